What follows belongs to an exercise in optimizing a design on an open flow for small area; a production flow would make more cautious choices.
Where RTL was checked, it was by simulation tests only, not by an equivalence proof against the original.
Runs are listed by start time; runs that overlapped did not see each other's results, and the first one shown may already differ from the original design.
Some runs may be left out. An edit can pass the tests and still lose a function that they never use.
Only the layout flow was run in runs 3 to 5, 8, 9 and 12; the RTL was not checked for function there.
In runs 7 to 21 the design's own scripts or RTL, not TritonCTS, make the clock network.
No driver is modelled on the clock port, so clock power and skew are understated where the tree is cut down; a real chip needs a root buffer or a tree.
No activity file was given, so power comes from the tool's default toggle rates.

<file path="run.sh">
#!/bin/bash
# synth_recipe.tcl (not shown) runs the flow's synth.tcl, then flattens the netlist and writes it again
# the make line also repeats each setting of config.mk as NAME=value (left out here)
make -C /OpenROAD-flow-scripts/flow DESIGN_CONFIG=/design/flow/config.mk WORK_HOME=/design/flow/orfs CLKGATE_MAP_FILE= SYNTH_SCRIPT=/design/flow/synth_recipe.tcl finish
</file>
<file path="config.mk">
export PLATFORM = sky130hd
export DESIGN_NAME = flashcart
export DESIGN_NICKNAME = flashcart
export VERILOG_FILES = /design/flow/design.v
export SDC_FILE = /design/flow/constraint.sdc
export NUM_CORES = 4
export LEC_CHECK = 0
export CAP_MARGIN = 20
export CORE_MARGIN = 2
export CORE_UTILIZATION = 40
export SLEW_MARGIN = 20
</file>
<file path="constraint.sdc">
create_clock -name core_clock -period 5.0 [get_ports {clk}]
set_input_delay 1.0000 -clock core_clock [delete_from_list [all_inputs] [get_ports {clk}]]
set_output_delay 1.0000 -clock core_clock [all_outputs]
set_load 0.01 [all_outputs]
</file>
<file path="design.v">
module flashcart (
    input  wire        clk,
    input  wire        rst,           
    input  wire        req_valid,
    output wire        req_ready,
    input  wire        req_ev,        
    input  wire [2:0]  req_code,      
    input  wire [1:0]  req_win,       
    input  wire        req_we,        
    input  wire [12:0] req_off,
    input  wire [7:0]  req_data,
    input  wire        cfg_fj,        
    input  wire        cfg_bj,
    input  wire        cfg_cp,
    output wire        rsp_valid,
    output wire [7:0]  rsp_data,
    output wire        rsp_ok,        
    output wire        rsp_fwd,       
    output wire        rsp_map,       
    output wire [1:0]  rsp_ge,
    output wire [3:0]  rsp_bank,
    output wire [3:0]  rsp_flags,     
    output wire        rsp_bsel,      
    output wire        rsp_cpchg,     
    output wire        fl_en,
    output wire        fl_we,
    output wire [16:0] fl_addr,
    output wire [7:0]  fl_wdata,
    input  wire [7:0]  fl_rdata,
    output wire        ram_en,
    output wire        ram_we,
    output wire [14:0] ram_addr,
    output wire [7:0]  ram_wdata,
    input  wire [7:0]  ram_rdata
);
    localparam [3:0] F_READ = 4'd0, F_UNLOCK1 = 4'd1, F_UNLOCK2 = 4'd2,
                     F_AUTOSELECT = 4'd3, F_PROGRAM = 4'd4,
                     F_PROGRAM_ERROR = 4'd5, F_ERASE_SETUP = 4'd6,
                     F_ERASE_UNLOCK1 = 4'd7, F_ERASE_UNLOCK2 = 4'd8;
    reg        fj, bj, cp_dev;
    reg        att;
    reg        active;
    reg [3:0]  bank;
    reg        allow_bank, no_freeze, reu_mapping;
    reg        wol, cpe, export_ram;
    reg [3:0]  fstate;
    reg        fpd7;           
    reg        ftoggle;        
    reg        ph;             
    reg        er;             
    reg        chip;           
    reg [16:0] cnt;            
    wire [7:0]  o8  = req_off[7:0];
    wire [7:0]  d   = req_data;
    wire        io1 = (req_win == 2'd0);
    wire        io2 = (req_win == 2'd1);
    wire [12:0] bank_off = req_win[1] ? req_off : {4'b1111, req_win[0], o8};
    wire [16:0] fl_a     = {bank[3] ^ ~bj, bank[2:0], bank_off};
    wire is_reg   = io1 && (o8[7:1] == 7'd0);
    wire engaged  = io1 && att && cpe && cp_dev && (o8[7:4] == 4'd0);
    wire serviced = att && active && (io1 ? reu_mapping : (io2 && !reu_mapping));
    wire is_rom   = req_win[1] && att;
    wire mem_access  = !is_reg && !engaged && (serviced || is_rom);
    wire mem_read    = mem_access && !req_we;
    wire mem_write   = mem_access && req_we && (req_win != 2'd3);
    wire ram_write   = mem_write && export_ram;
    wire flash_store = mem_write && !export_ram && fj;
    wire [14:0] am  = fl_a[14:0];
    wire        u1  = (am == 15'h5555);
    wire        u2  = (am == 15'h2AAA);
    wire        dAA = (d == 8'hAA);
    wire        d55 = (d == 8'h55);
    wire        dF0 = (d == 8'hF0);
    reg  [3:0]  f_next;
    reg         f_erase;
    always @(*) begin
        f_next  = F_READ;
        f_erase = 1'b0;
        case (fstate)
            F_READ:
                if (u1 && dAA)                 f_next = F_UNLOCK1;
            F_UNLOCK1:
                if (u2 && d55)                 f_next = F_UNLOCK2;
            F_UNLOCK2:
                if (u1 && d == 8'h90)          f_next = F_AUTOSELECT;
                else if (u1 && d == 8'hA0)     f_next = F_PROGRAM;
                else if (u1 && d == 8'h80)     f_next = F_ERASE_SETUP;
            F_AUTOSELECT:
                if (u1 && dAA)                 f_next = F_UNLOCK1;
                else if (!dF0)                 f_next = F_AUTOSELECT;
            F_PROGRAM_ERROR:
                if (!dF0)                      f_next = F_PROGRAM_ERROR;
            F_ERASE_SETUP:
                if (u1 && dAA)                 f_next = F_ERASE_UNLOCK1;
            F_ERASE_UNLOCK1:
                if (u2 && d55)                 f_next = F_ERASE_UNLOCK2;
            F_ERASE_UNLOCK2:
                f_erase = (u1 && d == 8'h10) || (d == 8'h30);
            default: ;
        endcase
    end
    wire f_prog    = (fstate == F_PROGRAM);
    wire rd_ident  = (fstate == F_AUTOSELECT) && (o8 <= 8'h02);
    wire rd_status = (fstate == F_PROGRAM_ERROR);
    wire mem_rd2   = mem_read && (export_ram || !(rd_ident || rd_status));
    wire prog      = flash_store && f_prog;
    wire two       = !req_ev && (mem_rd2 || prog);
    assign req_ready = !er && (ph || !two);
    wire   acc       = req_valid && req_ready;
    wire   er_last   = (cnt[13:0] == 14'h3FFF) && (!chip || cnt[16:14] == 3'h7);
    wire   er_start  = !req_ev && flash_store && f_erase;
    assign rsp_valid = (acc && !er_start) || (er && er_last);
    wire [7:0] pgm_new = fl_rdata & d;
    wire       pgm_ok  = (pgm_new == d);
    wire fl_rd_req = !req_ev && mem_read && !export_ram && !rd_ident && !rd_status;
    assign fl_en    = er || (req_valid && !req_ev && (fl_rd_req || prog));
    assign fl_we    = er || (ph && prog);
    assign fl_addr  = er ? cnt : fl_a;
    assign fl_wdata = er ? 8'hFF : pgm_new;
    assign ram_en    = !er && req_valid && !req_ev &&
                       ((mem_read && export_ram) || ram_write);
    assign ram_we    = ram_write;
    assign ram_addr  = {(req_win[1] || allow_bank) ? bank[1:0] : 2'b00, bank_off};
    assign ram_wdata = d;
    wire       reg_ok = att && active;
    wire [7:0] status = {bank[2], reu_mapping, bank[3], bank[1:0], 1'b0,
                         allow_bank, fj};
    wire [7:0] ident  = {2'b00, o8 == 8'h01, 4'b0000, o8 == 8'h00};
    wire [7:0] fstat  = {~fpd7, ftoggle, 1'b1, 5'd0};
    assign rsp_data = ph        ? (export_ram ? ram_rdata : fl_rdata) :
                      req_ev    ? {7'd0, !att || !no_freeze} :
                      is_reg    ? (reg_ok ? status : 8'h00) :
                      mem_read  ? (rd_status ? fstat : ident) :
                                  8'h00;
    assign rsp_ok   = !req_win[1] && (is_reg ? reg_ok : mem_read);
    wire reg_wr   = !req_ev && is_reg && reg_ok && req_we;
    wire ev_attach = (req_code == 3'd0) && !att;
    wire ev_reset  = (req_code == 3'd1) && att;
    wire ev_freeze = ((req_code == 3'd2) || (req_code == 3'd3 && !no_freeze)) &&
                     att && !fj;
    assign rsp_fwd   = !er && !req_ev && !is_reg && engaged;
    assign rsp_map   = !er && (req_ev ? (ev_attach || ev_reset || ev_freeze)
                                      : (reg_wr && !o8[0]));
    assign rsp_bsel  = !er && reg_wr && o8[0] && fj;
    assign rsp_cpchg = !er && reg_wr && o8[0] && !fj && !wol && (cpe != d[0]);
    assign rsp_ge    = req_ev ? {req_code[1] || (req_code[0] ? fj : cfg_fj), req_code[1]}
                              : {d[1] && !(fj && d[0]), d[0] && !fj};
    assign rsp_bank  = req_ev ? ((req_code[1:0] == 2'b01) ? bank : 4'd0)
                              : {o8[0] && bj && !d[5], d[7], d[4], d[3]};
    assign rsp_flags = req_ev ? {req_code[1], 1'b0, 1'b1, 1'b0}
                              : {d[5], d[6], 1'b0, 1'b1};
    always @(posedge clk) begin
        ph <= req_valid && !er && two && !ph;
        if (er) begin
            cnt <= cnt + 17'd1;
        end else begin
            cnt  <= {fl_a[16:14] & {3{d[5]}}, 14'd0};
            chip <= !d[5];
        end
        if (rst) begin
            att <= 1'b0;
            er  <= 1'b0;
        end else if (er) begin
            if (er_last) er <= 1'b0;
        end else if (acc) begin
            if (req_ev) begin
                case (req_code)
                3'd0: if (!att) begin
                    fj          <= cfg_fj;
                    bj          <= cfg_bj;
                    cp_dev      <= cfg_cp;
                    active      <= 1'b1;
                    cpe         <= 1'b0;
                    wol         <= 1'b0;
                    no_freeze   <= 1'b0;
                    reu_mapping <= 1'b0;
                    allow_bank  <= 1'b0;
                    bank        <= 4'd0;
                    export_ram  <= 1'b0;
                    fstate      <= F_READ;
                    att         <= 1'b1;
                end
                3'd1: if (att) begin
                    active      <= 1'b1;
                    wol         <= 1'b0;
                    export_ram  <= 1'b0;
                    fstate      <= F_READ;
                end
                3'd2, 3'd3: if (ev_freeze) begin
                    active      <= 1'b1;
                    export_ram  <= 1'b1;
                end
                3'd5: att <= 1'b0;
                default: ;
                endcase
            end else if (is_reg) begin
                if (reg_wr) begin
                    if (!o8[0]) begin
                        bank       <= {1'b0, d[7], d[4], d[3]};
                        export_ram <= d[5];
                        if (d[2]) active <= 1'b0;
                    end else if (fj) begin
                        bank        <= {bj & ~d[5], d[7], d[4], d[3]};
                        allow_bank  <= d[1];
                        no_freeze   <= d[2];
                        reu_mapping <= 1'b0;
                    end else if (!wol) begin
                        bank        <= {1'b0, d[7], d[4], d[3]};
                        allow_bank  <= d[1];
                        no_freeze   <= d[2];
                        reu_mapping <= d[6];
                        cpe         <= d[0];
                        wol         <= 1'b1;
                    end
                end
            end else if (engaged) begin
            end else if (mem_read) begin
                if (!export_ram && rd_status) ftoggle <= ~ftoggle;
            end else if (flash_store) begin
                if (f_prog) begin
                    if (pgm_ok) begin
                        fstate <= F_READ;
                    end else begin
                        fpd7    <= d[7];
                        ftoggle <= 1'b0;
                        fstate  <= F_PROGRAM_ERROR;
                    end
                end else begin
                    fstate <= f_next;
                    if (f_erase) er <= 1'b1;
                end
            end
        end
    end
endmodule
</file>
==> flow_summary.json, run 1 <==
{
  "synth_top_flop_cell": "edfxtp_1",
  "setup-violations-final": 0,
  "cpPeakStageDelay_ns": 0.62,
  "leakage_nw": 1.75,
  "synth_edf_count": 21,
  "die-area_sq_mm": 0.00914,
  "drtAntennaViolNets": 0,
  "fin_area_sq_mm": 0.00477,
  "wirelength_mm": 12.4,
  "dr.pass1.iters": 5,
  "coreArea_sq_mm": 0.00818,
  "cpMostUsedCell": "clkdlybuf4s50_1",
  "gr-total-overflow": 0,
  "yosysTopAreaCellShare_pct": 18.8,
  "yosysTopAreaCell": "edfxtp_1",
  "required_ns": 4.00,
  "max_slew_margin_pct": 37.4,
  "tightest_slew_ns": 0.938,
  "cp_cell_sequence": "clkdlybuf4s50_1 > or4_4 > or3_2 > nor3_4 > a32oi_1 > a22oi_1 > clkdlybuf4s50_1",
  "via_per_inst": 5.80,
  "hold_path_class": "register to register",
  "path_class": "primary input to output port",
  "grt_first_pass_wirelength_mm": 18.5,
  "min_period_over_period_pct": 97.7,
  "fill_cells": 769,
  "grt_use_total_pct": 26.8,
  "dpl_cell_area_sq_mm": 0.00466,
  "seq_area_frac_synth_pct": 30.7,
  "ys_ff_latch": 41,
  "cts_root_buf": "clkbuf_8",
  "top_register": "cnt",
  "cts_tree": "done",
  "cts_max_level": 2,
  "skew_ns": 0.00905,
  "num_rows": 33,
  "initialDrtViolationCount": 264,
  "die_x_um": 95.6,
  "arrival_ns": 3.89,
  "cpLargestDelayFamily": "simple AND/OR/NAND/NOR gates",
  "crit_path_max_fanout": 7,
  "avgSynthCellArea_sq_um": 8.19,
  "grt_max_degree": 37,
  "drive_gt1_share_pct": 12.2,
  "max_cap_viol_count": 0,
  "largest_reg_flops": 17,
  "clock.fmax_mhz": 205,
  "slew_viol_final": 0,
  "fin_tns_setup_ns": 0,
  "min_period_ns": 4.89,
  "status": "complete, no violations",
  "dpl.hpwl_mm": 9.67,
  "rsz0062_at_grt": "false",
  "cp-end-kind": "output port",
  "path_buf_inv": 2,
  "hold_viol_final": 0,
  "gp_congestion": 0.954,
  "die_h_um": 95.6,
  "avgRoutedWirePerCell_um": 19.7,
  "start_util_pct": 41.1,
  "diodes": 0,
  "ys_types": 64,
  "power.density_mw_per_mm2": 167,
  "place_ws_ns": 0.0766,
  "io_pins": 127,
  "drc": 0,
  "setup_ws_ns": 0.115,
  "finalNetCount": 576,
  "vias": 3657,
  "numPortBuffers": 126,
  "grt_pass1_vias": 3379,
  "top_regs": "cnt: 17 flops, bank: 4 flops, fstate: 4 flops",
  "clk_path_buf_depth": 2,
  "cp_slowest_cell": "or4_4",
  "synthArstFlopShare_pct": 0,
  "syn-cell-area_sq_mm": 0.00336,
  "syn_inst": 410,
  "ir_worst_vdd_v": 0.000116,
  "area_growth_pct": 41.9,
  "clk_latency_ns": 0.30,
  "path_clk_slew_ns": 0.09,
  "synth_area_leaders": "edfxtp_1, dfxtp_1, buf_4, nor2_1, mux2_2",
  "grt_antenna_before_repair": 0,
  "clock-sinks": 41,
  "numCtsBuffers": 5,
  "crit_path_start_kind": "primary input",
  "ys_warn_count": 1
}
cells by family (layout without fill, tap and decap cells):
logic type               after synthesis  count (layout)  share of synthesized area [%]
AND/OR/NAND/NOR                      196             196                           31.5
AO/OA/AOI/OAI                         71              71                           15.2
buffers and inverters                 59             175                           9.84
flip-flops                            41              41                           30.7
multiplexers                          25              25                           8.01
XOR/XNOR                              17              17                           4.43
adder cells (fa/ha/maj)                1               1                          0.373
cell usage in the layout, fill, tap and decap left out, types with 4 or more instances in the layout:
master             n
nand4b_1           4
mux2_2            15
xnor2_1            6
mux2i_1           10
a21oi_1           17
xor2_1            11
o22ai_1            4
a31oi_1            4
and3_1             5
dfxtp_1           20
edfxtp_1          21
nand3b_1           4
nand4_1           10
a31o_2             4
buf_4             23
nor4_1             5
nand2_1           43
o21ai_0           10
nor3_1            14
or3_1              5
nand2b_1           6
a21o_1             4
or4_1              6
clkdlybuf4s50_1  125
nand3_1           18
inv_1             15
nor2_1            46
clkbuf_8           5
path summary, 6_finish.rpt:
kind,slack (ns),startpoint,cells after the start,end
hold reg to reg,0.50,cnt[0],1,cnt[0]
setup reg to reg,2.01,att,5,bank[1]
hold / removal,0.50,cnt[0],1,cnt[0]
setup / recovery,0.11,req_off[7],7,rsp_data[5]
Yosys cell counts (all sizes together), types with 5 or more instances:
library cell / n
mux2: 15
nand2b: 6
buf: 31
nand4: 10
inv: 16
xnor2: 6
or4: 7
xor2: 11
or3: 7
nor2: 46
a21oi: 17
nand2: 43
and3: 5
edfxtp: 21
clkbuf: 10
nand3: 18
dfxtp: 20
o21ai: 10
nor4: 7
mux2i: 10
nor3: 16
power by group:
group	internal (W)	switching (W)	total [W]
clock	0.0000987	0.000132	0.000231
combinational	0.000110	0.0000941	0.000204
sequential	0.000355	0.00000468	0.000360
total	0.000564	0.000231	0.000795
routing by layer:
metal  up-vias  part of all wire [%]  track usage (%)
li1       1725                     -                -
met2       146                    47             43.8
met3        19                   6.5             4.19
met4         0                   1.8             6.67
met5         -                     0                0
met1      1767                    45             36.9
timing repair:
| action | in CTS | in global routing |
|---|---|---|
| hold buffers | 0 | 0 |
| setup endpoints to repair | 0 | 6 |
| setup buffers | 0 | 0 |
| gates resized for setup | 0 | 3 |
worst reg2reg max path: stages (launching register included):
cell and delay [ns]:
dfxtp_1 0.56, nand3_1 0.28, a2111oi_4 0.54, nor3_2 0.18, a311o_1 0.56, a221oi_2 0.51
per-stage QoR:
stage	utilization, %	hold WS (ns)	std cells	total power (W)
global route	58.3	0.543	631	0.000825
detailed placement	57.0	0.485	623	0.000570
floorplan	-	0.438	410	0.000450
finish	58.3	0.500	631	0.000795
global placement	57.0	0.481	623	0.000570
CTS	58.1	0.506	631	0.000797
layout make-up:
cell class / count / area (sq um) / area share, %
clock buffer: 6 / 72.6 / 1.52
sequential: 41 / 1030 / 21.6
clock inverter: 2 / 15.0 / 0.315
multi-input combinational: 310 / 2010 / 42.2
tap: 105 / 131 / 2.76
inverter: 18 / 67.6 / 1.42
timing repair buffer: 149 / 1440 / 30.1
==> run 2: changes to the inputs <==
==> flow/run.sh (new file) <==
#!/bin/bash
# Standard ORFS layout, except that the port buffers are the smallest
# buffer (buf_1) and the buffers ABC inserts are removed at floorplan.
set -euo pipefail
bash standard.sh synth > synth.log 2>&1
bash standard.sh \
  BUFFER_PORTS_ARGS="-buffer_cell sky130_fd_sc_hd__buf_1" \
  REMOVE_ABC_BUFFERS=1 \
  finish > layout.log 2>&1
==> standard.sh (new file) <==
#!/bin/bash
# synth_recipe.tcl (not shown) runs the flow's synth.tcl, then flattens the netlist and writes it again
# the make line also repeats each setting of config.mk as NAME=value (left out here)
make -C /OpenROAD-flow-scripts/flow DESIGN_CONFIG=/design/flow/config.mk WORK_HOME=/design/flow/orfs CLKGATE_MAP_FILE= SYNTH_SCRIPT=/design/flow/synth_recipe.tcl "${@:-finish}"
removed: run.sh
==> run 2 against run 1 <==
Effect of this change: still clean on timing, DRC and antenna; total power fell by 9.0%; critical path depth unchanged; routed wire length shrank 10%; core utilization down 11 points; critical path type unchanged; largest cell class unchanged; largest power group unchanged; highest routed layer unchanged.
==> flow_summary.json, run 2 <==
{
  "status": "complete, no violations",
  "crit_path_max_fanout": 7,
  "die_x_um": 95.6,
  "cp_slowest_cell": "nor3_1",
  "drc": 0,
  "gr-total-overflow": 0,
  "numCtsBuffers": 5,
  "reg2reg_to": "fstate[1]",
  "post_cts_buffers": 0,
  "clk_latency_ns": 0.29,
  "top_regs": "cnt: 17 flops, bank: 4 flops, fstate: 4 flops",
  "die-area_sq_mm": 0.00914,
  "dpl.hpwl_mm": 8.53,
  "syn-cell-area_sq_mm": 0.00336,
  "clock.fmax_mhz": 228,
  "die_h_um": 95.6,
  "timing.rr.start": "att",
  "io_pins": 127,
  "ys_warn_count": 1,
  "cts_resized": 0,
  "synth_area_leaders": "edfxtp_1, dfxtp_1, buf_4, nor2_1, mux2_2",
  "cts_root_buf": "clkbuf_8",
  "numPortBuffers": 126,
  "grt_antenna_before_repair": 0,
  "hold_start": "cnt[0]",
  "synthArstFlopShare_pct": 0,
  "worst-r2r-cell-count": 5,
  "diodes": 0,
  "synth.most_common_cell": "nor2_1",
  "cts_hold_buf": 0,
  "grt_use_total_pct": 24.4,
  "clk_path_buf_depth": 2,
  "leakage_nw": 1.30,
  "hold_path_class": "register to register",
  "yosysTopAreaCellShare_pct": 18.8,
  "drive_gt1_share_pct": 9.04,
  "finalNetCount": 559,
  "ys_ff_latch": 41,
  "required_ns": 4.00,
  "crit_path_start_kind": "primary input",
  "min_period_over_period_pct": 87.8,
  "via_per_inst": 5.73,
  "num_rows": 33,
  "setup-violations-final": 0,
  "reg2reg_slack_ns": 1.92,
  "slew_viol_final": 0,
  "avgSynthCellArea_sq_um": 8.19,
  "final_common_cell": "buf_1",
  "clock-sinks": 41,
  "cp-end-kind": "output port",
  "cpPeakStageDelay_ns": 0.64,
  "max_slew_margin_pct": 47.1,
  "yosysTopAreaCell": "edfxtp_1",
  "cpMostUsedCell": "buf_1",
  "gp_congestion": 0.924,
  "ir_worst_vdd_v": 0.000105,
  "tightest_slew_ns": 0.774,
  "dr.pass1.iters": 5,
  "ys_types": 64,
  "synth_edf_count": 21,
  "skew_ns": 0.00519,
  "power.density_mw_per_mm2": 189,
  "path_class": "primary input to output port",
  "grt_pass1_vias": 3179,
  "largest_reg_flops": 17,
  "fin_area_sq_mm": 0.00383,
  "syn_inst": 410,
  "vias": 3518,
  "dpl_cell_area_sq_mm": 0.00374,
  "coreArea_sq_mm": 0.00818,
  "drtAntennaViolNets": 0,
  "synth_top_flop_cell": "edfxtp_1",
  "hold_depth": 1,
  "top_register": "cnt",
  "ys_top_cells_by_count": "nor2_1, nand2_1, buf_4",
  "rsz0062_at_grt": "false",
  "fin_tns_setup_ns": 0,
  "grt_first_pass_wirelength_mm": 17.0,
  "min_period_ns": 4.39,
  "cts_tree": "done",
  "max_cap_viol_count": 0,
  "wirelength_mm": 11.1,
  "grt_max_degree": 37,
  "path_clk_slew_ns": 0.08,
  "area_growth_pct": 14.2,
  "initialDrtViolationCount": 330,
  "min_to": "cnt[0]",
  "seq_area_frac_synth_pct": 30.7,
  "avgRoutedWirePerCell_um": 18.1,
  "cts_max_level": 2,
  "arrival_ns": 3.39,
  "final_cell_mix": "buf_1, nor2_1, nand2_1, edfxtp_1, dfxtp_1",
  "cp_cell_sequence": "buf_1 > or4_4 > or3_2 > nor3_1 > o21ai_0 > nor2_1 > buf_1",
  "start_util_pct": 41.1,
  "hold_viol_final": 0
}
-- run 2: cell counts after synthesis --
Identical to the previous run, type by type.
-- run 2: logic make-up after synthesis --
kind of cell | Yosys count | synth area share, %
AOI/OAI and AO/OA | 71 | 15.2
adders and majority gates | 1 | 0.373
xor gates and xnor gates | 17 | 4.43
DFF | 41 | 30.7
buffers and inverters | 59 | 9.84
muxes | 25 | 8.01
and+or+nand+nor | 196 | 31.5
-- run 2: cell type report --
cell class | count | area (sq um)
Sequential cell | 41 | 1030
Timing Repair Buffer | 132 | 518
Inverter | 18 | 67.6
Fill cell | 864 | 4340
Clock buffer | 8 | 90.1
Tap cell | 105 | 131
Multi-Input combinational cell | 310 | 2000
-- run 2: report_power, final --
part | leakage, nW | internal, W | switching (W)
registers | 0.356 | 0.000355 | 0.00000474
clock network | 0.0455 | 0.000113 | 0.000116
logic | 0.894 | 0.0000471 | 0.0000875
total | 1.30 | 0.000515 | 0.000209
-- run 2: worst max path at each step --
stage	depth (start not counted)	to	from
6_report	7	rsp_map	req_off[7]
3_3_place_gp	7	rsp_data[0]	req_off[7]
5_1_grt	7	rsp_map	req_off[7]
4_1_cts	7	rsp_data[0]	req_off[7]
2_1_floorplan	5	rsp_valid	req_off[7]
3_5_place_dp	7	rsp_data[0]	req_off[7]
-- run 2: layer usage --
metal  share of wire (%)  GRT usage (%)
met5                   0              0
met4                 1.6           5.48
met3                 8.0           3.87
met2                  47           39.6
met1                  43           34.3
-- run 2: per-stage QoR --
step           total power [W]  worst slack, ns  utilization [%]  hold slack [ns]  instances
6_report              0.000724            0.608             46.9            0.499        614
2_1_floorplan         0.000426             1.08                -            0.438        369
3_5_place_dp          0.000501            0.616             45.8            0.478        606
3_3_place_gp          0.000500            0.659             45.8            0.473        606
4_1_cts               0.000729            0.614             46.9            0.498        614
5_1_grt               0.000752            0.426             46.9            0.529        614
-- run 2: critical path, delay by kind of cell --
family	cells	cell delay, ns
buffers and inverters	2	0.28
AND/OR/NAND/NOR	4	1.89
AO/OA/AOI/OAI	1	0.21
==> run 3: changes to the inputs <==
--- a/design.v
+++ b/design.v
@@ -49,7 +49,8 @@
     reg        ph;             
     reg        er;             
     reg        chip;           
-    reg [16:0] cnt;            
+    reg [2:0]  ehi;            
+    reg [13:0] elo;            
     wire [7:0]  o8  = req_off[7:0];
     wire [7:0]  d   = req_data;
     wire        io1 = (req_win == 2'd0);
@@ -107,7 +108,10 @@
     wire two       = !req_ev && (mem_rd2 || prog);
     assign req_ready = !er && (ph || !two);
     wire   acc       = req_valid && req_ready;
-    wire   er_last   = (cnt[13:0] == 14'h3FFF) && (!chip || cnt[16:14] == 3'h7);
+    wire   elo_z     = (elo[12:0] == 13'd0);
+    wire   elo_fb    = elo[13] ^ elo[4] ^ elo[2] ^ elo[0] ^ elo_z;
+    wire   elo_end   = elo_z && elo[13];
+    wire   er_last   = elo_end && (!chip || ehi == 3'h7);
     wire   er_start  = !req_ev && flash_store && f_erase;
     assign rsp_valid = (acc && !er_start) || (er && er_last);
     wire [7:0] pgm_new = fl_rdata & d;
@@ -115,7 +119,7 @@
     wire fl_rd_req = !req_ev && mem_read && !export_ram && !rd_ident && !rd_status;
     assign fl_en    = er || (req_valid && !req_ev && (fl_rd_req || prog));
     assign fl_we    = er || (ph && prog);
-    assign fl_addr  = er ? cnt : fl_a;
+    assign fl_addr  = {er ? ehi : fl_a[16:14], elo | (fl_a[13:0] & {14{!er}})};
     assign fl_wdata = er ? 8'hFF : pgm_new;
     assign ram_en    = !er && req_valid && !req_ev &&
                        ((mem_read && export_ram) || ram_write);
@@ -151,10 +155,11 @@
                               : {d[5], d[6], 1'b0, 1'b1};
     always @(posedge clk) begin
         ph <= req_valid && !er && two && !ph;
+        elo <= er ? {elo[12:0], elo_fb} : 14'd0;
         if (er) begin
-            cnt <= cnt + 17'd1;
+            if (elo_end) ehi <= ehi + 3'd1;
         end else begin
-            cnt  <= {fl_a[16:14] & {3{d[5]}}, 14'd0};
+            ehi  <= fl_a[16:14] & {3{d[5]}};
             chip <= !d[5];
         end
         if (rst) begin
==> flow/run.sh (replaced) <==
#!/bin/bash
# ORFS layout as standard.sh runs it, with three changes:
#  - synthesis maps the logic with an area-oriented ABC script (flow/synth.tcl);
#  - the buffers ABC inserts are removed at floorplan;
#  - the port buffers are the smallest buffer, buf_1.
set -euo pipefail
export FLOW_ABC_SCRIPT=$PWD/flow/abc_area.script
bash standard.sh SYNTH_SCRIPT=$PWD/flow/synth.tcl synth > synth.log 2>&1
bash standard.sh \
  BUFFER_PORTS_ARGS="-buffer_cell sky130_fd_sc_hd__buf_1" \
  REMOVE_ABC_BUFFERS=1 \
  finish > layout.log 2>&1
==> flow/abc_area.script (new file) <==
strash
&get -n
&st
&dch -f
&nf -R 1000 -F 8 -A 4 -C 32
&st
&syn2
&dch -f
&nf -R 1000 -F 8 -A 4 -C 32
&st
&syn3
&dch -f
&nf -R 1000 -F 8 -A 4 -C 32
&put
topo
==> flow/synth.tcl (new file) <==
# synth_recipe.tcl (the standard synthesis) with one change: ABC maps the
# logic with flow/abc_area.script instead of ORFS's speed script.
proc synth {args} { yosys synth -nofsm -noshare {*}$args }
proc abc {args} {
  set i [lsearch $args -script]
  if {$i >= 0} { lset args [expr {$i+1}] $::env(FLOW_ABC_SCRIPT) }
  yosys abc {*}$args
}
source $::env(SCRIPTS_DIR)/synth.tcl
# left out here: clear keep_hierarchy, flatten, clean up, hide names made inside functions, write 1_2_yosys.v
==> run 3 against run 2 <==
Effect of this change: still clean; critical path depth is 5 higher; via count is 5.6% lower; clock skew up 0.0043 ns; global-route usage grew 0.86 points.
==> flow_summary.json, run 3 <==
{
  "drive_gt1_share_pct": 2.84,
  "area_growth_pct": 20.0,
  "max_cap_viol_count": 0,
  "die_x_um": 89.8,
  "path_buf_inv": 2,
  "cp_cell_sequence": "buf_1 > nor3_1 > nand3b_1 > nor3_1 > nor4b_1 > and3_1 > nand3_1 > nor4_1 > o21ai_0 > nand3_1 > o21ai_0 > buf_1",
  "slew_viol_final": 0,
  "numPortBuffers": 126,
  "hold_viol_final": 0,
  "ys_ff_latch": 41,
  "grt_first_pass_wirelength_mm": 16.3,
  "final_cell_mix": "buf_1, nand2_1, nor2_1, edfxtp_1, o21ai_0",
  "min_period_ns": 4.58,
  "grt_antenna_before_repair": 0,
  "hold_path_class": "register to register",
  "fin_tns_setup_ns": 0,
  "cp-end-kind": "output port",
  "avgRoutedWirePerCell_um": 17.7,
  "start_util_pct": 41.1,
  "syn_inst": 375,
  "synthArstFlopShare_pct": 0,
  "gp_congestion": 0.945,
  "cts_resized": 0,
  "ir_worst_vdd_v": 0.000155,
  "synth_area_leaders": "edfxtp_1, dfxtp_1, nand2_1, nor2_1, buf_4",
  "cts_hold_buf": 0,
  "max_slew_margin_pct": 60.6,
  "ys_warn_count": 1,
  "reg2reg_slack_ns": 1.58,
  "min_period_over_period_pct": 91.7,
  "dr.pass1.iters": 5,
  "ys_top_cells_by_count": "nand2_1, nor2_1, edfxtp_1",
  "io_pins": 127,
  "path_class": "primary input to output port",
  "cp_slowest_cell": "nor3_1",
  "critPathCapture": "rsp_valid",
  "status": "complete, no violations",
  "syn-cell-area_sq_mm": 0.00295,
  "dpl_cell_area_sq_mm": 0.00342,
  "required_ns": 4.00,
  "yosysTopAreaCellShare_pct": 24.5,
  "finalPower_w": 0.000765,
  "clock.fmax_mhz": 218,
  "path_clk_slew_ns": 0.08,
  "yosysTopAreaCell": "edfxtp_1",
  "cts_root_buf": "clkbuf_8",
  "dpl.hpwl_mm": 8.33,
  "num_rows": 31,
  "finalNetCount": 544,
  "seq_area_frac_synth_pct": 36.0,
  "final_common_cell": "buf_1",
  "drtAntennaViolNets": 0,
  "die-area_sq_mm": 0.00807,
  "cpLargestDelayFamily": "simple AND/OR/NAND/NOR gates",
  "setup-violations-final": 0,
  "synth.most_common_cell": "nand2_1",
  "via_per_inst": 5.61,
  "skew_ns": 0.00951,
  "fin_area_sq_mm": 0.00354,
  "startpoint": "req_off[4]",
  "crit_path_max_fanout": 6,
  "gr-total-overflow": 0,
  "synth_edf_count": 24,
  "initialDrtViolationCount": 217,
  "grt_use_total_pct": 25.3,
  "grt_pass1_vias": 3075,
  "top_regs": "elo: 14 flops, bank: 4 flops, fstate: 4 flops",
  "clk_path_buf_depth": 2,
  "post_cts_buffers": 0,
  "worst-r2r-cell-count": 11,
  "largest_reg_flops": 14,
  "clk_latency_ns": 0.30,
  "leakage_nw": 1.28,
  "reg2reg_to": "active",
  "vias": 3322,
  "grt_max_degree": 32,
  "timing.rr.start": "att",
  "arrival_ns": 3.58,
  "die_h_um": 89.8,
  "numCtsBuffers": 5,
  "synth_top_flop_cell": "edfxtp_1",
  "wirelength_mm": 10.5,
  "path_depth": 12,
  "cpPeakStageDelay_ns": 0.39,
  "cts_tree": "done",
  "power.density_mw_per_mm2": 216,
  "rsz0062_at_grt": "false",
  "top_register": "elo",
  "coreArea_sq_mm": 0.00718,
  "ys_types": 41,
  "tightest_slew_ns": 0.590,
  "diodes": 0,
  "cts_max_level": 2,
  "clock-sinks": 41,
  "avgSynthCellArea_sq_um": 7.86,
  "crit_path_start_kind": "primary input",
  "drc": 0
}
run 3: cell count changes in the layout (fill, tap and decap cells not counted), sizes merged, moves of 6 or more:
cell / before / now
clkinv: 2 / 19
inv: 16 / 1
and2: 3 / 17
a21o: 4 / 17
mux2: 15 / 2
o21ai: 10 / 22
nand2: 43 / 53
nor4: 7 / 16
nand3: 18 / 12
xor2: 11 / 5
run 3: worst min path at each step:
stage / from / end / slack (ns) / cells after the start
floorplan: elo[6] / elo[7] / 0.45 / 1
global placement: elo[8] / elo[9] / 0.48 / 1
detailed placement: elo[6] / elo[7] / 0.49 / 1
CTS: elo[6] / elo[7] / 0.51 / 1
global route: elo[3] / elo[4] / 0.53 / 1
finish: elo[6] / elo[7] / 0.50 / 1
run 3: area by class of cell:
type                    count  area, sq um
multi-input cells         293         1650
inverters                  19         71.3
repair buffers            132          518
flip-flops and latches     41         1060
fillers                   765         3640
clock buffers               7          108
clock inverters             1         6.26
well taps                  99          124
run 3: cells by family after synthesis:
| family | share of synthesized area [%] |
|---|---|
| AND/OR/NAND/NOR | 33.0 |
| AO/OA/AOI/OAI | 17.3 |
| buffers and inverters | 8.03 |
| flip-flops | 36.0 |
| multiplexers | 2.80 |
| XOR/XNOR | 2.08 |
| adder cells (fa/ha/maj) | 0.849 |
run 3: layer usage:
layer | share of wire (%) | vias up | global-route usage, %
li1 | - | 1582 | -
met1 | 43 | 1580 | 34.2
met2 | 48 | 142 | 41.8
met3 | 6.9 | 18 | 4.02
met4 | 1.9 | 0 | 7.82
met5 | 0 | - | 0
run 3: report_power, final:
part | switching, W | total [W] | internal (W)
Combinational | 0.0000883 | 0.000133 | 0.0000443
Clock | 0.000125 | 0.000268 | 0.000143
Sequential | 0.00000502 | 0.000365 | 0.000360
run 3: metrics by stage:
| step | utilization [%] | worst slack (ns) | std cells | hold WS (ns) |
|---|---|---|---|---|
| 5_1_grt | 49.3 | 0.0913 | 592 | 0.526 |
| 2_1_floorplan | - | 1.08 | 353 | 0.451 |
| 4_1_cts | 49.3 | 0.435 | 592 | 0.506 |
| 3_5_place_dp | 47.7 | 0.465 | 584 | 0.486 |
| 6_report | 49.3 | 0.417 | 592 | 0.501 |
| 3_3_place_gp | 47.7 | 0.559 | 584 | 0.477 |
==> run 4: changes to the inputs <==
--- a/design.v
+++ b/design.v
@@ -129,13 +129,18 @@
     wire       reg_ok = att && active;
     wire [7:0] status = {bank[2], reu_mapping, bank[3], bank[1:0], 1'b0,
                          allow_bank, fj};
-    wire [7:0] ident  = {2'b00, o8 == 8'h01, 4'b0000, o8 == 8'h00};
     wire [7:0] fstat  = {~fpd7, ftoggle, 1'b1, 5'd0};
-    assign rsp_data = ph        ? (export_ram ? ram_rdata : fl_rdata) :
-                      req_ev    ? {7'd0, !att || !no_freeze} :
-                      is_reg    ? (reg_ok ? status : 8'h00) :
-                      mem_read  ? (rd_status ? fstat : ident) :
-                                  8'h00;
+    wire t_ram  = ph && export_ram;
+    wire t_fl   = ph && !export_ram;
+    wire t_fa   = req_ev && (!att || !no_freeze);
+    wire t_reg  = !req_ev && is_reg && reg_ok;
+    wire fl_spc = !req_ev && mem_read && !export_ram;
+    wire t_st   = fl_spc && rd_status;
+    wire t_id   = fl_spc && (fstate == F_AUTOSELECT);
+    assign rsp_data = ({8{t_ram}} & ram_rdata) | ({8{t_fl}} & fl_rdata) |
+                      ({8{t_reg}} & status) | ({8{t_st}} & fstat) |
+                      {2'b00, t_id && o8 == 8'h01, 4'b0000,
+                       (t_id && o8 == 8'h00) || t_fa};
     assign rsp_ok   = !req_win[1] && (is_reg ? reg_ok : mem_read);
     wire reg_wr   = !req_ev && is_reg && reg_ok && req_we;
     wire ev_attach = (req_code == 3'd0) && !att;
--- a/flow/run.sh
+++ b/flow/run.sh
@@ -9,4 +9,5 @@
 bash standard.sh \
   BUFFER_PORTS_ARGS="-buffer_cell sky130_fd_sc_hd__buf_1" \
   REMOVE_ABC_BUFFERS=1 \
+  CTS_ARGS="-sink_clustering_enable -repair_clock_nets -sink_clustering_size 50 -sink_clustering_max_diameter 500 -buf_list sky130_fd_sc_hd__clkbuf_8 -root_buf sky130_fd_sc_hd__clkbuf_8 -dont_use_dummy_load" \
   finish > layout.log 2>&1
--- a/config.mk
+++ b/config.mk
@@ -5,7 +5,7 @@
 export SDC_FILE = /design/flow/constraint.sdc
 export NUM_CORES = 4
 export LEC_CHECK = 0
-export CAP_MARGIN = 20
+export CAP_MARGIN = 0
 export CORE_MARGIN = 2
-export CORE_UTILIZATION = 40
-export SLEW_MARGIN = 20
+export CORE_UTILIZATION = 45
+export SLEW_MARGIN = 0
==> run 4 against run 3 <==
Effect of this change: clock power decreased by 26%; sequential cell count unchanged; still clean on timing, DRC and antenna; sequential power about the same.
==> flow_summary.json, run 4 <==
{
  "required_ns": 4.00,
  "dr.pass1.iters": 7,
  "area_growth_pct": 18.0,
  "path_class": "primary input to output port",
  "ir_worst_vdd_v": 0.000138,
  "slew_viol_final": 0,
  "io_pins": 127,
  "max_cap_viol_count": 0,
  "rsz0062_at_grt": "false",
  "syn-cell-area_sq_mm": 0.00287,
  "synth_edf_count": 24,
  "final_cell_mix": "buf_1, nand2_1, nor2_1, o21ai_0, edfxtp_1",
  "cts_hold_buf": 0,
  "wirelength_mm": 9.75,
  "yosysTopAreaCell": "edfxtp_1",
  "path_clk_slew_ns": 0.08,
  "status": "complete, no violations",
  "die_x_um": 83.9,
  "ys_warn_count": 1,
  "grt_pass1_vias": 2906,
  "hold_path_class": "register to register",
  "cts_tree": "done",
  "hold_depth": 1,
  "cts_root_buf": "clkbuf_8",
  "worst-r2r-cell-count": 13,
  "grt_antenna_before_repair": 0,
  "start_util_pct": 45.8,
  "cp-end-kind": "output port",
  "dpl.hpwl_mm": 7.57,
  "drtAntennaViolNets": 0,
  "tightest_slew_ns": 0.848,
  "drive_gt1_share_pct": 2.30,
  "initialDrtViolationCount": 193,
  "fill_cells": 660,
  "hold_viol_final": 0,
  "use_met1_pct": 37.4,
  "die-area_sq_mm": 0.00704,
  "die_h_um": 83.9,
  "avgRoutedWirePerCell_um": 17.5,
  "synth_top_flop_cell": "edfxtp_1",
  "setup-violations-final": 0,
  "synth_area_leaders": "edfxtp_1, dfxtp_1, nand2_1, buf_4, nor2_1",
  "fin_util_pct": 54.0,
  "clk_latency_ns": 0.30,
  "cts_resized": 0,
  "synthArstFlopShare_pct": 0,
  "grt_use_total_pct": 27.4,
  "ys_types": 45,
  "top_usage_layer": "met2",
  "grtUsageMet2_pct": 45.5,
  "avgSynthCellArea_sq_um": 7.89,
  "drc": 0,
  "cts_max_level": 2,
  "grt_max_degree": 31,
  "syn_inst": 364,
  "seq_area_frac_synth_pct": 36.9,
  "coreArea_sq_mm": 0.00628,
  "clk_path_buf_depth": 2,
  "arrival_ns": 3.55,
  "leakage_nw": 1.28,
  "ys_ff_latch": 41,
  "ff_latch_area_sq_mm": 0.00106,
  "ys_top_cells_by_count": "nand2_1, nor2_1, o21ai_0",
  "top_register": "elo",
  "vias": 3208,
  "largest_reg_flops": 14,
  "gr-total-overflow": 0,
  "max_slew_margin_pct": 43.3,
  "fin_tns_setup_ns": 0,
  "finalNetCount": 533,
  "power.density_mw_per_mm2": 203,
  "top_regs": "elo: 14 flops, bank: 4 flops, fstate: 4 flops",
  "min_period_ns": 4.55,
  "gp_congestion": 0.938,
  "numPortBuffers": 126,
  "post_cts_buffers": 0,
  "via_per_inst": 5.77,
  "clock.fmax_mhz": 220,
  "diodes": 0,
  "clock-sinks": 41,
  "grtUsageMet3_pct": 4.95,
  "grt_first_pass_wirelength_mm": 15.2,
  "crit_path_start_kind": "primary input",
  "min_period_over_period_pct": 91.0,
  "num_rows": 29,
  "skew_ns": 0.0119,
  "crit_path_max_fanout": 5,
  "synth.most_common_cell": "nand2_1",
  "numCtsBuffers": 5,
  "yosysTopAreaCellShare_pct": 25.1,
  "final_common_cell": "buf_1",
  "multi_input_area_sq_mm": 0.00158
}
[run 4: cell type report]
| class | count | area share [%] |
|---|---|---|
| multi-input cells | 283 | 46.6 |
| flip-flops and latches | 41 | 31.3 |
| repair buffers | 132 | 15.3 |
| well taps | 77 | 2.84 |
| clock buffers | 5 | 2.03 |
| inverters | 18 | 1.99 |
[run 4: critical path: stages]
cell and delay, ns:
buf_1 0.13, nor4_1 0.51, and3_1 0.30, nand2b_1 0.14
nor3b_1 0.07, and3_1 0.21, nand3_1 0.17, nor3_1 0.10
o21ai_0 0.30, nand3_1 0.22, o21ai_0 0.22, buf_1 0.17
[run 4: path summary, 6_finish.rpt]
path	end	slack, ns	startpoint
max	rsp_valid	0.45	req_off[1]
min reg2reg	elo[2]	0.49	elo[1]
max reg2reg	bank[2]	1.65	att
min	elo[2]	0.49	elo[1]
[run 4: kinds of logic after synthesis]
logic type                 Yosys count  share of synthesized area, %
muxes                                4                          1.52
adders and majority gates            2                         0.871
and+or+nand+nor                    185                          31.5
AOI/OAI and AO/OA                   86                          19.3
xor gates and xnor gates             6                          1.83
DFF                                 41                          36.9
buffers and inverters               40                          8.10
[run 4: where the power goes]
group / total (W) / internal [W] / switching [W]
logic: 0.000126 / 0.0000428 / 0.0000833
registers: 0.000365 / 0.000360 / 0.00000469
clock network: 0.000198 / 0.0000901 / 0.000108
total: 0.000689 / 0.000493 / 0.000196
[run 4: stage by stage]
step	area, sq um	power, W	cells	hold slack [ns]	worst slack [ns]
finish	3390	0.000689	556	0.492	0.449
detailed placement	3320	0.000496	551	0.478	0.540
CTS	3390	0.000690	556	0.491	0.504
floorplan	2710	0.000425	342	0.450	1.11
global route	3390	0.000717	556	0.520	0.226
global placement	3320	0.000497	551	0.480	0.583
[run 4: per-layer routing]
layer	routed length, um	up-vias
li1	-	1529
met1	4080	1474
met2	4500	187
met3	989	18
met4	176	0
met5	0	-
==> run 5: changes to the inputs <==
--- a/flow/run.sh
+++ b/flow/run.sh
@@ -9,5 +9,5 @@
 bash standard.sh \
   BUFFER_PORTS_ARGS="-buffer_cell sky130_fd_sc_hd__buf_1" \
   REMOVE_ABC_BUFFERS=1 \
-  CTS_ARGS="-sink_clustering_enable -repair_clock_nets -sink_clustering_size 50 -sink_clustering_max_diameter 500 -buf_list sky130_fd_sc_hd__clkbuf_8 -root_buf sky130_fd_sc_hd__clkbuf_8 -dont_use_dummy_load" \
+  CTS_ARGS="-repair_clock_nets -buf_list sky130_fd_sc_hd__clkbuf_8 -root_buf sky130_fd_sc_hd__clkbuf_8 -dont_use_dummy_load" \
   finish > layout.log 2>&1
==> run 5 against run 4 <==
Effect of this change: clock power is essentially flat; critical path depth unchanged; critical path type unchanged; non-clock buffer count stayed put; first-iteration DRC count did not move; core utilization unchanged.
==> flow_summary.json, run 5 <==
{
  "setup_ws_ns": 0.449,
  "required_ns": 4.00,
  "gr-total-overflow": 0,
  "grt_pass1_vias": 2906,
  "post_cts_buffers": 0,
  "synth_area_leaders": "edfxtp_1, dfxtp_1, nand2_1, buf_4, nor2_1",
  "min_period_ns": 4.55,
  "syn_inst": 364,
  "path_class": "primary input to output port",
  "drc": 0,
  "top_register": "elo",
  "num_rows": 29,
  "clock-sinks": 41,
  "diodes": 0,
  "largest_reg_flops": 14,
  "rsz0062_at_grt": "false",
  "fin_util_pct": 54.0,
  "area_growth_pct": 18.0,
  "max_slew_margin_pct": 43.3,
  "internal-power_w": 0.000493,
  "grt_max_degree": 31,
  "crit_path_start_kind": "primary input",
  "yosysTopAreaCell": "edfxtp_1",
  "min_period_over_period_pct": 91.0,
  "grt_use_total_pct": 27.4,
  "setup-violations-final": 0,
  "drtAntennaViolNets": 0,
  "finalPower_w": 0.000689,
  "synthArstFlopShare_pct": 0,
  "cts_resized": 0,
  "power.density_mw_per_mm2": 203,
  "fin_tns_setup_ns": 0,
  "cts_hold_buf": 0,
  "skew_ns": 0.0119,
  "start_util_pct": 45.8,
  "place_ws_ns": 0.540,
  "via_per_inst": 5.77,
  "seq_area_frac_synth_pct": 36.9,
  "hold_path_class": "register to register",
  "tightest_slew_ns": 0.848,
  "p_seq_share_pct": 52.9,
  "avgSynthCellArea_sq_um": 7.89,
  "leakage_nw": 1.28,
  "fin_area_sq_mm": 0.00339,
  "switching_share_pct": 28.5,
  "clock.fmax_mhz": 220,
  "ir_worst_vdd_v": 0.000138,
  "max_cap_viol_count": 0,
  "avgRoutedWirePerCell_um": 17.5,
  "cp-end-kind": "output port",
  "coreArea_sq_mm": 0.00628,
  "initialDrtViolationCount": 193,
  "cts_max_level": 2,
  "synth_top_flop_cell": "edfxtp_1",
  "hold_viol_final": 0,
  "io_pins": 127,
  "ys_warn_count": 1,
  "path_clk_slew_ns": 0.08,
  "numPortBuffers": 126,
  "die_h_um": 83.9,
  "gp_congestion": 0.938,
  "p_comb_share_pct": 18.3,
  "drive_gt1_share_pct": 2.30,
  "dpl.hpwl_mm": 7.57,
  "finalNetCount": 533,
  "vias": 3208,
  "grt_first_pass_wirelength_mm": 15.2,
  "dpl_cell_area_sq_mm": 0.00332,
  "grt_antenna_before_repair": 0,
  "cts_tree": "done",
  "final_cell_mix": "buf_1, nand2_1, nor2_1, o21ai_0, edfxtp_1",
  "synth_edf_count": 24,
  "ys_types": 45,
  "slew_viol_final": 0,
  "clock_power_share_pct": 28.8,
  "numCtsBuffers": 5,
  "die_x_um": 83.9,
  "power.switching_w": 0.000196,
  "final_common_cell": "buf_1",
  "clk_path_buf_depth": 2,
  "ys_ff_latch": 41,
  "cts_root_buf": "clkbuf_8",
  "status": "complete, no violations",
  "dr.pass1.iters": 7,
  "syn-cell-area_sq_mm": 0.00287,
  "top_regs": "elo: 14 flops, bank: 4 flops, fstate: 4 flops",
  "fill_cells": 660,
  "yosysTopAreaCellShare_pct": 25.1,
  "wirelength_mm": 9.75,
  "ys_top_cells_by_count": "nand2_1, nor2_1, o21ai_0",
  "die-area_sq_mm": 0.00704,
  "arrival_ns": 3.55,
  "synth.most_common_cell": "nand2_1",
  "clk_latency_ns": 0.30,
  "crit_path_max_fanout": 5
}
[run 5: cells by family after synthesis]
logic type	after synthesis	share of synthesized area [%]
xor gates and xnor gates	6	1.83
DFF	41	36.9
AOI/OAI and AO/OA	86	19.3
and+or+nand+nor	185	31.5
adders and majority gates	2	0.871
muxes	4	1.52
buffers and inverters	40	8.10
[run 5: per-stage QoR]
| step | std cells | hold slack [ns] |
|---|---|---|
| after global placement | 551 | 0.480 |
| after floorplan | 342 | 0.450 |
| after detailed placement | 551 | 0.478 |
| after global routing | 556 | 0.520 |
| after CTS | 556 | 0.491 |
| final | 556 | 0.492 |
[run 5: area by class of cell]
| cell class | instances | area (sq um) | area share, % |
|---|---|---|---|
| inverter | 18 | 67.6 | 1.99 |
| tap | 77 | 96.3 | 2.84 |
| sequential | 41 | 1060 | 31.3 |
| timing repair buffer | 132 | 518 | 15.3 |
| multi-input combinational | 283 | 1580 | 46.6 |
| clock buffer | 5 | 68.8 | 2.03 |
[run 5: power groups by stage]
stage	Clock [W]	Combinational, W	Sequential (W)
after floorplan	0	0.0000541	0.000370
after global placement	0	0.000125	0.000372
after detailed placement	0	0.000124	0.000372
after CTS	0.000200	0.000125	0.000365
after global routing	0.000213	0.000139	0.000365
final	0.000198	0.000126	0.000365
[run 5: metal layers]
metal / GRT usage, % / wire length (um)
met1: 37.4 / 4080
met2: 45.5 / 4500
met5: 0 / 0
met3: 4.95 / 989
met4: 5.72 / 176
[run 5: worst paths after layout]
kind              depth (start not counted)       start  slack (ns)        end
setup / recovery                         12  req_off[1]        0.45  rsp_valid
setup reg to reg                         13         att        1.65    bank[2]
hold / removal                            1      elo[1]        0.49     elo[2]
hold reg to reg                           1      elo[1]        0.49     elo[2]
[run 5: critical path: stages]
cell	delay [ns]
buf_1	0.13
nor4_1	0.51
and3_1	0.30
nand2b_1	0.14
nor3b_1	0.07
and3_1	0.21
nand3_1	0.17
nor3_1	0.10
o21ai_0	0.30
nand3_1	0.22
o21ai_0	0.22
buf_1	0.17
==> run 6: changes to the inputs <==
--- a/design.v
+++ b/design.v
@@ -119,7 +119,7 @@
     wire fl_rd_req = !req_ev && mem_read && !export_ram && !rd_ident && !rd_status;
     assign fl_en    = er || (req_valid && !req_ev && (fl_rd_req || prog));
     assign fl_we    = er || (ph && prog);
-    assign fl_addr  = {er ? ehi : fl_a[16:14], elo | (fl_a[13:0] & {14{!er}})};
+    assign fl_addr  = {fl_a[16:14] ^ ehi, elo | (fl_a[13:0] & {14{!er}})};
     assign fl_wdata = er ? 8'hFF : pgm_new;
     assign ram_en    = !er && req_valid && !req_ev &&
                        ((mem_read && export_ram) || ram_write);
@@ -158,88 +158,52 @@
                               : {o8[0] && bj && !d[5], d[7], d[4], d[3]};
     assign rsp_flags = req_ev ? {req_code[1], 1'b0, 1'b1, 1'b0}
                               : {d[5], d[6], 1'b0, 1'b1};
+    wire a_ev  = acc && req_ev;
+    wire a_att = a_ev && ev_attach;
+    wire a_rst = a_ev && ev_reset;
+    wire a_frz = a_ev && (req_code[2:1] == 2'b01) && ev_freeze;
+    wire a_det = a_ev && (req_code == 3'd5);
+    wire a_wr  = acc && reg_wr;
+    wire a_r0  = a_wr && !o8[0];
+    wire a_r1f = a_wr && o8[0] && fj;
+    wire a_r1n = a_wr && o8[0] && !fj && !wol;
+    wire a_r1  = a_r1f || a_r1n;
+    wire a_tog = acc && !req_ev && mem_read && !export_ram && rd_status;
+    wire a_fs  = acc && !req_ev && flash_store;
+    wire a_pe  = a_fs && f_prog && !pgm_ok;
+    wire a_bk  = a_r0 || a_r1;
     always @(posedge clk) begin
-        ph <= req_valid && !er && two && !ph;
+        ph  <= req_valid && !er && two && !ph;
         elo <= er ? {elo[12:0], elo_fb} : 14'd0;
-        if (er) begin
-            if (elo_end) ehi <= ehi + 3'd1;
-        end else begin
-            ehi  <= fl_a[16:14] & {3{d[5]}};
-            chip <= !d[5];
+        if (rst)
+            ehi <= 3'd0;
+        else if (er && chip && elo_end)
+            ehi <= ehi + 3'd1;
+        if (!er) chip <= !d[5];
+        er  <= !rst && (er ? !er_last : (a_fs && f_erase));
+        att <= !rst && (a_att || (att && !a_det));
+        if (a_att) begin
+            fj     <= cfg_fj;
+            bj     <= cfg_bj;
+            cp_dev <= cfg_cp;
         end
-        if (rst) begin
-            att <= 1'b0;
-            er  <= 1'b0;
-        end else if (er) begin
-            if (er_last) er <= 1'b0;
-        end else if (acc) begin
-            if (req_ev) begin
-                case (req_code)
-                3'd0: if (!att) begin
-                    fj          <= cfg_fj;
-                    bj          <= cfg_bj;
-                    cp_dev      <= cfg_cp;
-                    active      <= 1'b1;
-                    cpe         <= 1'b0;
-                    wol         <= 1'b0;
-                    no_freeze   <= 1'b0;
-                    reu_mapping <= 1'b0;
-                    allow_bank  <= 1'b0;
-                    bank        <= 4'd0;
-                    export_ram  <= 1'b0;
-                    fstate      <= F_READ;
-                    att         <= 1'b1;
-                end
-                3'd1: if (att) begin
-                    active      <= 1'b1;
-                    wol         <= 1'b0;
-                    export_ram  <= 1'b0;
-                    fstate      <= F_READ;
-                end
-                3'd2, 3'd3: if (ev_freeze) begin
-                    active      <= 1'b1;
-                    export_ram  <= 1'b1;
-                end
-                3'd5: att <= 1'b0;
-                default: ;
-                endcase
-            end else if (is_reg) begin
-                if (reg_wr) begin
-                    if (!o8[0]) begin
-                        bank       <= {1'b0, d[7], d[4], d[3]};
-                        export_ram <= d[5];
-                        if (d[2]) active <= 1'b0;
-                    end else if (fj) begin
-                        bank        <= {bj & ~d[5], d[7], d[4], d[3]};
-                        allow_bank  <= d[1];
-                        no_freeze   <= d[2];
-                        reu_mapping <= 1'b0;
-                    end else if (!wol) begin
-                        bank        <= {1'b0, d[7], d[4], d[3]};
-                        allow_bank  <= d[1];
-                        no_freeze   <= d[2];
-                        reu_mapping <= d[6];
-                        cpe         <= d[0];
-                        wol         <= 1'b1;
-                    end
-                end
-            end else if (engaged) begin
-            end else if (mem_read) begin
-                if (!export_ram && rd_status) ftoggle <= ~ftoggle;
-            end else if (flash_store) begin
-                if (f_prog) begin
-                    if (pgm_ok) begin
-                        fstate <= F_READ;
-                    end else begin
-                        fpd7    <= d[7];
-                        ftoggle <= 1'b0;
-                        fstate  <= F_PROGRAM_ERROR;
-                    end
-                end else begin
-                    fstate <= f_next;
-                    if (f_erase) er <= 1'b1;
-                end
-            end
-        end
+        active      <= a_att || a_rst || a_frz ||
+                       (active && !(a_r0 && d[2]));
+        wol         <= a_r1n || (wol && !(a_att || a_rst));
+        cpe         <= (a_r1n && d[0]) || (cpe && !(a_att || a_r1n));
+        no_freeze   <= (a_r1 && d[2]) || (no_freeze && !(a_att || a_r1));
+        allow_bank  <= (a_r1 && d[1]) || (allow_bank && !(a_att || a_r1));
+        reu_mapping <= (a_r1n && d[6]) || (reu_mapping && !(a_att || a_r1));
+        export_ram  <= a_frz || (a_r0 && d[5]) ||
+                       (export_ram && !(a_att || a_rst || a_r0));
+        bank[2:0]   <= ({3{a_bk}} & {d[7], d[4], d[3]}) |
+                       ({3{!(a_att || a_bk)}} & bank[2:0]);
+        bank[3]     <= (a_r1f && bj && !d[5]) || (bank[3] && !(a_att || a_bk));
+        ftoggle     <= !a_pe && (ftoggle ^ a_tog);
+        if (a_pe) fpd7 <= d[7];
+        if (a_att || a_rst)
+            fstate <= F_READ;
+        else if (a_fs)
+            fstate <= f_prog ? (pgm_ok ? F_READ : F_PROGRAM_ERROR) : f_next;
     end
 endmodule
--- a/flow/run.sh
+++ b/flow/run.sh
@@ -9,5 +9,5 @@
 bash standard.sh \
   BUFFER_PORTS_ARGS="-buffer_cell sky130_fd_sc_hd__buf_1" \
   REMOVE_ABC_BUFFERS=1 \
-  CTS_ARGS="-repair_clock_nets -buf_list sky130_fd_sc_hd__clkbuf_8 -root_buf sky130_fd_sc_hd__clkbuf_8 -dont_use_dummy_load" \
+  CTS_ARGS="-sink_clustering_enable -repair_clock_nets -sink_clustering_size 50 -sink_clustering_max_diameter 500 -buf_list sky130_fd_sc_hd__clkbuf_8 -root_buf sky130_fd_sc_hd__clkbuf_8 -dont_use_dummy_load" \
   finish > layout.log 2>&1
==> run 6 against run 5 <==
Effect of this change: still clean; cell count increased by 1.6%; global-route usage grew 1.2 points; hold slack improved by 0.0012 ns; clock power about the same; setup slack better by 0.079 ns; design area fell by 3.4%; register-to-register slack better by 0.15 ns; critical endpoint unchanged.
==> flow_summary.json, run 6 <==
{
  "drc": 0,
  "synthArstFlopShare_pct": 0,
  "synth_edf_count": 5,
  "grt_pass1_vias": 2903,
  "die_h_um": 82.6,
  "required_ns": 4.00,
  "leakage_nw": 1.20,
  "numCtsBuffers": 5,
  "ys_types": 45,
  "numPortBuffers": 126,
  "grt_use_total_pct": 28.6,
  "cts_hold_buf": 0,
  "post_cts_buffers": 0,
  "slew_viol_final": 0,
  "synth-simple-area-share_pct": 32.9,
  "ys_warn_count": 1,
  "synth_xor_xnor_area_share_pct": 3.15,
  "cts_tree": "done",
  "ir_worst_vdd_v": 0.000128,
  "ys_ff_latch": 41,
  "tightest_slew_ns": 0.743,
  "crit_path_max_fanout": 5,
  "fin_tns_setup_ns": 0,
  "cts_max_level": 2,
  "syn_inst": 377,
  "min_period_over_period_pct": 89.5,
  "cp-end-kind": "output port",
  "clock.fmax_mhz": 224,
  "power.density_mw_per_mm2": 201,
  "status": "complete, no violations",
  "gr-total-overflow": 0,
  "grt_antenna_before_repair": 0,
  "avgRoutedWirePerCell_um": 16.8,
  "drtAntennaViolNets": 0,
  "setup-violations-final": 0,
  "avgSynthCellArea_sq_um": 7.36,
  "top_register": "elo",
  "coreArea_sq_mm": 0.00596,
  "die-area_sq_mm": 0.00681,
  "start_util_pct": 46.6,
  "finalPower_w": 0.000660,
  "muxShareOfSynthArea_pct": 1.44,
  "drive_gt1_share_pct": 1.84,
  "final_common_cell": "buf_1",
  "fin_util_pct": 55.0,
  "hold-worst-slack_ns": 0.493,
  "final_cell_mix": "buf_1, nand2_1, nor2_1, dfxtp_1, o21ai_0",
  "hold_path_class": "register to register",
  "path_clk_slew_ns": 0.07,
  "synth-compound-area-share_pct": 20.9,
  "crit_path_start_kind": "primary input",
  "vias": 3266,
  "cts_root_buf": "clkbuf_8",
  "path_class": "primary input to output port",
  "num_rows": 28,
  "min_period_ns": 4.47,
  "cts_resized": 0,
  "finalNetCount": 544,
  "hold_viol_final": 0,
  "yosysTopAreaCell": "dfxtp_1",
  "dr.pass1.iters": 6,
  "diodes": 0,
  "syn-cell-area_sq_mm": 0.00278,
  "area_growth_pct": 18.0,
  "layout.cells.non_filler": 565,
  "initialDrtViolationCount": 267,
  "max_cap_viol_count": 0,
  "clk_latency_ns": 0.29,
  "grt_max_degree": 26,
  "clock-sinks": 41,
  "io_pins": 127,
  "synth.most_common_cell": "nand2_1",
  "clk_path_buf_depth": 2,
  "skew_ns": 0.00854,
  "synth_area_leaders": "dfxtp_1, nand2_1, buf_4, edfxtp_1, nor2_1",
  "largest_reg_flops": 14,
  "via_per_inst": 5.78,
  "yosysTopAreaCellShare_pct": 26.0,
  "rsz0062_at_grt": "false",
  "dpl.hpwl_mm": 7.45,
  "gp_congestion": 0.957,
  "dp_cells": 560,
  "synth_comb_area_leader": "simple AND/OR/NAND/NOR gates",
  "grt_first_pass_wirelength_mm": 14.7,
  "synth_top_flop_cell": "dfxtp_1",
  "ys_top_cells_by_count": "nand2_1, nor2_1, dfxtp_1",
  "max_slew_margin_pct": 50.4,
  "top_regs": "elo: 14 flops, bank: 4 flops, fstate: 4 flops",
  "wirelength_mm": 9.49,
  "die_x_um": 82.6,
  "arrival_ns": 3.47,
  "seq_area_frac_synth_pct": 31.4,
  "synthAdderAreaFrac_pct": 0.901
}
run 6: cell count changes after synthesis, sizes merged, moves of 4 or more:
cell	previous run	this run
a21o	18	12
a21oi	15	22
dfxtp	17	36
clkinv	18	25
and3	9	5
nor2b	3	10
edfxtp	24	5
nor2	44	39
o21ai	25	29
run 6: power breakdown:
group | switching, W | leakage [nW] | internal, W
registers | 0.00000900 | 0.337 | 0.000337
clock network | 0.000108 | 0.0359 | 0.0000902
logic | 0.0000771 | 0.824 | 0.0000391
total | 0.000194 | 1.20 | 0.000466
run 6: cell type report:
type,instances,area [sq um]
Inverter,25,93.8
Multi-Input combinational cell,289,1650
Timing Repair Buffer,130,503
Tap cell,75,93.8
Sequential cell,41,871
Fill cell,645,2680
Clock buffer,5,68.8
run 6: critical path: stages:
cell	delay, ns
buf_1	0.14
nor2_1	0.27
nor4b_1	0.37
a41oi_1	0.09
o221a_1	0.28
and3_1	0.19
nand2_1	0.09
nor3_1	0.08
nor2_1	0.15
nor3_1	0.08
nor2b_1	0.35
a22o_1	0.22
buf_1	0.16
run 6: final timing paths:
path	cells past startpoint	slack [ns]	from	to
worst max-delay path	13	0.53	req_win[0]	rsp_valid
worst max register to register	10	1.80	att	fpd7
worst min-delay path	2	0.49	no_freeze	no_freeze
worst min register to register	2	0.49	no_freeze	no_freeze
run 6: through the flow:
stage | setup slack, ns | instance area, sq um
after floorplan | 1.28 | 2610
after CTS | 0.593 | 3280
after detailed placement | 0.610 | 3210
after global routing | 0.267 | 3280
after global placement | 0.759 | 3210
final | 0.527 | 3280
run 6: cells by family (layout without fill, tap and decap cells):
logic type | count (synthesis) | count (layout)
buf+inv | 47 | 160
xor+xnor | 10 | 10
simple gates | 182 | 182
mux | 4 | 4
compound gates | 91 | 91
fa+ha+maj | 2 | 2
flops | 41 | 41
run 6: layer usage:
layer,vias up,GRT usage [%],wire (um)
met5,-,0,0
met4,0,9.67,253
met3,18,4.57,883
met2,178,42.4,4200
met1,1512,41.9,4150
li1,1558,-,-
==> run 7: changes to the inputs <==
==> flow/run.sh (replaced) <==
#!/bin/bash
# ORFS layout as standard.sh runs it, with three changes:
#  - synthesis maps the logic with an area-oriented ABC script (flow/synth.tcl);
#  - the buffers ABC inserts are removed at floorplan;
#  - the port buffers are the smallest buffer, buf_1;
#  - the clock tree is a one level of clock buffers (flow/cts_hook.tcl).
set -euo pipefail
export FLOW_ABC_SCRIPT=$PWD/flow/abc_area.script
bash standard.sh SYNTH_SCRIPT=$PWD/flow/synth.tcl synth > synth.log 2>&1
bash standard.sh \
  BUFFER_PORTS_ARGS="-buffer_cell sky130_fd_sc_hd__buf_1" \
  REMOVE_ABC_BUFFERS=1 \
  CLK_K=3 CLK_CELL=sky130_fd_sc_hd__clkbuf_8 PRE_CTS_TCL=$PWD/flow/cts_hook.tcl \
  finish > layout.log 2>&1
==> flow/cts_hook.tcl (new file) <==
# PRE_CTS hook: a one-level clock tree. The design has a few dozen
# flip-flops, so TritonCTS's H-tree (a root buffer and four leaf buffers)
# is replaced by CLK_K leaf buffers (CLK_CELL) driven by the clock port,
# each driving the flip-flops of one vertical strip of the core and placed
# at their centre. The rest of ORFS's CTS step (legalisation, timing
# repair) runs unchanged.
proc clock_tree_synthesis {args} {
  set k $::env(CLK_K)
  set block [ord::get_db_block]
  set master [[ord::get_db] findMaster $::env(CLK_CELL)]
  set clk [[$block findBTerm clk] getNet]
  set sinks {}
  foreach it [$clk getITerms] {
    set loc [[$it getInst] getLocation]
    lappend sinks [list [lindex $loc 0] [lindex $loc 1] $it]
  }
  set sinks [lsort -integer -index 0 $sinks]
  set n [llength $sinks]
  for {set g 0} {$g < $k} {incr g} {
    set lo [expr {($g * $n) / $k}]
    set hi [expr {(($g + 1) * $n) / $k - 1}]
    set net [odb::dbNet_create $block clknet_leaf_$g]
    $net setSigType CLOCK
    set inst [odb::dbInst_create $block $master clkbuf_leaf_$g]
    set sx 0; set sy 0
    foreach s [lrange $sinks $lo $hi] {
      set sx [expr {$sx + [lindex $s 0]}]
      set sy [expr {$sy + [lindex $s 1]}]
      set it [lindex $s 2]
      $it disconnect
      $it connect $net
    }
    set m [expr {$hi - $lo + 1}]
    [$inst findITerm A] connect $clk
    [$inst findITerm X] connect $net
    $inst setLocation [expr {$sx / $m}] [expr {$sy / $m}]
    $inst setPlacementStatus PLACED
    puts "clock tree: clkbuf_leaf_$g drives $m clock sinks"
  }
}
==> run 7 against run 6 <==
Effect of this change: critical path type unchanged; critical endpoint unchanged; total power is 8.6% lower; first-iteration DRC count increased by 12%; cell count fell by 0.35%; sequential share of layout area rose by 0.23 points; synthesized area unchanged; routed wire length barely moved; critical path depth is the same; clock power down 29%; sequential power is essentially flat; combinational power hardly changed; global-route usage fell by 0.84 points; highest routed layer unchanged; maximum frequency is 0.29% lower.
==> flow_summary.json, run 7 <==
{
  "ys_ff_latch": 41,
  "dr.pass1.iters": 5,
  "avgRoutedWirePerCell_um": 16.9,
  "hold_path_class": "register to register",
  "hold_depth": 2,
  "initialDrtViolationCount": 298,
  "via_per_inst": 5.81,
  "syn-cell-area_sq_mm": 0.00278,
  "top_regs": "elo: 14 flops, bank: 4 flops, fstate: 4 flops",
  "ys_types": 45,
  "grt_antenna_before_repair": 0,
  "die_x_um": 82.6,
  "setup-violations-final": 0,
  "seq_area_frac_synth_pct": 31.4,
  "synth_top_flop_cell": "dfxtp_1",
  "path_clk_slew_ns": 0.08,
  "dp_cells": 560,
  "hold_viol_final": 0,
  "required_ns": 4.00,
  "fin_tns_setup_ns": 0,
  "tightest_slew_ns": 0.733,
  "min_period_ns": 4.49,
  "numPortBuffers": 126,
  "leakage_nw": 1.18,
  "top_register": "elo",
  "max_cap_viol_count": 0,
  "drc": 0,
  "crit_path_max_fanout": 5,
  "slew_viol_final": 0,
  "max_slew_margin_pct": 51.1,
  "synth.most_common_cell": "nand2_1",
  "yosysTopAreaCellShare_pct": 26.0,
  "final_cell_mix": "buf_1, nand2_1, nor2_1, dfxtp_1, o21ai_0",
  "post_cts_buffers": 0,
  "worst-r2r-cell-count": 10,
  "clock.fmax_mhz": 223,
  "ys_top_cells_by_count": "nand2_1, nor2_1, dfxtp_1",
  "drive_gt1_share_pct": 1.43,
  "vias": 3272,
  "grt_first_pass_wirelength_mm": 14.6,
  "skew_ns": 0.0102,
  "final_common_cell": "buf_1",
  "wirelength_mm": 9.49,
  "min_period_over_period_pct": 89.7,
  "cts_hold_buf": 0,
  "layout.cells.non_filler": 563,
  "fin_util_pct": 54.6,
  "area_growth_pct": 17.0,
  "coreArea_sq_mm": 0.00596,
  "ir_worst_vdd_v": 0.000202,
  "status": "complete, no violations",
  "ys_warn_count": 1,
  "grt_pass1_vias": 2883,
  "path_class": "primary input to output port",
  "largest_reg_flops": 14,
  "dpl.hpwl_mm": 7.45,
  "finalPower_w": 0.000603,
  "num_rows": 28,
  "gr-total-overflow": 0,
  "cp-end-kind": "output port",
  "die_h_um": 82.6,
  "start_util_pct": 46.6,
  "finalNetCount": 542,
  "clk_latency_ns": 0.15,
  "grt_use_total_pct": 27.7,
  "synthArstFlopShare_pct": 0,
  "io_pins": 127,
  "die-area_sq_mm": 0.00681,
  "synth_edf_count": 5,
  "yosysTopAreaCell": "dfxtp_1",
  "rsz0062_at_grt": "false",
  "grt_max_degree": 26,
  "gp_congestion": 0.957,
  "power.density_mw_per_mm2": 186,
  "cts_resized": 0,
  "arrival_ns": 3.49,
  "crit_path_start_kind": "primary input",
  "avgSynthCellArea_sq_um": 7.36,
  "synth_area_leaders": "dfxtp_1, nand2_1, buf_4, edfxtp_1, nor2_1",
  "syn_inst": 377,
  "drtAntennaViolNets": 0,
  "diodes": 0
}
==> run 7: per-stage QoR <==
step / area, sq um / worst slack, ns / hold slack, ns
final: 3250 / 0.515 / 0.498
after global routing: 3250 / 0.267 / 0.526
after CTS: 3250 / 0.593 / 0.482
after detailed placement: 3210 / 0.610 / 0.482
after global placement: 3210 / 0.759 / 0.481
after floorplan: 2610 / 1.28 / 0.450
==> run 7: path summary, 6_finish.rpt <==
check / startpoint / to / slack (ns)
worst max register to register: att / fpd7 / 1.81
worst min-delay path: no_freeze / no_freeze / 0.50
worst max-delay path: req_win[0] / rsp_valid / 0.51
worst min register to register: no_freeze / no_freeze / 0.50
==> run 7: power breakdown <==
group / internal, W / switching (W)
sequential: 0.000337 / 0.00000884
combinational: 0.0000391 / 0.0000775
clock: 0.0000554 / 0.0000854
==> run 7: cell type report <==
class | count | area (sq um)
repair buffers | 130 | 503
plain buffers | 3 | 41.3
multi-input cells | 289 | 1650
fillers | 645 | 2710
flip-flops and latches | 41 | 871
inverters | 25 | 93.8
well taps | 75 | 93.8
==> run 7: cells by family (layout without fill, tap and decap cells) <==
| logic type | Yosys count | count (layout) | share of synthesized area, % |
|---|---|---|---|
| buf+inv | 47 | 158 | 9.33 |
| mux | 4 | 4 | 1.44 |
| fa+ha+maj | 2 | 2 | 0.901 |
| xor+xnor | 10 | 10 | 3.15 |
| compound gates | 91 | 91 | 20.9 |
| simple gates | 182 | 182 | 32.9 |
| flops | 41 | 41 | 31.4 |
==> run 7: routing by layer <==
| metal | global-route usage (%) | part of all wire, % | vias to the layer above |
|---|---|---|---|
| met5 | 0 | 0 | - |
| met3 | 2.28 | 8.3 | 20 |
| met1 | 41.3 | 45 | 1547 |
| met4 | 7.38 | 2.6 | 0 |
| met2 | 42.9 | 44 | 153 |
| li1 | - | - | 1552 |
==> run 7: critical path, cell delays in order <==
cell and delay, ns:
buf_1 0.14, nor2_1 0.28, nor4b_1 0.37, a41oi_1 0.09
o221a_1 0.28, and3_1 0.19, nand2_1 0.09, nor3_1 0.08
nor2_1 0.15, nor3_1 0.08, nor2b_1 0.35, a22o_1 0.22
buf_1 0.16
==> run 8: changes to the inputs <==
--- a/design.v
+++ b/design.v
@@ -33,10 +33,14 @@
     output wire [7:0]  ram_wdata,
     input  wire [7:0]  ram_rdata
 );
-    localparam [3:0] F_READ = 4'd0, F_UNLOCK1 = 4'd1, F_UNLOCK2 = 4'd2,
-                     F_AUTOSELECT = 4'd3, F_PROGRAM = 4'd4,
-                     F_PROGRAM_ERROR = 4'd5, F_ERASE_SETUP = 4'd6,
-                     F_ERASE_UNLOCK1 = 4'd7, F_ERASE_UNLOCK2 = 4'd8;
+    localparam [3:0] F_READ          = 4'b0000,
+                     F_UNLOCK1       = 4'b0001,
+                     F_UNLOCK2       = 4'b0010,
+                     F_AUTOSELECT    = 4'b0011,
+                     F_PROGRAM       = 4'b0100,
+                     F_ERASE_SETUP   = 4'b0101,
+                     F_ERASE_UNLOCK1 = 4'b0110,
+                     F_ERASE_UNLOCK2 = 4'b0111;
     reg        fj, bj, cp_dev;
     reg        att;
     reg        active;
@@ -44,13 +48,12 @@
     reg        allow_bank, no_freeze, reu_mapping;
     reg        wol, cpe, export_ram;
     reg [3:0]  fstate;
-    reg        fpd7;           
-    reg        ftoggle;        
     reg        ph;             
-    reg        er;             
-    reg        chip;           
     reg [2:0]  ehi;            
     reg [13:0] elo;            
+    wire f_perr  = (fstate[3:2] == 2'b10);
+    wire er      = (fstate[3:1] == 3'b111);
+    wire chip    = fstate[0];
     wire [7:0]  o8  = req_off[7:0];
     wire [7:0]  d   = req_data;
     wire        io1 = (req_win == 2'd0);
@@ -61,7 +64,7 @@
     wire engaged  = io1 && att && cpe && cp_dev && (o8[7:4] == 4'd0);
     wire serviced = att && active && (io1 ? reu_mapping : (io2 && !reu_mapping));
     wire is_rom   = req_win[1] && att;
-    wire mem_access  = !is_reg && !engaged && (serviced || is_rom);
+    wire mem_access  = !req_ev && !is_reg && !engaged && (serviced || is_rom);
     wire mem_read    = mem_access && !req_we;
     wire mem_write   = mem_access && req_we && (req_win != 2'd3);
     wire ram_write   = mem_write && export_ram;
@@ -73,10 +76,8 @@
     wire        d55 = (d == 8'h55);
     wire        dF0 = (d == 8'hF0);
     reg  [3:0]  f_next;
-    reg         f_erase;
     always @(*) begin
-        f_next  = F_READ;
-        f_erase = 1'b0;
+        f_next = F_READ;
         case (fstate)
             F_READ:
                 if (u1 && dAA)                 f_next = F_UNLOCK1;
@@ -89,60 +90,55 @@
             F_AUTOSELECT:
                 if (u1 && dAA)                 f_next = F_UNLOCK1;
                 else if (!dF0)                 f_next = F_AUTOSELECT;
-            F_PROGRAM_ERROR:
-                if (!dF0)                      f_next = F_PROGRAM_ERROR;
             F_ERASE_SETUP:
                 if (u1 && dAA)                 f_next = F_ERASE_UNLOCK1;
             F_ERASE_UNLOCK1:
                 if (u2 && d55)                 f_next = F_ERASE_UNLOCK2;
             F_ERASE_UNLOCK2:
-                f_erase = (u1 && d == 8'h10) || (d == 8'h30);
-            default: ;
+                if (u1 && d == 8'h10)          f_next = 4'b1111;
+                else if (d == 8'h30)           f_next = 4'b1110;
+            default:    
+                if (!dF0)                      f_next = fstate;
         endcase
     end
     wire f_prog    = (fstate == F_PROGRAM);
     wire rd_ident  = (fstate == F_AUTOSELECT) && (o8 <= 8'h02);
-    wire rd_status = (fstate == F_PROGRAM_ERROR);
-    wire mem_rd2   = mem_read && (export_ram || !(rd_ident || rd_status));
     wire prog      = flash_store && f_prog;
-    wire two       = !req_ev && (mem_rd2 || prog);
-    assign req_ready = !er && (ph || !two);
-    wire   acc       = req_valid && req_ready;
+    assign req_ready = ph;
+    wire   acc       = req_valid && ph;
     wire   elo_z     = (elo[12:0] == 13'd0);
     wire   elo_fb    = elo[13] ^ elo[4] ^ elo[2] ^ elo[0] ^ elo_z;
     wire   elo_end   = elo_z && elo[13];
     wire   er_last   = elo_end && (!chip || ehi == 3'h7);
-    wire   er_start  = !req_ev && flash_store && f_erase;
+    wire   er_start  = flash_store && f_next[3] && f_next[2];
     assign rsp_valid = (acc && !er_start) || (er && er_last);
     wire [7:0] pgm_new = fl_rdata & d;
     wire       pgm_ok  = (pgm_new == d);
-    wire fl_rd_req = !req_ev && mem_read && !export_ram && !rd_ident && !rd_status;
-    assign fl_en    = er || (req_valid && !req_ev && (fl_rd_req || prog));
+    wire fl_rd  = mem_read && !export_ram && !rd_ident && !f_perr;
+    wire ram_rd = mem_read && export_ram;
+    assign fl_en    = er || (req_valid && ((fl_rd && !ph) || prog));
     assign fl_we    = er || (ph && prog);
     assign fl_addr  = {fl_a[16:14] ^ ehi, elo | (fl_a[13:0] & {14{!er}})};
     assign fl_wdata = er ? 8'hFF : pgm_new;
-    assign ram_en    = !er && req_valid && !req_ev &&
-                       ((mem_read && export_ram) || ram_write);
+    assign ram_en    = !er && req_valid && ((ram_rd && !ph) || (ram_write && ph));
     assign ram_we    = ram_write;
     assign ram_addr  = {(req_win[1] || allow_bank) ? bank[1:0] : 2'b00, bank_off};
     assign ram_wdata = d;
     wire       reg_ok = att && active;
     wire [7:0] status = {bank[2], reu_mapping, bank[3], bank[1:0], 1'b0,
                          allow_bank, fj};
-    wire [7:0] fstat  = {~fpd7, ftoggle, 1'b1, 5'd0};
-    wire t_ram  = ph && export_ram;
-    wire t_fl   = ph && !export_ram;
+    wire [7:0] fstat  = {~fstate[1], fstate[0], 1'b1, 5'd0};
     wire t_fa   = req_ev && (!att || !no_freeze);
     wire t_reg  = !req_ev && is_reg && reg_ok;
-    wire fl_spc = !req_ev && mem_read && !export_ram;
-    wire t_st   = fl_spc && rd_status;
+    wire fl_spc = mem_read && !export_ram;
+    wire t_st   = fl_spc && f_perr;
     wire t_id   = fl_spc && (fstate == F_AUTOSELECT);
-    assign rsp_data = ({8{t_ram}} & ram_rdata) | ({8{t_fl}} & fl_rdata) |
+    assign rsp_data = ({8{ram_rd}} & ram_rdata) | ({8{fl_rd}} & fl_rdata) |
                       ({8{t_reg}} & status) | ({8{t_st}} & fstat) |
                       {2'b00, t_id && o8 == 8'h01, 4'b0000,
                        (t_id && o8 == 8'h00) || t_fa};
     assign rsp_ok   = !req_win[1] && (is_reg ? reg_ok : mem_read);
-    wire reg_wr   = !req_ev && is_reg && reg_ok && req_we;
+    wire reg_wr    = !req_ev && is_reg && reg_ok && req_we;
     wire ev_attach = (req_code == 3'd0) && !att;
     wire ev_reset  = (req_code == 3'd1) && att;
     wire ev_freeze = ((req_code == 3'd2) || (req_code == 3'd3 && !no_freeze)) &&
@@ -168,19 +164,16 @@
     wire a_r1f = a_wr && o8[0] && fj;
     wire a_r1n = a_wr && o8[0] && !fj && !wol;
     wire a_r1  = a_r1f || a_r1n;
-    wire a_tog = acc && !req_ev && mem_read && !export_ram && rd_status;
-    wire a_fs  = acc && !req_ev && flash_store;
-    wire a_pe  = a_fs && f_prog && !pgm_ok;
+    wire a_tog = acc && t_st;
+    wire a_fs  = acc && flash_store;
     wire a_bk  = a_r0 || a_r1;
     always @(posedge clk) begin
-        ph  <= req_valid && !er && two && !ph;
+        ph  <= req_valid && !er && !ph;
         elo <= er ? {elo[12:0], elo_fb} : 14'd0;
         if (rst)
             ehi <= 3'd0;
         else if (er && chip && elo_end)
             ehi <= ehi + 3'd1;
-        if (!er) chip <= !d[5];
-        er  <= !rst && (er ? !er_last : (a_fs && f_erase));
         att <= !rst && (a_att || (att && !a_det));
         if (a_att) begin
             fj     <= cfg_fj;
@@ -199,11 +192,12 @@
         bank[2:0]   <= ({3{a_bk}} & {d[7], d[4], d[3]}) |
                        ({3{!(a_att || a_bk)}} & bank[2:0]);
         bank[3]     <= (a_r1f && bj && !d[5]) || (bank[3] && !(a_att || a_bk));
-        ftoggle     <= !a_pe && (ftoggle ^ a_tog);
-        if (a_pe) fpd7 <= d[7];
-        if (a_att || a_rst)
+        if (a_att || a_rst || (er && er_last))
             fstate <= F_READ;
         else if (a_fs)
-            fstate <= f_prog ? (pgm_ok ? F_READ : F_PROGRAM_ERROR) : f_next;
+            fstate <= f_prog ? (pgm_ok ? F_READ : {2'b10, d[7], 1'b0}) : f_next;
+        else if (a_tog)
+            fstate[0] <= ~fstate[0];
+        if (rst) fstate[1] <= 1'b0;
     end
 endmodule
--- a/flow/run.sh
+++ b/flow/run.sh
@@ -10,5 +10,5 @@
 bash standard.sh \
   BUFFER_PORTS_ARGS="-buffer_cell sky130_fd_sc_hd__buf_1" \
   REMOVE_ABC_BUFFERS=1 \
-  CLK_K=3 CLK_CELL=sky130_fd_sc_hd__clkbuf_8 PRE_CTS_TCL=$PWD/flow/cts_hook.tcl \
+  CLK_KX=3 CLK_KY=1 CLK_CELL=sky130_fd_sc_hd__clkbuf_8 PRE_CTS_TCL=$PWD/flow/cts_hook.tcl \
   finish > layout.log 2>&1
==> flow/cts_hook.tcl (replaced) <==
# PRE_CTS hook: a one-level clock tree. The design has a few dozen
# flip-flops, so TritonCTS's H-tree (a root buffer and four leaf buffers)
# is replaced by CLK_KX x CLK_KY leaf buffers (CLK_CELL) driven by the
# clock port: the flip-flops are split into CLK_KX columns by x and each
# column into CLK_KY groups by y; each group gets a buffer placed at its
# centre. The rest of ORFS's CTS step (legalisation, timing repair) runs
# unchanged.
proc clock_tree_synthesis {args} {
  set kx $::env(CLK_KX)
  set ky $::env(CLK_KY)
  set block [ord::get_db_block]
  set master [[ord::get_db] findMaster $::env(CLK_CELL)]
  set clk [[$block findBTerm clk] getNet]
  set sinks {}
  foreach it [$clk getITerms] {
    set loc [[$it getInst] getLocation]
    lappend sinks [list [lindex $loc 0] [lindex $loc 1] $it]
  }
  set sinks [lsort -integer -index 0 $sinks]
  set n [llength $sinks]
  set g 0
  for {set i 0} {$i < $kx} {incr i} {
    set col [lrange $sinks [expr {($i * $n) / $kx}] [expr {(($i + 1) * $n) / $kx - 1}]]
    set col [lsort -integer -index 1 $col]
    set nc [llength $col]
    for {set j 0} {$j < $ky} {incr j} {
      set grp [lrange $col [expr {($j * $nc) / $ky}] [expr {(($j + 1) * $nc) / $ky - 1}]]
      set net [odb::dbNet_create $block clknet_leaf_$g]
      $net setSigType CLOCK
      set inst [odb::dbInst_create $block $master clkbuf_leaf_$g]
      set sx 0; set sy 0
      foreach s $grp {
        set sx [expr {$sx + [lindex $s 0]}]
        set sy [expr {$sy + [lindex $s 1]}]
        set it [lindex $s 2]
        $it disconnect
        $it connect $net
      }
      set m [llength $grp]
      [$inst findITerm A] connect $clk
      [$inst findITerm X] connect $net
      $inst setLocation [expr {$sx / $m}] [expr {$sy / $m}]
      $inst setPlacementStatus PLACED
      puts "clock tree: clkbuf_leaf_$g drives $m clock sinks"
      incr g
    }
  }
}
==> run 8 against run 7 <==
Effect of this change: routed wire length decreased by 1.4%; setup slack lost 0.11 ns; critical path type unchanged; sequential share of layout area fell by 2.0 points; global-route usage rose by 0.63 points; synthesized area shrank 5.7%; first-iteration DRC count down 12%; highest routed layer unchanged; core utilization increased by 1.1 points; clock power shrank 3%; critical path depth down 3.
==> flow_summary.json, run 8 <==
{
  "status": "complete, no violations",
  "post_cts_buffers": 0,
  "initialDrtViolationCount": 263,
  "seq_area_frac_synth_pct": 29.4,
  "p_seq_share_pct": 55.8,
  "finalNetCount": 515,
  "drive_gt1_share_pct": 1.95,
  "fill_cells": 583,
  "via_per_inst": 5.88,
  "avgSynthCellArea_sq_um": 7.52,
  "cp-end-kind": "output port",
  "gr-total-overflow": 0,
  "cpPeakStageDelay_ns": 0.46,
  "tightest_slew_ns": 1.10,
  "numPortBuffers": 126,
  "coreArea_sq_mm": 0.00557,
  "dpl_cell_area_sq_mm": 0.00306,
  "final_common_cell": "buf_1",
  "crit_path_start_kind": "primary input",
  "fin_area_sq_mm": 0.00310,
  "yosysTopAreaCell": "dfxtp_1",
  "die_h_um": 80.3,
  "grt_pass1_vias": 2722,
  "die_x_um": 80.3,
  "ys_types": 48,
  "gp_congestion": 0.940,
  "max_slew_margin_pct": 26.2,
  "synthArstFlopShare_pct": 0,
  "grt_max_degree": 28,
  "area_growth_pct": 18.5,
  "grt_first_pass_wirelength_mm": 14.3,
  "max_cap_viol_count": 0,
  "reg2reg_slack_ns": 2.57,
  "diodes": 0,
  "io_pins": 127,
  "hold_path_class": "register to register",
  "grt_use_total_pct": 28.4,
  "finalPower_w": 0.000546,
  "start_util_pct": 47.0,
  "syn-cell-area_sq_mm": 0.00262,
  "cp_cell_sequence": "buf_1 > or3_1 > nand2b_1 > nor4_1 > nor4_1 > nor2b_1 > and2_0 > a222oi_1 > o31ai_1 > buf_1",
  "multi_input_area_sq_mm": 0.00162,
  "fin_tns_setup_ns": 0,
  "cts_resized": 0,
  "switching_share_pct": 28.3,
  "grt_antenna_before_repair": 0,
  "cp_slowest_cell": "nor4_1",
  "crit_path_max_fanout": 9,
  "num_rows": 27,
  "top_regs": "elo: 14 flops, bank: 4 flops, fstate: 4 flops",
  "path_class": "primary input to output port",
  "ys_top_cells_by_count": "nand2_1, dfxtp_1, nor2_1",
  "syn_inst": 348,
  "arrival_ns": 3.59,
  "hold_viol_final": 0,
  "drc": 0,
  "rsz0062_at_grt": "false",
  "clock_power_share_pct": 25.2,
  "leakage_nw": 1.18,
  "required_ns": 4.00,
  "clk_latency_ns": 0.15,
  "power.switching_w": 0.000154,
  "internal-power_w": 0.000391,
  "largest_reg_flops": 14,
  "setup_ws_ns": 0.409,
  "vias": 3136,
  "skew_ns": 0.0138,
  "synth_area_leaders": "dfxtp_1, nand2_1, buf_4, and2_0, a21o_1",
  "wirelength_mm": 9.35,
  "path_clk_slew_ns": 0.08,
  "synth_edf_count": 3,
  "min_period_over_period_pct": 91.8,
  "dpl.hpwl_mm": 7.48,
  "final_cell_mix": "buf_1, nand2_1, dfxtp_1, nor2_1",
  "place_ws_ns": 0.503,
  "clock.fmax_mhz": 218,
  "ys_ff_latch": 37,
  "slew_viol_final": 0,
  "setup-violations-final": 0,
  "ff_latch_area_sq_um": 771,
  "avgRoutedWirePerCell_um": 17.5,
  "power.density_mw_per_mm2": 176,
  "cts_hold_buf": 0,
  "p_comb_share_pct": 19.0,
  "yosysTopAreaCellShare_pct": 26.0,
  "synth_top_flop_cell": "dfxtp_1",
  "top_register": "elo",
  "drtAntennaViolNets": 0,
  "die-area_sq_mm": 0.00644,
  "ys_warn_count": 1,
  "synth.most_common_cell": "nand2_1",
  "min_period_ns": 4.59,
  "ir_worst_vdd_v": 0.000179,
  "dr.pass1.iters": 5
}
-- run 8: changes by cell type in the layout (fill, tap and decap cells not counted), moves of 7 or more --
| cell | before | now |
|---|---|---|
| a21oi_1 | 22 | 15 |
| nand3_1 | 7 | 14 |
| o21ai_0 | 29 | 17 |
| nor2b_1 | 10 | 3 |
| nor2_1 | 39 | 25 |
| clkinv_1 | 25 | 16 |
-- run 8: area by class of cell --
cell class              count  area share, %
plain buffers               3           1.33
flip-flops and latches     37           24.8
repair buffers            132           16.7
inverters                  16           1.94
well taps                  72           2.90
multi-input cells         273           52.3
-- run 8: kinds of logic after synthesis --
kind of cell	Yosys count	synth area share [%]
simple gates	173	34.1
compound gates	81	20.9
buf+inv	38	8.60
flops	37	29.4
xor+xnor	11	3.68
mux	6	2.34
fa+ha+maj	2	0.956
-- run 8: path summary, 6_finish.rpt --
| check | depth (start not counted) | from | endpoint |
|---|---|---|---|
| max | 10 | req_off[2] | rsp_data[7] |
| min | 1 | elo[3] | elo[4] |
| max reg2reg | 10 | reu_mapping | fstate[0] |
| min reg2reg | 1 | elo[3] | elo[4] |
-- run 8: power by group through the flow --
stage | Sequential [W] | Combinational (W) | Clock [W]
after floorplan | 0.000311 | 0.0000397 | 0
after global placement | 0.000312 | 0.000103 | 0
after detailed placement | 0.000311 | 0.000102 | 0
after CTS | 0.000311 | 0.000103 | 0.0000991
after global routing | 0.000305 | 0.000113 | 0.000146
final | 0.000305 | 0.000104 | 0.000137
-- run 8: worst max-delay path: cells and delay by family --
family / cells / cell delay, ns
AOI/OAI and AO/OA: 2 / 0.58
and+or+nand+nor: 6 / 1.75
buffers and inverters: 2 / 0.26
-- run 8: metal layers --
layer / wire [um] / vias to the layer above / track usage [%]
met5: 0 / - / 0
met1: 4050 / 1450 / 39.3
met3: 780 / 18 / 2.13
met4: 188 / 0 / 4.41
met2: 4330 / 182 / 48.9
li1: - / 1486 / -
-- run 8: stage by stage --
stage | hold WS (ns) | util, % | cells
6_report | 0.492 | 55.6 | 533
5_1_grt | 0.505 | 55.6 | 533
4_1_cts | 0.478 | 55.6 | 533
3_5_place_dp | 0.478 | 54.9 | 530
3_3_place_gp | 0.480 | 54.9 | 530
2_1_floorplan | 0.447 | - | 326
==> run 9: changes to the inputs <==
--- a/flow/run.sh
+++ b/flow/run.sh
@@ -10,5 +10,5 @@
 bash standard.sh \
   BUFFER_PORTS_ARGS="-buffer_cell sky130_fd_sc_hd__buf_1" \
   REMOVE_ABC_BUFFERS=1 \
-  CLK_KX=3 CLK_KY=1 CLK_CELL=sky130_fd_sc_hd__clkbuf_8 PRE_CTS_TCL=$PWD/flow/cts_hook.tcl \
+  CLK_KX=2 CLK_KY=2 CLK_CELL=sky130_fd_sc_hd__clkbuf_4 PRE_CTS_TCL=$PWD/flow/cts_hook.tcl \
   finish > layout.log 2>&1
==> run 9 against run 8 <==
Effect of this change: sequential power about the same; register-to-register slack better by 0.02 ns; clock power down 15%; cell count up 0.19%; highest routed layer unchanged.
==> flow_summary.json, run 9 <==
{
  "status": "complete, no violations",
  "crit_path_max_fanout": 9,
  "min_period_ns": 4.53,
  "skew_ns": 0.0241,
  "finalNetCount": 516,
  "dpl_cell_area_sq_mm": 0.00306,
  "gr-total-overflow": 0,
  "num_rows": 27,
  "dpl.hpwl_mm": 7.48,
  "place_ws_ns": 0.503,
  "diodes": 0,
  "die_h_um": 80.3,
  "max_cap_viol_count": 0,
  "vias": 3182,
  "largest_reg_flops": 14,
  "path_class": "primary input to output port",
  "power.density_mw_per_mm2": 170,
  "yosysTopAreaCellShare_pct": 26.0,
  "cp-end-kind": "output port",
  "top_regs": "elo: 14 flops, bank: 4 flops, fstate: 4 flops",
  "coreArea_sq_mm": 0.00557,
  "numPortBuffers": 126,
  "avgRoutedWirePerCell_um": 17.6,
  "initialDrtViolationCount": 230,
  "p_seq_share_pct": 58.0,
  "synth_top_flop_cell": "dfxtp_1",
  "setup-violations-final": 0,
  "leakage_nw": 1.18,
  "yosysTopAreaCell": "dfxtp_1",
  "internal-power_w": 0.000375,
  "power.switching_w": 0.000152,
  "ys_warn_count": 1,
  "grt_pass1_vias": 2724,
  "final_cell_mix": "buf_1, nand2_1, dfxtp_1, nor2_1",
  "grt_max_degree": 28,
  "clk_latency_ns": 0.18,
  "dr.pass1.iters": 5,
  "reg2reg_slack_ns": 2.59,
  "avgSynthCellArea_sq_um": 7.52,
  "wirelength_mm": 9.39,
  "ir_worst_vdd_v": 0.000166,
  "slew_viol_final": 0,
  "fin_util_pct": 55.4,
  "synth.most_common_cell": "nand2_1",
  "fin_tns_setup_ns": 0,
  "reg2reg_to": "fstate[0]",
  "clock.fmax_mhz": 221,
  "switching_share_pct": 28.8,
  "setup_ws_ns": 0.466,
  "tightest_slew_ns": 1.11,
  "clock_power_share_pct": 22.3,
  "hold_viol_final": 0,
  "synth_area_leaders": "dfxtp_1, nand2_1, buf_4, and2_0, a21o_1",
  "die_x_um": 80.3,
  "arrival_ns": 3.53,
  "min_to": "elo[4]",
  "grt_antenna_before_repair": 0,
  "top_register": "elo",
  "gp_congestion": 0.940,
  "syn_inst": 348,
  "ys_top_cells_by_count": "nand2_1, dfxtp_1, nor2_1",
  "path_clk_slew_ns": 0.09,
  "syn-cell-area_sq_mm": 0.00262,
  "cts_resized": 0,
  "ys_types": 48,
  "fin_area_sq_mm": 0.00309,
  "min_period_over_period_pct": 90.7,
  "synthArstFlopShare_pct": 0,
  "worst-r2r-cell-count": 10,
  "ys_ff_latch": 37,
  "timing.rr.start": "reu_mapping",
  "post_cts_buffers": 0,
  "cts_hold_buf": 0,
  "grt_use_total_pct": 28.4,
  "finalPower_w": 0.000526,
  "rsz0062_at_grt": "false",
  "max_slew_margin_pct": 25.7,
  "hold_path_class": "register to register",
  "drc": 0,
  "grt_first_pass_wirelength_mm": 14.3,
  "drive_gt1_share_pct": 2.16,
  "io_pins": 127,
  "synth_edf_count": 3,
  "hold_start": "elo[3]",
  "drtAntennaViolNets": 0,
  "crit_path_start_kind": "primary input",
  "seq_area_frac_synth_pct": 29.4,
  "area_growth_pct": 18.1,
  "via_per_inst": 5.96,
  "p_comb_share_pct": 19.7,
  "start_util_pct": 47.0,
  "required_ns": 4.00,
  "die-area_sq_mm": 0.00644,
  "hold_depth": 1,
  "final_common_cell": "buf_1"
}
-- run 9: cell counts after synthesis --
Identical to the previous run, type by type.
-- run 9: worst max-delay path, stage by stage --
cell	delay (ns)
buf_1	0.11
or3_1	0.39
nand2b_1	0.18
nor4_1	0.45
nor4_1	0.14
nor2b_1	0.18
and2_0	0.36
a222oi_1	0.41
o31ai_1	0.15
buf_1	0.15
-- run 9: per-stage QoR --
| stage | hold slack (ns) | std cells |
|---|---|---|
| final | 0.495 | 534 |
| after global routing | 0.507 | 534 |
| after CTS | 0.478 | 534 |
| after detailed placement | 0.478 | 530 |
| after global placement | 0.480 | 530 |
| after floorplan | 0.447 | 326 |
-- run 9: how the worst max path moves through the flow --
stage                     startpoint          end  slack, ns  cells past startpoint
after floorplan           req_off[2]  rsp_data[1]       1.11                      8
after global placement    req_win[0]  rsp_data[7]       0.62                     11
after detailed placement  req_off[2]  rsp_data[7]       0.50                     10
after CTS                 req_off[2]  rsp_data[7]       0.48                     10
after global routing      req_off[2]  rsp_data[7]       0.27                     10
final                     req_off[2]  rsp_data[7]       0.47                     10
-- run 9: final cells by class --
cell class	instances	area, sq um
plain buffers	4	30.0
fillers	589	2480
inverters	16	60.1
multi-input cells	273	1620
flip-flops and latches	37	771
well taps	72	90.1
repair buffers	132	518
-- run 9: cells by family (layout without fill, tap and decap cells) --
kind of cell / count (synthesis) / after routing / synth area share, %
XOR/XNOR: 11 / 11 / 3.68
adder cells (fa/ha/maj): 2 / 2 / 0.956
AND/OR/NAND/NOR: 173 / 173 / 34.1
multiplexers: 6 / 6 / 2.34
flip-flops: 37 / 37 / 29.4
AO/OA/AOI/OAI: 81 / 81 / 20.9
buffers and inverters: 38 / 152 / 8.60
-- run 9: power by group through the flow --
stage	combinational, W	sequential, W	clock, W
after CTS	0.000103	0.000311	0.0000830
after detailed placement	0.000102	0.000311	0
final	0.000104	0.000305	0.000117
after floorplan	0.0000397	0.000311	0
after global placement	0.000103	0.000312	0
after global routing	0.000113	0.000305	0.000127
-- run 9: layer usage --
metal | part of all wire (%) | GRT usage [%] | vias up
li1 | - | - | 1499
met1 | 43 | 39.5 | 1501
met2 | 47 | 48.6 | 172
met3 | 8.6 | 2.81 | 10
met4 | 1.4 | 4.07 | 0
met5 | 0 | 0 | -
==> run 10: changes to the inputs <==
--- a/design.v
+++ b/design.v
@@ -50,7 +50,9 @@
     reg [3:0]  fstate;
     reg        ph;             
     reg [2:0]  ehi;            
-    reg [13:0] elo;            
+    reg [13:0] els;            
+    localparam [13:0] EPOL = 14'h2AAA;
+    wire [13:0] elo = els ^ EPOL;
     wire f_perr  = (fstate[3:2] == 2'b10);
     wire er      = (fstate[3:1] == 3'b111);
     wire chip    = fstate[0];
@@ -169,7 +171,7 @@
     wire a_bk  = a_r0 || a_r1;
     always @(posedge clk) begin
         ph  <= req_valid && !er && !ph;
-        elo <= er ? {elo[12:0], elo_fb} : 14'd0;
+        els <= er ? ({elo[12:0], elo_fb} ^ EPOL) : EPOL;
         if (rst)
             ehi <= 3'd0;
         else if (er && chip && elo_end)
--- a/flow/run.sh
+++ b/flow/run.sh
@@ -10,5 +10,5 @@
 bash standard.sh \
   BUFFER_PORTS_ARGS="-buffer_cell sky130_fd_sc_hd__buf_1" \
   REMOVE_ABC_BUFFERS=1 \
-  CLK_KX=2 CLK_KY=2 CLK_CELL=sky130_fd_sc_hd__clkbuf_4 PRE_CTS_TCL=$PWD/flow/cts_hook.tcl \
+  CLK_KX=3 CLK_KY=1 CLK_CELL=sky130_fd_sc_hd__clkbuf_8 PRE_CTS_TCL=$PWD/flow/cts_hook.tcl \
   finish > layout.log 2>&1
--- a/config.mk
+++ b/config.mk
@@ -8,4 +8,6 @@
 export CAP_MARGIN = 0
 export CORE_MARGIN = 2
 export CORE_UTILIZATION = 45
+export GPL_ROUTABILITY_DRIVEN = 0
+export GPL_TIMING_DRIVEN = 0
 export SLEW_MARGIN = 0
==> run 10 against run 9 <==
Effect of this change: sequential cell count is the same; design area decreased by 1.0%; combinational power is essentially flat; sequential share of layout area rose by 0.26 points; critical path type unchanged; largest power group unchanged.
==> flow_summary.json, run 10 <==
{
  "final_cell_mix": "buf_1, nand2_1, nor2_1, dfxtp_1, o21ai_0",
  "numPortBuffers": 126,
  "fin_tns_setup_ns": 0,
  "ir_worst_vdd_v": 0.000167,
  "cts_hold_buf": 0,
  "ys_top_cells_by_count": "nand2_1, nor2_1, dfxtp_1",
  "rsz0062_at_grt": "false",
  "post_cts_buffers": 0,
  "ys_ff_latch": 37,
  "slew_viol_final": 0,
  "die_h_um": 79.8,
  "initialDrtViolationCount": 227,
  "ys_types": 44,
  "crit_path_start_kind": "primary input",
  "vias": 3115,
  "tightest_slew_ns": 0.799,
  "synthArstFlopShare_pct": 0,
  "fin_area_sq_mm": 0.00306,
  "max_cap_viol_count": 0,
  "skew_ns": 0.0175,
  "hold_viol_final": 0,
  "synth_top_flop_cell": "dfxtp_1",
  "drc": 0,
  "grt_use_total_pct": 28.3,
  "path_clk_slew_ns": 0.07,
  "syn-cell-area_sq_mm": 0.00259,
  "grt_pass1_vias": 2756,
  "min_period_ns": 4.68,
  "clock.fmax_mhz": 214,
  "cp-end-kind": "output port",
  "area_growth_pct": 18.2,
  "wirelength_mm": 9.22,
  "avgRoutedWirePerCell_um": 17.2,
  "drtAntennaViolNets": 0,
  "hold_path_class": "register to register",
  "drive_gt1_share_pct": 1.08,
  "cts_resized": 1,
  "setup-violations-final": 0,
  "yosysTopAreaCell": "dfxtp_1",
  "ys_warn_count": 1,
  "grt_max_degree": 35,
  "avgSynthCellArea_sq_um": 7.27,
  "finalNetCount": 518,
  "dr.pass1.iters": 7,
  "start_util_pct": 46.7,
  "max_slew_margin_pct": 46.6,
  "min_period_over_period_pct": 93.7,
  "status": "complete, no violations",
  "clk_latency_ns": 0.15,
  "via_per_inst": 5.81,
  "dpl_cell_area_sq_mm": 0.00299,
  "diodes": 0,
  "leakage_nw": 1.13,
  "syn_inst": 356,
  "grt_first_pass_wirelength_mm": 14.3,
  "power.density_mw_per_mm2": 179,
  "yosysTopAreaCellShare_pct": 26.3,
  "synth.most_common_cell": "nand2_1",
  "io_pins": 127,
  "synth_edf_count": 3,
  "num_rows": 27,
  "path_class": "primary input to output port",
  "crit_path_max_fanout": 12,
  "arrival_ns": 3.68,
  "gr-total-overflow": 0,
  "top_register": "els",
  "synth_area_leaders": "dfxtp_1, nand2_1, buf_4, nor2_1, o21ai_0",
  "die_x_um": 79.8,
  "die-area_sq_mm": 0.00637,
  "dpl.hpwl_mm": 7.00,
  "grt_antenna_before_repair": 0,
  "final_common_cell": "buf_1",
  "required_ns": 4.00,
  "largest_reg_flops": 14,
  "seq_area_frac_synth_pct": 29.8,
  "coreArea_sq_mm": 0.00554,
  "top_regs": "els: 14 flops, bank: 4 flops, fstate: 4 flops"
}
==> run 10: worst max-delay path, stage by stage <==
cell and delay [ns]:
buf_1 0.25, or4_1 0.58, nor3_1 0.21, nand4_1 0.16, nand2_1 0.10, nor4_1 0.05
nor2b_1 0.20, and2_0 0.37, a222oi_1 0.49, nand2_1 0.12, buf_1 0.15
==> run 10: kinds of logic (layout without fill, tap and decap cells) <==
group	count (synthesis)	count (layout)	synth area share, %
buf+inv	40	148	8.99
xor+xnor	11	11	3.72
compound gates	74	74	19.5
mux	4	4	1.60
flops	37	37	29.8
simple gates	188	188	35.4
fa+ha+maj	2	2	0.967
==> run 10: worst paths after layout <==
| path | from | endpoint | slack, ns | cells past startpoint |
|---|---|---|---|---|
| setup / recovery | req_win[1] | rsp_data[6] | 0.32 | 11 |
| hold / removal | els[8] | els[9] | 0.41 | 1 |
| setup reg to reg | att | cpe | 2.55 | 7 |
| hold reg to reg | els[8] | els[9] | 0.41 | 1 |
==> run 10: layout make-up <==
| type | count | area (sq um) |
|---|---|---|
| Tap cell | 72 | 90.1 |
| Multi-Input combinational cell | 279 | 1590 |
| Sequential cell | 37 | 771 |
| Buffer | 3 | 41.3 |
| Inverter | 18 | 67.6 |
| Timing Repair Buffer | 127 | 500 |
| Fill cell | 589 | 2480 |
==> run 10: metal layers <==
metal  vias up  part of all wire [%]  GRT usage, %  wire (um)
met2       155                    45          45.9       4150
met5         -                     0             0          0
met4         0                   1.3          3.90        119
met3        13                   9.9          5.09        916
met1      1448                    44          40.3       4030
li1       1499                     -             -          -
==> run 10: per-stage QoR <==
step	power, W	hold slack (ns)	utilization, %	worst slack (ns)	instances
2_1_floorplan	0.000351	0.371	-	1.06	334
3_3_place_gp	0.000412	0.387	53.9	-0.00472	532
4_1_cts	0.000512	0.394	54.7	0.377	535
3_5_place_dp	0.000413	0.394	53.9	-0.0239	532
5_1_grt	0.000569	0.437	55.2	0.0885	536
6_report	0.000546	0.412	55.2	0.317	536
==> run 10: power breakdown <==
group / total, W / switching (W) / internal [W]
Combinational: 0.000103 / 0.0000690 / 0.0000336
Sequential: 0.000305 / 0.00000380 / 0.000301
Clock: 0.000139 / 0.0000836 / 0.0000553
Total: 0.000546 / 0.000156 / 0.000390
==> run 11: changes to the inputs <==
--- a/config.mk
+++ b/config.mk
@@ -8,6 +8,5 @@
 export CAP_MARGIN = 0
 export CORE_MARGIN = 2
 export CORE_UTILIZATION = 45
-export GPL_ROUTABILITY_DRIVEN = 0
 export GPL_TIMING_DRIVEN = 0
 export SLEW_MARGIN = 0
==> run 11 against run 10 <==
Effect of this change: still clean on timing, DRC and antenna; clock power down 3%; first-iteration DRC count down 4.0%; critical path depth up 2; sequential share of layout area up 0.19 points; total power down 0.86%; synthesized cell count unchanged; design area down 0.74%; sequential cell count unchanged; routed wire length about the same; setup slack better by 0.023 ns; largest cell class unchanged.
==> flow_summary.json, run 11 <==
{
  "max_slew_margin_pct": 44.3,
  "leakage_nw": 1.12,
  "coreArea_sq_mm": 0.00554,
  "grt_antenna_before_repair": 0,
  "clk_latency_ns": 0.15,
  "path_clk_slew_ns": 0.09,
  "avgRoutedWirePerCell_um": 17.2,
  "seq_area_frac_synth_pct": 29.8,
  "hold_path_class": "register to register",
  "hold_viol_final": 0,
  "grt_max_degree": 35,
  "power.density_mw_per_mm2": 178,
  "gr-total-overflow": 0,
  "skew_ns": 0.0115,
  "area_growth_pct": 17.4,
  "dp_cells": 532,
  "yosysTopAreaCell": "dfxtp_1",
  "finalPower_w": 0.000542,
  "startpoint": "req_win[1]",
  "ys_warn_count": 1,
  "num_rows": 27,
  "final_common_cell": "buf_1",
  "crit_path_max_fanout": 12,
  "wirelength_mm": 9.22,
  "max_cap_viol_count": 0,
  "gp_congestion": 0.930,
  "drive_gt1_share_pct": 1.08,
  "synth.most_common_cell": "nand2_1",
  "cp-end-kind": "output port",
  "numPortBuffers": 126,
  "io_pins": 127,
  "syn_inst": 356,
  "path_class": "primary input to output port",
  "start_util_pct": 46.7,
  "cpPeakStageDelay_ns": 0.62,
  "synth_area_leaders": "dfxtp_1, nand2_1, buf_4, nor2_1, o21ai_0",
  "slew_viol_final": 0,
  "arrival_ns": 3.66,
  "diodes": 0,
  "timing.rr.start": "reu_mapping",
  "grt_use_total_pct": 28.3,
  "dpl.hpwl_mm": 7.14,
  "die_h_um": 79.8,
  "avgSynthCellArea_sq_um": 7.27,
  "grt_first_pass_wirelength_mm": 14.3,
  "crit_path_start_kind": "primary input",
  "layout.cells.non_filler": 535,
  "ir_worst_vdd_v": 0.000256,
  "hold_start": "els[8]",
  "yosysTopAreaCellShare_pct": 26.3,
  "drtAntennaViolNets": 0,
  "path_buf_inv": 2,
  "final_cell_mix": "buf_1, nand2_1, nor2_1, dfxtp_1, o21ai_0",
  "drc": 0,
  "ys_types": 44,
  "post_cts_buffers": 0,
  "clock.fmax_mhz": 215,
  "dr.pass1.iters": 5,
  "finalNetCount": 517,
  "largest_reg_flops": 14,
  "via_per_inst": 5.77,
  "vias": 3089,
  "top_regs": "els: 14 flops, bank: 4 flops, fstate: 4 flops",
  "min_period_over_period_pct": 93.2,
  "status": "complete, no violations",
  "setup-violations-final": 0,
  "required_ns": 4.00,
  "initialDrtViolationCount": 218,
  "synth_top_flop_cell": "dfxtp_1",
  "die-area_sq_mm": 0.00637,
  "cp_cell_sequence": "buf_1 > or4_1 > nor3_1 > nand4_1 > nand2_1 > nor4_1 > nor2b_1 > nand2b_1 > nor3b_2 > nor2b_1 > o21ai_0 > nand2_1 > buf_1",
  "ys_top_cells_by_count": "nand2_1, nor2_1, dfxtp_1",
  "cpLargestDelayFamily": "simple AND/OR/NAND/NOR gates",
  "ys_ff_latch": 37,
  "synthArstFlopShare_pct": 0,
  "syn-cell-area_sq_mm": 0.00259,
  "top_register": "els",
  "grt_pass1_vias": 2819,
  "fin_tns_setup_ns": 0,
  "tightest_slew_ns": 0.833,
  "die_x_um": 79.8,
  "min_period_ns": 4.66,
  "synth_edf_count": 3,
  "rsz0062_at_grt": "false",
  "cp_slowest_cell": "nor3b_2"
}
[run 11: cell counts after synthesis]
Identical to the previous run, type by type.
[run 11: report_power, final]
group / switching [W] / internal (W) / leakage, nW
registers: 0.00000368 / 0.000301 / 0.302
clock network: 0.0000795 / 0.0000552 / 0.0216
logic: 0.0000688 / 0.0000336 / 0.797
[run 11: per-layer routing]
layer	GRT usage [%]	part of all wire [%]	vias up
met3	4.19	8.8	18
met1	39.5	43	1430
li1	-	-	1491
met5	0	0	-
met4	6.78	2.4	0
met2	45.9	45	150
[run 11: worst reg2reg max path, stage by stage (launching register included)]
cell,delay (ns)
dfxtp_1,0.41
xor2_1,0.16
a21oi_1,0.09
nor4_1,0.30
and3_1,0.24
nand3b_1,0.15
nor2_1,0.41
nand2_1,0.17
a2111oi_0,0.39
nor4_1,0.08
[run 11: cell families (layout without fill, tap and decap cells)]
logic type / after synthesis / count (layout) / share of synthesized area (%)
simple gates: 188 / 188 / 35.4
compound gates: 74 / 74 / 19.5
buf+inv: 40 / 147 / 8.99
flops: 37 / 37 / 29.8
xor+xnor: 11 / 11 / 3.72
mux: 4 / 4 / 1.60
fa+ha+maj: 2 / 2 / 0.967
[run 11: final cells by class]
class,count,area (sq um)
timing repair buffer,126,473
buffer,3,41.3
fill,621,2500
multi-input combinational,279,1590
sequential,37,771
inverter,18,67.6
tap,72,90.1
[run 11: path summary, 6_finish.rpt]
kind,to,slack (ns),cells past startpoint
worst min register to register,els[9],0.40,1
worst max-delay path,fl_en,0.34,13
worst max register to register,fstate[1],2.49,9
worst min-delay path,els[9],0.40,1
[run 11: timing repair]
action                                  in CTS  in global routing
hold buffers                                 0                  0
resized for setup                            1                  0
endpoints found under the setup margin       2                  0
[run 11: per-stage QoR]
stage	hold WS [ns]	cell area, sq um	util, %	setup slack [ns]
after floorplan	0.371	2420	-	1.06
after global placement	0.386	2990	53.9	-0.0217
after detailed placement	0.393	2990	53.9	-0.00519
after CTS	0.393	3030	54.7	0.360
after global routing	0.421	3040	54.8	0.111
final	0.401	3040	54.8	0.340
==> run 12: changes to the inputs <==
--- a/design.v
+++ b/design.v
@@ -172,12 +172,9 @@
     always @(posedge clk) begin
         ph  <= req_valid && !er && !ph;
         els <= er ? ({elo[12:0], elo_fb} ^ EPOL) : EPOL;
-        if (rst)
-            ehi <= 3'd0;
-        else if (er && chip && elo_end)
-            ehi <= ehi + 3'd1;
+        ehi <= (er && chip) ? (elo_end ? ehi + 3'd1 : ehi) : 3'd0;
         att <= !rst && (a_att || (att && !a_det));
-        if (a_att) begin
+        if (!att) begin
             fj     <= cfg_fj;
             bj     <= cfg_bj;
             cp_dev <= cfg_cp;
==> run 12 against run 11 <==
Effect of this change: maximum frequency is 1.1% lower; total power rose by 1.6%; setup slack worse by 0.052 ns; critical path type unchanged; first-iteration DRC count down 13%; clock power rose by 3%; global-route usage is 0.95 points lower.
==> flow_summary.json, run 12 <==
{
  "ir_worst_vdd_v": 0.000201,
  "slew_viol_final": 0,
  "synth.most_common_cell": "nand2_1",
  "rsz0062_at_grt": "false",
  "min_period_over_period_pct": 94.2,
  "synth_edf_count": 3,
  "gp_congestion": 0.962,
  "io_pins": 127,
  "synthArstFlopShare_pct": 0,
  "drtAntennaViolNets": 0,
  "worst-r2r-cell-count": 10,
  "gr-total-overflow": 0,
  "top_register": "els",
  "syn-cell-area_sq_mm": 0.00257,
  "syn_inst": 361,
  "die_x_um": 79.5,
  "max_slew_margin_pct": 18.1,
  "ys_warn_count": 1,
  "synth_top_flop_cell": "dfxtp_1",
  "reg2reg_to": "fstate[1]",
  "yosysTopAreaCellShare_pct": 26.5,
  "cts_hold_buf": 0,
  "coreArea_sq_mm": 0.00551,
  "fin_area_sq_mm": 0.00303,
  "place_ws_ns": -0.106,
  "power.density_mw_per_mm2": 182,
  "dr.pass1.iters": 5,
  "avgSynthCellArea_sq_um": 7.11,
  "start_util_pct": 46.6,
  "path_clk_slew_ns": 0.08,
  "num_rows": 27,
  "setup_ws_ns": 0.288,
  "reg2reg_slack_ns": 2.31,
  "die-area_sq_mm": 0.00632,
  "max_cap_viol_count": 0,
  "seq_area_frac_synth_pct": 30.0,
  "area_growth_pct": 17.9,
  "grt_antenna_before_repair": 0,
  "grt_use_total_pct": 27.3,
  "grt_pass1_vias": 2808,
  "numPortBuffers": 126,
  "hold-worst-slack_ns": 0.402,
  "drive_gt1_share_pct": 1.50,
  "dpl_cell_area_sq_mm": 0.00296,
  "arrival_ns": 3.71,
  "crit_path_max_fanout": 10,
  "required_ns": 4.00,
  "crit_path_start_kind": "primary input",
  "finalNetCount": 522,
  "avgRoutedWirePerCell_um": 16.5,
  "yosysTopAreaCell": "dfxtp_1",
  "die_h_um": 79.5,
  "via_per_inst": 5.77,
  "wirelength_mm": 8.92,
  "drc": 0,
  "min_period_ns": 4.71,
  "cp-end-kind": "output port",
  "setup-violations-final": 0,
  "vias": 3114,
  "grt_first_pass_wirelength_mm": 13.9,
  "finalPower_w": 0.000550,
  "grt_max_degree": 31,
  "post_cts_buffers": 0,
  "ys_top_cells_by_count": "nand2_1, nor2_1, dfxtp_1",
  "dpl.hpwl_mm": 7.02,
  "tightest_slew_ns": 1.22,
  "initialDrtViolationCount": 189,
  "synth_area_leaders": "dfxtp_1, nand2_1, buf_4, nor2_1, a21oi_1",
  "hold_start": "els[6]",
  "clock.fmax_mhz": 212,
  "min_to": "els[7]",
  "skew_ns": 0.00769,
  "fill_cells": 562,
  "final_cell_mix": "buf_1, nand2_1, nor2_1, dfxtp_1, clkinv_1",
  "ys_ff_latch": 37,
  "ys_types": 43,
  "clk_latency_ns": 0.15,
  "diodes": 0,
  "leakage_nw": 1.10,
  "path_class": "primary input to output port",
  "hold_depth": 1,
  "hold_path_class": "register to register",
  "timing.rr.start": "cp_dev",
  "top_regs": "els: 14 flops, bank: 4 flops, fstate: 4 flops",
  "hold_viol_final": 0,
  "status": "complete, no violations",
  "largest_reg_flops": 14,
  "final_common_cell": "buf_1"
}
-- run 12: cell types whose count changed after synthesis, sizes merged, moves of 4 or more --
cell / change
nand2: -5
nand3b: -6
nand2b: -4
clkinv: +6
nor4: +5
a21oi: +13
a221oi: -5
nor3: -4
-- run 12: kinds of logic after synthesis --
family	Yosys count	synth area share, %
xor gates and xnor gates	9	3.07
buffers and inverters	46	9.95
and+or+nand+nor	175	32.5
adders and majority gates	2	0.975
AOI/OAI and AO/OA	89	22.3
DFF	37	30.0
muxes	3	1.17
-- run 12: report_power, final --
group,internal [W],total [W],switching (W)
combinational,0.0000339,0.000105,0.0000712
sequential,0.000302,0.000307,0.00000436
clock,0.0000553,0.000139,0.0000833
total,0.000392,0.000550,0.000159
-- run 12: metrics by stage --
step	setup TNS (ns)	utilization [%]	cells
floorplan	0	-	339
global placement	-0.0925	53.8	537
detailed placement	-0.111	53.8	537
CTS	0	54.6	540
global route	0	54.9	540
finish	0	54.9	540
-- run 12: how the worst max path moves through the flow --
stage,start,endpoint,depth (start not counted)
after detailed placement,req_win[1],fl_en,14
after floorplan,req_off[5],fl_en,13
after global placement,req_win[1],fl_en,14
final,req_off[5],rsp_cpchg,9
after global routing,req_off[5],rsp_cpchg,9
after CTS,req_off[0],rsp_valid,13
-- run 12: metal layers --
metal	part of all wire, %	track usage, %
met2	46	45.5
met3	8.1	3.17
met5	0	0
met1	44	38.3
met4	1.7	4.83
-- run 12: area by class of cell --
type	instances	area [sq um]	share of cell area, %
buffer	3	41.3	1.36
timing repair buffer	126	475	15.7
inverter	24	90.1	2.98
multi-input combinational	278	1560	51.5
sequential	37	771	25.5
tap	72	90.1	2.98
-- run 12: worst max-delay path: stages --
cell	delay [ns]
buf_1	0.13
nor4_1	0.56
nand2_1	0.15
nor2_1	0.27
nand4_1	0.16
nor2_1	0.69
nand4_1	0.21
nor4_1	0.34
buf_1	0.19
-- run 12: timing repair --
action / 4_1_cts / 5_1_grt
endpoints found under the setup margin: 1 / 2
resized for setup: 1 / 4
pin swaps: 0 / 0
==> run 13: changes to the inputs <==
--- a/design.v
+++ b/design.v
@@ -45,14 +45,18 @@
     reg        att;
     reg        active;
     reg [3:0]  bank;
-    reg        allow_bank, no_freeze, reu_mapping;
-    reg        wol, cpe, export_ram;
+    reg        allow_bank, no_freeze;
+    reg        export_ram;
     reg [3:0]  fstate;
     reg        ph;             
     reg [2:0]  ehi;            
     reg [13:0] els;            
     localparam [13:0] EPOL = 14'h2AAA;
     wire [13:0] elo = els ^ EPOL;
+    wire cpe         = !fj && fstate[0];
+    wire reu_mapping = !fj && fstate[1];
+    wire wol         = fstate[2];         
+    wire f_auto      = fj && (fstate == F_AUTOSELECT);
     wire f_perr  = (fstate[3:2] == 2'b10);
     wire er      = (fstate[3:1] == 3'b111);
     wire chip    = fstate[0];
@@ -104,7 +108,7 @@
         endcase
     end
     wire f_prog    = (fstate == F_PROGRAM);
-    wire rd_ident  = (fstate == F_AUTOSELECT) && (o8 <= 8'h02);
+    wire rd_ident  = f_auto && (o8 <= 8'h02);
     wire prog      = flash_store && f_prog;
     assign req_ready = ph;
     wire   acc       = req_valid && ph;
@@ -134,7 +138,7 @@
     wire t_reg  = !req_ev && is_reg && reg_ok;
     wire fl_spc = mem_read && !export_ram;
     wire t_st   = fl_spc && f_perr;
-    wire t_id   = fl_spc && (fstate == F_AUTOSELECT);
+    wire t_id   = fl_spc && f_auto;
     assign rsp_data = ({8{ram_rd}} & ram_rdata) | ({8{fl_rd}} & fl_rdata) |
                       ({8{t_reg}} & status) | ({8{t_st}} & fstat) |
                       {2'b00, t_id && o8 == 8'h01, 4'b0000,
@@ -181,18 +185,19 @@
         end
         active      <= a_att || a_rst || a_frz ||
                        (active && !(a_r0 && d[2]));
-        wol         <= a_r1n || (wol && !(a_att || a_rst));
-        cpe         <= (a_r1n && d[0]) || (cpe && !(a_att || a_r1n));
         no_freeze   <= (a_r1 && d[2]) || (no_freeze && !(a_att || a_r1));
         allow_bank  <= (a_r1 && d[1]) || (allow_bank && !(a_att || a_r1));
-        reu_mapping <= (a_r1n && d[6]) || (reu_mapping && !(a_att || a_r1));
         export_ram  <= a_frz || (a_r0 && d[5]) ||
                        (export_ram && !(a_att || a_rst || a_r0));
         bank[2:0]   <= ({3{a_bk}} & {d[7], d[4], d[3]}) |
                        ({3{!(a_att || a_bk)}} & bank[2:0]);
         bank[3]     <= (a_r1f && bj && !d[5]) || (bank[3] && !(a_att || a_bk));
-        if (a_att || a_rst || (er && er_last))
+        if (a_att || (a_rst && fj) || (er && er_last))
             fstate <= F_READ;
+        else if (a_rst)
+            fstate[2] <= 1'b0;                   
+        else if (a_r1n)
+            fstate[2:0] <= {1'b1, d[6], d[0]};   
         else if (a_fs)
             fstate <= f_prog ? (pgm_ok ? F_READ : {2'b10, d[7], 1'b0}) : f_next;
         else if (a_tog)
==> run 13 against run 12 <==
Effect of this change: global-route usage up 1.1 points; critical path depth up 4; synthesized area down 1.4%; clock power down 6%; register-to-register slack worse by 0.11 ns; highest routed layer unchanged; critical endpoint is now rsp_data[4]; routed wire length up 2.6%.
==> flow_summary.json, run 13 <==
{
  "grtUsageMet3_pct": 2.39,
  "finalNetCount": 530,
  "initialDrtViolationCount": 193,
  "grt_max_degree": 34,
  "die_h_um": 79,
  "seq_area_frac_synth_pct": 28.1,
  "synth.most_common_cell": "nand2_1",
  "io_pins": 127,
  "fin_area_sq_mm": 0.00297,
  "max_cap_viol_count": 0,
  "dpl_cell_area_sq_mm": 0.00293,
  "yosysTopAreaCell": "dfxtp_1",
  "multi_input_area_sq_mm": 0.00158,
  "min_period_ns": 4.73,
  "cpLargestDelayFamily": "simple AND/OR/NAND/NOR gates",
  "drc": 0,
  "synthArstFlopShare_pct": 0,
  "fill_cells": 609,
  "avgSynthCellArea_sq_um": 6.86,
  "min_period_over_period_pct": 94.6,
  "final_common_cell": "buf_1",
  "arrival_ns": 3.73,
  "finalPower_w": 0.000521,
  "final_cell_mix": "buf_1, nand2_1, nor2_1, dfxtp_1, clkinv_1",
  "leakage_nw": 1.08,
  "rsz0062_at_grt": "false",
  "tightest_slew_ns": 1.34,
  "largest_reg_flops": 14,
  "ir_worst_vdd_v": 0.000204,
  "dr.pass1.iters": 7,
  "cts_resized": 0,
  "drive_gt1_share_pct": 0.630,
  "setup-violations-final": 0,
  "use_met1_pct": 42.0,
  "synth_area_leaders": "dfxtp_1, nand2_1, buf_4, nor2_1, nor3_1",
  "die_x_um": 79,
  "cts_hold_buf": 0,
  "yosysTopAreaCellShare_pct": 24.5,
  "hold_viol_final": 0,
  "path_clk_slew_ns": 0.07,
  "cp-end-kind": "output port",
  "clk_latency_ns": 0.15,
  "drtAntennaViolNets": 0,
  "grt_pass1_vias": 2682,
  "setup_ws_ns": 0.272,
  "ff_latch_area_sq_um": 711,
  "cpPeakStageDelay_ns": 0.56,
  "cp_slowest_cell": "nor2_1",
  "power.density_mw_per_mm2": 175,
  "syn_inst": 369,
  "numPortBuffers": 126,
  "ys_types": 46,
  "ys_top_cells_by_count": "nand2_1, nor2_1, dfxtp_1",
  "gr-total-overflow": 0,
  "ys_ff_latch": 34,
  "place_ws_ns": 0.306,
  "status": "complete, no violations",
  "fin_tns_setup_ns": 0,
  "required_ns": 4.00,
  "max_slew_margin_pct": 10.4,
  "cp_cell_sequence": "buf_1 > nor4_1 > nand2_1 > a21oi_1 > nor4_1 > nor2b_1 > clkinv_1 > nor2_1 > o21ai_0 > nor2_1 > a222oi_1 > clkinv_1 > buf_1",
  "slew_viol_final": 0,
  "grt_first_pass_wirelength_mm": 14.2,
  "hold_path_class": "register to register",
  "top_usage_layer": "met2",
  "gp_congestion": 0.912,
  "grt_use_total_pct": 28.4,
  "num_rows": 27,
  "syn-cell-area_sq_mm": 0.00253,
  "post_cts_buffers": 0,
  "top_regs": "els: 14 flops, bank: 4 flops, fstate: 4 flops",
  "clock.fmax_mhz": 212,
  "coreArea_sq_mm": 0.00547,
  "wirelength_mm": 9.15,
  "path_buf_inv": 4,
  "dpl.hpwl_mm": 7.14,
  "skew_ns": 0.0129,
  "ys_warn_count": 1,
  "crit_path_max_fanout": 11,
  "top_register": "els",
  "synth_edf_count": 3,
  "die-area_sq_mm": 0.00624,
  "area_growth_pct": 17.4,
  "grtUsageMet2_pct": 45.9,
  "start_util_pct": 46.3,
  "diodes": 0,
  "path_class": "primary input to output port",
  "via_per_inst": 5.76,
  "vias": 3157,
  "grt_antenna_before_repair": 0,
  "avgRoutedWirePerCell_um": 16.7,
  "synth_top_flop_cell": "dfxtp_1",
  "crit_path_start_kind": "primary input"
}
-- run 13: per-layer routing --
| metal | up-vias | share of wire [%] |
|---|---|---|
| li1 | 1528 | - |
| met1 | 1452 | 45 |
| met2 | 163 | 45 |
| met3 | 14 | 8.0 |
| met4 | 0 | 1.2 |
| met5 | - | 0 |
-- run 13: final cells by class --
type / count / area share, %
inverter: 21 / 2.65
sequential: 34 / 23.9
tap: 72 / 3.03
timing repair buffer: 126 / 15.9
buffer: 3 / 1.39
multi-input combinational: 292 / 53.1
-- run 13: worst paths after layout --
path	to	cells past startpoint	from	slack, ns
setup / recovery	rsp_data[4]	13	req_win[1]	0.27
hold / removal	els[13]	1	els[12]	0.41
setup reg to reg	fstate[1]	12	fj	2.20
hold reg to reg	els[13]	1	els[12]	0.41
-- run 13: where the power goes --
part	total, W	switching, W	internal (W)	leakage, nW
combinational	0.000105	0.0000701	0.0000344	0.776
sequential	0.000285	0.00000624	0.000278	0.282
clock	0.000131	0.0000763	0.0000551	0.0216
total	0.000521	0.000153	0.000368	1.08
-- run 13: logic make-up (layout without fill, tap and decap cells) --
kind of cell | after synthesis | in the layout | synth area share [%]
xor+xnor | 9 | 9 | 3.11
simple gates | 203 | 203 | 37.4
compound gates | 75 | 75 | 19.6
flops | 34 | 34 | 28.1
buf+inv | 43 | 150 | 9.64
fa+ha+maj | 2 | 2 | 0.988
mux | 3 | 3 | 1.24
-- run 13: metrics by stage --
stage | hold slack, ns | util, % | cells
6_report | 0.415 | 54.3 | 548
4_1_cts | 0.399 | 54.3 | 548
3_3_place_gp | 0.389 | 53.5 | 545
5_1_grt | 0.440 | 54.3 | 548
2_1_floorplan | 0.366 | - | 347
3_5_place_dp | 0.397 | 53.5 | 545
==> run 14: changes to the inputs <==
==> flow/run.sh (replaced) <==
#!/bin/bash
# ORFS layout as standard.sh runs it, with these changes:
#  - synthesis (flow/synth.tcl, the standard synthesis script) maps the
#    logic with area-oriented ABC scripts instead of ORFS's speed script:
#    it is run once with each script in flow/abc/ and the netlist with the
#    smallest cell area is kept (registers are mapped before ABC runs, so
#    every run has the same registers);
#  - the buffers ABC inserts are removed at floorplan;
#  - the port buffers are the smallest buffer, buf_1;
#  - the clock tree is one level of clock buffers (flow/cts_hook.tcl).
set -euo pipefail
STAT=$PWD/orfs/reports/$FLOW_PLATFORM/flashcart/base/synth_stat.txt
best=""
best_area=""
for s in "$PWD"/flow/abc/*.script; do
  name=$(basename "$s" .script)
  bash standard.sh clean_synth > "clean_$name.log" 2>&1 || true
  if FLOW_ABC_SCRIPT=$s bash standard.sh SYNTH_SCRIPT=$PWD/flow/synth.tcl synth \
       > "synth_$name.log" 2>&1; then
    area=$(grep -oE "Chip area for module .*: [0-9.]+" "$STAT" | awk '{print $NF}')
    echo "$name $area" >> synth_areas.txt
    if [[ -z "$best" ]] || awk -v a="$area" -v b="$best_area" 'BEGIN{exit !(a < b)}'; then
      best=$s
      best_area=$area
    fi
  fi
done
echo "best: $best $best_area" >> synth_areas.txt
bash standard.sh clean_synth > clean_best.log 2>&1 || true
FLOW_ABC_SCRIPT=$best bash standard.sh SYNTH_SCRIPT=$PWD/flow/synth.tcl synth > synth.log 2>&1
bash standard.sh \
  BUFFER_PORTS_ARGS="-buffer_cell sky130_fd_sc_hd__buf_1" \
  REMOVE_ABC_BUFFERS=1 \
  CLK_KX=3 CLK_KY=1 CLK_CELL=sky130_fd_sc_hd__clkbuf_8 PRE_CTS_TCL=$PWD/flow/cts_hook.tcl \
  finish > layout.log 2>&1
==> flow/abc/a.script (new file) <==
&get -n
&st
&dch
&nf -a -R 1000
&st
&syn2
&if -g -K 6
&synch2
&nf -a -R 1000
&st
&dch
&nf -a -R 1000
&put
topo
==> flow/abc/g4s2.script (new file) <==
strash
&get -n
&st
&dch -f
&nf -R 1000 -F 8 -A 4 -C 32
&st
&syn2
&dch -f
&nf -R 1000 -F 8 -A 4 -C 32
&st
&syn2
&dch -f
&nf -R 1000 -F 8 -A 4 -C 32
&st
&syn2
&dch -f
&nf -R 1000 -F 8 -A 4 -C 32
&put
topo
==> flow/abc/g4s3E.script (new file) <==
strash
&get -n
&st
&dch -f
&nf -R 1000 -F 8 -A 4 -C 32 -E 20
&st
&syn3
&dch -f
&nf -R 1000 -F 8 -A 4 -C 32 -E 20
&st
&syn3
&dch -f
&nf -R 1000 -F 8 -A 4 -C 32 -E 20
&st
&syn3
&dch -f
&nf -R 1000 -F 8 -A 4 -C 32 -E 20
&put
topo
==> flow/abc/g4s4.script (new file) <==
strash
&get -n
&st
&dch -f
&nf -R 1000 -F 8 -A 4 -C 32
&st
&syn4
&dch -f
&nf -R 1000 -F 8 -A 4 -C 32
&st
&syn4
&dch -f
&nf -R 1000 -F 8 -A 4 -C 32
&st
&syn4
&dch -f
&nf -R 1000 -F 8 -A 4 -C 32
&put
topo
==> flow/abc/g6s3.script (new file) <==
strash
&get -n
&st
&dch -f
&nf -R 1000 -F 8 -A 4 -C 32
&st
&syn3
&dch -f
&nf -R 1000 -F 8 -A 4 -C 32
&st
&syn3
&dch -f
&nf -R 1000 -F 8 -A 4 -C 32
&st
&syn3
&dch -f
&nf -R 1000 -F 8 -A 4 -C 32
&st
&syn3
&dch -f
&nf -R 1000 -F 8 -A 4 -C 32
&st
&syn3
&dch -f
&nf -R 1000 -F 8 -A 4 -C 32
&put
topo
==> flow/abc/r2.script (new file) <==
strash
&get -n
&st
&dch -f
&nf -R 1000 -F 8 -A 4 -C 32
&st
&syn2
&dch -f
&nf -R 1000 -F 8 -A 4 -C 32
&st
&syn3
&dch -f
&nf -R 1000 -F 8 -A 4 -C 32
&put
topo
==> flow/abc/r2e.script (new file) <==
strash
&get -n
&st
&dch -f
&nf -R 1000 -F 8 -A 4 -C 32 -E 10
&st
&syn2
&dch -f
&nf -R 1000 -F 8 -A 4 -C 32 -E 10
&st
&syn3
&dch -f
&nf -R 1000 -F 8 -A 4 -C 32 -E 10
&put
topo
==> flow/abc/r3.script (new file) <==
strash
&get -n
&st
&dch -f
&nf -R 1000 -F 8 -A 4 -C 32
&st
&syn2
&dch -f
&nf -R 1000 -F 8 -A 4 -C 32
&st
&syn3
&dch -f
&nf -R 1000 -F 8 -A 4 -C 32
&st
&syn3
&dch -f
&nf -R 1000 -F 8 -A 4 -C 32
&st
&syn3
&dch -f
&nf -R 1000 -F 8 -A 4 -C 32
&put
topo
removed: flow/abc_area.script
==> run 14 against run 13 <==
Effect of this change: design area down 1.0%; via count fell by 2.8%; sequential share of layout area rose by 0.24 points; first-iteration DRC count is 48% higher; core utilization fell by 0.22 points; critical endpoint is now rsp_data[7].
==> flow_summary.json, run 14 <==
{
  "status": "complete, no violations",
  "clock.fmax_mhz": 213,
  "gp_congestion": 0.985,
  "required_ns": 4.00,
  "max_slew_margin_pct": 12.0,
  "wirelength_mm": 9.22,
  "syn-cell-area_sq_mm": 0.00249,
  "grt_pass1_vias": 2788,
  "grt_max_degree": 32,
  "clk_latency_ns": 0.14,
  "path_clk_slew_ns": 0.08,
  "synth_top_flop_cell": "dfxtp_1",
  "min_period_ns": 4.69,
  "ys_ff_latch": 34,
  "coreArea_sq_mm": 0.00544,
  "hold_path_class": "register to register",
  "path_buf_inv": 2,
  "path_depth": 8,
  "fill_cells": 602,
  "diodes": 0,
  "rsz0062_at_grt": "false",
  "post_cts_buffers": 0,
  "num_rows": 27,
  "dpl_cell_area_sq_mm": 0.00290,
  "crit_path_start_kind": "primary input",
  "die_x_um": 78.4,
  "drtAntennaViolNets": 0,
  "final_cell_mix": "buf_1, nand2_1, nor2_1, dfxtp_1, a21oi_1",
  "yosysTopAreaCell": "dfxtp_1",
  "max_cap_viol_count": 0,
  "synth_area_leaders": "dfxtp_1, nand2_1, buf_4, nor2_1, a21oi_1",
  "top_register": "els",
  "ys_types": 47,
  "numPortBuffers": 126,
  "multi_input_area_sq_mm": 0.00156,
  "grt_first_pass_wirelength_mm": 14.6,
  "final_common_cell": "buf_1",
  "min_period_over_period_pct": 93.9,
  "layout.cells.non_filler": 532,
  "drive_gt1_share_pct": 1.09,
  "drc": 0,
  "worst-r2r-cell-count": 8,
  "cp-end-kind": "output port",
  "ys_warn_count": 1,
  "grt_use_total_pct": 29.5,
  "cp_cell_sequence": "buf_1 > or4_1 > nor4_1 > nand3_1 > nor2_1 > a222oi_1 > o21ai_0 > buf_1",
  "ff_latch_area_sq_um": 711,
  "skew_ns": 0.00673,
  "slew_viol_final": 0,
  "fin_tns_setup_ns": 0,
  "synth_edf_count": 3,
  "cpMostUsedCell": "buf_1",
  "dp_cells": 529,
  "arrival_ns": 3.69,
  "crit_path_max_fanout": 10,
  "power.density_mw_per_mm2": 176,
  "io_pins": 127,
  "dr.pass1.iters": 5,
  "seq_area_frac_synth_pct": 28.5,
  "avgRoutedWirePerCell_um": 17.3,
  "cpLargestDelayFamily": "simple AND/OR/NAND/NOR gates",
  "fin_area_sq_mm": 0.00294,
  "tightest_slew_ns": 1.32,
  "avgSynthCellArea_sq_um": 7.06,
  "cp_slowest_cell": "nor2_1",
  "ir_worst_vdd_v": 0.000227,
  "finalNetCount": 514,
  "vias": 3070,
  "grt_antenna_before_repair": 0,
  "start_util_pct": 45.8,
  "setup-violations-final": 0,
  "hold_viol_final": 0,
  "synth.most_common_cell": "nand2_1",
  "gr-total-overflow": 0,
  "initialDrtViolationCount": 285,
  "largest_reg_flops": 14,
  "area_growth_pct": 17.9,
  "leakage_nw": 1.06,
  "die_h_um": 78.4,
  "top_regs": "els: 14 flops, bank: 4 flops, fstate: 4 flops",
  "yosysTopAreaCellShare_pct": 24.9,
  "cpPeakStageDelay_ns": 0.65,
  "ys_top_cells_by_count": "nand2_1, nor2_1, dfxtp_1",
  "path_class": "primary input to output port",
  "via_per_inst": 5.77,
  "syn_inst": 353,
  "die-area_sq_mm": 0.00615,
  "hold_depth": 1,
  "synthArstFlopShare_pct": 0,
  "dpl.hpwl_mm": 7.11
}
[run 14: cell types whose count changed in the layout (fill, tap and decap cells not counted), sizes merged, moves of 3 or more]
| cell | previous run | this run |
|---|---|---|
| nor3 | 19 | 7 |
| clkinv | 21 | 18 |
| nand3 | 17 | 13 |
| a221oi | 3 | 0 |
| nand2 | 74 | 68 |
| a21oi | 17 | 22 |
| nor2 | 44 | 35 |
| nor4 | 8 | 13 |
[run 14: cells by family after synthesis]
kind of cell	synth area share [%]
AOI/OAI and AO/OA	23.1
xor gates and xnor gates	3.16
adders and majority gates	1.00
buffers and inverters	9.33
DFF	28.5
muxes	1.20
and+or+nand+nor	33.7
[run 14: layout make-up]
class                   count  area share [%]
plain buffers               3            1.40
inverters                  18            2.30
multi-input cells         279            52.9
flip-flops and latches     34            24.2
well taps                  72            3.06
repair buffers            126            16.1
[run 14: worst reg2reg max path, delay by kind of cell, from the launching register on]
family | cells | cell delay (ns)
AO/OA/AOI/OAI | 3 | 0.45
flip-flops | 1 | 0.51
AND/OR/NAND/NOR | 5 | 1.96
[run 14: per-layer routing]
| metal | share of wire, % | GRT usage [%] | up-vias | wire length (um) |
|---|---|---|---|---|
| met5 | 0 | 0 | - | 0 |
| met4 | 1.1 | 4.56 | 0 | 106 |
| met3 | 8.3 | 2.30 | 10 | 769 |
| met2 | 46 | 47.7 | 153 | 4200 |
| met1 | 45 | 43.6 | 1414 | 4140 |
| li1 | - | - | 1493 | - |
[run 14: path summary, 6_finish.rpt]
| kind | start | endpoint | slack, ns |
|---|---|---|---|
| worst max-delay path | req_off[1] | rsp_data[7] | 0.31 |
| worst min-delay path | els[10] | els[11] | 0.42 |
| worst max register to register | att | bank[1] | 2.02 |
| worst min register to register | els[10] | els[11] | 0.42 |
[run 14: metrics by stage]
stage,total power [W],setup WS (ns),utilization (%),hold WS [ns]
final,0.000518,0.307,54.1,0.417
after global routing,0.000540,0.168,54.1,0.439
after CTS,0.000488,0.172,54.0,0.400
after detailed placement,0.000392,0.176,53.3,0.396
after global placement,0.000392,-0.326,53.2,0.398
after floorplan,0.000329,0.932,-,0.371
[run 14: report_power, final]
group,total [W],switching (W),internal [W]
Clock,0.000130,0.0000751,0.0000551
Sequential,0.000284,0.00000534,0.000278
Combinational,0.000104,0.0000704,0.0000336
Total,0.000518,0.000151,0.000367
[run 14: what timing repair did]
action / in CTS / in global routing
setup endpoints to repair: 0 / 4
hold buffers: 0 / 0
endpoints found under the hold margin: 0 / 0
resized for setup: 0 / 1
==> run 15: changes to the inputs <==
--- a/flow/synth.tcl
+++ b/flow/synth.tcl
@@ -1,5 +1,6 @@
 # synth_recipe.tcl (the standard synthesis) with one change: ABC maps the
-# logic with flow/abc_area.script instead of ORFS's speed script.
+# logic with the script named by FLOW_ABC_SCRIPT (one of flow/abc/)
+# instead of ORFS's speed script.
 proc synth {args} { yosys synth -nofsm -noshare {*}$args }
 proc abc {args} {
   set i [lsearch $args -script]
==> run 15 against run 14 <==
Effect of this change: die area stayed put; sequential cell count stayed put; synthesized cell count stayed put; critical path type unchanged; synthesized area stayed put; clock power hardly changed; first-iteration DRC count stayed put; design area stayed put; global-route usage stayed put; critical endpoint unchanged; routed wire length stayed put; sequential power hardly changed; combinational power hardly changed; cell count stayed put; largest cell class unchanged.
==> flow_summary.json, run 15 <==
{
  "grt_use_total_pct": 29.5,
  "num_rows": 27,
  "diodes": 0,
  "wirelength_mm": 9.22,
  "final_cell_mix": "buf_1, nand2_1, nor2_1, dfxtp_1, a21oi_1",
  "leakage_nw": 1.06,
  "path_clk_slew_ns": 0.08,
  "die_x_um": 78.4,
  "via_per_inst": 5.77,
  "min_period_ns": 4.69,
  "yosysTopAreaCellShare_pct": 24.9,
  "hold_path_class": "register to register",
  "synth.most_common_cell": "nand2_1",
  "area_growth_pct": 17.9,
  "fill_cells": 602,
  "crit_path_start_kind": "primary input",
  "clock.fmax_mhz": 213,
  "seq_area_frac_synth_pct": 28.5,
  "arrival_ns": 3.69,
  "cts_hold_buf": 0,
  "tightest_slew_ns": 1.32,
  "ys_types": 47,
  "grt_first_pass_wirelength_mm": 14.6,
  "syn_inst": 353,
  "ys_ff_latch": 34,
  "skew_ns": 0.00673,
  "min_period_over_period_pct": 93.9,
  "required_ns": 4.00,
  "die_h_um": 78.4,
  "die-area_sq_mm": 0.00615,
  "dp_cells": 529,
  "path_class": "primary input to output port",
  "layout.cells.non_filler": 532,
  "drtAntennaViolNets": 0,
  "hold_viol_final": 0,
  "io_pins": 127,
  "synth_edf_count": 3,
  "synth_top_flop_cell": "dfxtp_1",
  "syn-cell-area_sq_mm": 0.00249,
  "ys_warn_count": 1,
  "coreArea_sq_mm": 0.00544,
  "top_regs": "els: 14 flops, bank: 4 flops, fstate: 4 flops",
  "start_util_pct": 45.8,
  "drc": 0,
  "max_slew_margin_pct": 12.0,
  "post_cts_buffers": 0,
  "max_cap_viol_count": 0,
  "largest_reg_flops": 14,
  "grt_antenna_before_repair": 0,
  "final_common_cell": "buf_1",
  "dpl.hpwl_mm": 7.11,
  "ir_worst_vdd_v": 0.000227,
  "yosysTopAreaCell": "dfxtp_1",
  "grt_pass1_vias": 2788,
  "gp_congestion": 0.985,
  "gr-total-overflow": 0,
  "clk_latency_ns": 0.14,
  "setup-violations-final": 0,
  "initialDrtViolationCount": 285,
  "avgSynthCellArea_sq_um": 7.06,
  "vias": 3070,
  "ff_latch_area_sq_um": 711,
  "avgRoutedWirePerCell_um": 17.3,
  "finalPower_w": 0.000518,
  "drive_gt1_share_pct": 1.09,
  "dr.pass1.iters": 5,
  "cp-end-kind": "output port",
  "synthArstFlopShare_pct": 0,
  "grt_max_degree": 32,
  "crit_path_max_fanout": 10,
  "status": "complete, no violations",
  "finalNetCount": 514,
  "ys_top_cells_by_count": "nand2_1, nor2_1, dfxtp_1",
  "top_register": "els",
  "slew_viol_final": 0,
  "numPortBuffers": 126,
  "power.density_mw_per_mm2": 176,
  "rsz0062_at_grt": "false",
  "multi_input_area_sq_mm": 0.00156,
  "synth_area_leaders": "dfxtp_1, nand2_1, buf_4, nor2_1, a21oi_1",
  "cts_resized": 0
}
==> run 15: critical path: stages <==
cell and delay, ns:
buf_1 0.16, or4_1 0.60, nor4_1 0.45, nand3_1 0.18, nor2_1 0.65, a222oi_1 0.27
o21ai_0 0.19, buf_1 0.18
==> run 15: final timing paths <==
path	start	end	slack [ns]	cells after the start
hold reg to reg	els[10]	els[11]	0.42	1
setup / recovery	req_off[1]	rsp_data[7]	0.31	8
hold / removal	els[10]	els[11]	0.42	1
setup reg to reg	att	bank[1]	2.02	8
==> run 15: routing by layer <==
layer  GRT usage [%]  up-vias  wire length (um)
li1                -     1493                 -
met1            43.6     1414              4140
met2            47.7      153              4200
met3            2.30       10               769
met4            4.56        0               106
met5               0        -                 0
==> run 15: kinds of logic after synthesis <==
group | synth area share, %
compound gates | 23.1
xor+xnor | 3.16
fa+ha+maj | 1.00
buf+inv | 9.33
flops | 28.5
mux | 1.20
simple gates | 33.7
==> run 15: power by group <==
part / internal (W) / leakage [nW] / switching [W]
clock: 0.0000551 / 0.0216 / 0.0000751
combinational: 0.0000336 / 0.759 / 0.0000704
sequential: 0.000278 / 0.282 / 0.00000534
==> run 15: cell type report <==
cell class / count / share of cell area, %
Sequential cell: 34 / 24.2
Inverter: 18 / 2.30
Tap cell: 72 / 3.06
Buffer: 3 / 1.40
Multi-Input combinational cell: 279 / 52.9
Timing Repair Buffer: 126 / 16.1
==> run 15: through the flow <==
step / util [%] / hold WS, ns / setup WS (ns) / area, sq um / TNS, ns
final: 54.1 / 0.417 / 0.307 / 2940 / 0
after global routing: 54.1 / 0.439 / 0.168 / 2940 / 0
after CTS: 54.0 / 0.400 / 0.172 / 2940 / 0
after detailed placement: 53.3 / 0.396 / 0.176 / 2900 / 0
after global placement: 53.2 / 0.398 / -0.326 / 2890 / -1.71
after floorplan: - / 0.371 / 0.932 / 2330 / 0
==> run 16: changes to the inputs <==
==> flow/abc/i3_sy4_e50.script (new file) <==
strash
&get -n
&st
&dch -f
&nf -R 1000 -F 8 -A 4 -C 32 -E 50
&st
&syn4
&dch -f
&nf -R 1000 -F 8 -A 4 -C 32 -E 50
&st
&syn4
&dch -f
&nf -R 1000 -F 8 -A 4 -C 32 -E 50
&put
topo
==> flow/abc/i4_s2_e0.script (new file) <==
strash
&get -n
&st
&dch -f
&nf -R 1000 -F 8 -A 4 -C 32
&st
&syn2
&dch -f
&nf -R 1000 -F 8 -A 4 -C 32
&st
&syn2
&dch -f
&nf -R 1000 -F 8 -A 4 -C 32
&st
&syn2
&dch -f
&nf -R 1000 -F 8 -A 4 -C 32
&put
topo
==> flow/abc/i4_s3_e20.script (new file) <==
strash
&get -n
&st
&dch -f
&nf -R 1000 -F 8 -A 4 -C 32 -E 20
&st
&syn3
&dch -f
&nf -R 1000 -F 8 -A 4 -C 32 -E 20
&st
&syn3
&dch -f
&nf -R 1000 -F 8 -A 4 -C 32 -E 20
&st
&syn3
&dch -f
&nf -R 1000 -F 8 -A 4 -C 32 -E 20
&put
topo
==> flow/abc/i5_s3_e0.script (new file) <==
strash
&get -n
&st
&dch -f
&nf -R 1000 -F 8 -A 4 -C 32
&st
&syn3
&dch -f
&nf -R 1000 -F 8 -A 4 -C 32
&st
&syn3
&dch -f
&nf -R 1000 -F 8 -A 4 -C 32
&st
&syn3
&dch -f
&nf -R 1000 -F 8 -A 4 -C 32
&st
&syn3
&dch -f
&nf -R 1000 -F 8 -A 4 -C 32
&put
topo
==> flow/abc/i5_s3_e20.script (new file) <==
strash
&get -n
&st
&dch -f
&nf -R 1000 -F 8 -A 4 -C 32 -E 20
&st
&syn3
&dch -f
&nf -R 1000 -F 8 -A 4 -C 32 -E 20
&st
&syn3
&dch -f
&nf -R 1000 -F 8 -A 4 -C 32 -E 20
&st
&syn3
&dch -f
&nf -R 1000 -F 8 -A 4 -C 32 -E 20
&st
&syn3
&dch -f
&nf -R 1000 -F 8 -A 4 -C 32 -E 20
&put
topo
==> flow/abc/i6_e10.script (new file) <==
strash
&get -n
&st
&dch -f
&nf -R 1000 -F 8 -A 4 -C 32 -E 10
&st
&syn3
&dch -f
&nf -R 1000 -F 8 -A 4 -C 32 -E 10
&st
&syn3
&dch -f
&nf -R 1000 -F 8 -A 4 -C 32 -E 10
&st
&syn3
&dch -f
&nf -R 1000 -F 8 -A 4 -C 32 -E 10
&st
&syn3
&dch -f
&nf -R 1000 -F 8 -A 4 -C 32 -E 10
&st
&syn3
&dch -f
&nf -R 1000 -F 8 -A 4 -C 32 -E 10
&put
topo
==> flow/abc/i6_s3_e20.script (new file) <==
strash
&get -n
&st
&dch -f
&nf -R 1000 -F 8 -A 4 -C 32 -E 20
&st
&syn3
&dch -f
&nf -R 1000 -F 8 -A 4 -C 32 -E 20
&st
&syn3
&dch -f
&nf -R 1000 -F 8 -A 4 -C 32 -E 20
&st
&syn3
&dch -f
&nf -R 1000 -F 8 -A 4 -C 32 -E 20
&st
&syn3
&dch -f
&nf -R 1000 -F 8 -A 4 -C 32 -E 20
&st
&syn3
&dch -f
&nf -R 1000 -F 8 -A 4 -C 32 -E 20
&put
topo
==> flow/abc/i6_s3_e50.script (new file) <==
strash
&get -n
&st
&dch -f
&nf -R 1000 -F 8 -A 4 -C 32 -E 50
&st
&syn3
&dch -f
&nf -R 1000 -F 8 -A 4 -C 32 -E 50
&st
&syn3
&dch -f
&nf -R 1000 -F 8 -A 4 -C 32 -E 50
&st
&syn3
&dch -f
&nf -R 1000 -F 8 -A 4 -C 32 -E 50
&st
&syn3
&dch -f
&nf -R 1000 -F 8 -A 4 -C 32 -E 50
&st
&syn3
&dch -f
&nf -R 1000 -F 8 -A 4 -C 32 -E 50
&put
topo
removed: flow/abc/a.script
removed: flow/abc/g4s2.script
removed: flow/abc/g4s3E.script
removed: flow/abc/g4s4.script
removed: flow/abc/g6s3.script
removed: flow/abc/r2e.script
==> run 16 against run 15 <==
Effect of this change: still clean on timing, DRC and antenna; first-iteration DRC count shrank 2.8%; core utilization grew 0.15 points; routed wire length shrank 1.5%; synthesized area shrank 0.50%; sequential cell count is the same; sequential share of layout area grew 0.083 points; clock power is essentially flat; largest cell class unchanged; largest power group unchanged.
==> flow_summary.json, run 16 <==
{
  "required_ns": 4.00,
  "finalPower_w": 0.000516,
  "top_register": "els",
  "gr-total-overflow": 0,
  "grtUsageMet3_pct": 4.60,
  "crit_path_max_fanout": 12,
  "hold_depth": 1,
  "numPortBuffers": 126,
  "die_x_um": 78.3,
  "clock.fmax_mhz": 209,
  "path_buf_inv": 2,
  "worst-r2r-cell-count": 11,
  "dp_cells": 529,
  "skew_ns": 0.00931,
  "syn_inst": 353,
  "post_cts_buffers": 0,
  "synth_top_flop_cell": "dfxtp_1",
  "wirelength_mm": 9.09,
  "vias": 3086,
  "die-area_sq_mm": 0.00612,
  "drtAntennaViolNets": 0,
  "yosysTopAreaCellShare_pct": 25.0,
  "top_usage_layer": "met2",
  "ys_warn_count": 1,
  "finalNetCount": 514,
  "die_h_um": 78.3,
  "max_cap_viol_count": 0,
  "grt_max_degree": 32,
  "top_regs": "els: 14 flops, bank: 4 flops, fstate: 4 flops",
  "largest_reg_flops": 14,
  "ys_top_cells_by_count": "nand2_1, nor2_1, dfxtp_1",
  "max_slew_margin_pct": 20.2,
  "ff_latch_area_sq_um": 711,
  "clk_latency_ns": 0.14,
  "initialDrtViolationCount": 277,
  "io_pins": 127,
  "num_rows": 27,
  "status": "complete, no violations",
  "path_depth": 11,
  "path_class": "primary input to output port",
  "syn-cell-area_sq_mm": 0.00248,
  "cp_slowest_cell": "buf_1",
  "hold_path_class": "register to register",
  "diodes": 0,
  "avgRoutedWirePerCell_um": 17.1,
  "hold_viol_final": 0,
  "dr.pass1.iters": 7,
  "area_growth_pct": 18.1,
  "cts_resized": 0,
  "ys_types": 48,
  "path_clk_slew_ns": 0.08,
  "hold-worst-slack_ns": 0.415,
  "dpl_cell_area_sq_mm": 0.00289,
  "avgSynthCellArea_sq_um": 7.03,
  "fin_tns_setup_ns": 0,
  "ir_worst_vdd_v": 0.000197,
  "synth.most_common_cell": "nand2_1",
  "coreArea_sq_mm": 0.00541,
  "grt_pass1_vias": 2607,
  "cp-end-kind": "output port",
  "synth_area_leaders": "dfxtp_1, nand2_1, buf_4, nor2_1, a21oi_1",
  "fill_cells": 619,
  "layout.cells.non_filler": 532,
  "power.density_mw_per_mm2": 176,
  "grt_antenna_before_repair": 0,
  "setup-violations-final": 0,
  "crit_path_start_kind": "primary input",
  "slew_viol_final": 0,
  "fin_area_sq_mm": 0.00293,
  "grt_first_pass_wirelength_mm": 13.6,
  "via_per_inst": 5.80,
  "yosysTopAreaCell": "dfxtp_1",
  "cpLargestDelayFamily": "simple AND/OR/NAND/NOR gates",
  "use_met1_pct": 39.5,
  "cpPeakStageDelay_ns": 0.52,
  "min_period_over_period_pct": 95.6,
  "start_util_pct": 45.9,
  "dpl.hpwl_mm": 7.09,
  "synthArstFlopShare_pct": 0,
  "tightest_slew_ns": 1.19,
  "drive_gt1_share_pct": 1.30,
  "synth_edf_count": 3,
  "drc": 0,
  "leakage_nw": 1.07,
  "multi_input_area_sq_mm": 0.00152,
  "seq_area_frac_synth_pct": 28.6,
  "rsz0062_at_grt": "false",
  "cp_cell_sequence": "buf_1 > nand2_1 > nor4_1 > nand4_1 > nor3_1 > nand4_1 > o41ai_1 > nor2_1 > a211oi_1 > o21ai_0 > buf_1",
  "final_cell_mix": "buf_1, nand2_1, nor2_1, dfxtp_1, clkinv_1",
  "final_common_cell": "buf_1",
  "grtUsageMet2_pct": 46.3,
  "gp_congestion": 0.954,
  "arrival_ns": 3.78,
  "min_period_ns": 4.78,
  "grt_use_total_pct": 27.9,
  "ys_ff_latch": 34,
  "cts_hold_buf": 0
}
## run 16: layout make-up
type / instances / share of cell area, %
flip-flops and latches: 34 / 24.3
inverters: 25 / 3.20
multi-input cells: 272 / 51.9
plain buffers: 3 / 1.41
well taps: 72 / 3.07
repair buffers: 126 / 16.2
## run 16: per-stage QoR
| step | worst slack, ns | utilization [%] |
|---|---|---|
| after global placement | -0.196 | 53.3 |
| after detailed placement | 0.199 | 53.4 |
| after CTS | 0.189 | 54.1 |
| after floorplan | 1.05 | - |
| after global routing | 0.0578 | 54.2 |
| final | 0.219 | 54.2 |
## run 16: kinds of logic (layout without fill, tap and decap cells)
family                   Yosys count  count (layout)  synth area share (%)
XOR/XNOR                           8               8                  2.82
multiplexers                       1               1                 0.403
AND/OR/NAND/NOR                  175             175                  33.3
flip-flops                        34              34                  28.6
adder cells (fa/ha/maj)            2               2                  1.01
AO/OA/AOI/OAI                     86              86                  23.4
buffers and inverters             47             154                  10.4
## run 16: final timing paths
check | slack [ns] | start | end
worst max-delay path | 0.22 | req_off[0] | rsp_valid
worst min register to register | 0.42 | els[6] | els[7]
worst min-delay path | 0.42 | els[6] | els[7]
worst max register to register | 1.93 | fstate[1] | fstate[1]
## run 16: worst reg2reg max path, stage by stage (launching register included)
cell and delay, ns:
dfxtp_1 0.57, nor2b_1 0.28, o21ai_0 0.11, a21oi_1 0.12, o2111ai_1 0.16, or4_1 0.59, nor2_1 0.34, clkinv_1 0.14
a21oi_1 0.20, nor2_1 0.08, a221oi_1 0.27, nor3_1 0.08
## run 16: metal layers
layer  routed length, um  share of wire (%)
met5                   0                  0
met4                 148                1.6
met3                 822                9.0
met2                4080                 45
met1                4030                 44
## run 16: power breakdown
group,leakage [nW],switching (W),internal [W]
Combinational,0.762,0.0000703,0.0000336
Sequential,0.282,0.00000525,0.000279
Clock,0.0216,0.0000729,0.0000550
Total,1.07,0.000149,0.000367
==> run 17: changes to the inputs <==
--- a/flow/run.sh
+++ b/flow/run.sh
@@ -31,5 +31,5 @@
 bash standard.sh \
   BUFFER_PORTS_ARGS="-buffer_cell sky130_fd_sc_hd__buf_1" \
   REMOVE_ABC_BUFFERS=1 \
-  CLK_KX=3 CLK_KY=1 CLK_CELL=sky130_fd_sc_hd__clkbuf_8 PRE_CTS_TCL=$PWD/flow/cts_hook.tcl \
+  CLK_K=4 CLK_CELL=sky130_fd_sc_hd__clkbuf_4 PRE_CTS_TCL=$PWD/flow/cts_hook.tcl \
   finish > layout.log 2>&1
==> flow/cts_hook.tcl (replaced) <==
# PRE_CTS hook: a one-level clock tree. The design has a few dozen
# flip-flops, so TritonCTS's H-tree (a root buffer and four leaf buffers)
# is replaced by CLK_K leaf buffers (CLK_CELL) driven by the clock port.
# The flip-flops are grouped by a few rounds of k-means on their
# locations; each group gets a buffer placed at its centre. The rest of
# ORFS's CTS step (legalisation, timing repair) runs unchanged.
proc clock_tree_synthesis {args} {
  set k $::env(CLK_K)
  set block [ord::get_db_block]
  set master [[ord::get_db] findMaster $::env(CLK_CELL)]
  set clk [[$block findBTerm clk] getNet]
  set sinks {}
  foreach it [$clk getITerms] {
    set loc [[$it getInst] getLocation]
    lappend sinks [list [lindex $loc 0] [lindex $loc 1] $it]
  }
  set n [llength $sinks]
  # initial centres: k evenly spaced sinks in x order
  set byx [lsort -integer -index 0 $sinks]
  set cx {}; set cy {}
  for {set g 0} {$g < $k} {incr g} {
    set s [lindex $byx [expr {(2 * $g + 1) * $n / (2 * $k)}]]
    lappend cx [lindex $s 0]; lappend cy [lindex $s 1]
  }
  for {set iter 0} {$iter < 20} {incr iter} {
    set sx [lrepeat $k 0]; set sy [lrepeat $k 0]; set sn [lrepeat $k 0]
    set asg {}
    foreach s $sinks {
      set best 0; set bd -1
      for {set g 0} {$g < $k} {incr g} {
        set dx [expr {[lindex $s 0] - [lindex $cx $g]}]
        set dy [expr {[lindex $s 1] - [lindex $cy $g]}]
        set dd [expr {abs($dx) + abs($dy)}]
        if {$bd < 0 || $dd < $bd} { set bd $dd; set best $g }
      }
      lappend asg $best
      lset sx $best [expr {[lindex $sx $best] + [lindex $s 0]}]
      lset sy $best [expr {[lindex $sy $best] + [lindex $s 1]}]
      lset sn $best [expr {[lindex $sn $best] + 1}]
    }
    for {set g 0} {$g < $k} {incr g} {
      if {[lindex $sn $g] > 0} {
        lset cx $g [expr {[lindex $sx $g] / [lindex $sn $g]}]
        lset cy $g [expr {[lindex $sy $g] / [lindex $sn $g]}]
      }
    }
  }
  for {set g 0} {$g < $k} {incr g} {
    if {[lindex $sn $g] == 0} { continue }
    set net [odb::dbNet_create $block clknet_leaf_$g]
    $net setSigType CLOCK
    set inst [odb::dbInst_create $block $master clkbuf_leaf_$g]
    [$inst findITerm A] connect $clk
    [$inst findITerm X] connect $net
    $inst setLocation [lindex $cx $g] [lindex $cy $g]
    $inst setPlacementStatus PLACED
    puts "clock tree: clkbuf_leaf_$g drives [lindex $sn $g] clock sinks"
  }
  foreach s $sinks g $asg {
    set it [lindex $s 2]
    $it disconnect
    $it connect [$block findNet clknet_leaf_$g]
  }
}
==> run 17 against run 16 <==
Effect of this change: still clean; global-route usage unchanged; maximum frequency about the same; synthesized cell count unchanged; clock skew up 0.039 ns; total power down 4.6%; critical path type unchanged; critical endpoint unchanged.
==> flow_summary.json, run 17 <==
{
  "avgSynthCellArea_sq_um": 7.03,
  "start_util_pct": 45.9,
  "vias": 3108,
  "synth.most_common_cell": "nand2_1",
  "max_slew_margin_pct": 19.1,
  "die_x_um": 78.3,
  "top_register": "els",
  "via_per_inst": 5.83,
  "max_cap_viol_count": 0,
  "dr.pass1.iters": 7,
  "grt_max_degree": 32,
  "rsz0062_at_grt": "false",
  "ys_ff_latch": 34,
  "grt_first_pass_wirelength_mm": 13.6,
  "ys_warn_count": 1,
  "synthArstFlopShare_pct": 0,
  "status": "complete, no violations",
  "required_ns": 4.00,
  "ys_types": 48,
  "min_period_ns": 4.78,
  "min_period_over_period_pct": 95.6,
  "final_common_cell": "buf_1",
  "initialDrtViolationCount": 282,
  "p_seq_share_pct": 57.7,
  "gr-total-overflow": 0,
  "tightest_slew_ns": 1.21,
  "p_comb_share_pct": 21.1,
  "cts_resized": 0,
  "finalPower_w": 0.000492,
  "hold_viol_final": 0,
  "skew_ns": 0.0482,
  "synth_xor_xnor_area_share_pct": 2.82,
  "setup-violations-final": 0,
  "path_clk_slew_ns": 0.12,
  "drc": 0,
  "avgRoutedWirePerCell_um": 17.0,
  "muxShareOfSynthArea_pct": 0.403,
  "synth_area_leaders": "dfxtp_1, nand2_1, buf_4, nor2_1, a21oi_1",
  "hold_path_class": "register to register",
  "finalNetCount": 515,
  "arrival_ns": 3.78,
  "fill_cells": 620,
  "grt_antenna_before_repair": 1,
  "dpl.hpwl_mm": 7.09,
  "switching_share_pct": 28.8,
  "synthAdderAreaFrac_pct": 1.01,
  "clock.fmax_mhz": 209,
  "synth_edf_count": 3,
  "wirelength_mm": 9.06,
  "largest_reg_flops": 14,
  "internal-power_w": 0.000350,
  "die-area_sq_mm": 0.00612,
  "final_cell_mix": "buf_1, nand2_1, nor2_1, dfxtp_1, clkinv_1",
  "synth-simple-area-share_pct": 33.3,
  "slew_viol_final": 0,
  "path_class": "primary input to output port",
  "gp_congestion": 0.954,
  "syn_inst": 353,
  "seq_area_frac_synth_pct": 28.6,
  "power.switching_w": 0.000142,
  "synth_comb_area_leader": "simple AND/OR/NAND/NOR gates",
  "yosysTopAreaCellShare_pct": 25.0,
  "grt_use_total_pct": 27.9,
  "coreArea_sq_mm": 0.00541,
  "post_cts_buffers": 0,
  "setup_ws_ns": 0.219,
  "ir_worst_vdd_v": 0.000106,
  "crit_path_start_kind": "primary input",
  "area_growth_pct": 17.7,
  "synth_top_flop_cell": "dfxtp_1",
  "multi_input_area_sq_mm": 0.00152,
  "num_rows": 27,
  "ff_latch_area_sq_um": 711,
  "io_pins": 127,
  "power.density_mw_per_mm2": 169,
  "syn-cell-area_sq_mm": 0.00248,
  "clock_power_share_pct": 21.2,
  "cp_slowest_cell": "buf_1",
  "synth-compound-area-share_pct": 23.4,
  "cts_hold_buf": 0,
  "numPortBuffers": 126,
  "place_ws_ns": 0.199,
  "drive_gt1_share_pct": 1.52,
  "cp-end-kind": "output port",
  "ys_top_cells_by_count": "nand2_1, nor2_1, dfxtp_1",
  "crit_path_max_fanout": 12,
  "top_regs": "els: 14 flops, bank: 4 flops, fstate: 4 flops",
  "leakage_nw": 1.06,
  "drtAntennaViolNets": 0,
  "diodes": 0,
  "cp_cell_sequence": "buf_1 > nand2_1 > nor4_1 > nand4_1 > nor3_1 > nand4_1 > o41ai_1 > nor2_1 > a211oi_1 > o21ai_0 > buf_1",
  "grt_pass1_vias": 2625,
  "yosysTopAreaCell": "dfxtp_1",
  "clk_latency_ns": 0.17,
  "die_h_um": 78.3,
  "cpPeakStageDelay_ns": 0.52
}
## run 17: cell counts after synthesis
Identical to the previous run, type by type.
## run 17: final timing paths
path	start	to	slack [ns]	cells after the start
max reg2reg	fj	fstate[1]	1.90	11
min reg2reg	els[12]	els[13]	0.40	1
max	req_off[0]	rsp_valid	0.22	11
min	els[12]	els[13]	0.40	1
## run 17: cell type report
type | instances | area share [%]
multi-input cells | 272 | 52.1
flip-flops and latches | 34 | 24.3
repair buffers | 126 | 16.2
inverters | 25 | 3.21
well taps | 72 | 3.09
plain buffers | 4 | 1.03
## run 17: critical path, delay by kind of cell
kind	cells	cell delay [ns]
AO/OA/AOI/OAI	3	0.84
buffers and inverters	2	0.68
AND/OR/NAND/NOR	6	1.23
## run 17: metrics by stage
step | instances | area [sq um] | util, % | hold WS [ns] | setup TNS, ns
4_1_cts | 533 | 2920 | 53.9 | 0.396 | 0
5_1_grt | 533 | 2920 | 54.0 | 0.429 | 0
6_report | 533 | 2920 | 54.0 | 0.397 | 0
3_5_place_dp | 529 | 2890 | 53.4 | 0.395 | 0
2_1_floorplan | 331 | 2320 | - | 0.366 | 0
3_3_place_gp | 529 | 2880 | 53.3 | 0.393 | -0.322
## run 17: power by group through the flow
stage                     Sequential (W)   Clock, W  Combinational (W)
after global routing            0.000285   0.000123           0.000114
final                           0.000284   0.000104           0.000104
after detailed placement        0.000290          0           0.000102
after global placement          0.000290          0           0.000102
after floorplan                 0.000288          0          0.0000414
after CTS                       0.000290  0.0000790           0.000103
## run 17: cell families after synthesis
| group | after synthesis |
|---|---|
| simple gates | 175 |
| compound gates | 86 |
| buf+inv | 47 |
| flops | 34 |
| xor+xnor | 8 |
| fa+ha+maj | 2 |
| mux | 1 |
## run 17: metal layers
| layer | part of all wire, % | wire, um | vias to the layer above | GRT usage [%] |
|---|---|---|---|---|
| met4 | 1.2 | 113 | 2 | 3.51 |
| met1 | 44 | 3980 | 1408 | 39.5 |
| met3 | 10 | 911 | 16 | 5.52 |
| met5 | 0.14 | 13 | - | 0 |
| met2 | 45 | 4040 | 189 | 45.2 |
| li1 | - | - | 1493 | - |
==> run 18: changes to the inputs <==
--- a/design.v
+++ b/design.v
@@ -49,7 +49,6 @@
     reg        export_ram;
     reg [3:0]  fstate;
     reg        ph;             
-    reg [2:0]  ehi;            
     reg [13:0] els;            
     localparam [13:0] EPOL = 14'h2AAA;
     wire [13:0] elo = els ^ EPOL;
@@ -115,7 +114,10 @@
     wire   elo_z     = (elo[12:0] == 13'd0);
     wire   elo_fb    = elo[13] ^ elo[4] ^ elo[2] ^ elo[0] ^ elo_z;
     wire   elo_end   = elo_z && elo[13];
-    wire   er_last   = elo_end && (!chip || ehi == 3'h7);
+    wire   sec_step  = er && chip && elo_end;
+    wire   sec_t1    = sec_step && !bank[1];                
+    wire   sec_t2    = sec_t1 && bank[0];                   
+    wire   er_last   = elo_end && (!chip || (!bank[1] && bank[0] && !fj));
     wire   er_start  = flash_store && f_next[3] && f_next[2];
     assign rsp_valid = (acc && !er_start) || (er && er_last);
     wire [7:0] pgm_new = fl_rdata & d;
@@ -124,7 +126,7 @@
     wire ram_rd = mem_read && export_ram;
     assign fl_en    = er || (req_valid && ((fl_rd && !ph) || prog));
     assign fl_we    = er || (ph && prog);
-    assign fl_addr  = {fl_a[16:14] ^ ehi, elo | (fl_a[13:0] & {14{!er}})};
+    assign fl_addr  = {fl_a[16:14], elo | (fl_a[13:0] & {14{!er}})};
     assign fl_wdata = er ? 8'hFF : pgm_new;
     assign ram_en    = !er && req_valid && ((ram_rd && !ph) || (ram_write && ph));
     assign ram_we    = ram_write;
@@ -176,12 +178,13 @@
     always @(posedge clk) begin
         ph  <= req_valid && !er && !ph;
         els <= er ? ({elo[12:0], elo_fb} ^ EPOL) : EPOL;
-        ehi <= (er && chip) ? (elo_end ? ehi + 3'd1 : ehi) : 3'd0;
         att <= !rst && (a_att || (att && !a_det));
         if (!att) begin
             fj     <= cfg_fj;
             bj     <= cfg_bj;
             cp_dev <= cfg_cp;
+        end else if (sec_t2) begin
+            fj     <= !fj;
         end
         active      <= a_att || a_rst || a_frz ||
                        (active && !(a_r0 && d[2]));
@@ -189,9 +192,11 @@
         allow_bank  <= (a_r1 && d[1]) || (allow_bank && !(a_att || a_r1));
         export_ram  <= a_frz || (a_r0 && d[5]) ||
                        (export_ram && !(a_att || a_rst || a_r0));
-        bank[2:0]   <= ({3{a_bk}} & {d[7], d[4], d[3]}) |
-                       ({3{!(a_att || a_bk)}} & bank[2:0]);
-        bank[3]     <= (a_r1f && bj && !d[5]) || (bank[3] && !(a_att || a_bk));
+        bank[2:0]   <= (({3{a_bk}} & {d[7], d[4], d[3]}) |
+                        ({3{!(a_att || a_bk)}} & bank[2:0])) ^
+                       {sec_t1, sec_step, sec_t1};
+        bank[3]     <= ((a_r1f && bj && !d[5]) ||
+                        (bank[3] && !(a_att || a_bk))) ^ sec_t2;
         if (a_att || (a_rst && fj) || (er && er_last))
             fstate <= F_READ;
         else if (a_rst)
--- a/flow/run.sh
+++ b/flow/run.sh
@@ -31,5 +31,5 @@
 bash standard.sh \
   BUFFER_PORTS_ARGS="-buffer_cell sky130_fd_sc_hd__buf_1" \
   REMOVE_ABC_BUFFERS=1 \
-  CLK_K=4 CLK_CELL=sky130_fd_sc_hd__clkbuf_4 PRE_CTS_TCL=$PWD/flow/cts_hook.tcl \
+  CLK_KX=3 CLK_KY=1 CLK_CELL=sky130_fd_sc_hd__clkbuf_8 PRE_CTS_TCL=$PWD/flow/cts_hook.tcl \
   finish > layout.log 2>&1
==> flow/cts_hook.tcl (replaced) <==
# PRE_CTS hook: a one-level clock tree. The design has a few dozen
# flip-flops, so TritonCTS's H-tree (a root buffer and four leaf buffers)
# is replaced by CLK_KX x CLK_KY leaf buffers (CLK_CELL) driven by the
# clock port: the flip-flops are split into CLK_KX columns by x and each
# column into CLK_KY groups by y; each group gets a buffer placed at its
# centre. The rest of ORFS's CTS step (legalisation, timing repair) runs
# unchanged.
proc clock_tree_synthesis {args} {
  set kx $::env(CLK_KX)
  set ky $::env(CLK_KY)
  set block [ord::get_db_block]
  set master [[ord::get_db] findMaster $::env(CLK_CELL)]
  set clk [[$block findBTerm clk] getNet]
  set sinks {}
  foreach it [$clk getITerms] {
    set loc [[$it getInst] getLocation]
    lappend sinks [list [lindex $loc 0] [lindex $loc 1] $it]
  }
  set sinks [lsort -integer -index 0 $sinks]
  set n [llength $sinks]
  set g 0
  for {set i 0} {$i < $kx} {incr i} {
    set col [lrange $sinks [expr {($i * $n) / $kx}] [expr {(($i + 1) * $n) / $kx - 1}]]
    set col [lsort -integer -index 1 $col]
    set nc [llength $col]
    for {set j 0} {$j < $ky} {incr j} {
      set grp [lrange $col [expr {($j * $nc) / $ky}] [expr {(($j + 1) * $nc) / $ky - 1}]]
      set net [odb::dbNet_create $block clknet_leaf_$g]
      $net setSigType CLOCK
      set inst [odb::dbInst_create $block $master clkbuf_leaf_$g]
      set sx 0; set sy 0
      foreach s $grp {
        set sx [expr {$sx + [lindex $s 0]}]
        set sy [expr {$sy + [lindex $s 1]}]
        set it [lindex $s 2]
        $it disconnect
        $it connect $net
      }
      set m [llength $grp]
      [$inst findITerm A] connect $clk
      [$inst findITerm X] connect $net
      $inst setLocation [expr {$sx / $m}] [expr {$sy / $m}]
      $inst setPlacementStatus PLACED
      puts "clock tree: clkbuf_leaf_$g drives $m clock sinks"
      incr g
    }
  }
}
==> run 18 against run 17 <==
Effect of this change: core utilization rose by 1.5 points; first-iteration DRC count rose by 21%; clock skew fell by 0.043 ns; total power rose by 5.0%.
==> flow_summary.json, run 18 <==
{
  "hold_start": "els[12]",
  "fin_tns_setup_ns": 0,
  "seq_area_frac_synth_pct": 26.8,
  "yosysTopAreaCell": "dfxtp_1",
  "start_util_pct": 47.0,
  "top_register": "els",
  "ys_top_cells_by_count": "nand2_1, nor2_1, dfxtp_1",
  "io_pins": 127,
  "ir_worst_vdd_v": 0.000207,
  "die_h_um": 77.5,
  "dr.pass1.iters": 6,
  "gr-total-overflow": 0,
  "top_regs": "els: 14 flops, bank: 4 flops, fstate: 4 flops",
  "post_cts_buffers": 0,
  "vias": 3031,
  "synth_area_leaders": "dfxtp_1, nand2_1, buf_4, nor2_1, nor3_1",
  "required_ns": 4.00,
  "syn-cell-area_sq_mm": 0.00243,
  "leakage_nw": 1.01,
  "final_common_cell": "buf_1",
  "ys_ff_latch": 31,
  "coreArea_sq_mm": 0.00517,
  "cp-end-kind": "output port",
  "grt_use_total_pct": 28.8,
  "largest_reg_flops": 14,
  "avgRoutedWirePerCell_um": 16.8,
  "path_class": "primary input to output port",
  "cts_resized": 0,
  "skew_ns": 0.00555,
  "num_rows": 26,
  "cpPeakStageDelay_ns": 0.47,
  "slew_viol_final": 0,
  "clk_latency_ns": 0.14,
  "arrival_ns": 3.73,
  "path_clk_slew_ns": 0.07,
  "initialDrtViolationCount": 340,
  "finalNetCount": 512,
  "timing.rr.start": "fj",
  "setup-violations-final": 0,
  "hold_path_class": "register to register",
  "startpoint": "req_win[1]",
  "rsz0062_at_grt": "false",
  "status": "complete, no violations",
  "final_cell_mix": "buf_1, nand2_1, nor2_1, dfxtp_1, clkinv_1",
  "grt_pass1_vias": 2777,
  "min_period_over_period_pct": 94.7,
  "ys_types": 47,
  "crit_path_start_kind": "primary input",
  "drc": 0,
  "dpl_cell_area_sq_mm": 0.00281,
  "ys_warn_count": 1,
  "fin_area_sq_mm": 0.00287,
  "drtAntennaViolNets": 0,
  "max_slew_margin_pct": 22.0,
  "cts_hold_buf": 0,
  "avgSynthCellArea_sq_um": 6.84,
  "synthArstFlopShare_pct": 0,
  "max_cap_viol_count": 0,
  "grt_first_pass_wirelength_mm": 14.1,
  "wirelength_mm": 8.90,
  "power.density_mw_per_mm2": 180,
  "synth_edf_count": 3,
  "cp_cell_sequence": "buf_1 > nor2_1 > a21oi_2 > nand4_1 > nor4_2 > nand3_1 > nor4_1 > nand4b_1 > nand3_1 > nor2_1 > nor3_1 > o21ai_0 > buf_1",
  "finalPower_w": 0.000517,
  "numPortBuffers": 126,
  "yosysTopAreaCellShare_pct": 23.1,
  "clock.fmax_mhz": 211,
  "grt_antenna_before_repair": 0,
  "synth_top_flop_cell": "dfxtp_1",
  "area_growth_pct": 18.2,
  "diodes": 0,
  "die_x_um": 77.5,
  "syn_inst": 355,
  "grt_max_degree": 32,
  "cp_slowest_cell": "nor4_1",
  "via_per_inst": 5.72,
  "gp_congestion": 0.916,
  "crit_path_max_fanout": 10,
  "synth.most_common_cell": "nand2_1",
  "hold_viol_final": 0,
  "die-area_sq_mm": 0.00600,
  "tightest_slew_ns": 1.17,
  "dpl.hpwl_mm": 7.07,
  "drive_gt1_share_pct": 1.52,
  "min_period_ns": 4.73
}
[run 18: cell types whose count changed after synthesis, moves of 4 or more]
| cell | change |
|---|---|
| clkinv_1 | -5 |
| nand2_1 | +9 |
| nor3_1 | +4 |
| nor4_1 | -5 |
| xnor2_1 | +4 |
[run 18: final timing paths]
kind,endpoint,slack [ns],cells after the start
worst max-delay path,rsp_valid,0.27,13
worst min-delay path,els[13],0.42,1
worst max register to register,fstate[0],1.87,12
worst min register to register,els[13],0.42,1
[run 18: power by group]
group	switching (W)	leakage [nW]	internal [W]
clock network	0.0000654	0.0216	0.0000548
logic	0.0000806	0.727	0.0000435
registers	0.0000137	0.259	0.000259
total	0.000160	1.01	0.000357
[run 18: kinds of logic after synthesis]
family                    count (synthesis)  share of synthesized area [%]
AOI/OAI and AO/OA                        72                           20.1
xor gates and xnor gates                  9                           3.24
buffers and inverters                    44                           10.5
DFF                                      31                           26.8
muxes                                     1                          0.412
and+or+nand+nor                         198                           39.0
[run 18: stage by stage]
stage | util (%) | setup WS, ns | hold slack [ns] | instances
2_1_floorplan | - | 0.976 | 0.371 | 331
3_3_place_gp | 54.3 | 0.0607 | 0.405 | 527
3_5_place_dp | 54.3 | 0.0600 | 0.411 | 527
4_1_cts | 55.1 | 0.0133 | 0.411 | 530
5_1_grt | 55.5 | 0.00251 | 0.432 | 530
6_report | 55.5 | 0.265 | 0.422 | 530
[run 18: critical path, delay by kind of cell]
| family | cells | cell delay [ns] |
|---|---|---|
| AND/OR/NAND/NOR | 9 | 1.90 |
| buffers and inverters | 2 | 0.51 |
| AO/OA/AOI/OAI | 2 | 0.34 |
[run 18: layout make-up]
type	instances	area, sq um
plain buffers	3	41.3
fillers	554	2300
inverters	20	75.1
multi-input cells	280	1550
flip-flops and latches	31	651
well taps	70	87.6
repair buffers	126	473
[run 18: per-layer routing]
layer,wire [um],vias up,GRT usage [%]
met5,0,-,0
met4,151,0,4.29
met3,699,20,3.72
met2,4210,153,48.5
met1,3840,1389,40.1
li1,-,1469,-
==> run 19: changes to the inputs <==
--- a/flow/run.sh
+++ b/flow/run.sh
@@ -31,5 +31,5 @@
 bash standard.sh \
   BUFFER_PORTS_ARGS="-buffer_cell sky130_fd_sc_hd__buf_1" \
   REMOVE_ABC_BUFFERS=1 \
-  CLK_KX=3 CLK_KY=1 CLK_CELL=sky130_fd_sc_hd__clkbuf_8 PRE_CTS_TCL=$PWD/flow/cts_hook.tcl \
+  CLK_K=4 CLK_CELL=sky130_fd_sc_hd__clkbuf_4 PRE_CTS_TCL=$PWD/flow/cts_hook.tcl \
   finish > layout.log 2>&1
==> flow/cts_hook.tcl: back to that of run 17 <==
==> run 19 against run 18 <==
Effect of this change: critical path depth unchanged; hold slack worse by 0.042 ns; critical path type unchanged; largest cell class unchanged; synthesized cell count unchanged; cell count up 0.19%; global-route usage about the same; still clean on timing, DRC and antenna; setup slack worse by 0.0096 ns; total power down 3.6%; combinational power about the same.
==> flow_summary.json, run 19 <==
{
  "cp-end-kind": "output port",
  "cpPeakStageDelay_ns": 0.46,
  "grt_antenna_before_repair": 0,
  "crit_path_start_kind": "primary input",
  "numPortBuffers": 126,
  "skew_ns": 0.0436,
  "cts_resized": 0,
  "grt_max_degree": 32,
  "ff_latch_area_sq_um": 651,
  "synthArstFlopShare_pct": 0,
  "top_regs": "els: 14 flops, bank: 4 flops, fstate: 4 flops",
  "ys_warn_count": 1,
  "clk_latency_ns": 0.17,
  "grt_use_total_pct": 28.8,
  "fill_cells": 555,
  "grt_first_pass_wirelength_mm": 14.1,
  "synth_top_flop_cell": "dfxtp_1",
  "io_pins": 127,
  "slew_viol_final": 0,
  "grtUsageMet3_pct": 3.72,
  "cts_hold_buf": 0,
  "multi_input_area_sq_mm": 0.00155,
  "max_slew_margin_pct": 22.2,
  "syn-cell-area_sq_mm": 0.00243,
  "final_common_cell": "buf_1",
  "top_register": "els",
  "rsz0062_at_grt": "false",
  "top_usage_layer": "met2",
  "die-area_sq_mm": 0.00600,
  "crit_path_max_fanout": 10,
  "dp_cells": 527,
  "hold_viol_final": 0,
  "arrival_ns": 3.74,
  "cp_slowest_cell": "nor4_1",
  "avgSynthCellArea_sq_um": 6.84,
  "drive_gt1_share_pct": 1.74,
  "syn_inst": 355,
  "min_period_ns": 4.74,
  "use_met1_pct": 40.1,
  "fin_tns_setup_ns": 0,
  "finalNetCount": 513,
  "gr-total-overflow": 0,
  "path_clk_slew_ns": 0.12,
  "avgRoutedWirePerCell_um": 16.8,
  "grtUsageMet2_pct": 48.3,
  "num_rows": 26,
  "die_x_um": 77.5,
  "ir_worst_vdd_v": 0.000147,
  "wirelength_mm": 8.90,
  "ys_types": 47,
  "clock.fmax_mhz": 211,
  "drtAntennaViolNets": 0,
  "diodes": 0,
  "area_growth_pct": 17.8,
  "tightest_slew_ns": 1.16,
  "ys_ff_latch": 31,
  "power.density_mw_per_mm2": 174,
  "cp_cell_sequence": "buf_1 > nor2_1 > a21oi_2 > nand4_1 > nor4_2 > nand3_1 > nor4_1 > nand4b_1 > nand3_1 > nor2_1 > nor3_1 > o21ai_0 > buf_1",
  "yosysTopAreaCell": "dfxtp_1",
  "synth.most_common_cell": "nand2_1",
  "final_cell_mix": "buf_1, nand2_1, nor2_1, dfxtp_1, clkinv_1",
  "layout.cells.non_filler": 531,
  "leakage_nw": 1.00,
  "max_cap_viol_count": 0,
  "via_per_inst": 5.69,
  "yosysTopAreaCellShare_pct": 23.1,
  "post_cts_buffers": 0,
  "start_util_pct": 47.0,
  "path_class": "primary input to output port",
  "finalPower_w": 0.000498,
  "setup-violations-final": 0,
  "gp_congestion": 0.916,
  "required_ns": 4.00,
  "ys_top_cells_by_count": "nand2_1, nor2_1, dfxtp_1",
  "dpl.hpwl_mm": 7.07,
  "largest_reg_flops": 14,
  "initialDrtViolationCount": 287,
  "status": "complete, no violations",
  "drc": 0,
  "synth_edf_count": 3,
  "hold_path_class": "register to register",
  "grt_pass1_vias": 2788,
  "seq_area_frac_synth_pct": 26.8,
  "coreArea_sq_mm": 0.00517,
  "synth_area_leaders": "dfxtp_1, nand2_1, buf_4, nor2_1, nor3_1",
  "min_period_over_period_pct": 94.9,
  "vias": 3021,
  "dr.pass1.iters": 5,
  "die_h_um": 77.5
}
[run 19: cell counts after synthesis]
Identical to the previous run, type by type.
[run 19: power by group]
part / internal [W] / switching (W) / leakage (nW)
logic: 0.0000436 / 0.0000806 / 0.727
registers: 0.000259 / 0.0000139 / 0.259
clock network: 0.0000382 / 0.0000632 / 0.0184
[run 19: area by class of cell]
class	instances	share of cell area, %
multi-input combinational	280	54.0
buffer	4	1.05
inverter	20	2.62
sequential	31	22.7
timing repair buffer	126	16.5
tap	70	3.06
[run 19: logic make-up (layout without fill, tap and decap cells)]
| group | after synthesis | in the layout | share of synthesized area, % |
|---|---|---|---|
| AND/OR/NAND/NOR | 198 | 198 | 39.0 |
| AO/OA/AOI/OAI | 72 | 72 | 20.1 |
| buffers and inverters | 44 | 150 | 10.5 |
| flip-flops | 31 | 31 | 26.8 |
| XOR/XNOR | 9 | 9 | 3.24 |
| multiplexers | 1 | 1 | 0.412 |
[run 19: path summary, 6_finish.rpt]
check,to,start,slack [ns],cells past startpoint
max,rsp_valid,req_win[1],0.26,13
min reg2reg,els[13],els[12],0.38,1
min,els[13],els[12],0.38,1
max reg2reg,fj,fstate[1],1.87,6
[run 19: worst max-delay path, delay by kind of cell]
kind | cells | cell delay [ns]
simple gates | 9 | 1.89
compound gates | 2 | 0.34
buf+inv | 2 | 0.52
[run 19: stage by stage]
| stage | area, sq um | hold WS, ns | utilization [%] | setup slack (ns) |
|---|---|---|---|---|
| after floorplan | 2250 | 0.371 | - | 0.976 |
| after global placement | 2810 | 0.405 | 54.3 | 0.0607 |
| after detailed placement | 2810 | 0.411 | 54.3 | 0.0600 |
| after CTS | 2840 | 0.411 | 54.9 | 0.0133 |
| after global routing | 2860 | 0.385 | 55.3 | 0.00253 |
| final | 2860 | 0.380 | 55.3 | 0.255 |
[run 19: layer usage]
metal	wire length (um)	up-vias	share of wire (%)
met5	0	-	0
met1	3890	1406	44
met4	123	0	1.4
li1	-	1476	-
met2	4250	122	48
met3	629	17	7.1
==> run 20: changes to the inputs <==
--- a/design.v
+++ b/design.v
@@ -35,11 +35,11 @@
 );
     localparam [3:0] F_READ          = 4'b0000,
                      F_UNLOCK1       = 4'b0001,
-                     F_UNLOCK2       = 4'b0010,
-                     F_AUTOSELECT    = 4'b0011,
-                     F_PROGRAM       = 4'b0100,
-                     F_ERASE_SETUP   = 4'b0101,
-                     F_ERASE_UNLOCK1 = 4'b0110,
+                     F_UNLOCK2       = 4'b0011,
+                     F_AUTOSELECT    = 4'b0010,
+                     F_PROGRAM       = 4'b0110,
+                     F_ERASE_SETUP   = 4'b0100,
+                     F_ERASE_UNLOCK1 = 4'b0101,
                      F_ERASE_UNLOCK2 = 4'b0111;
     reg        fj, bj, cp_dev;
     reg        att;
==> run 20 against run 19 <==
Effect of this change: still clean on timing, DRC and antenna; register-to-register slack lost 0.27 ns; cell count shrank 0.94%; routed wire length grew 2.9%; sequential power is essentially flat; sequential share of layout area grew 0.35 points; setup slack gained 0.24 ns; design area shrank 1.5%; clock skew shrank 0.016 ns; combinational power is essentially flat; die area shrank 0.93%.
==> flow_summary.json, run 20 <==
{
  "crit_path_start_kind": "primary input",
  "synth_comb_area_leader": "simple AND/OR/NAND/NOR gates",
  "final_common_cell": "buf_1",
  "setup-violations-final": 0,
  "synthAdderAreaFrac_pct": 0,
  "final_cell_mix": "buf_1, nand2_1, nor2_1, dfxtp_1, clkinv_1",
  "layout.cells.non_filler": 526,
  "drtAntennaViolNets": 0,
  "synth-simple-area-share_pct": 34.7,
  "grt_antenna_before_repair": 0,
  "power.density_mw_per_mm2": 178,
  "syn-cell-area_sq_mm": 0.00241,
  "vias": 3118,
  "cp-end-kind": "register",
  "ys_ff_latch": 31,
  "top_regs": "els: 14 flops, bank: 4 flops, fstate: 4 flops",
  "via_per_inst": 5.93,
  "grt_max_degree": 32,
  "cp_cell_sequence": "buf_1 > nor4_1 > nor2b_1 > nand4_1 > nor2_1 > nand3_1 > nor4_1 > nor2_1 > nand2_1 > nor2_1 > a21oi_1 > xnor2_1",
  "die_x_um": 77.1,
  "grt_pass1_vias": 2733,
  "grt_use_total_pct": 29.5,
  "synth_xor_xnor_area_share_pct": 2.91,
  "num_rows": 26,
  "slew_viol_final": 0,
  "max_slew_margin_pct": 16.5,
  "grt_first_pass_wirelength_mm": 14.3,
  "tightest_slew_ns": 1.25,
  "critPathCapture": "bank[0]",
  "min_period_ns": 4.50,
  "reg2reg_slack_ns": 1.60,
  "top_register": "els",
  "synthArstFlopShare_pct": 0,
  "muxShareOfSynthArea_pct": 0.416,
  "synth_area_leaders": "dfxtp_1, nand2_1, buf_4, nor2_1, o21ai_0",
  "synth_top_flop_cell": "dfxtp_1",
  "cpLargestDelayFamily": "simple AND/OR/NAND/NOR gates",
  "startpoint": "req_off[5]",
  "clock.fmax_mhz": 222,
  "path_buf_inv": 1,
  "ys_warn_count": 1,
  "avgRoutedWirePerCell_um": 17.4,
  "synth-compound-area-share_pct": 23.7,
  "hold_path_class": "register to register",
  "required_ns": 5.03,
  "largest_reg_flops": 14,
  "coreArea_sq_mm": 0.00514,
  "reg2reg_to": "bank[0]",
  "hold_depth": 1,
  "clk_latency_ns": 0.17,
  "synth.most_common_cell": "nand2_1",
  "setup_ws_ns": 0.496,
  "cpPeakStageDelay_ns": 0.82,
  "post_cts_buffers": 0,
  "cpMostUsedCell": "nor2_1",
  "ys_types": 47,
  "gp_congestion": 0.922,
  "numPortBuffers": 126,
  "finalNetCount": 508,
  "ys_top_cells_by_count": "nand2_1, nor2_1, dfxtp_1",
  "status": "complete, no violations",
  "die-area_sq_mm": 0.00595,
  "avgSynthCellArea_sq_um": 6.87,
  "path_class": "primary input to register",
  "fin_area_sq_mm": 0.00282,
  "hold_viol_final": 0,
  "dr.pass1.iters": 8,
  "path_clk_slew_ns": 0.08,
  "initialDrtViolationCount": 432,
  "fin_tns_setup_ns": 0,
  "dpl.hpwl_mm": 7.08,
  "hold-worst-slack_ns": 0.416,
  "start_util_pct": 46.8,
  "drc": 0,
  "cp_slowest_cell": "nor4_1",
  "skew_ns": 0.0275,
  "wirelength_mm": 9.15,
  "ir_worst_vdd_v": 0.000153,
  "path_depth": 12,
  "yosysTopAreaCell": "dfxtp_1",
  "dp_cells": 522,
  "drive_gt1_share_pct": 1.10,
  "place_ws_ns": 0.325,
  "gr-total-overflow": 0,
  "synth_edf_count": 3,
  "crit_path_max_fanout": 10,
  "arrival_ns": 4.53,
  "diodes": 0,
  "syn_inst": 350,
  "timing.rr.start": "att",
  "min_period_over_period_pct": 90.1,
  "worst-r2r-cell-count": 9,
  "yosysTopAreaCellShare_pct": 23.3,
  "seq_area_frac_synth_pct": 27.0,
  "area_growth_pct": 17.1,
  "die_h_um": 77.1,
  "io_pins": 127,
  "cts_hold_buf": 0,
  "dpl_cell_area_sq_mm": 0.00279,
  "leakage_nw": 0.993,
  "max_cap_viol_count": 0,
  "rsz0062_at_grt": "false"
}
[run 20: area by class of cell]
cell class | count | area (sq um)
multi-input cells | 271 | 1490
flip-flops and latches | 31 | 651
plain buffers | 4 | 30.0
well taps | 70 | 87.6
inverters | 24 | 90.1
repair buffers | 126 | 474
fillers | 569 | 2320
[run 20: layer usage]
layer	vias to the layer above	share of wire [%]	wire, um	track usage, %
li1	1471	-	-	-
met1	1420	43	3970	44.3
met2	207	43	3970	45.2
met3	20	11	980	3.06
met4	0	2.5	225	6.96
met5	-	0	0	0
[run 20: worst min-delay path by stage]
stage                     startpoint       to
final                        els[12]  els[13]
after global routing         els[12]  els[13]
after CTS                    els[12]  els[13]
after detailed placement     els[12]  els[13]
after global placement       els[12]  els[13]
after floorplan              els[12]  els[13]
[run 20: repair_timing]
item / CTS / global route
endpoints found under the hold margin: 0 / 0
endpoints found under the setup margin: 0 / 1
resized for setup: 0 / 1
[run 20: per-stage QoR]
step           total power, W  utilization (%)
4_1_cts              0.000475             54.8
5_1_grt              0.000524             54.8
6_report             0.000502             54.8
2_1_floorplan        0.000328                -
3_3_place_gp         0.000399             54.2
3_5_place_dp         0.000399             54.2
[run 20: logic make-up (layout without fill, tap and decap cells)]
kind of cell	after synthesis	count (layout)
compound gates	84	84
mux	1	1
xor+xnor	8	8
flops	31	31
buf+inv	48	154
simple gates	178	178
[run 20: report_power, final]
group | switching [W] | internal [W] | total [W]
sequential | 0.0000146 | 0.000259 | 0.000273
combinational | 0.0000806 | 0.0000428 | 0.000123
clock | 0.0000673 | 0.0000383 | 0.000106
==> run 21: changes to the inputs <==
--- a/flow/run.sh
+++ b/flow/run.sh
@@ -31,5 +31,5 @@
 bash standard.sh \
   BUFFER_PORTS_ARGS="-buffer_cell sky130_fd_sc_hd__buf_1" \
   REMOVE_ABC_BUFFERS=1 \
-  CLK_K=4 CLK_CELL=sky130_fd_sc_hd__clkbuf_4 PRE_CTS_TCL=$PWD/flow/cts_hook.tcl \
+  CLK_KX=3 CLK_KY=1 CLK_CELL=sky130_fd_sc_hd__clkbuf_8 PRE_CTS_TCL=$PWD/flow/cts_hook.tcl \
   finish > layout.log 2>&1
==> flow/cts_hook.tcl (replaced) <==
# PRE_CTS hook: a one-level clock tree. The design has a few dozen
# flip-flops, so TritonCTS's H-tree (a root buffer and four leaf buffers)
# is replaced by CLK_KX x CLK_KY leaf buffers (CLK_CELL) driven by the
# clock port: the flip-flops are split into CLK_KX columns by x and each
# column into CLK_KY groups by y; each group gets a buffer placed at its
# centre. The rest of ORFS's CTS step (legalisation, timing repair) runs
# unchanged.
proc clock_tree_synthesis {args} {
  set kx $::env(CLK_KX)
  set ky $::env(CLK_KY)
  set block [ord::get_db_block]
  set master [[ord::get_db] findMaster $::env(CLK_CELL)]
  set clk [[$block findBTerm clk] getNet]
  set sinks {}
  foreach it [$clk getITerms] {
    set loc [[$it getInst] getLocation]
    lappend sinks [list [lindex $loc 0] [lindex $loc 1] $it]
  }
  set sinks [lsort -integer -index 0 $sinks]
  set n [llength $sinks]
  set g 0
  for {set i 0} {$i < $kx} {incr i} {
    set col [lrange $sinks [expr {($i * $n) / $kx}] [expr {(($i + 1) * $n) / $kx - 1}]]
    set col [lsort -integer -index 1 $col]
    set nc [llength $col]
    for {set j 0} {$j < $ky} {incr j} {
      set grp [lrange $col [expr {($j * $nc) / $ky}] [expr {(($j + 1) * $nc) / $ky - 1}]]
      set net [odb::dbNet_create $block clknet_leaf_$g]
      $net setSigType CLOCK
      set inst [odb::dbInst_create $block $master clkbuf_leaf_$g]
      set sx 0; set sy 0
      foreach s $grp {
        set sx [expr {$sx + [lindex $s 0]}]
        set sy [expr {$sy + [lindex $s 1]}]
        set it [lindex $s 2]
        $it disconnect
        $it connect $net
      }
      set m [llength $grp]
      [$inst findITerm A] connect $clk
      [$inst findITerm X] connect $net
      $inst setLocation [expr {$sx / $m}] [expr {$sy / $m}]
      $inst setPlacementStatus PLACED
      puts "clock tree: clkbuf_leaf_$g drives $m clock sinks"
      incr g
    }
  }
}
==> run 21 against run 20 <==
Effect of this change: still clean; synthesized area unchanged; global-route usage stayed put; via count shrank 0.16%; clock power grew 19%; clock skew shrank 0.012 ns; routed wire length rose by 0.31%; synthesized cell count stayed put; design area is 0.40% higher; register-to-register slack got worse by 0.03 ns; hold slack worse by 0.0095 ns; critical endpoint unchanged.
==> flow_summary.json, run 21 <==
{
  "status": "complete, no violations",
  "required_ns": 5.02,
  "die_h_um": 77.1,
  "gp_congestion": 0.922,
  "top_register": "els",
  "drc": 0,
  "rsz0062_at_grt": "false",
  "multi_input_area_sq_mm": 0.00149,
  "synth.most_common_cell": "nand2_1",
  "min_to": "els[13]",
  "power.density_mw_per_mm2": 185,
  "fin_tns_setup_ns": 0,
  "coreArea_sq_mm": 0.00514,
  "cp_slowest_cell": "nor4_1",
  "num_rows": 26,
  "path_buf_inv": 1,
  "die_x_um": 77.1,
  "avgSynthCellArea_sq_um": 6.87,
  "clk_latency_ns": 0.15,
  "drtAntennaViolNets": 0,
  "worst-r2r-cell-count": 9,
  "hold_viol_final": 0,
  "grt_use_total_pct": 29.5,
  "hold_depth": 1,
  "place_ws_ns": 0.325,
  "crit_path_max_fanout": 10,
  "max_cap_viol_count": 0,
  "final_common_cell": "buf_1",
  "wirelength_mm": 9.18,
  "grt_first_pass_wirelength_mm": 14.3,
  "timing.rr.start": "att",
  "finalNetCount": 507,
  "syn_inst": 350,
  "grt_pass1_vias": 2739,
  "avgRoutedWirePerCell_um": 17.5,
  "ys_ff_latch": 31,
  "setup_ws_ns": 0.436,
  "final_cell_mix": "buf_1, nand2_1, nor2_1, dfxtp_1, clkinv_1",
  "min_period_ns": 4.56,
  "initialDrtViolationCount": 500,
  "yosysTopAreaCellShare_pct": 23.3,
  "post_cts_buffers": 0,
  "diodes": 0,
  "path_clk_slew_ns": 0.07,
  "cts_resized": 0,
  "dpl.hpwl_mm": 7.08,
  "die-area_sq_mm": 0.00595,
  "largest_reg_flops": 14,
  "hold_start": "els[12]",
  "slew_viol_final": 0,
  "synth_area_leaders": "dfxtp_1, nand2_1, buf_4, nor2_1, o21ai_0",
  "tightest_slew_ns": 1.26,
  "arrival_ns": 4.58,
  "ir_worst_vdd_v": 0.000164,
  "ff_latch_area_sq_um": 651,
  "setup-violations-final": 0,
  "via_per_inst": 5.93,
  "io_pins": 127,
  "grt_antenna_before_repair": 0,
  "clock.fmax_mhz": 219,
  "min_period_over_period_pct": 91.3,
  "cp_cell_sequence": "buf_1 > nor4_1 > nor2b_1 > nand4_1 > nor2_1 > nand3_1 > nor4_1 > nor2_1 > nand2_1 > nor2_1 > a21oi_1 > xnor2_1",
  "vias": 3113,
  "reg2reg_to": "bank[0]",
  "top_regs": "els: 14 flops, bank: 4 flops, fstate: 4 flops",
  "path_class": "primary input to register",
  "numPortBuffers": 126,
  "yosysTopAreaCell": "dfxtp_1",
  "cpMostUsedCell": "nor2_1",
  "fin_area_sq_mm": 0.00283,
  "seq_area_frac_synth_pct": 27.0,
  "fill_cells": 567,
  "cpPeakStageDelay_ns": 0.85,
  "ys_types": 47,
  "gr-total-overflow": 0,
  "synthArstFlopShare_pct": 0,
  "synth_edf_count": 3,
  "dpl_cell_area_sq_mm": 0.00279,
  "grt_max_degree": 32,
  "start_util_pct": 46.8,
  "dr.pass1.iters": 6,
  "hold_path_class": "register to register",
  "cpLargestDelayFamily": "simple AND/OR/NAND/NOR gates",
  "synth_top_flop_cell": "dfxtp_1",
  "max_slew_margin_pct": 15.8,
  "crit_path_start_kind": "primary input",
  "cp-end-kind": "register",
  "ys_warn_count": 1,
  "syn-cell-area_sq_mm": 0.00241,
  "skew_ns": 0.0159,
  "reg2reg_slack_ns": 1.57,
  "leakage_nw": 0.996,
  "fin_util_pct": 55.0,
  "area_growth_pct": 17.6,
  "ys_top_cells_by_count": "nand2_1, nor2_1, dfxtp_1",
  "cts_hold_buf": 0,
  "drive_gt1_share_pct": 0.879
}
run 21: cell counts after synthesis:
No cell type changed its count.
run 21: layer usage:
layer / track usage (%) / part of all wire (%)
met1: 44.1 / 44
met2: 45.9 / 44
met3: 2.47 / 10
met4: 6.96 / 2.6
met5: 0 / 0
run 21: logic make-up after synthesis:
logic type	count (synthesis)	synth area share, %
and+or+nand+nor	178	34.7
AOI/OAI and AO/OA	84	23.7
buffers and inverters	48	11.2
DFF	31	27.0
xor gates and xnor gates	8	2.91
muxes	1	0.416
run 21: how the worst max path moves through the flow:
stage	depth (start not counted)	start	end	slack (ns)
2_1_floorplan	9	req_off[5]	rsp_data[6]	1.27
3_5_place_dp	15	req_win[1]	rsp_valid	0.32
3_3_place_gp	15	req_win[1]	rsp_valid	0.32
4_1_cts	15	req_win[1]	rsp_valid	0.33
5_1_grt	12	req_off[5]	bank[1]	0.22
6_report	12	req_off[5]	bank[0]	0.44
run 21: layout make-up:
type | count | area share (%)
flip-flops and latches | 31 | 23.0
well taps | 70 | 3.10
repair buffers | 126 | 16.8
plain buffers | 3 | 1.46
multi-input cells | 271 | 52.5
inverters | 24 | 3.18
run 21: through the flow:
| stage | power (W) | hold WS [ns] | instances |
|---|---|---|---|
| floorplan | 0.000328 | 0.366 | 326 |
| detailed placement | 0.000399 | 0.398 | 522 |
| global route | 0.000545 | 0.439 | 525 |
| global placement | 0.000399 | 0.393 | 522 |
| finish | 0.000523 | 0.407 | 525 |
| CTS | 0.000491 | 0.398 | 525 |
run 21: report_power, final:
part | total [W] | internal, W | leakage, nW | switching, W
Sequential | 0.000273 | 0.000259 | 0.259 | 0.0000146
Combinational | 0.000124 | 0.0000428 | 0.716 | 0.0000808
Clock | 0.000126 | 0.0000550 | 0.0216 | 0.0000715

what the ideal ports hide:
How much do the figures lean on ideal ports? The routed layouts below were timed once more, with nothing changed but the port constraints.
Step 1 (the two cells are an assumption about what drives the block):
set clk [get_ports {clk}]
set_driving_cell -lib_cell sky130_fd_sc_hd__clkbuf_16 $clk
set_driving_cell -lib_cell sky130_fd_sc_hd__buf_2 [delete_from_list [all_inputs] $clk]
Step 2, shift: input delay + t, output delay - t, t = (earliest + latest rising clock arrival at the registers) / 2. This alone moves slack from input paths to output paths.
a / b / c = no drivers / after step 1 / after step 2; a / b = the first two.
run | t, ns | setup WS [ns] | slew at the worst register clock pin (ns)
run 1 | 0.333 | 0.115 / 0.088 / 0.088 | 0.09 / 0.09
run 2 | 0.320 | 0.608 / 0.588 / 0.588 | 0.08 / 0.08
run 3 | 0.327 | 0.417 / 0.396 / 0.396 | 0.09 / 0.09
run 4 | 0.318 | 0.449 / 0.429 / 0.429 | 0.08 / 0.08
run 5 | 0.318 | 0.449 / 0.429 / 0.429 | 0.08 / 0.08
run 6 | 0.311 | 0.527 / 0.508 / 0.508 | 0.08 / 0.08
run 7 | 0.193 | 0.515 / 0.495 / 0.495 | 0.09 / 0.09
run 8 | 0.196 | 0.409 / 0.389 / 0.389 | 0.09 / 0.09
run 9 | 0.218 | 0.466 / 0.446 / 0.446 | 0.12 / 0.12
run 10 | 0.197 | 0.317 / 0.295 / 0.295 | 0.10 / 0.10
run 11 | 0.190 | 0.340 / 0.313 / 0.313 | 0.09 / 0.09
run 12 | 0.192 | 0.288 / 0.267 / 0.267 | 0.09 / 0.09
run 13 | 0.187 | 0.272 / 0.245 / 0.245 | 0.09 / 0.09
run 14 | 0.188 | 0.307 / 0.286 / 0.267 | 0.08 / 0.08
run 15 | 0.188 | 0.307 / 0.286 / 0.267 | 0.08 / 0.08
run 16 | 0.187 | 0.219 / 0.195 / 0.195 | 0.08 / 0.08
run 17 | 0.207 | 0.219 / 0.195 / 0.195 | 0.12 / 0.12
run 18 | 0.181 | 0.265 / 0.240 / 0.240 | 0.08 / 0.08
run 19 | 0.200 | 0.255 / 0.230 / 0.230 | 0.12 / 0.12
run 20 | 0.212 | 0.496 / 0.529 / 0.319 | 0.11 / 0.11
run 21 | 0.188 | 0.436 / 0.464 / 0.276 | 0.09 / 0.09
After both steps setup and hold are still met in every run listed. For run 20, which loses most, drivers alone change the setup slack by +0.033 ns; drivers and shift together by -0.177 ns.
